This design comes from an exercise in tuning for small area, a short achievable clock period and few clock cycles on the open sky130 flow, not from production work.
Function was checked by simulation only, so behaviour that the tests miss may differ from the original.
The runs stand in the order in which they began. Some may have run side by side, so a run need not build on the results above it, and the first need not be the original design.
Some runs may be left out. An edit can pass the tests and still lose a function that they never use.

===== flow/design.v =====
module fbe (
    input  wire        clk,
    input  wire        rst,           
    input  wire        host_valid,
    output wire        host_ready,
    input  wire        host_write,
    input  wire [1:0]  host_size,     
    input  wire [15:0] host_addr,     
    input  wire [31:0] host_wdata,
    output reg         resp_valid,
    output reg  [31:0] resp_rdata,
    output wire        src_valid,
    output wire [31:0] src_addr,
    input  wire        src_ready,
    input  wire [7:0]  src_data,
    output wire        sink_valid,
    output wire [1:0]  sink_kind,     
    output wire [7:0]  sink_data,
    input  wire        sink_ready
);
    localparam integer W  = 48;
    localparam integer H  = 32;
    localparam integer N  = W * H / 8;
    localparam [15:0] FB_OFFSET = 16'h1000;
    localparam [1:0] M_WHITE = 2'd0, M_BLACK = 2'd1, M_XOR = 2'd2, M_OR = 2'd3;
    localparam [7:0] OP_NOP = 8'h00, OP_CLEAR = 8'h01, OP_INVERT = 8'h02,
                     OP_SETPIXEL = 8'h03, OP_GETPIXEL = 8'h04, OP_LINE = 8'h05,
                     OP_HRUN = 8'h06, OP_VRUN = 8'h07, OP_RECT = 8'h08,
                     OP_FILLRECT = 8'h09, OP_CIRCLE = 8'h0A, OP_FILLCIRCLE = 8'h0B,
                     OP_BLIT = 8'h0C, OP_PRESENT = 8'h0D, OP_BACKLIGHT = 8'h0E;
    localparam [4:0] S_IDLE   = 5'd0,
                     S_RESP   = 5'd1,
                     S_FILL   = 5'd2,    
                     S_PRES   = 5'd3,    
                     S_FLUSH  = 5'd4,
                     S_BLSINK = 5'd5,
                     S_RUNSET = 5'd6,    
                     S_RUN    = 5'd7,    
                     S_LINE   = 5'd8,
                     S_RECT   = 5'd9,
                     S_FRECT  = 5'd10,
                     S_CIRC   = 5'd11,
                     S_FCIRC  = 5'd12,
                     S_CSTEP  = 5'd13,
                     S_BSET   = 5'd14,
                     S_BCOL   = 5'd15,
                     S_BFETCH = 5'd16,
                     S_BPIX   = 5'd17;
    reg [31:0] arg0, arg1, arg2;
    reg [3:0]  flags;                
    reg        bl;
    reg        result;
    reg [8*N-1:0] fb;                
    reg [4:0]  state;
    reg [7:0]  cmd_op;
    reg [1:0]  cmd_mode;
    reg [7:0]  cnt;                  
    reg        run_vert;
    reg signed [31:0] run_c, run_lo, run_hi, run_pos, run_end;
    reg [4:0]  run_ret;
    reg signed [31:0] lx, ly, ldx, ldy, lsx, lsy, lerr;
    reg [1:0]  rect_step;
    reg signed [31:0] fr_x;
    reg signed [31:0] ca, cb, cd;
    reg [2:0]  slot;
    reg signed [31:0] bi, bj, bi1, bj0, bj1;
    reg [31:0] col_addr;
    reg [13:0] bstrips;
    reg [7:0]  bbyte;
    wire signed [31:0] A  = {{16{arg0[15]}}, arg0[15:0]};
    wire signed [31:0] B  = {{16{arg0[31]}}, arg0[31:16]};
    wire signed [31:0] C  = {{16{arg1[15]}}, arg1[15:0]};
    wire signed [31:0] D  = {{16{arg1[31]}}, arg1[31:16]};
    wire [31:0] Cu = {16'd0, arg1[15:0]};
    wire [31:0] Du = {16'd0, arg1[31:16]};
    wire [31:0] E  = arg2;
    wire signed [31:0] xl = (A < C) ? A : C;
    wire signed [31:0] xr = (A < C) ? C : A;
    wire signed [31:0] yt = (B < D) ? B : D;
    wire signed [31:0] yb = (B < D) ? D : B;
    reg               plot_en;
    reg signed [31:0] plot_x, plot_y;
    reg [1:0]         plot_mode;
    wire plot_in = (plot_x >= 0) && (plot_x < W) && (plot_y >= 0) && (plot_y < H);
    wire [7:0] plot_idx  = plot_x[7:0] + plot_y[7:3] * W;
    wire [7:0] plot_mask = 8'd1 << plot_y[2:0];
    wire [7:0] plot_old;
    reg  [7:0] plot_new;
    always @(*) begin
        case (plot_mode)
            M_WHITE: plot_new = plot_old & ~plot_mask;
            M_BLACK: plot_new = plot_old | plot_mask;
            default: plot_new = plot_old ^ plot_mask;
        endcase
    end
    wire       use_cnt  = (state == S_FILL) || (state == S_PRES);
    wire       use_win  = (state == S_IDLE) && !host_write;
    wire [15:0] win_i   = host_addr - FB_OFFSET;
    wire [5:0] rd_word  = use_cnt ? cnt[7:2] : use_win ? win_i[7:2] : plot_idx[7:2];
    wire [1:0] rd_sel   = use_cnt ? cnt[1:0] : plot_idx[1:0];
    reg  [31:0] fb_rword;
    integer kw;
    always @(*) begin
        fb_rword = 32'd0;
        for (kw = 0; kw < N / 4; kw = kw + 1)
            if (rd_word == kw) fb_rword = fb_rword | fb[32*kw +: 32];
    end
    wire [7:0] fb_rbyte = fb_rword[8*rd_sel +: 8];
    assign plot_old = fb_rbyte;
    wire [7:0] cnt_byte = fb_rbyte;
    reg signed [31:0] c_u, c_v;
    reg               c_ok;
    always @(*) begin
        case (slot)
            3'd0: begin c_u =  ca; c_v =  cb; c_ok = 1'b1; end
            3'd1: begin c_u = -ca; c_v =  cb; c_ok = (ca != 0); end
            3'd2: begin c_u =  ca; c_v = -cb; c_ok = (cb != 0); end
            3'd3: begin c_u = -ca; c_v = -cb; c_ok = (ca != 0) && (cb != 0); end
            3'd4: begin c_u =  cb; c_v =  ca; c_ok = (ca != cb); end
            3'd5: begin c_u = -cb; c_v =  ca; c_ok = (ca != cb) && (cb != 0); end
            3'd6: begin c_u =  cb; c_v = -ca; c_ok = (ca != cb) && (ca != 0); end
            default: begin c_u = -cb; c_v = -ca; c_ok = (ca != cb) && (ca != 0) && (cb != 0); end
        endcase
    end
    wire c_last = (cd >= 0) || (ca + 1 > cb);
    reg signed [31:0] f_u, f_e;
    reg               f_ok;
    always @(*) begin
        case (slot[1:0])
            2'd0: begin f_u =  ca; f_e = cb; f_ok = 1'b1; end
            2'd1: begin f_u = -ca; f_e = cb; f_ok = (ca != 0); end
            2'd2: begin f_u =  cb; f_e = ca; f_ok = c_last && (ca != cb); end
            default: begin f_u = -cb; f_e = ca; f_ok = c_last && (ca != cb); end
        endcase
    end
    wire signed [31:0] cd_next = (cd < 0) ? cd + 2 * ca + 3 : cd + 2 * (ca - cb) + 5;
    wire signed [31:0] cb_next = (cd < 0) ? cb : cb - 1;
    wire signed [31:0] ca_next = ca + 1;
    wire [13:0] b_strips = Du[16:3] + {13'd0, (Du[2:0] != 3'd0)};
    wire [16:0] b_negA   = -A[16:0];
    wire [16:0] b_skip   = (A < 0) ? b_negA : 17'd0;
    wire [31:0] b_off    = b_skip * b_strips;
    wire signed [31:0] le2 = 2 * lerr;
    wire               lstep_x = (le2 >= ldy);
    wire               lstep_y = (le2 <= ldx);
    wire        acc      = host_valid && host_ready;
    wire        is_reg   = (host_addr < 16'h001C) && (host_size == 2'd2) && (host_addr[1:0] == 2'b00);
    wire        is_win   = (host_addr >= FB_OFFSET);
    wire [2:0]  win_s    = (host_size == 2'd0) ? 3'd1 : (host_size == 2'd1) ? 3'd2 : 3'd4;
    wire        win_al   = (host_size == 2'd0) ? 1'b1 :
                           (host_size == 2'd1) ? (win_i[0] == 1'b0) : (win_i[1:0] == 2'b00);
    wire        win_ok   = is_win && !host_write && (host_size != 2'd3) && win_al &&
                           ({1'b0, win_i} + win_s <= N);
    wire [31:0] win_word = fb_rword;
    wire [7:0]  win_byte = win_word[8*win_i[1:0] +: 8];
    wire [15:0] win_half = win_i[1] ? win_word[31:16] : win_word[15:0];
    wire [31:0] win_data = (host_size == 2'd0) ? {24'd0, win_byte} :
                           (host_size == 2'd1) ? {16'd0, win_half} : win_word;
    wire [31:0] hdr      = host_wdata;
    wire        hdr_ill  = (hdr[31:10] != 22'd0) || (hdr[7:0] > OP_BACKLIGHT);
    wire        hdr_draw = (hdr[7:0] == OP_SETPIXEL) || (hdr[7:0] == OP_LINE) ||
                           (hdr[7:0] == OP_HRUN) || (hdr[7:0] == OP_VRUN) ||
                           (hdr[7:0] == OP_RECT) || (hdr[7:0] == OP_FILLRECT) ||
                           (hdr[7:0] == OP_CIRCLE) || (hdr[7:0] == OP_FILLCIRCLE);
    wire        hdr_badm = (hdr_draw && hdr[9:8] == M_OR) ||
                           (hdr[7:0] == OP_BLIT && hdr[9:8] != M_OR);
    assign host_ready = (state == S_IDLE);
    assign src_valid  = (state == S_BFETCH);
    assign src_addr   = col_addr + {3'd0, bj[31:3]};
    assign sink_valid = (state == S_PRES) || (state == S_FLUSH) || (state == S_BLSINK);
    assign sink_kind  = (state == S_FLUSH) ? 2'd1 : (state == S_BLSINK) ? 2'd2 : 2'd0;
    assign sink_data  = (state == S_PRES) ? cnt_byte : (state == S_BLSINK) ? {7'd0, bl} : 8'd0;
    always @(*) begin
        plot_en   = 1'b0;
        plot_x    = A;
        plot_y    = B;
        plot_mode = cmd_mode;
        case (state)
            S_RUN: begin
                plot_en = 1'b1;
                plot_x  = run_vert ? run_c : run_pos;
                plot_y  = run_vert ? run_pos : run_c;
            end
            S_LINE: begin
                plot_en = 1'b1;
                plot_x  = lx;
                plot_y  = ly;
            end
            S_CIRC: begin
                plot_en = c_ok;
                plot_x  = A + c_u;
                plot_y  = B + c_v;
            end
            S_BPIX: begin
                plot_en   = bbyte[bj[2:0]];
                plot_x    = A + bi;
                plot_y    = B + bj;
                plot_mode = M_BLACK;
            end
            default: ;
        endcase
    end
    wire       fb_we    = (state == S_FILL) || (plot_en && plot_in);
    wire [7:0] fb_widx  = (state == S_FILL) ? cnt : plot_idx;
    wire [7:0] fb_wdata = (state == S_FILL) ? ((cmd_op == OP_INVERT) ? ~cnt_byte : 8'h00)
                                            : plot_new;
    genvar g;
    generate
        for (g = 0; g < N; g = g + 1) begin : g_fb
            always @(posedge clk) begin
                if (rst)
                    fb[8*g +: 8] <= 8'h00;
                else if (fb_we && fb_widx == g)
                    fb[8*g +: 8] <= fb_wdata;
            end
        end
    endgenerate
    task start_run(input vert, input signed [31:0] c, input signed [31:0] lo,
                   input signed [31:0] hi, input [4:0] ret);
        begin
            run_vert <= vert;
            run_c    <= c;
            run_lo   <= lo;
            run_hi   <= hi;
            run_ret  <= ret;
            state    <= S_RUNSET;
        end
    endtask
    always @(posedge clk) begin
        if (rst) begin
            state      <= S_IDLE;
            arg0       <= 32'd0;
            arg1       <= 32'd0;
            arg2       <= 32'd0;
            flags      <= 4'd0;
            bl         <= 1'b0;
            result     <= 1'b0;
            resp_valid <= 1'b0;
            resp_rdata <= 32'd0;
            cmd_op     <= 8'd0;
            cmd_mode   <= 2'd0;
            cnt        <= 8'd0;
            run_vert   <= 1'b0;
            run_c      <= 32'sd0;
            run_lo     <= 32'sd0;
            run_hi     <= 32'sd0;
            run_pos    <= 32'sd0;
            run_end    <= 32'sd0;
            run_ret    <= S_IDLE;
            lx         <= 32'sd0;
            ly         <= 32'sd0;
            ldx        <= 32'sd0;
            ldy        <= 32'sd0;
            lsx        <= 32'sd0;
            lsy        <= 32'sd0;
            lerr       <= 32'sd0;
            rect_step  <= 2'd0;
            fr_x       <= 32'sd0;
            ca         <= 32'sd0;
            cb         <= 32'sd0;
            cd         <= 32'sd0;
            slot       <= 3'd0;
            bi         <= 32'sd0;
            bj         <= 32'sd0;
            bi1        <= 32'sd0;
            bj0        <= 32'sd0;
            bj1        <= 32'sd0;
            col_addr   <= 32'd0;
            bstrips    <= 14'd0;
            bbyte      <= 8'd0;
        end else begin
            resp_valid <= 1'b0;
            case (state)
                S_IDLE: if (acc) begin
                    resp_rdata <= 32'd0;
                    state      <= S_RESP;
                    if (host_size == 2'd3) begin
                        flags[3] <= 1'b1;
                    end else if (is_win) begin
                        if (win_ok) resp_rdata <= win_data;
                        else        flags[3]   <= 1'b1;
                    end else if (!is_reg) begin
                        flags[3] <= 1'b1;
                    end else if (!host_write) begin
                        case (host_addr[4:2])
                            3'd1: resp_rdata <= arg0;
                            3'd2: resp_rdata <= arg1;
                            3'd3: resp_rdata <= arg2;
                            3'd4: resp_rdata <= {23'd0, bl, 4'd0, flags};
                            3'd5: resp_rdata <= {31'd0, result};
                            3'd6: resp_rdata <= {H[15:0], W[15:0]};
                            default: resp_rdata <= 32'd0;
                        endcase
                    end else begin
                        case (host_addr[4:2])
                            3'd1: arg0 <= host_wdata;
                            3'd2: arg1 <= host_wdata;
                            3'd3: arg2 <= host_wdata;
                            3'd4: flags <= flags & ~host_wdata[3:0];
                            3'd5, 3'd6: flags[3] <= 1'b1;
                            default: begin
                                cmd_op   <= hdr[7:0];
                                cmd_mode <= hdr[9:8];
                                if (hdr_ill) begin
                                    flags[0] <= 1'b1;
                                end else if (hdr_badm) begin
                                    flags[1] <= 1'b1;
                                end else begin
                                    case (hdr[7:0])
                                        OP_CLEAR, OP_INVERT: begin
                                            cnt   <= 8'd0;
                                            state <= S_FILL;
                                        end
                                        OP_SETPIXEL:
                                            start_run(1'b1, A, B, B, S_RESP);
                                        OP_GETPIXEL: begin
                                            if (plot_in) begin
                                                result <= plot_old[plot_y[2:0]];
                                            end else begin
                                                result   <= 1'b0;
                                                flags[2] <= 1'b1;
                                            end
                                        end
                                        OP_LINE: begin
                                            lx    <= A;
                                            ly    <= B;
                                            ldx   <= (C > A) ? C - A : A - C;
                                            lsx   <= (A < C) ? 32'sd1 : -32'sd1;
                                            ldy   <= (D > B) ? B - D : D - B;
                                            lsy   <= (B < D) ? 32'sd1 : -32'sd1;
                                            lerr  <= ((C > A) ? C - A : A - C) +
                                                     ((D > B) ? B - D : D - B);
                                            state <= S_LINE;
                                        end
                                        OP_HRUN:
                                            start_run(1'b0, A, (B < C) ? B : C, (B < C) ? C : B, S_RESP);
                                        OP_VRUN:
                                            start_run(1'b1, A, (B < C) ? B : C, (B < C) ? C : B, S_RESP);
                                        OP_RECT: begin
                                            rect_step <= 2'd0;
                                            state     <= S_RECT;
                                        end
                                        OP_FILLRECT: begin
                                            if (xr >= 0 && xl <= W - 1) begin
                                                fr_x  <= (xl < 0) ? 32'sd0 : xl;
                                                state <= S_FRECT;
                                            end
                                        end
                                        OP_CIRCLE, OP_FILLCIRCLE: begin
                                            if (C >= 0) begin
                                                ca    <= 32'sd0;
                                                cb    <= C;
                                                cd    <= 32'sd1 - C;
                                                slot  <= 3'd0;
                                                state <= (hdr[7:0] == OP_CIRCLE) ? S_CIRC : S_FCIRC;
                                            end
                                        end
                                        OP_BLIT: begin
                                            if (Cu != 0 && Du != 0)
                                                state <= S_BSET;
                                        end
                                        OP_PRESENT: begin
                                            cnt   <= 8'd0;
                                            state <= S_PRES;
                                        end
                                        OP_BACKLIGHT: begin
                                            bl    <= arg0[0];
                                            state <= S_BLSINK;
                                        end
                                        default: ;   
                                    endcase
                                end
                            end
                        endcase
                    end
                end
                S_RESP: begin
                    resp_valid <= 1'b1;
                    state      <= S_IDLE;
                end
                S_FILL: begin
                    cnt <= cnt + 8'd1;
                    if (cnt == N - 1) state <= S_RESP;
                end
                S_PRES: if (sink_ready) begin
                    cnt <= cnt + 8'd1;
                    if (cnt == N - 1) state <= S_FLUSH;
                end
                S_FLUSH: if (sink_ready) state <= S_RESP;
                S_BLSINK: if (sink_ready) state <= S_RESP;
                S_RUNSET: begin
                    if (run_vert) begin
                        if (run_c < 0 || run_c > W - 1 || run_hi < 0 || run_lo > H - 1) begin
                            state <= run_ret;
                        end else begin
                            run_pos <= (run_lo < 0) ? 32'sd0 : run_lo;
                            run_end <= (run_hi > H - 1) ? H - 1 : run_hi;
                            state   <= S_RUN;
                        end
                    end else begin
                        if (run_c < 0 || run_c > H - 1 || run_hi < 0 || run_lo > W - 1) begin
                            state <= run_ret;
                        end else begin
                            run_pos <= (run_lo < 0) ? 32'sd0 : run_lo;
                            run_end <= (run_hi > W - 1) ? W - 1 : run_hi;
                            state   <= S_RUN;
                        end
                    end
                end
                S_RUN: begin
                    run_pos <= run_pos + 1;
                    if (run_pos == run_end) state <= run_ret;
                end
                S_LINE: begin
                    if (lx == C && ly == D) begin
                        state <= S_RESP;
                    end else begin
                        lerr <= lerr + (lstep_x ? ldy : 32'sd0) + (lstep_y ? ldx : 32'sd0);
                        if (lstep_x) lx <= lx + lsx;
                        if (lstep_y) ly <= ly + lsy;
                    end
                end
                S_RECT: begin
                    rect_step <= rect_step + 2'd1;
                    if (xl == xr)
                        start_run(1'b1, xl, yt, yb, S_RESP);
                    else if (yt == yb)
                        start_run(1'b0, yt, xl, xr, S_RESP);
                    else case (rect_step)
                        2'd0: start_run(1'b0, yt, xl, xr - 1, S_RECT);
                        2'd1: start_run(1'b1, xr, yt, yb - 1, S_RECT);
                        2'd2: start_run(1'b0, yb, xl + 1, xr, S_RECT);
                        default: start_run(1'b1, xl, yt + 1, yb, S_RESP);
                    endcase
                end
                S_FRECT: begin
                    fr_x <= fr_x + 1;
                    start_run(1'b1, fr_x, yt, yb,
                              (fr_x == ((xr > W - 1) ? W - 1 : xr)) ? S_RESP : S_FRECT);
                end
                S_CIRC: begin
                    slot <= slot + 3'd1;
                    if (slot == 3'd7) state <= S_CSTEP;
                end
                S_FCIRC: begin
                    slot <= slot + 3'd1;
                    if (f_ok)
                        start_run(1'b1, B + f_u, A - f_e, A + f_e,
                                  (slot[1:0] == 2'd3) ? S_CSTEP : S_FCIRC);
                    else if (slot[1:0] == 2'd3)
                        state <= S_CSTEP;
                end
                S_CSTEP: begin
                    ca   <= ca_next;
                    cb   <= cb_next;
                    cd   <= cd_next;
                    slot <= 3'd0;
                    if (ca_next > cb_next)
                        state <= S_RESP;
                    else
                        state <= (cmd_op == OP_CIRCLE) ? S_CIRC : S_FCIRC;
                end
                S_BSET: begin
                    if ((B + $signed(Du) - 1 < 0) || (B > H - 1) ||
                        (A + $signed(Cu) - 1 < 0) || (A > W - 1)) begin
                        state <= S_RESP;
                    end else begin
                        bi       <= (A < 0) ? -A : 32'sd0;
                        bi1      <= (A + $signed(Cu) - 1 > W - 1) ? W - 1 - A : $signed(Cu) - 1;
                        bj0      <= (B < 0) ? -B : 32'sd0;
                        bj1      <= (B + $signed(Du) - 1 > H - 1) ? H - 1 - B : $signed(Du) - 1;
                        bstrips  <= b_strips;
                        col_addr <= E + b_off;
                        state    <= S_BCOL;
                    end
                end
                S_BCOL: begin
                    bj    <= bj0;
                    state <= S_BFETCH;
                end
                S_BFETCH: if (src_ready) begin
                    bbyte <= src_data;
                    state <= S_BPIX;
                end
                S_BPIX: begin
                    if (bj == bj1) begin
                        if (bi == bi1) begin
                            state <= S_RESP;
                        end else begin
                            bi       <= bi + 1;
                            col_addr <= col_addr + {18'd0, bstrips};
                            state    <= S_BCOL;
                        end
                    end else begin
                        bj <= bj + 1;
                        if (bj[2:0] == 3'd7) state <= S_BFETCH;
                    end
                end
                default: state <= S_IDLE;
            endcase
        end
    end
endmodule

===== flow/constraint.sdc =====
create_clock -name core_clock -period 16.0 [get_ports {clk}]
set_input_delay 3.2000 -clock core_clock [delete_from_list [all_inputs] [get_ports {clk}]]
set_output_delay 3.2000 -clock core_clock [all_outputs]
set_load 0.01 [all_outputs]

===== flow/config.mk =====
export PLATFORM = sky130hd
export DESIGN_NAME = fbe
export DESIGN_NICKNAME = fbe
export VERILOG_FILES = /design/flow/design.v
export SDC_FILE = /design/flow/constraint.sdc
export NUM_CORES = 4
export LEC_CHECK = 0
export CAP_MARGIN = 30
export CELL_PAD_IN_SITES_DETAIL_PLACEMENT = 1
export CELL_PAD_IN_SITES_GLOBAL_PLACEMENT = 2
export CORE_MARGIN = 2
export CORE_UTILIZATION = 20
export PLACE_DENSITY = 0.3
export SLEW_MARGIN = 40

===== flow/run.sh =====
#!/bin/bash
# synth_recipe.tcl (not shown) runs the flow's synth.tcl, then flattens the netlist and writes it again
# the make line also repeats each setting of config.mk as NAME=value (left out here)
make -C /OpenROAD-flow-scripts/flow DESIGN_CONFIG=/design/flow/config.mk WORK_HOME=/design/flow/orfs CLKGATE_MAP_FILE= SYNTH_SCRIPT=/design/flow/synth_recipe.tcl finish

==> metrics.md, run 1 <==
| Metric | Value |
|---|---|
| Status | timing/DRC/antenna clean |
| Worst Skew | 0.0908 ns |
| Hold WS | 0.448 ns |
| Port Buffers | 141 |
| Row cnt | 321 |
| Share of layout cells above drive strength 1 | 0.118 |
| Simple-Gate Fraction of Synth Area | 0.210 |
| WL/cell | 38.2 um |
| Crit path top cell by count | ha_1 |
| Inserted Clock Buffers | 338 |
| Post-synthesis adder-cell area fraction | 0.106 |
| Die area | 775000 um2 |
| Largest family of logic cells by synthesized area | compound AO/OA/AOI/OAI gates |
| Count of final max-slew check failures | 0 |
| Worst-path clk slew | 0.06 ns |
| Routed WL | 1130000 um |
| Xor/xnor share of the synthesized area | 0.0409 |
| Post-synth cell types | 111 |
| Final HPWL DP | 859000 um |
| Reg-to-reg endpoint | fb[1467] |
| Largest fanout on the critical path | 42 |
| Worst EP arrival | 12.51 ns |
| Antenna Violating Nets Remaining | 0 |
| Drt pass-1 iters | 8 |
| Vias in the first global route | 154k |
| Post-Place Setup Slack | 1.02 ns |
| Largest net degree at the start of global routing | 161 |
| Ys flop type | dfxtp_1 |
| Drt first-iter violations | 11.0k |
| Asr flop ratio synth | 0 |
| Hold/Removal Path Class | register to register |
| TritonCTS Sinks | 2308 |
| Seq/Total Area, Yosys | 0.301 |
| First-pass GRT wire length | 1500000 um |
| Synth-to-layout area growth | 18.9% |
| Post-synth EDFFs | 0 |
| Htree depth | 5 |
| Tmin final | 15.71 ns |
| Synthesized area | 154000 um2 |
| Slew HR | 0.328 |
| Seq cells post-synth | 2308 |
| DIE WIDTH | 880 um |
| Final setup vio count | 0 |
| Slowest cell on the critical path | and3_2 |
| Ratio of final minimum period to clock period | 0.982 |
| CP Capture Type | output port |
| Reg2reg setup slack | 2.32 ns |
| Worst skew pair latency | 1.05 ns |
| Worst hold stages | 2 |
| Initial antenna violation count | 88 |
| Worst Hold Path EP | bj0[4] |
| Slack of the critical path | 0.290 ns |
| Nets | 20.3k |
| Initial core utilization | 0.201 |
| Final Hold Vio Count | 0 |
| Die Span Y | 880 um |
| Crit Path Class | register to output port |
| Fill count | 89.3k |
| CORE AREA | 765000 um2 |
| Compound-Gate Fraction of Synth Area | 0.227 |
| R2R cell count | 40 |
| IO Count | 142 |
| Cells after synthesis | 19.1k |
| CTS Hold Buffers Added | 0 |
| Synth warn | 1 |
| # DRC | 0 |
| Commonest non-fill, non-tap cell in the layout | nor2_1 |
| Mux share of post-synthesis cell area | 0.0581 |
| Max Freq | 63.7 MHz |
| Worst R2R Start | slot[0] |
| DR vias/cell | 5.14 |
| Max reg flops | 1536 |
| Total grt overflow | 0 |
| Hold Crit Start | bj0[4] |
| Critical path required time | 12.80 ns |
| MaxCap Viol Count | 0 |
| Gr usage total | 0.281 |
| Root buf cell | clkbuf_16 |
| CP max stage delay | 0.84 ns |
| Setup_tns | 0 ns |
| Reg with most FFs | fb |
| CTS tree | built |
| Leading cell types in the layout, fill and taps excluded | nor2_1, dfxtp_1, nand2_1 |
| Via Count | 152k |
| Clock buffer depth | 4 |
| Syn Area/Cell | 8.03 um2 |
| Startpoint type of the worst setup path | register |
| Final GP Congestion | 0.860 |
| Worst Max-Slew Pin Slew | 1.00 ns |
Yosys cell counts (all sizes together) (81+ instances only):
master	count	area [um2]
o211ai	81	618
a31oi	138	885
xor2	215	1880
a22oi	437	3280
fa	263	5270
and3	401	2510
nand4	292	1830
a21o	164	1230
or3	87	544
o21bai	89	668
nand2b	110	688
a211oi	1001	8880
inv	684	2570
buf	397	2160
and2	131	820
nor3	409	2050
o21ai	906	4540
a221oi	92	823
nor4	169	1090
nand3	667	3970
ha	879	11000
a2111oi	107	956
xnor2	502	4400
clkbuf	1081	4060
o22ai	95	608
a21oi	1173	5880
mux2i	797	7980
nand2	1815	6810
nor2b	109	682
dfxtp	2308	46200
nor2	2525	9490
how the worst max path moves through the flow:
stage,start,end,slack (ns),cells after the start
final,slot[0],sink_data[0],0.29,35
after global routing,slot[0],sink_data[6],-0.02,36
after CTS,slot[0],sink_data[0],0.1,36
after detailed placement,slot[0],sink_data[0],1.02,39
after global placement,slot[0],sink_data[0],0.95,38
after floorplan,state[2],sink_data[0],4.29,41
layout make-up:
class | count | area (um2) | area share
Clock inverter | 90 | 1170 | 0.00642
Tap cell | 10174 | 12700 | 0.0697
Multi-Input combinational cell | 14676 | 101000 | 0.551
Clock buffer | 513 | 10100 | 0.0554
Antenna cell | 49 | 123 | 0.000671
Sequential cell | 2308 | 46200 | 0.253
Timing Repair Buffer | 1037 | 8940 | 0.0489
Inverter | 693 | 2610 | 0.0143
logic make-up (layout without fill, tap and decap cells):
logic type / Yosys count / count (layout)
xor+xnor: 717 / 717
other cells: 2 / 64
simple gates: 6933 / 6933
mux: 853 / 853
fa+ha+maj: 1144 / 1144
compound gates: 5014 / 5014
flops: 2308 / 2308
buf+inv: 2171 / 2333
through the flow:
step,instance area (um2),util,std cells
global placement,170000,0.222,28846
global route,183000,0.239,29505
CTS,182000,0.238,29486
finish,183000,0.239,29540
detailed placement,171000,0.224,28882
floorplan,154000,-,19155
worst max-delay path: cells and delay by family (launching register included):
family                     cells  cell delay (ns)
AOI/OAI and AO/OA              8             1.87
xor gates and xnor gates       3             1.10
adders and majority gates      7             2.49
buffers and inverters          7             2.07
DFF                            1             0.51
muxes                          2             0.89
and+or+nand+nor                8             2.41
timing repair:
| action | CTS | global route |
|---|---|---|
| gates resized for setup | 0 | 4 |
| setup buffers | 1 | 0 |
| endpoints found under the setup margin | 1 | 7 |
| pin swaps | 1 | 0 |
layer usage:
layer / wire [um] / GRT usage / up-vias
met3: 33300 / 0.0234 / 1009
met2: 554000 / 0.496 / 3188
met5: 166 / 0 / -
li1: - / - / 68867
met4: 43000 / 0.0889 / 26
met1: 499000 / 0.361 / 78823
Testbench counts, summed over its fixed seeds: cycles 44,389.
Power of run 1 is not shown: the default activity estimate is doubtful for this run.
==> run 2, diff against run 1 <==
==> flow/design.v (replaced) <==
module fbe (
    input  wire        clk,
    input  wire        rst,           
    input  wire        host_valid,
    output wire        host_ready,
    input  wire        host_write,
    input  wire [1:0]  host_size,     
    input  wire [15:0] host_addr,     
    input  wire [31:0] host_wdata,
    output reg         resp_valid,
    output reg  [31:0] resp_rdata,
    output reg         src_valid,
    output reg  [31:0] src_addr,
    input  wire        src_ready,
    input  wire [7:0]  src_data,
    output reg         sink_valid,
    output reg  [1:0]  sink_kind,     
    output reg  [7:0]  sink_data,
    input  wire        sink_ready
);
    localparam integer W  = 48;
    localparam integer H  = 32;
    localparam integer N  = W * H / 8;
    localparam [1:0] M_WHITE = 2'd0, M_BLACK = 2'd1, M_XOR = 2'd2, M_OR = 2'd3;
    localparam [7:0] OP_NOP = 8'h00, OP_CLEAR = 8'h01, OP_INVERT = 8'h02,
                     OP_SETPIXEL = 8'h03, OP_GETPIXEL = 8'h04, OP_LINE = 8'h05,
                     OP_HRUN = 8'h06, OP_VRUN = 8'h07, OP_RECT = 8'h08,
                     OP_FILLRECT = 8'h09, OP_CIRCLE = 8'h0A, OP_FILLCIRCLE = 8'h0B,
                     OP_BLIT = 8'h0C, OP_PRESENT = 8'h0D, OP_BACKLIGHT = 8'h0E;
    localparam [4:0] S_IDLE   = 5'd0,
                     S_WIN0   = 5'd1,    
                     S_WIN1   = 5'd2,    
                     S_GETP   = 5'd3,
                     S_FILL   = 5'd4,    
                     S_PRES   = 5'd5,
                     S_FLUSH  = 5'd6,
                     S_BLS    = 5'd7,
                     S_BOX    = 5'd8,    
                     S_RECT1  = 5'd9,
                     S_RECT2  = 5'd10,
                     S_LSET   = 5'd11,
                     S_LINE   = 5'd12,
                     S_CSET   = 5'd13,
                     S_CW1    = 5'd14,
                     S_CW2    = 5'd15,
                     S_BSET   = 5'd16,
                     S_BSKIP  = 5'd17,
                     S_BRUN   = 5'd18,
                     S_BDRAIN = 5'd19,
                     S_DONE   = 5'd20;
    reg [31:0] arg0, arg1, arg2;
    reg [3:0]  flags;                
    reg        bl;
    reg        result;
    reg [W*H-1:0] fb;                
    reg [4:0]  state;
    reg [7:0]  cmd_op;
    reg [1:0]  cmd_mode;
    reg [W-1:0] c0m, c1m;
    reg [H-1:0] rm;
    reg [5:0]  rda_col;
    reg [1:0]  rda_strip;
    reg        plast;
    reg [7:0]  wi;
    reg [1:0]  wn, wk;
    reg signed [15:0] lx, ly;
    reg signed [17:0] ldx, ldy;
    reg signed [18:0] lerr;
    reg               lsx, lsy;
    reg [15:0]        ca;            
    reg signed [16:0] cb;
    reg signed [18:0] cd;
    reg [31:0] bca;                  
    reg [5:0]  bx, bxl;              
    reg [2:0]  bkc, bnk;             
    reg signed [5:0] bp;             
    reg        blastm;               
    reg        bv;                   
    reg [7:0]  bb;
    reg [5:0]  pbx;
    reg signed [5:0] pbp;
    wire signed [17:0] A = {{2{arg0[15]}}, arg0[15:0]};
    wire signed [17:0] B = {{2{arg0[31]}}, arg0[31:16]};
    wire signed [17:0] C = {{2{arg1[15]}}, arg1[15:0]};
    wire signed [17:0] D = {{2{arg1[31]}}, arg1[31:16]};
    wire [15:0] Cu = arg1[15:0];
    wire [15:0] Du = arg1[31:16];
    wire [31:0] E  = arg2;
    wire ac_lt = (A < C);
    wire bd_lt = (B < D);
    wire bc_lt = (B < C);
    wire signed [17:0] xl = ac_lt ? A : C;
    wire signed [17:0] xr = ac_lt ? C : A;
    wire signed [17:0] yt = bd_lt ? B : D;
    wire signed [17:0] yb = bd_lt ? D : B;
    wire signed [17:0] rl = bc_lt ? B : C;
    wire signed [17:0] rh = bc_lt ? C : B;
    reg [H-1:0] rd_col;
    integer kx;
    always @(*) begin
        rd_col = {H{1'b0}};
        for (kx = 0; kx < W; kx = kx + 1)
            if (rda_col == kx) rd_col = rd_col | fb[H*kx +: H];
    end
    wire [7:0] rd_byte = rd_col[8*rda_strip +: 8];
    wire               c_fill = (cmd_op == OP_FILLCIRCLE);
    wire signed [17:0] ca_s   = {2'b00, ca};
    wire signed [17:0] cb_s   = {cb[16], cb};
    wire               c_ab   = (ca_s == cb_s);
    wire               c_last = (cd >= 0) || (ca_s + 1 > cb_s);
    wire               c_w2   = c_fill ? (c_last && !c_ab) : !c_ab;
    wire signed [18:0] cd_next = (cd < 0) ? cd + 2 * ca_s + 3 : cd + 2 * (ca_s - cb_s) + 5;
    wire signed [17:0] cb_next = (cd < 0) ? cb_s : cb_s - 1;
    wire signed [17:0] ca_next = ca_s + 1;
    wire               c_end   = (ca_next > cb_next);
    wire signed [17:0] c_cc = c_fill ? B : A;    
    wire signed [17:0] c_cr = c_fill ? A : B;    
    wire signed [17:0] c_u  = (state == S_CW1) ? ca_s : cb_s;
    wire signed [17:0] c_v  = (state == S_CW1) ? cb_s : ca_s;
    wire signed [19:0] le2     = {lerr, 1'b0};
    wire               lstep_x = (le2 >= ldy);
    wire               lstep_y = (le2 <= ldx);
    wire               l_end   = (lx == C[15:0]) && (ly == D[15:0]);
    wire [13:0] b_S     = {1'b0, Du[15:3]} + {13'd0, (Du[2:0] != 3'd0)};
    wire signed [17:0] b_ae = A + $signed({2'b00, Cu}) - 1;    
    wire signed [17:0] b_be = B + $signed({2'b00, Du}) - 1;    
    wire [15:0] b_negA  = -arg0[15:0];
    wire [15:0] b_negB  = -arg0[31:16];
    wire [12:0] b_k0    = B[17] ? b_negB[15:3] : 13'd0;        
    wire signed [17:0] b_t  = 18'sd31 - B;
    wire [13:0] b_t8    = b_t[16:3];                           
    wire        b_lastm = ({1'b0, b_S} - 15'd1 <= {1'b0, b_t8});
    wire [13:0] b_k1    = b_lastm ? b_S - 14'd1 : b_t8;
    wire [13:0] b_nk    = b_k1 - {1'b0, b_k0};
    wire signed [5:0] b_p0 = B[17] ? ((arg0[18:16] == 3'd0) ? 6'sd0 : {3'b111, arg0[18:16]})
                                   : B[5:0];
    wire [2:0]  b_hl    = arg1[18:16] - 3'd1;                  
    wire [7:0]  b_lmask = (8'd2 << b_hl) - 8'd1;
    reg               d_we, d_xrng, d_yrng, d_pat;
    reg signed [17:0] X1, X2, Y1, Y2;
    reg               d_k0, d_k1;
    always @(*) begin
        d_we   = 1'b0;
        d_xrng = 1'b1;
        d_yrng = 1'b1;
        d_pat  = 1'b0;
        X1 = A; X2 = A; Y1 = B; Y2 = B;
        case (state)
            S_BOX: begin
                d_we = 1'b1;
                case (cmd_op)
                    OP_HRUN:     begin X1 = rl; X2 = rh; Y1 = A;  Y2 = A;  end
                    OP_VRUN:     begin X1 = A;  X2 = A;  Y1 = rl; Y2 = rh; end
                    OP_FILLRECT: begin X1 = xl; X2 = xr; Y1 = yt; Y2 = yb; end
                    default:     begin X1 = A;  X2 = A;  Y1 = B;  Y2 = B;  end
                endcase
            end
            S_RECT1: begin
                d_we = 1'b1; d_yrng = 1'b0;
                X1 = xl; X2 = xr; Y1 = yt; Y2 = yb;
            end
            S_RECT2: begin
                d_we = 1'b1; d_xrng = 1'b0;
                X1 = xl; X2 = xr; Y1 = yt + 1; Y2 = yb - 1;
            end
            S_LINE: begin
                d_we = 1'b1;
                X1 = lx; X2 = lx; Y1 = ly; Y2 = ly;
            end
            S_CW1, S_CW2: begin
                d_we   = (state == S_CW1) || c_w2;
                d_xrng = 1'b0;
                d_yrng = c_fill;
                X1 = c_cc - c_u; X2 = c_cc + c_u;
                Y1 = c_cr - c_v; Y2 = c_cr + c_v;
            end
            S_BRUN, S_BDRAIN: begin
                d_we  = bv;
                d_pat = 1'b1;
                X1 = {12'd0, pbx}; X2 = {12'd0, pbx};
            end
            default: ;
        endcase
        if (state == S_BRUN || state == S_BDRAIN) begin
            d_k0 = 1'b0; d_k1 = 1'b1;
        end else begin
            d_k0 = (cmd_mode != M_BLACK);
            d_k1 = (cmd_mode != M_WHITE);
        end
    end
    wire signed [17:0] XH     = d_xrng ? X2 : X1;
    wire               x1_big = ~X1[17] & ((|X1[16:6]) | (X1[5:4] == 2'b11));
    wire               xh_big = ~XH[17] & ((|XH[16:6]) | (XH[5:4] == 2'b11));
    wire               x2_ok  = ~X2[17] & ~((|X2[16:6]) | (X2[5:4] == 2'b11));
    wire               x_empty = XH[17] | x1_big;
    wire [5:0]         x_lo   = X1[17] ? 6'd0 : X1[5:0];
    wire [5:0]         x_hi   = xh_big ? 6'd47 : XH[5:0];
    reg  [W-1:0]       colm;
    integer ix;
    always @(*) begin
        for (ix = 0; ix < W; ix = ix + 1)
            colm[ix] = (~x_empty & (ix >= x_lo) & (ix <= x_hi)) |
                       (~d_xrng & x2_ok & (X2[5:0] == ix));
    end
    wire signed [17:0] YH     = d_yrng ? Y2 : Y1;
    wire               y1_big = ~Y1[17] & (|Y1[16:5]);
    wire               yh_big = ~YH[17] & (|YH[16:5]);
    wire               y2_ok  = ~Y2[17] & ~(|Y2[16:5]);
    wire               y_empty = YH[17] | y1_big;
    wire [4:0]         y_lo   = Y1[17] ? 5'd0 : Y1[4:0];
    wire [4:0]         y_hi   = yh_big ? 5'd31 : YH[4:0];
    reg  [H-1:0]       rowg;
    integer iy;
    always @(*) begin
        for (iy = 0; iy < H; iy = iy + 1)
            rowg[iy] = (~y_empty & (iy >= y_lo) & (iy <= y_hi)) |
                       (~d_yrng & y2_ok & (Y2[4:0] == iy));
    end
    wire [2:0]  pb_r  = pbp[2:0];
    wire [14:0] pb_sh = {7'd0, bb} << pb_r;
    wire signed [2:0] pb_q = pbp[5:3];             
    reg  [H-1:0] rowp;
    integer is;
    always @(*) begin
        for (is = 0; is < 4; is = is + 1) begin
            rowp[8*is +: 8] = (pb_q == is)     ? pb_sh[7:0] :
                              (pb_q == is - 1) ? {1'b0, pb_sh[14:8]} : 8'd0;
        end
    end
    wire [H-1:0] rowm = d_pat ? rowp : rowg;
    genvar gx, gy;
    generate
        for (gx = 0; gx < W; gx = gx + 1) begin : g_col
            for (gy = 0; gy < H; gy = gy + 1) begin : g_row
                always @(posedge clk)
                    fb[H*gx + gy] <= fb[H*gx + gy] ? ~(c0m[gx] & rm[gy]) : (c1m[gx] & rm[gy]);
            end
        end
    endgenerate
    always @(posedge clk) begin
        if (rst || state == S_FILL) begin
            c0m <= {W{1'b1}};
            c1m <= {W{!rst && cmd_op == OP_INVERT}};
            rm  <= {H{1'b1}};
        end else begin
            c0m <= (d_we && d_k0) ? colm : {W{1'b0}};
            c1m <= (d_we && d_k1) ? colm : {W{1'b0}};
            rm  <= rowm;
        end
    end
    wire        acc      = host_valid && (state == S_IDLE);
    wire        is_reg   = (host_addr < 16'h001C) && (host_size == 2'd2) && (host_addr[1:0] == 2'b00);
    wire        is_win   = (host_addr >= 16'h1000);
    wire [15:0] win_i    = host_addr - 16'h1000;
    wire [2:0]  win_s    = (host_size == 2'd0) ? 3'd1 : (host_size == 2'd1) ? 3'd2 : 3'd4;
    wire        win_al   = (host_size == 2'd0) ? 1'b1 :
                           (host_size == 2'd1) ? (win_i[0] == 1'b0) : (win_i[1:0] == 2'b00);
    wire        win_ok   = is_win && !host_write && (host_size != 2'd3) && win_al &&
                           ({1'b0, win_i} + win_s <= N);
    wire [31:0] hdr      = host_wdata;
    wire        hdr_ill  = (hdr[31:10] != 22'd0) || (hdr[7:0] > OP_BACKLIGHT);
    wire        hdr_draw = (hdr[7:0] == OP_SETPIXEL) || (hdr[7:0] == OP_LINE) ||
                           (hdr[7:0] == OP_HRUN) || (hdr[7:0] == OP_VRUN) ||
                           (hdr[7:0] == OP_RECT) || (hdr[7:0] == OP_FILLRECT) ||
                           (hdr[7:0] == OP_CIRCLE) || (hdr[7:0] == OP_FILLCIRCLE);
    wire        hdr_badm = (hdr_draw && hdr[9:8] == M_OR) ||
                           (hdr[7:0] == OP_BLIT && hdr[9:8] != M_OR);
    assign host_ready = (state == S_IDLE);
    wire a_in  = (A >= 0) && (A < W) && (B >= 0) && (B < H);
    wire [1:0] wi_strip = (wi >= 8'd144) ? 2'd3 : (wi >= 8'd96) ? 2'd2 : (wi >= 8'd48) ? 2'd1 : 2'd0;
    wire [7:0] wi_col   = wi - {wi_strip, 5'd0} - {1'b0, wi_strip, 4'd0};
    wire b_fetch = src_valid && src_ready;
    wire b_colend = (bkc == 3'd0);
    always @(posedge clk) begin
        if (rst) begin
            state      <= S_IDLE;
            arg0       <= 32'd0;
            arg1       <= 32'd0;
            arg2       <= 32'd0;
            flags      <= 4'd0;
            bl         <= 1'b0;
            result     <= 1'b0;
            resp_valid <= 1'b0;
            resp_rdata <= 32'd0;
            src_valid  <= 1'b0;
            src_addr   <= 32'd0;
            sink_valid <= 1'b0;
            sink_kind  <= 2'd0;
            sink_data  <= 8'd0;
            cmd_op     <= 8'd0;
            cmd_mode   <= 2'd0;
            rda_col    <= 6'd0;
            rda_strip  <= 2'd0;
            plast      <= 1'b0;
            wi         <= 8'd0;
            wn         <= 2'd0;
            wk         <= 2'd0;
            lx         <= 16'sd0;
            ly         <= 16'sd0;
            ldx        <= 18'sd0;
            ldy        <= 18'sd0;
            lerr       <= 19'sd0;
            lsx        <= 1'b0;
            lsy        <= 1'b0;
            ca         <= 16'd0;
            cb         <= 17'sd0;
            cd         <= 19'sd0;
            bca        <= 32'd0;
            bx         <= 6'd0;
            bxl        <= 6'd0;
            bkc        <= 3'd0;
            bnk        <= 3'd0;
            bp         <= 6'sd0;
            blastm     <= 1'b0;
            bv         <= 1'b0;
            bb         <= 8'd0;
            pbx        <= 6'd0;
            pbp        <= 6'sd0;
        end else begin
            resp_valid <= 1'b0;
            case (state)
                S_IDLE: if (acc) begin
                    resp_rdata <= 32'd0;
                    resp_valid <= 1'b1;
                    if (host_size == 2'd3) begin
                        flags[3] <= 1'b1;
                    end else if (is_win) begin
                        if (win_ok) begin
                            resp_valid <= 1'b0;
                            wi    <= win_i[7:0];
                            wn    <= host_size;
                            state <= S_WIN0;
                        end else begin
                            flags[3] <= 1'b1;
                        end
                    end else if (!is_reg) begin
                        flags[3] <= 1'b1;
                    end else if (!host_write) begin
                        case (host_addr[4:2])
                            3'd1: resp_rdata <= arg0;
                            3'd2: resp_rdata <= arg1;
                            3'd3: resp_rdata <= arg2;
                            3'd4: resp_rdata <= {23'd0, bl, 4'd0, flags};
                            3'd5: resp_rdata <= {31'd0, result};
                            3'd6: resp_rdata <= {H[15:0], W[15:0]};
                            default: resp_rdata <= 32'd0;
                        endcase
                    end else begin
                        case (host_addr[4:2])
                            3'd1: arg0 <= host_wdata;
                            3'd2: arg1 <= host_wdata;
                            3'd3: arg2 <= host_wdata;
                            3'd4: flags <= flags & ~host_wdata[3:0];
                            3'd5, 3'd6: flags[3] <= 1'b1;
                            default: begin
                                cmd_op   <= hdr[7:0];
                                cmd_mode <= hdr[9:8];
                                if (hdr_ill) begin
                                    flags[0] <= 1'b1;
                                end else if (hdr_badm) begin
                                    flags[1] <= 1'b1;
                                end else begin
                                    case (hdr[7:0])
                                        OP_CLEAR, OP_INVERT: begin
                                            resp_valid <= 1'b0;
                                            state      <= S_FILL;
                                        end
                                        OP_SETPIXEL, OP_HRUN, OP_VRUN, OP_FILLRECT: begin
                                            resp_valid <= 1'b0;
                                            state      <= S_BOX;
                                        end
                                        OP_GETPIXEL: begin
                                            resp_valid <= 1'b0;
                                            rda_col    <= arg0[5:0];
                                            rda_strip  <= arg0[20:19];
                                            state      <= S_GETP;
                                        end
                                        OP_LINE: begin
                                            resp_valid <= 1'b0;
                                            state      <= S_LSET;
                                        end
                                        OP_RECT: begin
                                            resp_valid <= 1'b0;
                                            state      <= S_RECT1;
                                        end
                                        OP_CIRCLE, OP_FILLCIRCLE: begin
                                            resp_valid <= 1'b0;
                                            state      <= S_CSET;
                                        end
                                        OP_BLIT: begin
                                            resp_valid <= 1'b0;
                                            state      <= S_BSET;
                                        end
                                        OP_PRESENT: begin
                                            resp_valid <= 1'b0;
                                            sink_valid <= 1'b1;
                                            sink_kind  <= 2'd0;
                                            sink_data  <= rd_byte;
                                            rda_col    <= 6'd1;
                                            plast      <= 1'b0;
                                            state      <= S_PRES;
                                        end
                                        OP_BACKLIGHT: begin
                                            resp_valid <= 1'b0;
                                            bl         <= arg0[0];
                                            sink_valid <= 1'b1;
                                            sink_kind  <= 2'd2;
                                            sink_data  <= {7'd0, arg0[0]};
                                            state      <= S_BLS;
                                        end
                                        default: ;   
                                    endcase
                                end
                            end
                        endcase
                    end
                end
                S_WIN0: begin
                    rda_col   <= wi_col[5:0];
                    rda_strip <= wi_strip;
                    wk        <= 2'd0;
                    state     <= S_WIN1;
                end
                S_WIN1: begin
                    resp_rdata[8*wk +: 8] <= rd_byte;
                    wk      <= wk + 2'd1;
                    rda_col <= rda_col + 6'd1;
                    if (wk == ((wn == 2'd0) ? 2'd0 : (wn == 2'd1) ? 2'd1 : 2'd3)) begin
                        resp_valid <= 1'b1;
                        rda_col    <= 6'd0;
                        rda_strip  <= 2'd0;
                        state      <= S_IDLE;
                    end
                end
                S_GETP: begin
                    if (a_in) begin
                        result <= rd_byte[arg0[18:16]];
                    end else begin
                        result   <= 1'b0;
                        flags[2] <= 1'b1;
                    end
                    rda_col    <= 6'd0;
                    rda_strip  <= 2'd0;
                    resp_valid <= 1'b1;
                    state      <= S_IDLE;
                end
                S_FILL: state <= S_DONE;
                S_PRES: if (sink_ready) begin
                    if (plast) begin
                        sink_kind <= 2'd1;
                        sink_data <= 8'd0;
                        state     <= S_FLUSH;
                    end else begin
                        sink_data <= rd_byte;
                        plast     <= (rda_col == 6'd47) && (rda_strip == 2'd3);
                        if (rda_col == 6'd47) begin
                            rda_col   <= 6'd0;
                            rda_strip <= rda_strip + 2'd1;
                        end else begin
                            rda_col   <= rda_col + 6'd1;
                        end
                    end
                end
                S_FLUSH, S_BLS: if (sink_ready) begin
                    sink_valid <= 1'b0;
                    sink_kind  <= 2'd0;
                    sink_data  <= 8'd0;
                    resp_valid <= 1'b1;
                    state      <= S_IDLE;
                end
                S_BOX:   state <= S_DONE;
                S_RECT1: state <= S_RECT2;
                S_RECT2: state <= S_DONE;
                S_LSET: begin
                    lx    <= arg0[15:0];
                    ly    <= arg0[31:16];
                    ldx   <= (C > A) ? C - A : A - C;
                    lsx   <= (A < C);
                    ldy   <= (D > B) ? B - D : D - B;
                    lsy   <= (B < D);
                    lerr  <= ((C > A) ? C - A : A - C) + ((D > B) ? B - D : D - B);
                    state <= S_LINE;
                end
                S_LINE: begin
                    if (l_end) begin
                        state <= S_DONE;
                    end else begin
                        lerr <= lerr + (lstep_x ? ldy : 18'sd0) + (lstep_y ? ldx : 18'sd0);
                        if (lstep_x) lx <= lsx ? lx + 16'sd1 : lx - 16'sd1;
                        if (lstep_y) ly <= lsy ? ly + 16'sd1 : ly - 16'sd1;
                    end
                end
                S_CSET: begin
                    if (C < 0) begin
                        resp_valid <= 1'b1;
                        state      <= S_IDLE;
                    end else begin
                        ca    <= 16'd0;
                        cb    <= {1'b0, arg1[15:0]};
                        cd    <= 19'sd1 - C;
                        state <= S_CW1;
                    end
                end
                S_CW1, S_CW2: begin
                    if (state == S_CW1 && c_w2) begin
                        state <= S_CW2;
                    end else begin
                        ca    <= ca_next[15:0];
                        cb    <= cb_next[16:0];
                        cd    <= cd_next;
                        state <= c_end ? S_DONE : S_CW1;
                    end
                end
                S_BSET: begin
                    if (Cu == 16'd0 || Du == 16'd0 || b_be < 0 || B > H - 1 ||
                        b_ae < 0 || A > W - 1) begin
                        resp_valid <= 1'b1;
                        state      <= S_IDLE;
                    end else begin
                        bca    <= E + {19'd0, b_k0};
                        ca     <= A[17] ? b_negA : 16'd0;
                        bx     <= A[17] ? 6'd0 : arg0[5:0];
                        bxl    <= (b_ae > W - 1) ? 6'd47 : b_ae[5:0];
                        bnk    <= b_nk[2:0];
                        blastm <= b_lastm;
                        state  <= S_BSKIP;
                    end
                end
                S_BSKIP: begin
                    if (ca == 16'd0) begin
                        src_valid <= 1'b1;
                        src_addr  <= bca;
                        bkc       <= bnk;
                        bp        <= b_p0;
                        bv        <= 1'b0;
                        state     <= S_BRUN;
                    end else begin
                        ca  <= ca - 16'd1;
                        bca <= bca + {18'd0, b_S};
                    end
                end
                S_BRUN: begin
                    bv <= b_fetch;
                    if (b_fetch) begin
                        bb  <= (b_colend && blastm) ? (src_data & b_lmask) : src_data;
                        pbx <= bx;
                        pbp <= bp;
                        if (b_colend) begin
                            if (bx == bxl) begin
                                src_valid <= 1'b0;
                                state     <= S_BDRAIN;
                            end else begin
                                bx       <= bx + 6'd1;
                                bca      <= bca + {18'd0, b_S};
                                src_addr <= bca + {18'd0, b_S};
                                bkc      <= bnk;
                                bp       <= b_p0;
                            end
                        end else begin
                            bkc      <= bkc - 3'd1;
                            src_addr <= src_addr + 32'd1;
                            bp       <= bp + 6'sd8;
                        end
                    end
                end
                S_BDRAIN: begin
                    bv    <= 1'b0;
                    state <= S_DONE;
                end
                S_DONE: begin
                    resp_valid <= 1'b1;
                    state      <= S_IDLE;
                end
                default: state <= S_IDLE;
            endcase
        end
    end
endmodule
==> run 2 against run 1 <==
- non-clock buffer count is 282 lower
- cell area is 24% lower
- first-iteration DRC count is 8.5% higher
- still clean
- die area is 25% lower
- routed wire length is 13% lower
==> metrics.md, run 2 <==
| Metric | Value |
|---|---|
| Status | timing/DRC/antenna clean |
| Via Count | 126k |
| Cells after synthesis | 14.5k |
| Largest registers | fb x1536, c0m x48, c1m x48 |
| IO Count | 142 |
| First-pass GRT wire length | 1270000 um |
| Tmin final | 8.45 ns |
| Max Freq | 118 MHz |
| Worst skew pair latency | 1.00 ns |
| Largest fanout on the critical path | 15 |
| Row cnt | 278 |
| Post-synth top area cell | dfxtp_1 |
| Drt first-iter violations | 11.9k |
| Synth-to-layout area growth | 19.8% |
| Post-synth cell types | 127 |
| Critical path required time | 16.77 ns |
| Ys flop type | dfxtp_1 |
| Ratio of final minimum period to clock period | 0.528 |
| Slew HR | 0.326 |
| Asr flop ratio synth | 0 |
| Synth top area share | 0.364 |
| Synthesized area | 115000 um2 |
| Simple-Gate Fraction of Synth Area | 0.131 |
| TritonCTS Sinks | 2096 |
| Buf+Inv Stages, Crit Path | 2 |
| Final Hold Vio Count | 0 |
| Initial core utilization | 0.201 |
| Most frequent cell after synthesis | a21oi_1 |
| Mux share of post-synthesis cell area | 0.0124 |
| DIE WIDTH | 763 um |
| Worst Max-Slew Pin Slew | 1.00 ns |
| Vias in the first global route | 124k |
| Post-Place Setup Slack | 7.65 ns |
| CP Capture Type | register |
| Count of final max-slew check failures | 0 |
| Syn Area/Cell | 7.95 um2 |
| WL/cell | 44.4 um |
| Max reg flops | 1536 |
| DR vias/cell | 5.72 |
| Drt pass-1 iters | 8 |
| Die area | 582000 um2 |
| Largest net degree at the start of global routing | 97 |
| Share of layout cells above drive strength 1 | 0.106 |
| Hold/Removal Path Class | register to register |
| Antenna Violating Nets Remaining | 0 |
| Slowest cell on the critical path | ha_1 |
| Worst Skew | 0.0792 ns |
| Synth warn | 1 |
| Final setup vio count | 0 |
| CTS tree | built |
| Slack of the critical path | 7.55 ns |
| # DRC | 0 |
| Post-synthesis adder-cell area fraction | 0.0618 |
| Crit-path cells | buf_4, clkinv_1, ha_1, nand2b_1, o2111ai_1, a21oi_2, a31o_2, nand2_1, a21oi_1, ha_1, nor4b_1, nand2_1, xnor2_1, o311ai_0, o211ai_1, a221o_1, nor4b_1, nand4_2, o21ai_2, nand4_2, nand2b_1, o311ai_0 |
| Commonest non-fill, non-tap cell in the layout | a21oi_1 |
| Final GP Congestion | 0.916 |
| Port Buffers | 141 |
| Startpoint type of the worst setup path | register |
| Clock buffer depth | 4 |
| Root buf cell | clkbuf_16 |
| Total grt overflow | 0 |
| Worst-path clk slew | 0.06 ns |
| CORE AREA | 574000 um2 |
| Number of setup buffers added after CTS | 0 |
| CTS resizes | 0 |
| Area contributors post-synth | dfxtp_1, a21oi_1, a31oi_1 |
| Post-synth EDFFs | 0 |
| Seq cells post-synth | 2096 |
| Inserted Clock Buffers | 304 |
| Leading cell types in the layout, fill and taps excluded | a21oi_1, dfxtp_1, a31oi_1 |
| Reg2reg setup slack | 7.55 ns |
| Routed WL | 981000 um |
| Initial antenna violation count | 126 |
| Reg with most FFs | fb |
| Die Span Y | 763 um |
| RSZ-0062 raised after global routing | false |
| Gr usage total | 0.324 |
| Xor/xnor share of the synthesized area | 0.0299 |
| Final HPWL DP | 677000 um |
| Crit-path leading delay family | simple AND/OR/NAND/NOR gates |
| Htree depth | 5 |
| Nets | 14.9k |
| CP max stage delay | 0.66 ns |
| CTS Hold Buffers Added | 0 |
| Seq/Total Area, Yosys | 0.364 |
| Setup_tns | 0 ns |
| Largest family of logic cells by synthesized area | compound AO/OA/AOI/OAI gates |
| Crit Path Class | register to register |
| Worst EP arrival | 9.22 ns |
| Synth cell count leaders | a21oi_1, dfxtp_1, a31oi_1 |
| MaxCap Viol Count | 0 |
| Compound-Gate Fraction of Synth Area | 0.343 |
run 2: kinds of logic (layout without fill, tap and decap cells):
logic type | after synthesis | after routing
AO/OA/AOI/OAI | 6399 | 6399
AND/OR/NAND/NOR | 3190 | 3190
flip-flops | 2096 | 2096
buffers and inverters | 1739 | 1731
adder cells (fa/ha/maj) | 545 | 545
XOR/XNOR | 392 | 392
multiplexers | 138 | 138
other | 0 | 52
run 2: through the flow:
| stage | hold WS (ns) | util | cell area [um2] | cells |
|---|---|---|---|---|
| floorplan | 0.428 | - | 115000 | 14499 |
| global placement | 0.442 | 0.221 | 127000 | 21477 |
| detailed placement | 0.448 | 0.223 | 128000 | 21515 |
| CTS | 0.457 | 0.240 | 138000 | 22048 |
| global route | 0.477 | 0.240 | 138000 | 22066 |
| finish | 0.456 | 0.241 | 138000 | 22103 |
run 2: cell type report:
| cell class | count | area, um2 |
|---|---|---|
| Fill cell | 66557 | 436000 |
| Multi-Input combinational cell | 10664 | 67800 |
| Sequential cell | 2096 | 42400 |
| Tap cell | 7560 | 9460 |
| Clock buffer | 463 | 8950 |
| Timing Repair Buffer | 755 | 6740 |
| Inverter | 443 | 1660 |
| Clock inverter | 70 | 920 |
| Antenna cell | 52 | 130 |
run 2: path summary, 6_finish.rpt:
path             from      to  cells past startpoint
min            bkc[1]  bkc[1]                      2
min reg2reg    bkc[1]  bkc[1]                      2
max reg2reg  arg0[18]  rm[24]                     22
max          arg0[18]  rm[24]                     22
run 2: metal layers:
layer / track usage / up-vias / share of wire
li1: - / 54252 / -
met1: 0.387 / 65587 / 0.40
met2: 0.554 / 4913 / 0.48
met3: 0.0402 / 1630 / 0.047
met4: 0.196 / 26 / 0.072
met5: 0 / - / 0.00018
run 2: worst register-to-register path, delay by kind of cell, from the launching register on:
family	cells	cell delay [ns]
AND/OR/NAND/NOR	8	2.97
AO/OA/AOI/OAI	9	2.87
adder cells (fa/ha/maj)	2	1.22
buffers and inverters	2	0.74
flip-flops	1	0.31
XOR/XNOR	1	0.17
Testbench counts for the RTL of run 2, summed over its fixed seeds: cycles 16,590.
Power of run 2 is not shown: the default activity estimate is doubtful for this run.
==> run 3, diff against run 2 <==
==> flow/design.v (replaced) <==
module fbe (
    input  wire        clk,
    input  wire        rst,           
    input  wire        host_valid,
    output wire        host_ready,
    input  wire        host_write,
    input  wire [1:0]  host_size,     
    input  wire [15:0] host_addr,     
    input  wire [31:0] host_wdata,
    output reg         resp_valid,
    output reg  [31:0] resp_rdata,
    output reg         src_valid,
    output reg  [31:0] src_addr,
    input  wire        src_ready,
    input  wire [7:0]  src_data,
    output reg         sink_valid,
    output reg  [1:0]  sink_kind,     
    output reg  [7:0]  sink_data,
    input  wire        sink_ready
);
    localparam integer W  = 48;
    localparam integer H  = 32;
    localparam integer N  = W * H / 8;
    localparam [1:0] M_WHITE = 2'd0, M_BLACK = 2'd1, M_XOR = 2'd2, M_OR = 2'd3;
    localparam [7:0] OP_NOP = 8'h00, OP_CLEAR = 8'h01, OP_INVERT = 8'h02,
                     OP_SETPIXEL = 8'h03, OP_GETPIXEL = 8'h04, OP_LINE = 8'h05,
                     OP_HRUN = 8'h06, OP_VRUN = 8'h07, OP_RECT = 8'h08,
                     OP_FILLRECT = 8'h09, OP_CIRCLE = 8'h0A, OP_FILLCIRCLE = 8'h0B,
                     OP_BLIT = 8'h0C, OP_PRESENT = 8'h0D, OP_BACKLIGHT = 8'h0E;
    localparam integer S_IDLE  = 0,
                       S_WIN0  = 1,     
                       S_WIN1  = 2,     
                       S_GETP  = 3,
                       S_PRES  = 4,
                       S_FLUSH = 5,
                       S_BLS   = 6,
                       S_RECT2 = 7,
                       S_LSET  = 8,
                       S_LINE  = 9,
                       S_CW1   = 10,
                       S_CW2   = 11,
                       S_BSKIP = 12,
                       S_BRUN  = 13,
                       S_DONE  = 14,    
                       NS      = 15;
    function [NS-1:0] go(input integer s);
        begin
            go = {NS{1'b0}};
            go[s] = 1'b1;
        end
    endfunction
    reg [31:0] arg0, arg1, arg2;
    reg [3:0]  flags;                
    reg        bl;
    reg        result;
    reg [W*H-1:0] fb;                
    reg [NS-1:0] st;
    reg [7:0]  cmd_op;
    reg [1:0]  cmd_mode;
    reg               dwe, dxr, dyr, dpat, dk0, dk1;
    reg signed [17:0] dX1, dX2, dY1, dY2;
    reg [7:0]         bb;
    reg signed [5:0]  pbp;
    reg               fclr, finv;    
    reg [5:0]  rda_col;
    reg [1:0]  rda_strip;
    reg        plast;
    reg [7:0]  wi;
    reg [1:0]  wn, wk;
    reg signed [15:0] p;
    reg signed [16:0] q;
    reg signed [18:0] e;
    reg signed [17:0] ldx, ldy;
    reg               lsx, lsy;
    reg [5:0]  bx, bxl;              
    reg [2:0]  bkc, bnk;             
    reg signed [5:0] bp;             
    reg        blastm;               
    wire signed [17:0] A = {{2{arg0[15]}}, arg0[15:0]};
    wire signed [17:0] B = {{2{arg0[31]}}, arg0[31:16]};
    wire signed [17:0] C = {{2{arg1[15]}}, arg1[15:0]};
    wire signed [17:0] D = {{2{arg1[31]}}, arg1[31:16]};
    wire [15:0] Cu = arg1[15:0];
    wire [15:0] Du = arg1[31:16];
    wire [31:0] E  = arg2;
    wire ac_lt = (A < C);
    wire bd_lt = (B < D);
    wire bc_lt = (B < C);
    wire signed [17:0] xl = ac_lt ? A : C;
    wire signed [17:0] xr = ac_lt ? C : A;
    wire signed [17:0] yt = bd_lt ? B : D;
    wire signed [17:0] yb = bd_lt ? D : B;
    wire signed [17:0] rl = bc_lt ? B : C;
    wire signed [17:0] rh = bc_lt ? C : B;
    reg [H-1:0] rd_col;
    integer kx;
    always @(*) begin
        rd_col = {H{1'b0}};
        for (kx = 0; kx < W; kx = kx + 1)
            if (rda_col == kx) rd_col = rd_col | fb[H*kx +: H];
    end
    wire [7:0] rd_byte = rd_col[8*rda_strip +: 8];
    wire               c_fill = (cmd_op == OP_FILLCIRCLE);
    wire signed [17:0] ca_s   = {{2{p[15]}}, p};
    wire signed [17:0] cb_s   = {q[16], q};
    wire               c_ab   = (ca_s == cb_s);
    wire               c_last = (e >= 0) || (ca_s + 1 > cb_s);
    wire               c_w2   = c_fill ? (c_last && !c_ab) : !c_ab;
    wire signed [18:0] cd_next = (e < 0) ? e + 2 * ca_s + 3 : e + 2 * (ca_s - cb_s) + 5;
    wire signed [17:0] cb_next = (e < 0) ? cb_s : cb_s - 1;
    wire signed [17:0] ca_next = ca_s + 1;
    wire               c_end   = (ca_next > cb_next);
    wire signed [17:0] c_cc = c_fill ? B : A;    
    wire signed [17:0] c_cr = c_fill ? A : B;    
    wire signed [17:0] c_u  = st[S_CW1] ? ca_s : cb_s;
    wire signed [17:0] c_v  = st[S_CW1] ? cb_s : ca_s;
    wire signed [19:0] le2     = {e, 1'b0};
    wire               lstep_x = (le2 >= ldy);
    wire               lstep_y = (le2 <= ldx);
    wire               l_end   = (p == arg1[15:0]) && (q[15:0] == arg1[31:16]);
    wire signed [17:0] l_ddx   = C - A;
    wire signed [17:0] l_ddy   = D - B;
    wire signed [17:0] l_adx   = l_ddx[17] ? -l_ddx : l_ddx;
    wire signed [17:0] l_ady   = l_ddy[17] ? l_ddy : -l_ddy;      
    wire [13:0] b_S     = {1'b0, Du[15:3]} + {13'd0, (Du[2:0] != 3'd0)};
    wire signed [17:0] b_ae = A + $signed({2'b00, Cu}) - 1;    
    wire signed [17:0] b_be = B + $signed({2'b00, Du}) - 1;    
    wire [15:0] b_negA  = -arg0[15:0];
    wire [15:0] b_negB  = -arg0[31:16];
    wire [12:0] b_k0    = B[17] ? b_negB[15:3] : 13'd0;        
    wire signed [17:0] b_t  = 18'sd31 - B;
    wire [13:0] b_t8    = b_t[16:3];                           
    wire        b_lastm = ({1'b0, b_S} - 15'd1 <= {1'b0, b_t8});
    wire [13:0] b_k1    = b_lastm ? b_S - 14'd1 : b_t8;
    wire [13:0] b_nk    = b_k1 - {1'b0, b_k0};
    wire signed [5:0] b_p0 = B[17] ? ((arg0[18:16] == 3'd0) ? 6'sd0 : {3'b111, arg0[18:16]})
                                   : B[5:0];
    wire [2:0]  b_hl    = arg1[18:16] - 3'd1;                  
    wire [7:0]  b_lmask = (8'd2 << b_hl) - 8'd1;
    wire        b_clip  = (Cu == 16'd0) || (Du == 16'd0) || b_be[17] || (B > H - 1) ||
                          b_ae[17] || (A > W - 1);
    wire        b_fetch  = src_valid && src_ready;
    wire        b_colend = (bkc == 3'd0);
    wire [31:0] b_base   = st[S_IDLE] ? E : src_addr;
    wire [13:0] b_add    = st[S_IDLE] ? {1'b0, b_k0} : (st[S_BSKIP] || b_colend) ? b_S - {11'd0, bnk}
                                                                                 : 14'd1;
    wire [31:0] b_sum    = b_base + {18'd0, b_add};
    wire        acc      = host_valid && st[S_IDLE];
    wire        is_reg   = (host_addr < 16'h001C) && (host_size == 2'd2) && (host_addr[1:0] == 2'b00);
    wire        is_win   = (host_addr >= 16'h1000);
    wire [15:0] win_i    = host_addr - 16'h1000;
    wire [2:0]  win_s    = (host_size == 2'd0) ? 3'd1 : (host_size == 2'd1) ? 3'd2 : 3'd4;
    wire        win_al   = (host_size == 2'd0) ? 1'b1 :
                           (host_size == 2'd1) ? (win_i[0] == 1'b0) : (win_i[1:0] == 2'b00);
    wire        win_ok   = is_win && !host_write && (host_size != 2'd3) && win_al &&
                           ({1'b0, win_i} + win_s <= N);
    wire [31:0] hdr      = host_wdata;
    wire [7:0]  hop      = hdr[7:0];
    wire        hdr_ill  = (hdr[31:10] != 22'd0) || (hop > OP_BACKLIGHT);
    wire        hdr_draw = (hop == OP_SETPIXEL) || (hop == OP_LINE) ||
                           (hop == OP_HRUN) || (hop == OP_VRUN) ||
                           (hop == OP_RECT) || (hop == OP_FILLRECT) ||
                           (hop == OP_CIRCLE) || (hop == OP_FILLCIRCLE);
    wire        hdr_badm = (hdr_draw && hdr[9:8] == M_OR) ||
                           (hop == OP_BLIT && hdr[9:8] != M_OR);
    wire        cmdw     = acc && is_reg && host_write && (host_addr[4:2] == 3'd0) &&
                           !hdr_ill && !hdr_badm;
    assign host_ready = st[S_IDLE];
    wire a_in  = (A >= 0) && (A < W) && (B >= 0) && (B < H);
    wire [1:0] wi_strip = (wi >= 8'd144) ? 2'd3 : (wi >= 8'd96) ? 2'd2 : (wi >= 8'd48) ? 2'd1 : 2'd0;
    wire [7:0] wi_col   = wi - {wi_strip, 5'd0} - {1'b0, wi_strip, 4'd0};
    reg               n_we, n_xr, n_yr, n_pat;
    reg signed [17:0] n_X1, n_X2, n_Y1, n_Y2;
    always @(*) begin
        n_we  = 1'b0;
        n_xr  = 1'b1;
        n_yr  = 1'b1;
        n_pat = 1'b0;
        n_X1 = A; n_X2 = A; n_Y1 = B; n_Y2 = B;
        if (st[S_IDLE]) begin
            n_we = cmdw && ((hop == OP_SETPIXEL) || (hop == OP_HRUN) || (hop == OP_VRUN) ||
                            (hop == OP_FILLRECT) || (hop == OP_RECT));
            case (hop[3:0])
                4'h6:    begin n_X1 = rl; n_X2 = rh; n_Y1 = A;  n_Y2 = A;  end
                4'h7:    begin n_X1 = A;  n_X2 = A;  n_Y1 = rl; n_Y2 = rh; end
                4'h8:    begin n_X1 = xl; n_X2 = xr; n_Y1 = yt; n_Y2 = yb; n_yr = 1'b0; end
                4'h9:    begin n_X1 = xl; n_X2 = xr; n_Y1 = yt; n_Y2 = yb; end
                default: begin n_X1 = A;  n_X2 = A;  n_Y1 = B;  n_Y2 = B;  end
            endcase
        end
        if (st[S_RECT2]) begin
            n_we = 1'b1; n_xr = 1'b0;
            n_X1 = xl; n_X2 = xr; n_Y1 = yt + 1; n_Y2 = yb - 1;
        end
        if (st[S_LINE]) begin
            n_we = 1'b1;
            n_X1 = p; n_X2 = p; n_Y1 = q; n_Y2 = q;
        end
        if (st[S_CW1] || st[S_CW2]) begin
            n_we = st[S_CW1] || c_w2;
            n_xr = 1'b0;
            n_yr = c_fill;
            n_X1 = c_cc - c_u; n_X2 = c_cc + c_u;
            n_Y1 = c_cr - c_v; n_Y2 = c_cr + c_v;
        end
        if (st[S_BRUN]) begin
            n_we  = b_fetch;
            n_pat = 1'b1;
            n_X1 = {12'd0, bx}; n_X2 = {12'd0, bx};
        end
    end
    wire signed [17:0] XH      = dxr ? dX2 : dX1;
    wire               x1_big  = ~dX1[17] & ((|dX1[16:6]) | (dX1[5:4] == 2'b11));
    wire               xh_big  = ~XH[17] & ((|XH[16:6]) | (XH[5:4] == 2'b11));
    wire               x2_ok   = ~dX2[17] & ~((|dX2[16:6]) | (dX2[5:4] == 2'b11));
    wire               x_empty = XH[17] | x1_big;
    wire [5:0]         x_lo    = dX1[17] ? 6'd0 : dX1[5:0];
    wire [5:0]         x_hi    = xh_big ? 6'd47 : XH[5:0];
    reg  [W-1:0]       x_ge, x_le, colm;
    integer ix;
    always @(*) begin
        x_ge[0] = (x_lo == 6'd0);
        for (ix = 1; ix < W; ix = ix + 1)
            x_ge[ix] = x_ge[ix-1] | (x_lo == ix);
        x_le[W-1] = (x_hi == W - 1);
        for (ix = W - 2; ix >= 0; ix = ix - 1)
            x_le[ix] = x_le[ix+1] | (x_hi == ix);
        for (ix = 0; ix < W; ix = ix + 1)
            colm[ix] = (~x_empty & x_ge[ix] & x_le[ix]) |
                       (~dxr & x2_ok & (dX2[5:0] == ix));
    end
    wire signed [17:0] YH      = dyr ? dY2 : dY1;
    wire               y1_big  = ~dY1[17] & (|dY1[16:5]);
    wire               yh_big  = ~YH[17] & (|YH[16:5]);
    wire               y2_ok   = ~dY2[17] & ~(|dY2[16:5]);
    wire               y_empty = YH[17] | y1_big;
    wire [4:0]         y_lo    = dY1[17] ? 5'd0 : dY1[4:0];
    wire [4:0]         y_hi    = yh_big ? 5'd31 : YH[4:0];
    reg  [H-1:0]       y_ge, y_le, rowg;
    integer iy;
    always @(*) begin
        y_ge[0] = (y_lo == 5'd0);
        for (iy = 1; iy < H; iy = iy + 1)
            y_ge[iy] = y_ge[iy-1] | (y_lo == iy);
        y_le[H-1] = (y_hi == H - 1);
        for (iy = H - 2; iy >= 0; iy = iy - 1)
            y_le[iy] = y_le[iy+1] | (y_hi == iy);
        for (iy = 0; iy < H; iy = iy + 1)
            rowg[iy] = (~y_empty & y_ge[iy] & y_le[iy]) |
                       (~dyr & y2_ok & (dY2[4:0] == iy));
    end
    wire [2:0]  pb_r  = pbp[2:0];
    wire [14:0] pb_sh = {7'd0, bb} << pb_r;
    wire signed [2:0] pb_q = pbp[5:3];             
    reg  [H-1:0] rowp;
    integer is;
    always @(*) begin
        for (is = 0; is < 4; is = is + 1) begin
            rowp[8*is +: 8] = (pb_q == is)     ? pb_sh[7:0] :
                              (pb_q == is - 1) ? {1'b0, pb_sh[14:8]} : 8'd0;
        end
    end
    wire [H-1:0] rm  = (dpat ? rowp : rowg) | {H{fclr}};
    wire [W-1:0] c0m = ({W{dwe & dk0}} & colm) | {W{fclr}};
    wire [W-1:0] c1m = ({W{dwe & dk1}} & colm) | {W{finv}};
    genvar gx, gy;
    generate
        for (gx = 0; gx < W; gx = gx + 1) begin : g_col
            for (gy = 0; gy < H; gy = gy + 1) begin : g_row
                always @(posedge clk)
                    fb[H*gx + gy] <= fb[H*gx + gy] ? ~(c0m[gx] & rm[gy]) : (c1m[gx] & rm[gy]);
            end
        end
    endgenerate
    always @(posedge clk) begin
        if (rst) begin
            dwe  <= 1'b0;
            fclr <= 1'b1;
            finv <= 1'b0;
        end else begin
            dwe  <= n_we;
            fclr <= cmdw && (hop == OP_CLEAR || hop == OP_INVERT);
            finv <= cmdw && (hop == OP_INVERT);
        end
        dxr  <= n_xr;
        dyr  <= n_yr;
        dpat <= n_pat;
        dX1  <= n_X1;
        dX2  <= n_X2;
        dY1  <= n_Y1;
        dY2  <= n_Y2;
        if (st[S_IDLE]) begin
            dk0 <= (hdr[9:8] != M_BLACK) && (hop != OP_BLIT);
            dk1 <= (hdr[9:8] != M_WHITE) || (hop == OP_BLIT);
        end
        if (st[S_BRUN] && b_fetch) begin
            bb  <= (b_colend && blastm) ? (src_data & b_lmask) : src_data;
            pbp <= bp;
        end
    end
    always @(posedge clk) begin
        if (rst) begin
            st         <= go(S_IDLE);
            arg0       <= 32'd0;
            arg1       <= 32'd0;
            arg2       <= 32'd0;
            flags      <= 4'd0;
            bl         <= 1'b0;
            result     <= 1'b0;
            resp_valid <= 1'b0;
            src_valid  <= 1'b0;
            sink_valid <= 1'b0;
            sink_kind  <= 2'd0;
            sink_data  <= 8'd0;
            rda_col    <= 6'd0;
            rda_strip  <= 2'd0;
        end else begin
            resp_valid <= 1'b0;
            if (st[S_IDLE] && acc) begin
                resp_rdata <= 32'd0;
                resp_valid <= 1'b1;
                if (host_size == 2'd3) begin
                    flags[3] <= 1'b1;
                end else if (is_win) begin
                    if (win_ok) begin
                        resp_valid <= 1'b0;
                        wi <= win_i[7:0];
                        wn <= host_size;
                        st <= go(S_WIN0);
                    end else begin
                        flags[3] <= 1'b1;
                    end
                end else if (!is_reg) begin
                    flags[3] <= 1'b1;
                end else if (!host_write) begin
                    case (host_addr[4:2])
                        3'd1: resp_rdata <= arg0;
                        3'd2: resp_rdata <= arg1;
                        3'd3: resp_rdata <= arg2;
                        3'd4: resp_rdata <= {23'd0, bl, 4'd0, flags};
                        3'd5: resp_rdata <= {31'd0, result};
                        3'd6: resp_rdata <= {H[15:0], W[15:0]};
                        default: resp_rdata <= 32'd0;
                    endcase
                end else begin
                    case (host_addr[4:2])
                        3'd1: arg0 <= host_wdata;
                        3'd2: arg1 <= host_wdata;
                        3'd3: arg2 <= host_wdata;
                        3'd4: flags <= flags & ~host_wdata[3:0];
                        3'd5, 3'd6: flags[3] <= 1'b1;
                        default: begin
                            cmd_op   <= hop;
                            cmd_mode <= hdr[9:8];
                            if (hdr_ill) begin
                                flags[0] <= 1'b1;
                            end else if (hdr_badm) begin
                                flags[1] <= 1'b1;
                            end else begin
                                case (hop)
                                    OP_CLEAR, OP_INVERT, OP_SETPIXEL, OP_HRUN, OP_VRUN,
                                    OP_FILLRECT: begin
                                        resp_valid <= 1'b0;
                                        st         <= go(S_DONE);
                                    end
                                    OP_RECT: begin
                                        resp_valid <= 1'b0;
                                        st         <= go(S_RECT2);
                                    end
                                    OP_GETPIXEL: begin
                                        resp_valid <= 1'b0;
                                        rda_col    <= arg0[5:0];
                                        rda_strip  <= arg0[20:19];
                                        st         <= go(S_GETP);
                                    end
                                    OP_LINE: begin
                                        resp_valid <= 1'b0;
                                        p   <= arg0[15:0];
                                        q   <= B[16:0];
                                        ldx <= l_adx;
                                        ldy <= l_ady;
                                        lsx <= ~l_ddx[17] & (l_ddx != 0);
                                        lsy <= ~l_ddy[17] & (l_ddy != 0);
                                        st  <= go(S_LSET);
                                    end
                                    OP_CIRCLE, OP_FILLCIRCLE: begin
                                        if (!C[17]) begin
                                            resp_valid <= 1'b0;
                                            p  <= 16'sd0;
                                            q  <= C[16:0];
                                            e  <= 19'sd1 - C;
                                            st <= go(S_CW1);
                                        end
                                    end
                                    OP_BLIT: begin
                                        if (!b_clip) begin
                                            resp_valid <= 1'b0;
                                            src_addr   <= b_sum;
                                            p          <= A[17] ? b_negA : 16'd0;
                                            bx         <= A[17] ? 6'd0 : arg0[5:0];
                                            st         <= go(S_BSKIP);
                                        end
                                    end
                                    OP_PRESENT: begin
                                        resp_valid <= 1'b0;
                                        sink_valid <= 1'b1;
                                        sink_kind  <= 2'd0;
                                        sink_data  <= rd_byte;
                                        rda_col    <= 6'd1;
                                        plast      <= 1'b0;
                                        st         <= go(S_PRES);
                                    end
                                    OP_BACKLIGHT: begin
                                        resp_valid <= 1'b0;
                                        bl         <= arg0[0];
                                        sink_valid <= 1'b1;
                                        sink_kind  <= 2'd2;
                                        sink_data  <= {7'd0, arg0[0]};
                                        st         <= go(S_BLS);
                                    end
                                    default: ;   
                                endcase
                            end
                        end
                    endcase
                end
            end
            if (st[S_WIN0]) begin
                rda_col   <= wi_col[5:0];
                rda_strip <= wi_strip;
                wk        <= 2'd0;
                st        <= go(S_WIN1);
            end
            if (st[S_WIN1]) begin
                resp_rdata[8*wk +: 8] <= rd_byte;
                wk      <= wk + 2'd1;
                rda_col <= rda_col + 6'd1;
                if (wk == ((wn == 2'd0) ? 2'd0 : (wn == 2'd1) ? 2'd1 : 2'd3)) begin
                    resp_valid <= 1'b1;
                    rda_col    <= 6'd0;
                    rda_strip  <= 2'd0;
                    st         <= go(S_IDLE);
                end
            end
            if (st[S_GETP]) begin
                if (a_in) begin
                    result <= rd_byte[arg0[18:16]];
                end else begin
                    result   <= 1'b0;
                    flags[2] <= 1'b1;
                end
                rda_col    <= 6'd0;
                rda_strip  <= 2'd0;
                resp_valid <= 1'b1;
                st         <= go(S_IDLE);
            end
            if (st[S_PRES] && sink_ready) begin
                if (plast) begin
                    sink_kind <= 2'd1;
                    sink_data <= 8'd0;
                    st        <= go(S_FLUSH);
                end else begin
                    sink_data <= rd_byte;
                    plast     <= (rda_col == 6'd47) && (rda_strip == 2'd3);
                    if (rda_col == 6'd47) begin
                        rda_col   <= 6'd0;
                        rda_strip <= rda_strip + 2'd1;
                    end else begin
                        rda_col   <= rda_col + 6'd1;
                    end
                end
            end
            if ((st[S_FLUSH] || st[S_BLS]) && sink_ready) begin
                sink_valid <= 1'b0;
                sink_kind  <= 2'd0;
                sink_data  <= 8'd0;
                resp_valid <= 1'b1;
                st         <= go(S_IDLE);
            end
            if (st[S_RECT2]) st <= go(S_DONE);
            if (st[S_DONE]) begin
                resp_valid <= 1'b1;
                st         <= go(S_IDLE);
            end
            if (st[S_LSET]) begin
                e  <= ldx + ldy;
                st <= go(S_LINE);
            end
            if (st[S_LINE]) begin
                if (l_end) begin
                    st <= go(S_DONE);
                end else begin
                    e <= e + (lstep_x ? ldy : 18'sd0) + (lstep_y ? ldx : 18'sd0);
                    if (lstep_x) p <= lsx ? p + 16'sd1 : p - 16'sd1;
                    if (lstep_y) q <= lsy ? q + 17'sd1 : q - 17'sd1;
                end
            end
            if (st[S_CW1] || st[S_CW2]) begin
                if (st[S_CW1] && c_w2) begin
                    st <= go(S_CW2);
                end else begin
                    p  <= ca_next[15:0];
                    q  <= cb_next[16:0];
                    e  <= cd_next;
                    st <= c_end ? go(S_DONE) : go(S_CW1);
                end
            end
            if (st[S_BSKIP]) begin
                bxl    <= (b_ae > W - 1) ? 6'd47 : b_ae[5:0];
                bnk    <= b_nk[2:0];
                blastm <= b_lastm;
                bkc    <= b_nk[2:0];
                bp     <= b_p0;
                if (p == 16'sd0) begin
                    src_valid <= 1'b1;
                    st        <= go(S_BRUN);
                end else begin
                    p        <= p - 16'sd1;
                    src_addr <= src_addr + {18'd0, b_S};
                end
            end
            if (st[S_BRUN] && b_fetch) begin
                if (b_colend) begin
                    if (bx == bxl) begin
                        src_valid <= 1'b0;
                        st        <= go(S_DONE);
                    end else begin
                        bx       <= bx + 6'd1;
                        src_addr <= b_sum;
                        bkc      <= bnk;
                        bp       <= b_p0;
                    end
                end else begin
                    bkc      <= bkc - 3'd1;
                    src_addr <= b_sum;
                    bp       <= bp + 6'sd8;
                end
            end
        end
    end
endmodule
==> run 3 against run 2 <==
- count of clock-buffer cells in the layout decreased by 42
- non-clock buffer count decreased by 34
- cell area decreased by 2.9%
- final cell count decreased by 4.6%
- sequential share of layout area increased by 0.30 points
- critical endpoint is now p[3]
- maximum frequency increased by 20%
- largest cell class unchanged
- global-route usage decreased by 0.99 points
- sequential cell count decreased by 128
- worst setup slack improved by 1.4 ns
- still clean
- synthesized cell count decreased by 6.0%
- synthesized area decreased by 3.2%
- routed wire length decreased by 6.3%
==> metrics.md, run 3 <==
| Metric | Value |
|---|---|
| Status | timing/DRC/antenna clean |
| Post-synth top area cell | dfxtp_1 |
| Vias in the first global route | 117k |
| Post-synth cell types | 107 |
| Asr flop ratio synth | 0 |
| Final setup vio count | 0 |
| Nets | 14.0k |
| Tmin final | 7.07 ns |
| Number of setup buffers added after CTS | 0 |
| Post-Place Setup Slack | 8.03 ns |
| Synth top area share | 0.315 |
| Seq cells post-synth | 1968 |
| Total grt overflow | 0 |
| Die Span Y | 751 um |
| Synth-to-layout area growth | 20.3% |
| Max reg flops | 1536 |
| Fill count | 64.3k |
| Commonest non-fill, non-tap cell in the layout | a21oi_1 |
| Htree depth | 5 |
| Worst Max-Slew Pin Slew | 1.00 ns |
| Max Freq | 142 MHz |
| Cells after synthesis | 13.6k |
| Largest net degree at the start of global routing | 97 |
| Most frequent cell after synthesis | a21oi_1 |
| Inserted Clock Buffers | 289 |
| TritonCTS Sinks | 1968 |
| WL/cell | 43.6 um |
| Hold WS | 0.455 ns |
| Largest fanout on the critical path | 9 |
| Area contributors post-synth | dfxtp_1, a21oi_1, a31oi_1 |
| IO Count | 142 |
| Layout Utilization | 0.241 |
| Clock buffer depth | 4 |
| Critical path required time | 16.78 ns |
| Post-synth EDFFs | 216 |
| DR vias/cell | 5.66 |
| CP Capture Type | register |
| Initial antenna violation count | 91 |
| Root buf cell | clkbuf_16 |
| Final GP Congestion | 0.875 |
| Synth cell count leaders | a21oi_1, dfxtp_1, a31oi_1 |
| Worst R2R Start | p[1] |
| Crit Path Class | input pin to register |
| Via Count | 119k |
| First-pass GRT wire length | 1200000 um |
| Row cnt | 274 |
| MaxCap Viol Count | 0 |
| Die area | 564000 um2 |
| Gr usage total | 0.314 |
| Drt pass-1 iters | 5 |
| Hold Crit Start | arg0[17] |
| DIE WIDTH | 751 um |
| Initial core utilization | 0.201 |
| Share of layout cells above drive strength 1 | 0.106 |
| CTS tree | built |
| Ratio of final minimum period to clock period | 0.442 |
| Count of final max-slew check failures | 0 |
| Ys flop type | dfxtp_1 |
| Leading cell types in the layout, fill and taps excluded | a21oi_1, dfxtp_1, a31oi_1 |
| Worst Skew | 0.0820 ns |
| Storage cell area | 41600 um2 |
| CORE AREA | 556000 um2 |
| Slew HR | 0.331 |
| RSZ-0062 raised after global routing | false |
| Reg with most FFs | fb |
| Seq/Total Area, Yosys | 0.373 |
| Area taken by multi-input logic gates | 65800 um2 |
| Syn Area/Cell | 8.18 um2 |
| Routed WL | 919000 um |
| Hold/Removal Path Class | register to register |
| CTS resizes | 0 |
| Setup_tns | 0 ns |
| Setup crit start | host_wdata[5] |
| Slack of the critical path | 8.93 ns |
| Startpoint type of the worst setup path | input pin |
| Synth warn | 1 |
| # DRC | 0 |
| Final HPWL DP | 618000 um |
| Drt first-iter violations | 11.2k |
| Worst EP arrival | 7.85 ns |
| Worst skew pair latency | 0.99 ns |
| Final Hold Vio Count | 0 |
| CTS Hold Buffers Added | 0 |
| Synthesized area | 112000 um2 |
| Worst-path clk slew | 0.05 ns |
| Antenna Violating Nets Remaining | 0 |
| Port Buffers | 141 |
==> run 3: cell count changes in the layout (fill, tap and decap cells not counted), moves of 112 or more <==
cell      change
edfxtp_1    +216
a31oi_1     -136
nor2_1      -207
and3_1      +159
nand2_1     -179
a21oi_1     -165
a22oi_1     -283
dfxtp_1     -222
a221oi_1    +112
==> run 3: worst paths after layout <==
path / end / slack (ns) / depth (start not counted)
setup / recovery: p[3] / 8.93 / 11
hold / removal: arg0[17] / 0.46 / 2
setup reg to reg: p[13] / 9.33 / 17
hold reg to reg: arg0[17] / 0.46 / 2
==> run 3: cell families (layout without fill, tap and decap cells) <==
family / after synthesis / in the layout / share of synthesized area
other: 1 / 33 / 0.0000336
and+or+nand+nor: 2935 / 2935 / 0.130
muxes: 175 / 175 / 0.0163
AOI/OAI and AO/OA: 5969 / 5969 / 0.332
adders and majority gates: 510 / 510 / 0.0598
xor gates and xnor gates: 413 / 413 / 0.0325
buffers and inverters: 1653 / 1635 / 0.0576
DFF: 1968 / 1968 / 0.373
==> run 3: layer usage <==
layer / vias to the layer above / routed length [um] / GRT usage / part of all wire
li1: 51323 / - / - / -
met1: 62732 / 389000 / 0.394 / 0.42
met4: 12 / 46200 / 0.135 / 0.050
met3: 1246 / 37800 / 0.0321 / 0.041
met2: 4126 / 445000 / 0.545 / 0.48
met5: - / 82 / 0 / 0.000089
==> run 3: worst max-delay path, cell delays in order <==
cell,delay [ns]
clkdlybuf4s50_1,0.59
nor4_4,0.82
nand4_1,0.21
nor3_2,0.64
nand3_1,0.36
nor3_2,0.51
buf_4,0.32
nand2_1,0.46
o22ai_1,0.37
a21oi_1,0.11
a211oi_1,0.24
==> run 3: area by class of cell <==
cell class,instances,area share
diodes,32,0.000597
inverters,407,0.0114
multi-input cells,10003,0.491
clock buffers,421,0.0628
repair buffers,721,0.0469
flip-flops and latches,1968,0.310
clock inverters,86,0.00786
well taps,7452,0.0695
==> run 3: per-stage QoR <==
step	area [um2]	instances
floorplan	112000	13624
global placement	123000	20530
detailed placement	124000	20543
CTS	134000	21050
global route	134000	21060
finish	134000	21090
Testbench counts for the RTL of run 3, summed over its fixed seeds: cycles 16,000.
Power of run 3 is not shown: the default activity estimate is doubtful for this run.
==> run 4, diff against run 3 <==
--- a/flow/config.mk
+++ b/flow/config.mk
@@ -7,2 +7,3 @@
 export LEC_CHECK = 0
+export ABC_CLOCK_PERIOD_IN_PS = 3000
 export CAP_MARGIN = 30
==> run 4 against run 3 <==
- still clean on timing, DRC and antenna
- global-route usage did not move
- via count did not move
- cell area did not move
- synthesized cell count did not move
- first-iteration DRC count did not move
- routed wire length did not move
- die area did not move
- synthesized area did not move
- hold slack did not move
- final cell count did not move
- critical path type unchanged
- highest routed layer unchanged
==> metrics.md, run 4 <==
| Metric | Value |
|---|---|
| Global-route layer with the greatest usage | met2 |
| Worst-path clk slew | 0.05 ns |
| Worst skew pair latency | 0.99 ns |
| Finished Cell Area | 134000 um2 |
| WL/cell | 43.6 um |
| Synth cell count leaders | a21oi_1, dfxtp_1, a31oi_1 |
| Routed WL | 919000 um |
| Crit Path Class | input pin to register |
| Seq cells post-synth | 1968 |
| MaxCap Viol Count | 0 |
| Antenna Violating Nets Remaining | 0 |
| Inserted Clock Buffers | 289 |
| Commonest non-fill, non-tap cell in the layout | a21oi_1 |
| Asr flop ratio synth | 0 |
| Worst EP arrival | 7.85 ns |
| Nets | 14.0k |
| Max Freq | 142 MHz |
| Syn Area/Cell | 8.18 um2 |
| Seq/Total Area, Yosys | 0.373 |
| Reg with most FFs | fb |
| CP Capture Type | register |
| RSZ-0062 raised after global routing | false |
| Post-synth cell types | 107 |
| Met3 Usage GRT | 0.0321 |
| M1 GR Usage | 0.394 |
| Vias in the first global route | 117k |
| Total grt overflow | 0 |
| R2R cell count | 17 |
| Count of final max-slew check failures | 0 |
| Status | timing/DRC/antenna clean |
| Synth-to-layout area growth | 20.3% |
| Die area | 564000 um2 |
| CTS tree | built |
| Slew HR | 0.331 |
| Hold/Removal Path Class | register to register |
| TritonCTS Sinks | 1968 |
| Critical path required time | 16.78 ns |
| # DRC | 0 |
| Via Count | 119k |
| Drt first-iter violations | 11.2k |
| Largest fanout on the critical path | 9 |
| Post-synth top area cell | dfxtp_1 |
| Worst Skew | 0.0820 ns |
| Ratio of final minimum period to clock period | 0.442 |
| CTS Hold Buffers Added | 0 |
| Final setup vio count | 0 |
| GR Layer Usage met2 | 0.545 |
| Port Buffers | 141 |
| Synth top area share | 0.315 |
| Number of setup buffers added after CTS | 0 |
| Largest net degree at the start of global routing | 97 |
| Drt pass-1 iters | 5 |
| Most frequent cell after synthesis | a21oi_1 |
| Worst hold stages | 2 |
| Root buf cell | clkbuf_16 |
| First-pass GRT wire length | 1200000 um |
| Htree depth | 5 |
| CTS resizes | 0 |
| Final GP Congestion | 0.875 |
| Synthesized area | 112000 um2 |
| Final Hold Vio Count | 0 |
| Share of layout cells above drive strength 1 | 0.106 |
| CORE AREA | 556000 um2 |
| Leading cell types in the layout, fill and taps excluded | a21oi_1, dfxtp_1, a31oi_1 |
| Startpoint type of the worst setup path | input pin |
| Synth warn | 1 |
| Setup_tns | 0 ns |
| Area contributors post-synth | dfxtp_1, a21oi_1, a31oi_1 |
| Dpl cell area | 124000 um2 |
| Hold WS | 0.455 ns |
| Ys flop type | dfxtp_1 |
| Initial antenna violation count | 91 |
| DR vias/cell | 5.66 |
| Row cnt | 274 |
| Initial core utilization | 0.201 |
| Worst Max-Slew Pin Slew | 1.00 ns |
| Post-synth EDFFs | 216 |
| DIE WIDTH | 751 um |
| Max reg flops | 1536 |
| Die Span Y | 751 um |
| Final HPWL DP | 618000 um |
| Tmin final | 7.07 ns |
| IO Count | 142 |
| Layout Utilization | 0.241 |
| Cells after synthesis | 13.6k |
| Clock buffer depth | 4 |
| Fill count | 64.3k |
| Gr usage total | 0.314 |
## run 4: cells by family (layout without fill, tap and decap cells)
group	after synthesis	after routing	share of synthesized area
adder cells (fa/ha/maj)	510	510	0.0598
buffers and inverters	1653	1635	0.0576
multiplexers	175	175	0.0163
flip-flops	1968	1968	0.373
other	1	33	0.0000336
AND/OR/NAND/NOR	2935	2935	0.130
AO/OA/AOI/OAI	5969	5969	0.332
XOR/XNOR	413	413	0.0325
## run 4: stage by stage
stage / cells / setup WS [ns]
after floorplan: 13624 / 9.19
after global placement: 20530 / 7.59
after detailed placement: 20543 / 8.03
after CTS: 21050 / 9.09
after global routing: 21060 / 8.79
final: 21090 / 8.93
## run 4: worst paths after layout
check	slack (ns)	startpoint	end
max	8.93	host_wdata[5]	p[3]
min	0.46	arg0[17]	arg0[17]
max reg2reg	9.33	p[1]	p[13]
min reg2reg	0.46	arg0[17]	arg0[17]
## run 4: per-layer routing
metal / part of all wire / vias up / wire, um
met1: 0.42 / 62732 / 389000
met4: 0.050 / 12 / 46200
li1: - / 51323 / -
met5: 0.000089 / - / 82
met2: 0.48 / 4126 / 445000
met3: 0.041 / 1246 / 37800
## run 4: worst max-delay path, stage by stage
cell and delay (ns):
clkdlybuf4s50_1 0.59, nor4_4 0.82, nand4_1 0.21, nor3_2 0.64, nand3_1 0.36, nor3_2 0.51
buf_4 0.32, nand2_1 0.46, o22ai_1 0.37, a21oi_1 0.11, a211oi_1 0.24
## run 4: final cells by class
type / instances / area [um2] / share of cell area
clock inverters: 86 / 1050 / 0.00786
multi-input cells: 10003 / 65800 / 0.491
well taps: 7452 / 9320 / 0.0695
repair buffers: 721 / 6290 / 0.0469
clock buffers: 421 / 8420 / 0.0628
diodes: 32 / 80.1 / 0.000597
inverters: 407 / 1530 / 0.0114
flip-flops and latches: 1968 / 41600 / 0.310
Power of run 4 is not shown: the default activity estimate is doubtful for this run.
==> run 5, diff against run 4 <==
--- a/flow/design.v
+++ b/flow/design.v
@@ -44,3 +44,7 @@
                        S_DONE  = 14,    
-                       NS      = 15;
+                       S_BS1   = 15,    
+                       S_PST   = 16,    
+                       S_BL0   = 17,    
+                       S_FILL  = 18,    
+                       NS      = 19;
     function [NS-1:0] go(input integer s);
@@ -73,3 +77,5 @@
     reg signed [17:0] ldx, ldy;
+    reg signed [18:0] ldxy;          
     reg               lsx, lsy;
+    reg signed [17:0] cdab;          
     reg [5:0]  bx, bxl;              
@@ -78,2 +84,3 @@
     reg        blastm;               
+    reg [13:0] bS, bSn;              
     wire signed [17:0] A = {{2{arg0[15]}}, arg0[15:0]};
@@ -105,9 +112,11 @@
     wire signed [17:0] cb_s   = {q[16], q};
-    wire               c_ab   = (ca_s == cb_s);
-    wire               c_last = (e >= 0) || (ca_s + 1 > cb_s);
+    wire               c_ab   = (cdab == 0);
+    wire               c_last = (e >= 0) || (cdab >= 0);
     wire               c_w2   = c_fill ? (c_last && !c_ab) : !c_ab;
-    wire signed [18:0] cd_next = (e < 0) ? e + 2 * ca_s + 3 : e + 2 * (ca_s - cb_s) + 5;
+    wire signed [18:0] cd_inc = (e < 0) ? {ca_s, 1'b1} + 19'sd2 : {cdab, 1'b1} + 19'sd4;
+    wire signed [18:0] cd_next = e + cd_inc;
     wire signed [17:0] cb_next = (e < 0) ? cb_s : cb_s - 1;
     wire signed [17:0] ca_next = ca_s + 1;
-    wire               c_end   = (ca_next > cb_next);
+    wire signed [17:0] cdab_next = (e < 0) ? cdab + 18'sd1 : cdab + 18'sd2;
+    wire               c_end   = (e < 0) ? (cdab >= 0) : (cdab >= -1);
     wire signed [17:0] c_cc = c_fill ? B : A;    
@@ -120,2 +129,6 @@
     wire               l_end   = (p == arg1[15:0]) && (q[15:0] == arg1[31:16]);
+    wire signed [18:0] l_ex    = e + ldy;
+    wire signed [18:0] l_ey    = e + ldx;
+    wire signed [18:0] l_exy   = e + ldxy;
+    wire signed [18:0] l_enext = lstep_x ? (lstep_y ? l_exy : l_ex) : (lstep_y ? l_ey : e);
     wire signed [17:0] l_ddx   = C - A;
@@ -144,4 +157,3 @@
     wire [31:0] b_base   = st[S_IDLE] ? E : src_addr;
-    wire [13:0] b_add    = st[S_IDLE] ? {1'b0, b_k0} : (st[S_BSKIP] || b_colend) ? b_S - {11'd0, bnk}
-                                                                                 : 14'd1;
+    wire [13:0] b_add    = st[S_IDLE] ? {1'b0, b_k0} : st[S_BSKIP] ? bS : b_colend ? bSn : 14'd1;
     wire [31:0] b_sum    = b_base + {18'd0, b_add};
@@ -281,4 +293,4 @@
             dwe  <= n_we;
-            fclr <= cmdw && (hop == OP_CLEAR || hop == OP_INVERT);
-            finv <= cmdw && (hop == OP_INVERT);
+            fclr <= st[S_FILL];
+            finv <= st[S_FILL] && (cmd_op == OP_INVERT);
         end
@@ -318,2 +330,24 @@
             resp_valid <= 1'b0;
+            if (st[S_IDLE]) begin
+                cmd_op <= hop;
+                ldx  <= l_adx;
+                ldy  <= l_ady;
+                lsx  <= ~l_ddx[17] & (l_ddx != 0);
+                lsy  <= ~l_ddy[17] & (l_ddy != 0);
+                cdab <= -C;
+                src_addr <= b_sum;
+                bx   <= A[17] ? 6'd0 : arg0[5:0];
+                wi   <= win_i[7:0];
+                wn   <= host_size;
+                if (hop[3:0] == 4'h5) begin           
+                    p <= arg0[15:0];
+                    q <= B[16:0];
+                end else if (hop[3:0] == 4'hC) begin  
+                    p <= A[17] ? b_negA : 16'd0;
+                end else begin                        
+                    p <= 16'sd0;
+                    q <= C[16:0];
+                    e <= 19'sd1 - C;
+                end
+            end
             if (st[S_IDLE] && acc) begin
@@ -326,4 +360,2 @@
                         resp_valid <= 1'b0;
-                        wi <= win_i[7:0];
-                        wn <= host_size;
                         st <= go(S_WIN0);
@@ -352,4 +384,2 @@
                         default: begin
-                            cmd_op   <= hop;
-                            cmd_mode <= hdr[9:8];
                             if (hdr_ill) begin
@@ -360,4 +390,7 @@
                                 case (hop)
-                                    OP_CLEAR, OP_INVERT, OP_SETPIXEL, OP_HRUN, OP_VRUN,
-                                    OP_FILLRECT: begin
+                                    OP_CLEAR, OP_INVERT: begin
+                                        resp_valid <= 1'b0;
+                                        st         <= go(S_FILL);
+                                    end
+                                    OP_SETPIXEL, OP_HRUN, OP_VRUN, OP_FILLRECT: begin
                                         resp_valid <= 1'b0;
@@ -377,8 +410,2 @@
                                         resp_valid <= 1'b0;
-                                        p   <= arg0[15:0];
-                                        q   <= B[16:0];
-                                        ldx <= l_adx;
-                                        ldy <= l_ady;
-                                        lsx <= ~l_ddx[17] & (l_ddx != 0);
-                                        lsy <= ~l_ddy[17] & (l_ddy != 0);
                                         st  <= go(S_LSET);
@@ -388,5 +415,2 @@
                                             resp_valid <= 1'b0;
-                                            p  <= 16'sd0;
-                                            q  <= C[16:0];
-                                            e  <= 19'sd1 - C;
                                             st <= go(S_CW1);
@@ -397,6 +421,3 @@
                                             resp_valid <= 1'b0;
-                                            src_addr   <= b_sum;
-                                            p          <= A[17] ? b_negA : 16'd0;
-                                            bx         <= A[17] ? 6'd0 : arg0[5:0];
-                                            st         <= go(S_BSKIP);
+                                            st         <= go(S_BS1);
                                         end
@@ -405,8 +426,3 @@
                                         resp_valid <= 1'b0;
-                                        sink_valid <= 1'b1;
-                                        sink_kind  <= 2'd0;
-                                        sink_data  <= rd_byte;
-                                        rda_col    <= 6'd1;
-                                        plast      <= 1'b0;
-                                        st         <= go(S_PRES);
+                                        st         <= go(S_PST);
                                     end
@@ -414,7 +430,3 @@
                                         resp_valid <= 1'b0;
-                                        bl         <= arg0[0];
-                                        sink_valid <= 1'b1;
-                                        sink_kind  <= 2'd2;
-                                        sink_data  <= {7'd0, arg0[0]};
-                                        st         <= go(S_BLS);
+                                        st         <= go(S_BL0);
                                     end
@@ -456,2 +468,18 @@
             end
+            if (st[S_FILL]) st <= go(S_DONE);
+            if (st[S_PST]) begin
+                sink_valid <= 1'b1;
+                sink_kind  <= 2'd0;
+                sink_data  <= rd_byte;
+                rda_col    <= 6'd1;
+                plast      <= 1'b0;
+                st         <= go(S_PRES);
+            end
+            if (st[S_BL0]) begin
+                bl         <= arg0[0];
+                sink_valid <= 1'b1;
+                sink_kind  <= 2'd2;
+                sink_data  <= {7'd0, arg0[0]};
+                st         <= go(S_BLS);
+            end
             if (st[S_PRES] && sink_ready) begin
@@ -485,4 +513,5 @@
             if (st[S_LSET]) begin
-                e  <= ldx + ldy;
-                st <= go(S_LINE);
+                e    <= ldx + ldy;
+                ldxy <= ldx + ldy;
+                st   <= go(S_LINE);
             end
@@ -492,3 +521,3 @@
                 end else begin
-                    e <= e + (lstep_x ? ldy : 18'sd0) + (lstep_y ? ldx : 18'sd0);
+                    e <= l_enext;
                     if (lstep_x) p <= lsx ? p + 16'sd1 : p - 16'sd1;
@@ -501,5 +530,6 @@
                 end else begin
-                    p  <= ca_next[15:0];
-                    q  <= cb_next[16:0];
-                    e  <= cd_next;
+                    p    <= ca_next[15:0];
+                    q    <= cb_next[16:0];
+                    e    <= cd_next;
+                    cdab <= cdab_next;
                     st <= c_end ? go(S_DONE) : go(S_CW1);
@@ -507,3 +537,3 @@
             end
-            if (st[S_BSKIP]) begin
+            if (st[S_BS1]) begin
                 bxl    <= (b_ae > W - 1) ? 6'd47 : b_ae[5:0];
@@ -511,4 +541,9 @@
                 blastm <= b_lastm;
-                bkc    <= b_nk[2:0];
+                bS     <= b_S;
+                st     <= go(S_BSKIP);
+            end
+            if (st[S_BSKIP]) begin
+                bkc    <= bnk;
                 bp     <= b_p0;
+                bSn    <= bS - {11'd0, bnk};
                 if (p == 16'sd0) begin
@@ -518,3 +553,3 @@
                     p        <= p - 16'sd1;
-                    src_addr <= src_addr + {18'd0, b_S};
+                    src_addr <= b_sum;
                 end
--- a/flow/config.mk
+++ b/flow/config.mk
@@ -7,3 +7,2 @@
 export LEC_CHECK = 0
-export ABC_CLOCK_PERIOD_IN_PS = 3000
 export CAP_MARGIN = 30
==> run 5 against run 4 <==
- final cell count down 0.66%
- synthesized area about the same
- die area about the same
- sequential cell count up 69
- core utilization increased by 0.16 points
- register-to-register slack lost 0.26 ns
- hold slack improved by 0.0030 ns
- routed wire length barely moved
- count of clock-buffer cells in the layout grew 23
- clock skew up 0.036 ns
- sequential share of layout area rose by 1.3 points
==> metrics.md, run 5 <==
| Metric | Value |
|---|---|
| Max Freq | 144 MHz |
| CP Capture Type | register |
| Most frequent cell after synthesis | a21oi_1 |
| Asr flop ratio synth | 0 |
| Slew HR | 0.336 |
| Number of setup buffers added after CTS | 0 |
| Fill count | 64.0k |
| Count of final max-slew check failures | 0 |
| Final setup vio count | 0 |
| # DRC | 0 |
| Synthesized area | 112000 um2 |
| Seq cells post-synth | 2037 |
| Commonest non-fill, non-tap cell in the layout | a21oi_1 |
| Status | timing/DRC/antenna clean |
| Max reg flops | 1536 |
| Ratio of final minimum period to clock period | 0.433 |
| Worst Max-Slew Pin Slew | 0.988 ns |
| Hold WS | 0.458 ns |
| Total grt overflow | 0 |
| Crit Path Class | register to register |
| Final GP Congestion | 0.880 |
| Via Count | 118k |
| Worst Skew | 0.118 ns |
| Row cnt | 274 |
| Hold/Removal Path Class | register to register |
| Syn Area/Cell | 8.33 um2 |
| Setup_tns | 0 ns |
| RSZ-0062 raised after global routing | false |
| Worst skew pair latency | 1.01 ns |
| Share of layout cells above drive strength 1 | 0.116 |
| Post-synth cell types | 115 |
| Ys flop type | dfxtp_1 |
| Gr usage total | 0.314 |
| First-pass GRT wire length | 1190000 um |
| Post-synth top area cell | dfxtp_1 |
| Critical path required time | 16.72 ns |
| Post-Place Setup Slack | 8.67 ns |
| Largest fanout on the critical path | 12 |
| Initial antenna violation count | 137 |
| TritonCTS Sinks | 2037 |
| Post-synth EDFFs | 281 |
| Htree depth | 5 |
| DIE WIDTH | 751 um |
| Synth top area share | 0.315 |
| Slack of the critical path | 9.07 ns |
| Startpoint type of the worst setup path | register |
| Reg with most FFs | fb |
| CTS resizes | 0 |
| Die Span Y | 751 um |
| Leading cell types in the layout, fill and taps excluded | a21oi_1, dfxtp_1, a31oi_1 |
| Post-Place Cells | 20.4k |
| Drt first-iter violations | 11.5k |
| Routed WL | 919000 um |
| DR vias/cell | 5.65 |
| Final Non-Filler Cells | 21.0k |
| Clock buffer depth | 4 |
| Area contributors post-synth | dfxtp_1, a21oi_1, a31oi_1 |
| Seq/Total Area, Yosys | 0.391 |
| Initial core utilization | 0.201 |
| Root buf cell | clkbuf_16 |
| Die area | 564000 um2 |
| CTS tree | built |
| Port Buffers | 141 |
| Cells after synthesis | 13.4k |
| Final HPWL DP | 617000 um |
| Largest net degree at the start of global routing | 94 |
| Synth cell count leaders | a21oi_1, dfxtp_1, a31oi_1 |
| MaxCap Viol Count | 0 |
| Global-route layer with the greatest usage | met2 |
| WL/cell | 43.9 um |
| Drt pass-1 iters | 8 |
| Inserted Clock Buffers | 296 |
| IO Count | 142 |
| CORE AREA | 556000 um2 |
| Synth-to-layout area growth | 21.0% |
| Synth warn | 1 |
| Reg2reg setup slack | 9.07 ns |
| Final Hold Vio Count | 0 |
| CTS Hold Buffers Added | 0 |
| Worst-path clk slew | 0.06 ns |
| Worst EP arrival | 7.65 ns |
| Tmin final | 6.93 ns |
| Nets | 13.7k |
| Vias in the first global route | 115k |
| Met3 Usage GRT | 0.0376 |
| M1 GR Usage | 0.405 |
| GR Layer Usage met2 | 0.528 |
| Antenna Violating Nets Remaining | 0 |
run 5: final timing paths:
check	startpoint	to	depth (start not counted)
setup reg to reg	arg1[17]	bnk[2]	26
hold / removal	fb[1170]	fb[1170]	1
hold reg to reg	fb[1170]	fb[1170]	1
setup / recovery	arg1[17]	bnk[2]	26
run 5: layout make-up:
type,instances,area [um2],share of cell area
multi-input combinational,9735,63700,0.472
timing repair buffer,803,7210,0.0534
antenna,35,87.6,0.000649
clock buffer,444,8720,0.0646
inverter,366,1380,0.0102
sequential,2037,43600,0.323
tap,7452,9320,0.0691
clock inverter,79,882,0.00654
run 5: kinds of logic after synthesis:
family / Yosys count / synth area share
fa+ha+maj: 377 / 0.0434
other cells: 1 / 0.0000336
mux: 148 / 0.0142
simple gates: 2799 / 0.125
compound gates: 5975 / 0.335
buf+inv: 1616 / 0.0580
xor+xnor: 435 / 0.0342
flops: 2037 / 0.391
run 5: layer usage:
| layer | up-vias | part of all wire |
|---|---|---|
| met5 | - | 0.00015 |
| met4 | 22 | 0.051 |
| met3 | 1253 | 0.049 |
| met2 | 4531 | 0.47 |
| met1 | 61688 | 0.43 |
| li1 | 50877 | - |
run 5: metrics by stage:
step | instance area (um2) | utilization
3_3_place_gp | 124000 | 0.222
5_1_grt | 135000 | 0.243
6_report | 135000 | 0.243
2_1_floorplan | 112000 | -
4_1_cts | 135000 | 0.242
3_5_place_dp | 125000 | 0.225
run 5: worst max-delay path, stage by stage, from the launching register on:
cell and delay (ns):
dfxtp_1 0.69, clkinv_1 0.44, nand2_1 0.27, inv_1 0.14, ha_1 0.24, inv_1 0.07
ha_1 0.17, ha_1 0.27, inv_1 0.08, ha_1 0.18, nand2_1 0.09, nor4_1 0.58
nand4_1 0.25, or3_1 0.47, xnor2_1 0.15, ha_1 0.31, a21o_1 0.16, a21oi_1 0.22
o211ai_1 0.12, a21oi_1 0.55, nand2_1 0.12, o21ai_0 0.10, ha_1 0.18, inv_1 0.06
fa_1 0.44, xor2_1 0.18, xnor2_1 0.13
Testbench counts for the RTL of run 5, summed over its fixed seeds: cycles 16,170.
Power of run 5 is not shown: the default activity estimate is doubtful for this run.
==> run 6, diff against run 5 <==
--- a/flow/design.v
+++ b/flow/design.v
@@ -48,3 +48,5 @@
                        S_FILL  = 18,    
-                       NS      = 19;
+                       S_DEC   = 19,    
+                       S_GETP2 = 20,
+                       NS      = 21;
     function [NS-1:0] go(input integer s);
@@ -60,3 +62,8 @@
     reg [W*H-1:0] fb;                
-    reg [NS-1:0] st;
+    reg [NS-1:0] st, nst;
+    reg          rdy;
+    reg          hq_w;           
+    reg [1:0]    hq_sz;
+    reg [15:0]   hq_ad;
+    reg [31:0]   hq_wd;
     reg [7:0]  cmd_op;
@@ -73,5 +80,6 @@
     reg [1:0]  wn, wk;
+    reg [7:0]  gb;                   
     reg signed [15:0] p;
     reg signed [16:0] q;
-    reg signed [18:0] e;
+    reg signed [19:0] e, g;          
     reg signed [17:0] ldx, ldy;
@@ -92,5 +100,3 @@
     wire [31:0] E  = arg2;
-    wire ac_lt = (A < C);
-    wire bd_lt = (B < D);
-    wire bc_lt = (B < C);
+    reg  ac_lt, bd_lt, bc_lt;        
     wire signed [17:0] xl = ac_lt ? A : C;
@@ -125,10 +131,8 @@
     wire signed [17:0] c_v  = st[S_CW1] ? cb_s : ca_s;
-    wire signed [19:0] le2     = {e, 1'b0};
-    wire               lstep_x = (le2 >= ldy);
-    wire               lstep_y = (le2 <= ldx);
+    wire               lstep_x = ~e[19];
+    wire               lstep_y = ~g[19];
     wire               l_end   = (p == arg1[15:0]) && (q[15:0] == arg1[31:16]);
-    wire signed [18:0] l_ex    = e + ldy;
-    wire signed [18:0] l_ey    = e + ldx;
-    wire signed [18:0] l_exy   = e + ldxy;
-    wire signed [18:0] l_enext = lstep_x ? (lstep_y ? l_exy : l_ex) : (lstep_y ? l_ey : e);
+    wire [19:0]        l_df    = ({20{lstep_x & ~lstep_y}} & {ldy[17], ldy, 1'b0}) |
+                                 ({20{~lstep_x & lstep_y}} & {ldx[17], ldx, 1'b0}) |
+                                 ({20{lstep_x & lstep_y}}  & {ldxy, 1'b0});
     wire signed [17:0] l_ddx   = C - A;
@@ -145,7 +149,11 @@
     wire [13:0] b_t8    = b_t[16:3];                           
-    wire        b_lastm = ({1'b0, b_S} - 15'd1 <= {1'b0, b_t8});
-    wire [13:0] b_k1    = b_lastm ? b_S - 14'd1 : b_t8;
-    wire [13:0] b_nk    = b_k1 - {1'b0, b_k0};
     wire signed [5:0] b_p0 = B[17] ? ((arg0[18:16] == 3'd0) ? 6'sd0 : {3'b111, arg0[18:16]})
                                    : B[5:0];
+    wire [15:0] b_dm1   = Du - 16'd1;
+    wire [13:0] b_sk    = {1'b0, b_dm1[15:3]} - {1'b0, b_k0};       
+    wire signed [6:0] b_ns7 = 7'sd31 - {b_p0[5], b_p0};
+    wire [2:0]  b_ns    = b_ns7[5:3];                              
+    reg  [13:0] bsk;
+    wire        b_lastm = (bsk <= {11'd0, b_ns});
+    wire [2:0]  b_nk    = b_lastm ? bsk[2:0] : b_ns;
     wire [2:0]  b_hl    = arg1[18:16] - 3'd1;                  
@@ -160,11 +168,14 @@
     wire        acc      = host_valid && st[S_IDLE];
-    wire        is_reg   = (host_addr < 16'h001C) && (host_size == 2'd2) && (host_addr[1:0] == 2'b00);
-    wire        is_win   = (host_addr >= 16'h1000);
-    wire [15:0] win_i    = host_addr - 16'h1000;
-    wire [2:0]  win_s    = (host_size == 2'd0) ? 3'd1 : (host_size == 2'd1) ? 3'd2 : 3'd4;
-    wire        win_al   = (host_size == 2'd0) ? 1'b1 :
-                           (host_size == 2'd1) ? (win_i[0] == 1'b0) : (win_i[1:0] == 2'b00);
-    wire        win_ok   = is_win && !host_write && (host_size != 2'd3) && win_al &&
+    wire        acc_simple = host_write && !((host_addr == 16'h0000) && (host_size == 2'd2));
+    wire        dec      = st[S_DEC];
+    wire        hq_simple = hq_w && !((hq_ad == 16'h0000) && (hq_sz == 2'd2));
+    wire        is_reg   = (hq_ad < 16'h001C) && (hq_sz == 2'd2) && (hq_ad[1:0] == 2'b00);
+    wire        is_win   = (hq_ad >= 16'h1000);
+    wire [15:0] win_i    = hq_ad - 16'h1000;
+    wire [2:0]  win_s    = (hq_sz == 2'd0) ? 3'd1 : (hq_sz == 2'd1) ? 3'd2 : 3'd4;
+    wire        win_al   = (hq_sz == 2'd0) ? 1'b1 :
+                           (hq_sz == 2'd1) ? (win_i[0] == 1'b0) : (win_i[1:0] == 2'b00);
+    wire        win_ok   = is_win && !hq_w && (hq_sz != 2'd3) && win_al &&
                            ({1'b0, win_i} + win_s <= N);
-    wire [31:0] hdr      = host_wdata;
+    wire [31:0] hdr      = hq_wd;
     wire [7:0]  hop      = hdr[7:0];
@@ -177,5 +188,5 @@
                            (hop == OP_BLIT && hdr[9:8] != M_OR);
-    wire        cmdw     = acc && is_reg && host_write && (host_addr[4:2] == 3'd0) &&
+    wire        cmdw     = dec && is_reg && hq_w && (hq_ad[4:2] == 3'd0) &&
                            !hdr_ill && !hdr_badm;
-    assign host_ready = st[S_IDLE];
+    assign host_ready = rdy;
     wire a_in  = (A >= 0) && (A < W) && (B >= 0) && (B < H);
@@ -191,3 +202,3 @@
         n_X1 = A; n_X2 = A; n_Y1 = B; n_Y2 = B;
-        if (st[S_IDLE]) begin
+        if (dec) begin
             n_we = cmdw && ((hop == OP_SETPIXEL) || (hop == OP_HRUN) || (hop == OP_VRUN) ||
@@ -303,3 +314,3 @@
         dY2  <= n_Y2;
-        if (st[S_IDLE]) begin
+        if (dec) begin
             dk0 <= (hdr[9:8] != M_BLACK) && (hop != OP_BLIT);
@@ -313,4 +324,14 @@
     always @(posedge clk) begin
+        if (st[S_BRUN]) begin
+            if (src_ready) src_addr <= b_sum;
+        end else if (st[S_BSKIP]) begin
+            if (p != 16'sd0) src_addr <= b_sum;
+        end else if (st[S_IDLE]) begin
+            src_addr <= b_sum;
+        end
+    end
+    always @(posedge clk) begin
         if (rst) begin
             st         <= go(S_IDLE);
+            rdy        <= 1'b1;
             arg0       <= 32'd0;
@@ -329,5 +350,12 @@
         end else begin
+            nst = st;
             resp_valid <= 1'b0;
             if (st[S_IDLE]) begin
-                cmd_op <= hop;
+                ac_lt <= (A < C);
+                bd_lt <= (B < D);
+                bc_lt <= (B < C);
+                hq_w  <= host_write;
+                hq_sz <= host_size;
+                hq_ad <= host_addr;
+                hq_wd <= host_wdata;
                 ldx  <= l_adx;
@@ -337,21 +365,19 @@
                 cdab <= -C;
-                src_addr <= b_sum;
                 bx   <= A[17] ? 6'd0 : arg0[5:0];
-                wi   <= win_i[7:0];
-                wn   <= host_size;
-                if (hop[3:0] == 4'h5) begin           
-                    p <= arg0[15:0];
-                    q <= B[16:0];
-                end else if (hop[3:0] == 4'hC) begin  
-                    p <= A[17] ? b_negA : 16'd0;
-                end else begin                        
-                    p <= 16'sd0;
-                    q <= C[16:0];
-                    e <= 19'sd1 - C;
+                p    <= 16'sd0;
+                q    <= C[16:0];
+                e    <= 19'sd1 - C;
+                if (acc) begin
+                    resp_valid <= acc_simple;
+                    nst = go(S_DEC);
                 end
             end
-            if (st[S_IDLE] && acc) begin
+            if (dec) begin
+                cmd_op <= hop;
+                wi     <= win_i[7:0];
+                wn     <= hq_sz;
                 resp_rdata <= 32'd0;
-                resp_valid <= 1'b1;
-                if (host_size == 2'd3) begin
+                resp_valid <= !hq_simple;
+                nst = go(S_IDLE);
+                if (hq_sz == 2'd3) begin
                     flags[3] <= 1'b1;
@@ -360,3 +386,3 @@
                         resp_valid <= 1'b0;
-                        st <= go(S_WIN0);
+                        nst = go(S_WIN0);
                     end else begin
@@ -366,4 +392,4 @@
                     flags[3] <= 1'b1;
-                end else if (!host_write) begin
-                    case (host_addr[4:2])
+                end else if (!hq_w) begin
+                    case (hq_ad[4:2])
                         3'd1: resp_rdata <= arg0;
@@ -377,7 +403,7 @@
                 end else begin
-                    case (host_addr[4:2])
-                        3'd1: arg0 <= host_wdata;
-                        3'd2: arg1 <= host_wdata;
-                        3'd3: arg2 <= host_wdata;
-                        3'd4: flags <= flags & ~host_wdata[3:0];
+                    case (hq_ad[4:2])
+                        3'd1: arg0 <= hq_wd;
+                        3'd2: arg1 <= hq_wd;
+                        3'd3: arg2 <= hq_wd;
+                        3'd4: flags <= flags & ~hq_wd[3:0];
                         3'd5, 3'd6: flags[3] <= 1'b1;
@@ -392,3 +418,3 @@
                                         resp_valid <= 1'b0;
-                                        st         <= go(S_FILL);
+                                        nst         = go(S_FILL);
                                     end
@@ -396,3 +422,3 @@
                                         resp_valid <= 1'b0;
-                                        st         <= go(S_DONE);
+                                        nst         = go(S_DONE);
                                     end
@@ -400,3 +426,3 @@
                                         resp_valid <= 1'b0;
-                                        st         <= go(S_RECT2);
+                                        nst         = go(S_RECT2);
                                     end
@@ -406,3 +432,3 @@
                                         rda_strip  <= arg0[20:19];
-                                        st         <= go(S_GETP);
+                                        nst         = go(S_GETP);
                                     end
@@ -410,3 +436,3 @@
                                         resp_valid <= 1'b0;
-                                        st  <= go(S_LSET);
+                                        nst  = go(S_LSET);
                                     end
@@ -415,3 +441,3 @@
                                             resp_valid <= 1'b0;
-                                            st <= go(S_CW1);
+                                            nst = go(S_CW1);
                                         end
@@ -421,3 +447,3 @@
                                             resp_valid <= 1'b0;
-                                            st         <= go(S_BS1);
+                                            nst         = go(S_BS1);
                                         end
@@ -426,3 +452,3 @@
                                         resp_valid <= 1'b0;
-                                        st         <= go(S_PST);
+                                        nst         = go(S_PST);
                                     end
@@ -430,3 +456,3 @@
                                         resp_valid <= 1'b0;
-                                        st         <= go(S_BL0);
+                                        nst         = go(S_BL0);
                                     end
@@ -443,3 +469,3 @@
                 wk        <= 2'd0;
-                st        <= go(S_WIN1);
+                nst        = go(S_WIN1);
             end
@@ -453,3 +479,3 @@
                     rda_strip  <= 2'd0;
-                    st         <= go(S_IDLE);
+                    nst         = go(S_IDLE);
                 end
@@ -457,4 +483,8 @@
             if (st[S_GETP]) begin
+                gb   <= rd_byte;
+                nst   = go(S_GETP2);
+            end
+            if (st[S_GETP2]) begin
                 if (a_in) begin
-                    result <= rd_byte[arg0[18:16]];
+                    result <= gb[arg0[18:16]];
                 end else begin
@@ -466,5 +496,5 @@
                 resp_valid <= 1'b1;
-                st         <= go(S_IDLE);
+                nst         = go(S_IDLE);
             end
-            if (st[S_FILL]) st <= go(S_DONE);
+            if (st[S_FILL]) nst = go(S_DONE);
             if (st[S_PST]) begin
@@ -475,3 +505,3 @@
                 plast      <= 1'b0;
-                st         <= go(S_PRES);
+                nst         = go(S_PRES);
             end
@@ -482,3 +512,3 @@
                 sink_data  <= {7'd0, arg0[0]};
-                st         <= go(S_BLS);
+                nst         = go(S_BLS);
             end
@@ -488,3 +518,3 @@
                     sink_data <= 8'd0;
-                    st        <= go(S_FLUSH);
+                    nst        = go(S_FLUSH);
                 end else begin
@@ -505,13 +535,16 @@
                 resp_valid <= 1'b1;
-                st         <= go(S_IDLE);
+                nst         = go(S_IDLE);
             end
-            if (st[S_RECT2]) st <= go(S_DONE);
+            if (st[S_RECT2]) nst = go(S_DONE);
             if (st[S_DONE]) begin
                 resp_valid <= 1'b1;
-                st         <= go(S_IDLE);
+                nst         = go(S_IDLE);
             end
             if (st[S_LSET]) begin
-                e    <= ldx + ldy;
+                p    <= arg0[15:0];
+                q    <= B[16:0];
+                e    <= 2 * ldx + ldy;
+                g    <= -ldx - 2 * ldy;
                 ldxy <= ldx + ldy;
-                st   <= go(S_LINE);
+                nst   = go(S_LINE);
             end
@@ -519,5 +552,6 @@
                 if (l_end) begin
-                    st <= go(S_DONE);
+                    nst = go(S_DONE);
                 end else begin
-                    e <= l_enext;
+                    e <= e + $signed(l_df);
+                    g <= g - $signed(l_df);
                     if (lstep_x) p <= lsx ? p + 16'sd1 : p - 16'sd1;
@@ -528,3 +562,3 @@
                 if (st[S_CW1] && c_w2) begin
-                    st <= go(S_CW2);
+                    nst = go(S_CW2);
                 end else begin
@@ -534,3 +568,3 @@
                     cdab <= cdab_next;
-                    st <= c_end ? go(S_DONE) : go(S_CW1);
+                    nst = c_end ? go(S_DONE) : go(S_CW1);
                 end
@@ -539,17 +573,18 @@
                 bxl    <= (b_ae > W - 1) ? 6'd47 : b_ae[5:0];
-                bnk    <= b_nk[2:0];
-                blastm <= b_lastm;
+                bsk    <= b_sk;
                 bS     <= b_S;
-                st     <= go(S_BSKIP);
+                p      <= A[17] ? b_negA : 16'd0;
+                nst     = go(S_BSKIP);
             end
             if (st[S_BSKIP]) begin
-                bkc    <= bnk;
+                bnk    <= b_nk;
+                blastm <= b_lastm;
+                bkc    <= b_nk;
                 bp     <= b_p0;
-                bSn    <= bS - {11'd0, bnk};
+                bSn    <= bS - {11'd0, b_nk};
                 if (p == 16'sd0) begin
                     src_valid <= 1'b1;
-                    st        <= go(S_BRUN);
+                    nst        = go(S_BRUN);
                 end else begin
                     p        <= p - 16'sd1;
-                    src_addr <= b_sum;
                 end
@@ -560,6 +595,5 @@
                         src_valid <= 1'b0;
-                        st        <= go(S_DONE);
+                        nst        = go(S_DONE);
                     end else begin
                         bx       <= bx + 6'd1;
-                        src_addr <= b_sum;
                         bkc      <= bnk;
@@ -569,3 +603,2 @@
                     bkc      <= bkc - 3'd1;
-                    src_addr <= b_sum;
                     bp       <= bp + 6'sd8;
@@ -573,2 +606,4 @@
             end
+            st  <= nst;
+            rdy <= nst[S_IDLE] || (nst[S_DEC] && acc && acc_simple);
         end
==> flow/config.mk (replaced) <==
export PLATFORM = sky130hd
export DESIGN_NAME = fbe
export DESIGN_NICKNAME = fbe
export VERILOG_FILES = /design/flow/design.v
export SDC_FILE = /design/flow/constraint.sdc
export NUM_CORES = 4
export LEC_CHECK = 0
export CAP_MARGIN = 20
export CORE_MARGIN = 2
export CORE_UTILIZATION = 40
export CTS_BUF_LIST = sky130_fd_sc_hd__clkbuf_4 sky130_fd_sc_hd__clkbuf_8
export PLACE_DENSITY = 0.5
export SLEW_MARGIN = 20
==> run 6 against run 5 <==
- still clean
- cell area fell by 4.0%
- synthesized cell count is 0.83% higher
- count of clock-buffer cells in the layout increased by 143
- die area decreased by 48%
- worst setup slack gained 1.1 ns
- hold slack is essentially flat
- global-route usage rose by 12 points
- non-clock buffer count shrank 272
- maximum frequency rose by 19%
- register-to-register slack better by 1.1 ns
- critical path depth shrank 13
- routed wire length fell by 27%
==> metrics.md, run 6 <==
| Metric | Value |
|---|---|
| DIE WIDTH | 542 um |
| RSZ-0062 raised after global routing | false |
| Asr flop ratio synth | 0 |
| Reg2reg setup slack | 10.17 ns |
| Post-synth cell types | 121 |
| CTS tree | built |
| CTS resizes | 0 |
| Synthesized area | 116000 um2 |
| IO Count | 142 |
| Largest fanout on the critical path | 22 |
| Max Freq | 172 MHz |
| Max reg flops | 1536 |
| Share of layout cells above drive strength 1 | 0.108 |
| Crit Path Class | register to register |
| Area contributors post-synth | dfxtp_1, edfxtp_1, a21oi_1 |
| Ys flop type | dfxtp_1 |
| Status | timing/DRC/antenna clean |
| Vias in the first global route | 107k |
| Setup_tns | 0 ns |
| Ratio of final minimum period to clock period | 0.364 |
| Routed WL | 667000 um |
| Port Buffers | 141 |
| Reg with most FFs | fb |
| Worst-path clk slew | 0.06 ns |
| Seq/Total Area, Yosys | 0.402 |
| Initial antenna violation count | 77 |
| Number of setup buffers added after CTS | 0 |
| Startpoint type of the worst setup path | register |
| Crit path top cell by count | buf_4 |
| Worst Max-Slew Pin Slew | 1.43 ns |
| Root buf cell | clkbuf_8 |
| Synth cell count leaders | a21oi_1, dfxtp_1, a31oi_1 |
| WL/cell | 38.6 um |
| Area taken by multi-input logic gates | 64000 um2 |
| # DRC | 0 |
| Gr usage total | 0.432 |
| Initial core utilization | 0.402 |
| Worst Skew | 0.147 ns |
| Syn Area/Cell | 8.57 um2 |
| Most frequent cell after synthesis | a21oi_1 |
| DR vias/cell | 7.13 |
| Drt first-iter violations | 24.1k |
| Worst skew pair latency | 1.16 ns |
| Die area | 294000 um2 |
| Seq cells post-synth | 2136 |
| TritonCTS Sinks | 2136 |
| Post-synth EDFFs | 377 |
| Synth-to-layout area growth | 12.0% |
| Synth top area share | 0.304 |
| Total grt overflow | 0 |
| CP Capture Type | register |
| Critical path required time | 16.82 ns |
| CP max stage delay | 1.10 ns |
| Nets | 13.6k |
| Antenna Violating Nets Remaining | 0 |
| Die Span Y | 542 um |
| Leading cell types in the layout, fill and taps excluded | a21oi_1, dfxtp_1, a31oi_1 |
| Slowest cell on the critical path | a2111oi_2 |
| Largest net degree at the start of global routing | 96 |
| CTS Hold Buffers Added | 0 |
| Post-synth top area cell | dfxtp_1 |
| Tmin final | 5.83 ns |
| Commonest non-fill, non-tap cell in the layout | a21oi_1 |
| Drt pass-1 iters | 8 |
| CORE AREA | 288000 um2 |
| GR Layer Usage met2 | 0.565 |
| Count of final max-slew check failures | 0 |
| Worst EP arrival | 6.65 ns |
| Inserted Clock Buffers | 385 |
| Global-route layer with the greatest usage | met1 |
| Synth warn | 1 |
| Crit-path cells | inv_1, ha_1, buf_4, and3b_1, buf_4, and2_2, buf_4, a2111oi_2, nand3_1, or4_1, nor4_1, o31ai_4, a22o_1 |
| Clock buffer depth | 4 |
| Fill count | 28.0k |
| Final HPWL DP | 412000 um |
| Cells after synthesis | 13.5k |
| Hold/Removal Path Class | register to register |
| Via Count | 123k |
| Final GP Congestion | 0.994 |
| Final setup vio count | 0 |
| M1 GR Usage | 0.604 |
| Final Hold Vio Count | 0 |
| Met3 Usage GRT | 0.162 |
| MaxCap Viol Count | 0 |
| Htree depth | 5 |
| Storage cell area | 46600 um2 |
| Slew HR | 0.0363 |
| Row cnt | 197 |
| First-pass GRT wire length | 892000 um |
==> run 6: cell count changes in the layout (fill, tap and decap cells not counted), sizes merged, moves of 53 or more <==
cell	before	now
clkbuf	445	587
mux2i	76	255
and2	37	90
o21bai	86	26
a21oi	2108	2041
edfxtp	281	377
a221oi	183	101
o21ai	546	488
nand2	857	728
a22o	170	79
nand3	220	276
buf	664	389
a22oi	457	621
==> run 6: logic make-up after synthesis <==
group,synth area share
simple gates,0.120
fa+ha+maj,0.0437
flops,0.402
xor+xnor,0.0334
buf+inv,0.0584
other cells,0.0000324
compound gates,0.314
mux,0.0291
==> run 6: worst paths after layout <==
| path | from | endpoint | depth (start not counted) |
|---|---|---|---|
| max | rda_col[0] | resp_rdata[16] | 13 |
| min | fb[725] | fb[725] | 1 |
| max reg2reg | rda_col[0] | resp_rdata[16] | 13 |
| min reg2reg | fb[725] | fb[725] | 1 |
==> run 6: worst max-delay path, delay by kind of cell (launching register included) <==
kind / cells / cell delay (ns)
compound gates: 3 / 1.76
fa+ha+maj: 1 / 0.22
buf+inv: 4 / 0.96
flops: 1 / 0.62
simple gates: 5 / 1.93
==> run 6: stage by stage <==
step                      area, um2  hold slack (ns)  setup WS [ns]  instances   util
after CTS                    129000            0.455          10.51      17230  0.450
after floorplan              116000            0.370           7.82      13499      -
after global placement       121000            0.438           9.86      16538  0.420
after detailed placement     121000            0.447           9.76      16539  0.420
after global routing         129000            0.466          10.35      17234  0.450
final                        130000            0.459          10.17      17276  0.450
==> run 6: area by class of cell <==
type	count	share of cell area
antenna	44	0.000850
clock buffer	587	0.0567
clock inverter	104	0.00852
inverter	369	0.0107
multi-input combinational	9724	0.494
sequential	2136	0.359
tap	3781	0.0365
timing repair buffer	531	0.0336
==> run 6: routing by layer <==
metal / part of all wire / routed length, um
met1: 0.40 / 268000
met2: 0.37 / 249000
met3: 0.16 / 107000
met4: 0.063 / 42100
met5: 0.00053 / 352
Testbench counts for the RTL of run 6, summed over its fixed seeds: cycles 16,897.
Power of run 6 is not shown: the default activity estimate is doubtful for this run.
==> run 7, diff against run 6 <==
--- a/flow/design.v
+++ b/flow/design.v
@@ -304,4 +304,4 @@
             dwe  <= n_we;
-            fclr <= st[S_FILL];
-            finv <= st[S_FILL] && (cmd_op == OP_INVERT);
+            fclr <= cmdw && (hop == OP_CLEAR || hop == OP_INVERT);
+            finv <= cmdw && (hop == OP_INVERT);
         end
@@ -418,3 +418,3 @@
                                         resp_valid <= 1'b0;
-                                        nst         = go(S_FILL);
+                                        nst         = go(S_DONE);
                                     end
@@ -436,3 +436,8 @@
                                         resp_valid <= 1'b0;
-                                        nst  = go(S_LSET);
+                                        p    <= arg0[15:0];
+                                        q    <= B[16:0];
+                                        e    <= 2 * ldx + ldy;
+                                        g    <= -ldx - 2 * ldy;
+                                        ldxy <= ldx + ldy;
+                                        nst  = go(S_LINE);
                                     end
@@ -447,3 +452,7 @@
                                             resp_valid <= 1'b0;
-                                            nst         = go(S_BS1);
+                                            bxl <= (b_ae > W - 1) ? 6'd47 : b_ae[5:0];
+                                            bsk <= b_sk;
+                                            bS  <= b_S;
+                                            p   <= A[17] ? b_negA : 16'd0;
+                                            nst  = go(S_BSKIP);
                                         end
@@ -452,3 +461,8 @@
                                         resp_valid <= 1'b0;
-                                        nst         = go(S_PST);
+                                        sink_valid <= 1'b1;
+                                        sink_kind  <= 2'd0;
+                                        sink_data  <= rd_byte;
+                                        rda_col    <= 6'd1;
+                                        plast      <= 1'b0;
+                                        nst         = go(S_PRES);
                                     end
==> run 7 against run 6 <==
- maximum frequency decreased by 2.4%
- critical path depth increased by 1
- sequential cell count unchanged
- sequential share of layout area decreased by 0.12 points
- worst setup slack got worse by 0.14 ns
- via count increased by 0.30%
==> metrics.md, run 7 <==
| Metric | Value |
|---|---|
| Setup crit start | arg1[2] |
| R2R cell count | 14 |
| Critical path required time | 16.84 ns |
| Row cnt | 197 |
| Via Count | 123k |
| DIE WIDTH | 542 um |
| Seq cells post-synth | 2136 |
| Syn Area/Cell | 8.41 um2 |
| Post-synth cell types | 116 |
| Antenna Violating Nets Remaining | 0 |
| Final HPWL DP | 416000 um |
| Crit Path Class | register to register |
| Final setup vio count | 0 |
| Reg2reg setup slack | 10.03 ns |
| Max reg flops | 1536 |
| Worst skew pair latency | 1.14 ns |
| Die area | 294000 um2 |
| Commonest non-fill, non-tap cell in the layout | a21oi_1 |
| CTS Hold Buffers Added | 0 |
| Gr usage total | 0.434 |
| Share of layout cells above drive strength 1 | 0.106 |
| WL/cell | 38.3 um |
| TritonCTS Sinks | 2136 |
| Asr flop ratio synth | 0 |
| # DRC | 0 |
| Worst EP arrival | 6.81 ns |
| Cells after synthesis | 13.8k |
| Total grt overflow | 0 |
| CTS tree | built |
| RSZ-0062 raised after global routing | false |
| MaxCap Viol Count | 0 |
| Root buf cell | clkbuf_8 |
| Port Buffers | 141 |
| Leading cell types in the layout, fill and taps excluded | a21oi_1, dfxtp_1, a31oi_1 |
| Worst Max-Slew Pin Slew | 1.32 ns |
| Inserted Clock Buffers | 380 |
| Drt first-iter violations | 22.9k |
| CTS resizes | 0 |
| Ys flop type | dfxtp_1 |
| Htree depth | 5 |
| Nets | 13.9k |
| Synth-to-layout area growth | 12.2% |
| Synth cell count leaders | a21oi_1, dfxtp_1, a31oi_1 |
| CORE AREA | 288000 um2 |
| Count of final max-slew check failures | 0 |
| Slew HR | 0.119 |
| Worst Skew | 0.146 ns |
| Final Non-Filler Cells | 17.6k |
| Clock buffer depth | 4 |
| Synth top area share | 0.304 |
| Area contributors post-synth | dfxtp_1, edfxtp_1, a21oi_1 |
| Tmin final | 5.97 ns |
| Status | timing/DRC/antenna clean |
| Post-Place Cells | 16.8k |
| Initial core utilization | 0.402 |
| Reg-to-reg endpoint | p[0] |
| Hold/Removal Path Class | register to register |
| CP endpoint | p[0] |
| Worst hold stages | 1 |
| Worst R2R Start | arg1[2] |
| Synth warn | 1 |
| Startpoint type of the worst setup path | register |
| First-pass GRT wire length | 898000 um |
| CP Capture Type | register |
| Worst-path clk slew | 0.07 ns |
| Vias in the first global route | 108k |
| Ratio of final minimum period to clock period | 0.373 |
| Routed WL | 672000 um |
| Initial antenna violation count | 65 |
| Synthesized area | 116000 um2 |
| Largest fanout on the critical path | 11 |
| Largest net degree at the start of global routing | 97 |
| Max Freq | 168 MHz |
| IO Count | 142 |
| Setup_tns | 0 ns |
| Most frequent cell after synthesis | a21oi_1 |
| Post-synth top area cell | dfxtp_1 |
| Final GP Congestion | 0.996 |
| Post-synth EDFFs | 377 |
| Seq/Total Area, Yosys | 0.402 |
| Die Span Y | 542 um |
| Reg with most FFs | fb |
| Final Hold Vio Count | 0 |
| Number of setup buffers added after CTS | 0 |
| Drt pass-1 iters | 9 |
| DR vias/cell | 7.03 |
[run 7: cell count changes after synthesis, moves of 67 or more]
| cell | change |
|---|---|
| buf_2 | -111 |
| clkbuf_1 | +154 |
| nand3_1 | +146 |
| mux2i_1 | -67 |
| nand2_1 | +155 |
[run 7: kinds of logic after synthesis]
kind of cell               after synthesis  share of synthesized area
AOI/OAI and AO/OA                     5881                      0.314
xor gates and xnor gates               433                     0.0327
adders and majority gates              391                     0.0435
buffers and inverters                 1703                     0.0582
DFF                                   2136                      0.402
muxes                                  249                     0.0224
other                                    1                  0.0000324
and+or+nand+nor                       2983                      0.127
[run 7: layout make-up]
class	count	area [um2]
multi-input combinational	9942	64400
clock buffer	592	7320
clock inverter	81	795
fill	28051	158000
sequential	2136	46600
antenna	50	125
tap	3781	4730
inverter	429	1620
timing repair buffer	542	4430
[run 7: worst min path at each step]
stage,start,to,slack (ns)
after floorplan,st[13],dpat,0.35
after global placement,arg1[15],arg1[15],0.44
after detailed placement,fb[1416],fb[1416],0.45
after CTS,fb[1532],fb[1532],0.46
after global routing,fb[1238],fb[1238],0.47
final,fb[1238],fb[1238],0.46
[run 7: critical path, cell delays in order (launching register included)]
cell and delay, ns:
dfxtp_1 0.77, inv_1 0.56, ha_1 0.56, inv_1 0.10
fa_1 0.45, a211oi_2 0.35, o21ai_1 0.21, a311o_1 0.35
a2111oi_2 0.39, o31a_1 0.40, o21ai_1 0.13, buf_4 0.22
a21oi_1 0.67, a311oi_1 0.20, a222oi_1 0.37
[run 7: through the flow]
stage,cell area (um2),setup WS (ns),util,hold slack [ns]
final,130000,10.03,0.451,0.457
after global routing,130000,9.85,0.451,0.472
after CTS,130000,10.15,0.450,0.457
after detailed placement,122000,9.80,0.422,0.449
after global placement,122000,9.82,0.422,0.442
after floorplan,116000,7.82,-,0.349
[run 7: routing by layer]
metal | track usage | part of all wire
met5 | 0.00279 | 0.00033
met4 | 0.217 | 0.057
met3 | 0.160 | 0.15
met2 | 0.585 | 0.39
met1 | 0.600 | 0.40
Testbench counts for the RTL of run 7, summed over its fixed seeds: cycles 16,632.
Power of run 7 is not shown: the default activity estimate is doubtful for this run.
==> run 8, diff against run 7 <==
--- a/flow/design.v
+++ b/flow/design.v
@@ -75,8 +75,8 @@
     reg               fclr, finv;    
-    reg [5:0]  rda_col;
+    reg [W-1:0] rda_col;             
     reg [1:0]  rda_strip;
     reg        plast;
-    reg [7:0]  wi;
-    reg [1:0]  wn, wk;
-    reg [7:0]  gb;                   
+    reg [1:0]  wk;
+    wire [7:0] wi = hq_ad[7:0];
+    wire [1:0] wn = hq_sz;
     reg signed [15:0] p;
@@ -112,5 +112,10 @@
         for (kx = 0; kx < W; kx = kx + 1)
-            if (rda_col == kx) rd_col = rd_col | fb[H*kx +: H];
+            rd_col = rd_col | ({H{rda_col[kx]}} & fb[H*kx +: H]);
     end
     wire [7:0] rd_byte = rd_col[8*rda_strip +: 8];
+    function [W-1:0] onehot(input [5:0] v);
+        begin
+            onehot = {{(W-1){1'b0}}, 1'b1} << v;
+        end
+    endfunction
     wire               c_fill = (cmd_op == OP_FILLCIRCLE);
@@ -160,3 +165,4 @@
     wire [7:0]  b_lmask = (8'd2 << b_hl) - 8'd1;
-    wire        b_clip  = (Cu == 16'd0) || (Du == 16'd0) || b_be[17] || (B > H - 1) ||
+    reg         b_clip;          
+    wire        b_clip_c = (Cu == 16'd0) || (Du == 16'd0) || b_be[17] || (B > H - 1) ||
                           b_ae[17] || (A > W - 1);
@@ -336,2 +342,3 @@
             rdy        <= 1'b1;
+            resp_rdata <= 32'd0;
             arg0       <= 32'd0;
@@ -347,3 +354,3 @@
             sink_data  <= 8'd0;
-            rda_col    <= 6'd0;
+            rda_col    <= onehot(6'd0);
             rda_strip  <= 2'd0;
@@ -352,4 +359,6 @@
             resp_valid <= 1'b0;
+            resp_rdata <= 32'd0;         
             if (st[S_IDLE]) begin
                 ac_lt <= (A < C);
+                b_clip <= b_clip_c;
                 bd_lt <= (B < D);
@@ -376,4 +385,2 @@
                 cmd_op <= hop;
-                wi     <= win_i[7:0];
-                wn     <= hq_sz;
                 resp_rdata <= 32'd0;
@@ -430,3 +437,3 @@
                                         resp_valid <= 1'b0;
-                                        rda_col    <= arg0[5:0];
+                                        rda_col    <= onehot(arg0[5:0]);
                                         rda_strip  <= arg0[20:19];
@@ -464,3 +471,3 @@
                                         sink_data  <= rd_byte;
-                                        rda_col    <= 6'd1;
+                                        rda_col    <= onehot(6'd1);
                                         plast      <= 1'b0;
@@ -480,3 +487,3 @@
             if (st[S_WIN0]) begin
-                rda_col   <= wi_col[5:0];
+                rda_col   <= onehot(wi_col[5:0]);
                 rda_strip <= wi_strip;
@@ -486,8 +493,10 @@
             if (st[S_WIN1]) begin
-                resp_rdata[8*wk +: 8] <= rd_byte;
+                hq_wd[8*wk +: 8] <= rd_byte;
                 wk      <= wk + 2'd1;
-                rda_col <= rda_col + 6'd1;
+                rda_col <= {rda_col[W-2:0], rda_col[W-1]};
                 if (wk == ((wn == 2'd0) ? 2'd0 : (wn == 2'd1) ? 2'd1 : 2'd3)) begin
                     resp_valid <= 1'b1;
-                    rda_col    <= 6'd0;
+                    resp_rdata <= (wn == 2'd0) ? {24'd0, rd_byte} :
+                                  (wn == 2'd1) ? {16'd0, rd_byte, hq_wd[7:0]} : {rd_byte, hq_wd[23:0]};
+                    rda_col    <= onehot(6'd0);
                     rda_strip  <= 2'd0;
@@ -497,3 +506,3 @@
             if (st[S_GETP]) begin
-                gb   <= rd_byte;
+                hq_wd[31:24] <= rd_byte;
                 nst   = go(S_GETP2);
@@ -502,3 +511,3 @@
                 if (a_in) begin
-                    result <= gb[arg0[18:16]];
+                    result <= hq_wd[24 + arg0[18:16]];
                 end else begin
@@ -507,3 +516,3 @@
                 end
-                rda_col    <= 6'd0;
+                rda_col    <= onehot(6'd0);
                 rda_strip  <= 2'd0;
@@ -517,3 +526,3 @@
                 sink_data  <= rd_byte;
-                rda_col    <= 6'd1;
+                rda_col    <= onehot(6'd1);
                 plast      <= 1'b0;
@@ -535,8 +544,8 @@
                     sink_data <= rd_byte;
-                    plast     <= (rda_col == 6'd47) && (rda_strip == 2'd3);
-                    if (rda_col == 6'd47) begin
-                        rda_col   <= 6'd0;
+                    plast     <= rda_col[W-1] && (rda_strip == 2'd3);
+                    if (rda_col[W-1]) begin
+                        rda_col   <= onehot(6'd0);
                         rda_strip <= rda_strip + 2'd1;
                     end else begin
-                        rda_col   <= rda_col + 6'd1;
+                        rda_col   <= {rda_col[W-2:0], rda_col[W-1]};
                     end
--- a/flow/config.mk
+++ b/flow/config.mk
@@ -8,6 +8,7 @@
 export CAP_MARGIN = 20
+export CELL_PAD_IN_SITES_DETAIL_PLACEMENT = 1
+export CELL_PAD_IN_SITES_GLOBAL_PLACEMENT = 2
 export CORE_MARGIN = 2
-export CORE_UTILIZATION = 40
-export CTS_BUF_LIST = sky130_fd_sc_hd__clkbuf_4 sky130_fd_sc_hd__clkbuf_8
-export PLACE_DENSITY = 0.5
+export CORE_UTILIZATION = 20
+export PLACE_DENSITY = 0.3
 export SLEW_MARGIN = 20
==> run 8 against run 7 <==
- still clean on timing, DRC and antenna
- critical path depth is the same
- maximum frequency grew 5.1%
- synthesized area grew 0.58%
- cell area grew 6.7%
- register-to-register slack gained 0.29 ns
- synthesized cell count grew 0.25%
- via count shrank 2.1%
- global-route usage shrank 13 points
- worst setup slack gained 0.29 ns
- first-iteration DRC count shrank 50%
- largest cell class unchanged
==> metrics.md, run 8 <==
| Metric | Value |
|---|---|
| Worst EP arrival | 6.40 ns |
| Dpl cell area | 129000 um2 |
| CP max stage delay | 0.79 ns |
| Leading cell types in the layout, fill and taps excluded | a21oi_1, dfxtp_1, a31oi_1 |
| CP Capture Type | register |
| # DRC | 0 |
| Ys flop type | dfxtp_1 |
| Asr flop ratio synth | 0 |
| Slowest cell on the critical path | a2111oi_0 |
| Port Buffers | 141 |
| Synth top area share | 0.315 |
| Initial antenna violation count | 127 |
| Largest net degree at the start of global routing | 97 |
| Seq cells post-synth | 2161 |
| Share of layout cells above drive strength 1 | 0.103 |
| DR vias/cell | 5.61 |
| Drt pass-1 iters | 6 |
| Inserted Clock Buffers | 310 |
| Fill count | 66.9k |
| Final HPWL DP | 619000 um |
| Worst skew pair latency | 1.01 ns |
| Hold/Removal Path Class | register to register |
| Buf+Inv Stages, Crit Path | 0 |
| Largest fanout on the critical path | 11 |
| Routed WL | 931000 um |
| Final GP Congestion | 0.843 |
| Tmin final | 5.68 ns |
| Antenna Violating Nets Remaining | 0 |
| Final setup vio count | 0 |
| Die area | 588000 um2 |
| Worst Max-Slew Pin Slew | 1.24 ns |
| Row cnt | 280 |
| Synth warn | 1 |
| Seq/Total Area, Yosys | 0.400 |
| Setup_tns | 0 ns |
| Max reg flops | 1536 |
| Nets | 14.0k |
| Finished Cell Area | 139000 um2 |
| Crit-path cells | ha_1, nand3_1, nor2_1, xnor2_1, a21oi_1, ha_1, o211ai_1, a21boi_0, nand2_1, a2111oi_0, nor3_1, o41ai_1, xnor2_1, a221o_1 |
| Reg with most FFs | fb |
| Gr usage total | 0.304 |
| Initial core utilization | 0.201 |
| Max Freq | 176 MHz |
| Syn Area/Cell | 8.43 um2 |
| Startpoint type of the worst setup path | register |
| Vias in the first global route | 119k |
| Htree depth | 5 |
| Status | timing/DRC/antenna clean |
| Worst Skew | 0.0784 ns |
| Post-synth EDFFs | 328 |
| Synth-to-layout area growth | 19.0% |
| CTS resizes | 0 |
| Crit-path leading delay family | compound AO/OA/AOI/OAI gates |
| Die Span Y | 767 um |
| Ratio of final minimum period to clock period | 0.355 |
| CTS Hold Buffers Added | 0 |
| TritonCTS Sinks | 2161 |
| WL/cell | 43.2 um |
| First-pass GRT wire length | 1210000 um |
| Synthesized area | 116000 um2 |
| Crit Path Class | register to register |
| Total grt overflow | 0 |
| Post-synth cell types | 104 |
| Clock buffer depth | 4 |
| Drt first-iter violations | 11.4k |
| Count of final max-slew check failures | 0 |
| Number of setup buffers added after CTS | 0 |
| MaxCap Viol Count | 0 |
| Commonest non-fill, non-tap cell in the layout | a21oi_1 |
| Post-synth top area cell | dfxtp_1 |
| Critical path required time | 16.72 ns |
| RSZ-0062 raised after global routing | false |
| Final Hold Vio Count | 0 |
| CTS tree | built |
| Root buf cell | clkbuf_16 |
| Largest registers | fb x1536, rda_col x48 |
| Slew HR | 0.167 |
| Synth cell count leaders | a21oi_1, dfxtp_1, a31oi_1 |
| Area contributors post-synth | dfxtp_1, a21oi_1, a31oi_1 |
| Most frequent cell after synthesis | a21oi_1 |
| CORE AREA | 581000 um2 |
| Cells after synthesis | 13.8k |
| IO Count | 142 |
| Worst-path clk slew | 0.06 ns |
| DIE WIDTH | 767 um |
| Via Count | 121k |
[run 8: cell count changes in the layout (fill, tap and decap cells not counted), sizes merged, moves of 47 or more]
cell	before	now
clkbuf	593	456
o21ai	505	552
a22o	61	300
nor2	560	612
dfxtp	1759	1833
and3	159	72
a221oi	104	363
a22oi	592	185
edfxtp	377	328
inv	446	390
nand3	422	193
buf	401	584
[run 8: per-layer routing]
layer	GRT usage	wire [um]	vias up
li1	-	-	52109
met1	0.385	397000	63500
met2	0.523	448000	4100
met3	0.0303	40300	1138
met4	0.129	46400	12
met5	0	83	-
[run 8: layout make-up]
cell class | count | area, um2 | share of cell area
multi-input combinational | 9932 | 65000 | 0.469
clock inverter | 98 | 887 | 0.00640
clock buffer | 455 | 8900 | 0.0642
inverter | 381 | 1440 | 0.0104
sequential | 2161 | 46700 | 0.337
tap | 7755 | 9700 | 0.0700
antenna | 34 | 85.1 | 0.000614
timing repair buffer | 725 | 5840 | 0.0421
[run 8: worst paths after layout]
check        startpoint     end  slack [ns]  depth (start not counted)
min reg2reg      fb[75]  fb[75]        0.46                          1
min              fb[75]  fb[75]        0.46                          1
max reg2reg        p[1]   e[18]       10.32                         14
max                p[1]   e[18]       10.32                         14
[run 8: kinds of logic after synthesis]
logic type | after synthesis | synth area share
other | 1 | 0.0000322
xor gates and xnor gates | 442 | 0.0332
and+or+nand+nor | 2705 | 0.112
buffers and inverters | 1723 | 0.0567
AOI/OAI and AO/OA | 6081 | 0.328
DFF | 2161 | 0.400
muxes | 304 | 0.0271
adders and majority gates | 395 | 0.0437
[run 8: worst reg2reg max path: cells and delay by family (launching register included)]
kind            cells  cell delay [ns]
flops               1             0.75
compound gates      6             2.48
fa+ha+maj           2             0.71
simple gates        4             1.08
xor+xnor            2             0.39
[run 8: through the flow]
| step | utilization | std cells | setup slack, ns | hold WS, ns |
|---|---|---|---|---|
| after floorplan | - | 13816 | 8.57 | 0.329 |
| after global placement | 0.222 | 20951 | 9.28 | 0.446 |
| after detailed placement | 0.222 | 20952 | 9.40 | 0.453 |
| after CTS | 0.238 | 21505 | 10.34 | 0.464 |
| after global routing | 0.239 | 21526 | 9.81 | 0.482 |
| final | 0.239 | 21541 | 10.32 | 0.464 |
Testbench counts for the RTL of run 8, summed over its fixed seeds: cycles 16,632.
Power of run 8 is not shown: the default activity estimate is doubtful for this run.
==> run 9, diff against run 8 <==
--- a/flow/design.v
+++ b/flow/design.v
@@ -68,2 +68,4 @@
     reg [31:0]   hq_wd;
+    reg          hq_cmd;         
+    reg          hq_ok;          
     reg [7:0]  cmd_op;
@@ -194,4 +196,11 @@
                            (hop == OP_BLIT && hdr[9:8] != M_OR);
-    wire        cmdw     = dec && is_reg && hq_w && (hq_ad[4:2] == 3'd0) &&
-                           !hdr_ill && !hdr_badm;
+    wire        cmdw     = dec && hq_cmd && hq_ok;
+    wire [7:0]  h_op     = host_wdata[7:0];
+    wire        h_ill    = (host_wdata[31:10] != 22'd0) || (h_op > OP_BACKLIGHT);
+    wire        h_draw   = (h_op == OP_SETPIXEL) || (h_op == OP_LINE) ||
+                           (h_op == OP_HRUN) || (h_op == OP_VRUN) ||
+                           (h_op == OP_RECT) || (h_op == OP_FILLRECT) ||
+                           (h_op == OP_CIRCLE) || (h_op == OP_FILLCIRCLE);
+    wire        h_badm   = (h_draw && host_wdata[9:8] == M_OR) ||
+                           (h_op == OP_BLIT && host_wdata[9:8] != M_OR);
     assign host_ready = rdy;
@@ -366,2 +375,4 @@
                 hq_w  <= host_write;
+                hq_cmd <= host_write && (host_addr == 16'h0000) && (host_size == 2'd2);
+                hq_ok  <= !h_ill && !h_badm;
                 hq_sz <= host_size;
@@ -417,6 +428,5 @@
                         default: begin
-                            if (hdr_ill) begin
-                                flags[0] <= 1'b1;
-                            end else if (hdr_badm) begin
-                                flags[1] <= 1'b1;
+                            if (!hq_ok) begin
+                                if (hdr_ill) flags[0] <= 1'b1;
+                                else         flags[1] <= 1'b1;
                             end else begin
==> run 9 against run 8 <==
- core utilization up 0.21 points
- routed wire length down 1.3%
- critical path depth down 4
- synthesized area down 0.69%
- clock skew down 0.0059 ns
- sequential cell count up 2
- critical path type is now input pin to register
- largest cell class unchanged
- highest routed layer unchanged
==> metrics.md, run 9 <==
| Metric | Value |
|---|---|
| Buf+Inv Stages, Crit Path | 1 |
| # DRC | 0 |
| Post-synthesis adder-cell area fraction | 0.0439 |
| Startpoint type of the worst setup path | input pin |
| Tmin final | 6.12 ns |
| Dpl cell area | 128000 um2 |
| Post-synth top area cell | dfxtp_1 |
| Met3 Usage GRT | 0.0329 |
| Fill count | 66.4k |
| Reg-to-reg endpoint | src_addr[29] |
| Post-synth EDFFs | 330 |
| Most frequent cell after synthesis | a21oi_1 |
| Nets | 13.9k |
| Share of layout cells above drive strength 1 | 0.105 |
| Worst Skew | 0.0725 ns |
| WL/cell | 42.8 um |
| Seq/Total Area, Yosys | 0.403 |
| Simple-Gate Fraction of Synth Area | 0.108 |
| Synth warn | 1 |
| Synth top area share | 0.317 |
| CTS Hold Buffers Added | 0 |
| IO Count | 142 |
| Final setup vio count | 0 |
| RSZ-0062 raised after global routing | false |
| GR Layer Usage met2 | 0.531 |
| Cells after synthesis | 13.8k |
| Post-synth cell types | 100 |
| Routed WL | 919000 um |
| Vias in the first global route | 118k |
| TritonCTS Sinks | 2163 |
| DR vias/cell | 5.57 |
| Hold/Removal Path Class | register to register |
| Crit-path cells | clkdlybuf4s50_1, nand2_1, nor2_1, or4_1, nor3_4, and2_1, a22oi_1, o21ai_0, a21oi_1, nor2_1 |
| Max Freq | 163 MHz |
| Stages on worst setup path | 10 |
| Compound-Gate Fraction of Synth Area | 0.330 |
| Global-route layer with the greatest usage | met2 |
| Worst EP arrival | 6.99 ns |
| Gr usage total | 0.303 |
| CP max stage delay | 0.86 ns |
| CP Capture Type | register |
| Synth-to-layout area growth | 20.0% |
| Slew HR | 0.158 |
| Largest registers | fb x1536, rda_col x48 |
| Ratio of final minimum period to clock period | 0.382 |
| Antenna Violating Nets Remaining | 0 |
| Worst Max-Slew Pin Slew | 1.26 ns |
| Crit-path leading delay family | simple AND/OR/NAND/NOR gates |
| Setup crit start | sink_ready |
| Worst R2R Start | arg0[16] |
| Die Span Y | 764 um |
| Asr flop ratio synth | 0 |
| Area contributors post-synth | dfxtp_1, a21oi_1, edfxtp_1 |
| Setup_tns | 0 ns |
| Worst skew pair latency | 1.01 ns |
| Hold WS | 0.463 ns |
| Via Count | 120k |
| Count of final max-slew check failures | 0 |
| CTS tree | built |
| Finished Cell Area | 139000 um2 |
| Total grt overflow | 0 |
| Root buf cell | clkbuf_16 |
| Largest family of logic cells by synthesized area | compound AO/OA/AOI/OAI gates |
| Final HPWL DP | 616000 um |
| Htree depth | 5 |
| Largest fanout on the critical path | 16 |
| Number of setup buffers added after CTS | 0 |
| CORE AREA | 577000 um2 |
| Xor/xnor share of the synthesized area | 0.0329 |
| Crit path top cell by count | nor2_1 |
| Synthesized area | 116000 um2 |
| Seq cells post-synth | 2163 |
| Hold Crit Start | arg1[9] |
| First-pass GRT wire length | 1200000 um |
| Initial core utilization | 0.201 |
| R2R cell count | 16 |
| CP endpoint | rda_col[26] |
| Final Hold Vio Count | 0 |
| Commonest non-fill, non-tap cell in the layout | a21oi_1 |
| Drt pass-1 iters | 6 |
| Synth cell count leaders | a21oi_1, dfxtp_1, a31oi_1 |
| Row cnt | 279 |
| Syn Area/Cell | 8.40 um2 |
| MaxCap Viol Count | 0 |
| Final GP Congestion | 0.849 |
| Status | timing/DRC/antenna clean |
| Crit Path Class | input pin to register |
| CTS resizes | 0 |
| Reg2reg setup slack | 10.37 ns |
| Die area | 584000 um2 |
| Port Buffers | 141 |
| Largest net degree at the start of global routing | 97 |
| Layout Utilization | 0.241 |
| DIE WIDTH | 764 um |
| Leading cell types in the layout, fill and taps excluded | a21oi_1, dfxtp_1, a31oi_1 |
| M1 GR Usage | 0.378 |
| Slowest cell on the critical path | or4_1 |
| Critical path required time | 16.87 ns |
| Worst-path clk slew | 0.06 ns |
| Initial antenna violation count | 97 |
| Clock buffer depth | 4 |
| Drt first-iter violations | 11.6k |
| Ys flop type | dfxtp_1 |
| Inserted Clock Buffers | 316 |
| Max reg flops | 1536 |
| Mux share of post-synthesis cell area | 0.0268 |
| Reg with most FFs | fb |
==> run 9: changes by cell type after synthesis, moves of 32 or more <==
cell      before   now
a31oi_1     1596  1564
buf_2         67    23
o21ai_0      463   550
o21ai_1       88    51
a21oi_1     2140  2238
o22ai_1      141    99
a22o_1       300   265
a22oi_1      185   251
nand2_1      868   961
nor3_1       216   179
a211oi_1     118    62
==> run 9: cell families after synthesis <==
group	after synthesis
muxes	299
AOI/OAI and AO/OA	6112
buffers and inverters	1700
DFF	2163
and+or+nand+nor	2658
other	1
xor gates and xnor gates	435
adders and majority gates	394
==> run 9: cell type report <==
type,instances,area (um2),share of cell area
Clock buffer,488,9580,0.0690
Sequential cell,2163,46800,0.337
Clock inverter,80,895,0.00644
Antenna cell,36,90.1,0.000649
Timing Repair Buffer,724,6050,0.0436
Multi-Input combinational cell,9903,64400,0.464
Tap cell,7727,9670,0.0696
Inverter,370,1390,0.0100
==> run 9: worst min path at each step <==
stage	to	slack, ns	cells after the start
after detailed placement	fb[1100]	0.46	1
final	arg1[9]	0.46	2
after floorplan	dpat	0.36	0
after CTS	fb[592]	0.47	1
after global routing	fb[225]	0.48	1
after global placement	fb[63]	0.44	1
==> run 9: routing by layer <==
layer / vias to the layer above / part of all wire
met5: - / 0.000082
li1: 51815 / -
met2: 3859 / 0.49
met4: 12 / 0.045
met1: 63001 / 0.42
met3: 1112 / 0.040
==> run 9: per-stage QoR <==
| stage | cells | worst slack, ns |
|---|---|---|
| 2_1_floorplan | 13766 | 8.99 |
| 3_3_place_gp | 20869 | 8.53 |
| 3_5_place_dp | 20884 | 8.92 |
| 4_1_cts | 21452 | 9.95 |
| 5_1_grt | 21461 | 9.73 |
| 6_report | 21491 | 9.88 |
==> run 9: worst register-to-register path, delay by kind of cell, from the launching register on <==
kind,cells,cell delay (ns)
AOI/OAI and AO/OA,5,1.71
xor gates and xnor gates,1,0.19
adders and majority gates,1,0.46
buffers and inverters,1,0.24
DFF,1,0.30
muxes,1,0.09
and+or+nand+nor,7,2.41
Testbench counts for the RTL of run 9, summed over its fixed seeds: cycles 16,632.
Power of run 9 is not shown: the default activity estimate is doubtful for this run.
==> run 10, diff against run 9 <==
--- a/flow/config.mk
+++ b/flow/config.mk
@@ -7,3 +7,3 @@
 export LEC_CHECK = 0
-export CAP_MARGIN = 20
+export CAP_MARGIN = 10
 export CELL_PAD_IN_SITES_DETAIL_PLACEMENT = 1
@@ -12,3 +12,5 @@
 export CORE_UTILIZATION = 20
+export CTS_CLUSTER_DIAMETER = 80
+export CTS_CLUSTER_SIZE = 40
 export PLACE_DENSITY = 0.3
-export SLEW_MARGIN = 20
+export SLEW_MARGIN = 10
==> run 10 against run 9 <==
- highest routed layer unchanged
- non-clock buffer count decreased by 13
- core utilization decreased by 0.41 points
- count of clock-buffer cells in the layout decreased by 234
- critical endpoint is now rda_col[27]
- largest cell class unchanged
==> metrics.md, run 10 <==
| Metric | Value |
|---|---|
| Status | timing/DRC/antenna clean |
| Share of layout cells above drive strength 1 | 0.101 |
| R2R cell count | 18 |
| Initial core utilization | 0.201 |
| Drt first-iter violations | 11.7k |
| CTS Hold Buffers Added | 0 |
| IO Count | 142 |
| DR vias/cell | 5.57 |
| Reg with most FFs | fb |
| Cells after synthesis | 13.8k |
| Worst Max-Slew Pin Slew | 1.35 ns |
| Worst Skew | 0.161 ns |
| Ratio of final minimum period to clock period | 0.382 |
| Clock buffer depth | 4 |
| Root buf cell | clkbuf_16 |
| Inserted Clock Buffers | 234 |
| CTS tree | built |
| Vias in the first global route | 117k |
| Final GP Congestion | 0.849 |
| CORE AREA | 577000 um2 |
| Syn Area/Cell | 8.40 um2 |
| Seq cells post-synth | 2163 |
| Seq/Total Area, Yosys | 0.403 |
| Gr usage total | 0.302 |
| Synth cell count leaders | a21oi_1, dfxtp_1, a31oi_1 |
| CP Capture Type | register |
| Fill count | 66.5k |
| Die Span Y | 764 um |
| Crit Path Class | input pin to register |
| Max reg flops | 1536 |
| Largest registers | fb x1536, rda_col x48 |
| Slew HR | 0.0886 |
| Routed WL | 916000 um |
| Commonest non-fill, non-tap cell in the layout | a21oi_1 |
| Final setup vio count | 0 |
| Port Buffers | 141 |
| Die area | 584000 um2 |
| DIE WIDTH | 764 um |
| Worst hold stages | 2 |
| Max Freq | 163 MHz |
| Synth top area share | 0.317 |
| Largest net degree at the start of global routing | 97 |
| RSZ-0062 raised after global routing | false |
| Post-Place Setup Slack | 8.49 ns |
| Setup_tns | 0 ns |
| Antenna Violating Nets Remaining | 0 |
| TritonCTS Sinks | 2163 |
| Dpl cell area | 128000 um2 |
| Most frequent cell after synthesis | a21oi_1 |
| Drt pass-1 iters | 6 |
| Startpoint type of the worst setup path | input pin |
| Critical path required time | 16.90 ns |
| Area contributors post-synth | dfxtp_1, a21oi_1, edfxtp_1 |
| Slack of the critical path | 9.88 ns |
| Asr flop ratio synth | 0 |
| First-pass GRT wire length | 1190000 um |
| Largest fanout on the critical path | 16 |
| CTS resizes | 0 |
| # DRC | 0 |
| Htree depth | 4 |
| Initial antenna violation count | 113 |
| Count of final max-slew check failures | 0 |
| Nets | 13.8k |
| WL/cell | 42.9 um |
| Synth-to-layout area growth | 18.0% |
| Tmin final | 6.12 ns |
| Synthesized area | 116000 um2 |
| Worst-path clk slew | 0.07 ns |
| Post-synth EDFFs | 330 |
| Final HPWL DP | 614000 um |
| Total grt overflow | 0 |
| Via Count | 119k |
| Post-synth top area cell | dfxtp_1 |
| Ys flop type | dfxtp_1 |
| MaxCap Viol Count | 0 |
| Worst skew pair latency | 1.09 ns |
| Finished Cell Area | 137000 um2 |
| Worst EP arrival | 7.01 ns |
| Post-synth cell types | 100 |
| Number of setup buffers added after CTS | 0 |
| Leading cell types in the layout, fill and taps excluded | a21oi_1, dfxtp_1, a31oi_1 |
| Hold/Removal Path Class | register to register |
| Synth warn | 1 |
| Final Hold Vio Count | 0 |
| Row cnt | 279 |
-- run 10: stage by stage --
stage                     hold WS, ns  utilization  instances
after detailed placement        0.452        0.222      20874
final                           0.463        0.237      21347
after global placement          0.440        0.222      20869
after global routing            0.480        0.237      21321
after floorplan                 0.362            -      13766
after CTS                       0.462        0.237      21313
-- run 10: worst paths after layout --
path / slack (ns) / endpoint / start
worst max-delay path: 9.88 / rda_col[27] / sink_ready
worst min register to register: 0.46 / sink_data[5] / sink_data[5]
worst max register to register: 10.37 / src_addr[29] / arg0[16]
worst min-delay path: 0.46 / sink_data[5] / sink_data[5]
-- run 10: worst max-delay path: stages --
cell and delay (ns):
clkdlybuf4s50_1 0.56, nand2_1 0.27, nor2_1 0.17, or4_1 0.85, nor3_4 0.76, and2_1 0.65
a22oi_1 0.15, o21ai_0 0.16, a21oi_1 0.07, nor2_1 0.14
-- run 10: final cells by class --
| type | count | area, um2 | area share |
|---|---|---|---|
| clock buffer | 254 | 6070 | 0.0445 |
| timing repair buffer | 711 | 5780 | 0.0423 |
| clock inverter | 185 | 2360 | 0.0173 |
| tap | 7727 | 9670 | 0.0708 |
| multi-input combinational | 9903 | 64300 | 0.471 |
| inverter | 370 | 1390 | 0.0102 |
| sequential | 2163 | 46800 | 0.343 |
| antenna | 34 | 85.1 | 0.000623 |
-- run 10: cell families after synthesis --
kind of cell / share of synthesized area
flops: 0.403
mux: 0.0268
simple gates: 0.108
xor+xnor: 0.0329
buf+inv: 0.0558
fa+ha+maj: 0.0439
compound gates: 0.330
other cells: 0.0000324
-- run 10: routing by layer --
layer | GRT usage | share of wire | vias to the layer above
li1 | - | - | 51615
met1 | 0.378 | 0.42 | 62368
met2 | 0.529 | 0.49 | 3833
met3 | 0.0297 | 0.043 | 1088
met4 | 0.124 | 0.048 | 18
met5 | 0 | 0.00014 | -
Power of run 10 is not shown: the default activity estimate is doubtful for this run.
==> run 11, diff against run 10 <==
--- a/flow/design.v
+++ b/flow/design.v
@@ -89,2 +89,3 @@
     reg               lsx, lsy;
+    reg               lx0, ly0;      
     reg signed [17:0] cdab;          
@@ -141,2 +142,4 @@
     wire               l_end   = (p == arg1[15:0]) && (q[15:0] == arg1[31:16]);
+    wire               l_gone  = (p[15] && !lsx) || (!p[15] && (p > 16'sd47) && (lsx || lx0)) ||
+                                 (q[16] && !lsy) || (!q[16] && (q > 17'sd31) && (lsy || ly0));
     wire [19:0]        l_df    = ({20{lstep_x & ~lstep_y}} & {ldy[17], ldy, 1'b0}) |
@@ -339,2 +342,59 @@
     always @(posedge clk) begin
+        if (rst) begin
+            sink_valid <= 1'b0;
+            sink_kind  <= 2'd0;
+            sink_data  <= 8'd0;
+            rda_col    <= onehot(6'd0);
+            rda_strip  <= 2'd0;
+        end else if (st[S_PRES]) begin
+            if (sink_ready) begin
+                if (plast) begin
+                    sink_kind <= 2'd1;
+                    sink_data <= 8'd0;
+                end else begin
+                    sink_data <= rd_byte;
+                    plast     <= rda_col[W-1] && (rda_strip == 2'd3);
+                    if (rda_col[W-1]) begin
+                        rda_col   <= onehot(6'd0);
+                        rda_strip <= rda_strip + 2'd1;
+                    end else begin
+                        rda_col   <= {rda_col[W-2:0], rda_col[W-1]};
+                    end
+                end
+            end
+        end else if (st[S_FLUSH] || st[S_BLS]) begin
+            if (sink_ready) begin
+                sink_valid <= 1'b0;
+                sink_kind  <= 2'd0;
+                sink_data  <= 8'd0;
+            end
+        end else if (st[S_BL0]) begin
+            sink_valid <= 1'b1;
+            sink_kind  <= 2'd2;
+            sink_data  <= {7'd0, arg0[0]};
+        end else if (st[S_WIN0]) begin
+            rda_col   <= onehot(wi_col[5:0]);
+            rda_strip <= wi_strip;
+        end else if (st[S_WIN1]) begin
+            if (wk == ((wn == 2'd0) ? 2'd0 : (wn == 2'd1) ? 2'd1 : 2'd3)) begin
+                rda_col   <= onehot(6'd0);
+                rda_strip <= 2'd0;
+            end else begin
+                rda_col   <= {rda_col[W-2:0], rda_col[W-1]};
+            end
+        end else if (st[S_GETP2]) begin
+            rda_col   <= onehot(6'd0);
+            rda_strip <= 2'd0;
+        end else if (cmdw && hop == OP_PRESENT) begin
+            sink_valid <= 1'b1;
+            sink_kind  <= 2'd0;
+            sink_data  <= rd_byte;
+            rda_col    <= onehot(6'd1);
+            plast      <= 1'b0;
+        end else if (cmdw && hop == OP_GETPIXEL) begin
+            rda_col   <= onehot(arg0[5:0]);
+            rda_strip <= arg0[20:19];
+        end
+    end
+    always @(posedge clk) begin
         if (st[S_BRUN]) begin
@@ -360,7 +420,2 @@
             src_valid  <= 1'b0;
-            sink_valid <= 1'b0;
-            sink_kind  <= 2'd0;
-            sink_data  <= 8'd0;
-            rda_col    <= onehot(6'd0);
-            rda_strip  <= 2'd0;
         end else begin
@@ -384,2 +439,4 @@
                 lsy  <= ~l_ddy[17] & (l_ddy != 0);
+                lx0  <= (l_ddx == 0);
+                ly0  <= (l_ddy == 0);
                 cdab <= -C;
@@ -447,4 +504,2 @@
                                         resp_valid <= 1'b0;
-                                        rda_col    <= onehot(arg0[5:0]);
-                                        rda_strip  <= arg0[20:19];
                                         nst         = go(S_GETP);
@@ -478,7 +533,2 @@
                                         resp_valid <= 1'b0;
-                                        sink_valid <= 1'b1;
-                                        sink_kind  <= 2'd0;
-                                        sink_data  <= rd_byte;
-                                        rda_col    <= onehot(6'd1);
-                                        plast      <= 1'b0;
                                         nst         = go(S_PRES);
@@ -497,4 +547,2 @@
             if (st[S_WIN0]) begin
-                rda_col   <= onehot(wi_col[5:0]);
-                rda_strip <= wi_strip;
                 wk        <= 2'd0;
@@ -505,3 +553,2 @@
                 wk      <= wk + 2'd1;
-                rda_col <= {rda_col[W-2:0], rda_col[W-1]};
                 if (wk == ((wn == 2'd0) ? 2'd0 : (wn == 2'd1) ? 2'd1 : 2'd3)) begin
@@ -510,4 +557,2 @@
                                   (wn == 2'd1) ? {16'd0, rd_byte, hq_wd[7:0]} : {rd_byte, hq_wd[23:0]};
-                    rda_col    <= onehot(6'd0);
-                    rda_strip  <= 2'd0;
                     nst         = go(S_IDLE);
@@ -526,4 +571,2 @@
                 end
-                rda_col    <= onehot(6'd0);
-                rda_strip  <= 2'd0;
                 resp_valid <= 1'b1;
@@ -532,37 +575,8 @@
             if (st[S_FILL]) nst = go(S_DONE);
-            if (st[S_PST]) begin
-                sink_valid <= 1'b1;
-                sink_kind  <= 2'd0;
-                sink_data  <= rd_byte;
-                rda_col    <= onehot(6'd1);
-                plast      <= 1'b0;
-                nst         = go(S_PRES);
-            end
             if (st[S_BL0]) begin
                 bl         <= arg0[0];
-                sink_valid <= 1'b1;
-                sink_kind  <= 2'd2;
-                sink_data  <= {7'd0, arg0[0]};
                 nst         = go(S_BLS);
             end
-            if (st[S_PRES] && sink_ready) begin
-                if (plast) begin
-                    sink_kind <= 2'd1;
-                    sink_data <= 8'd0;
-                    nst        = go(S_FLUSH);
-                end else begin
-                    sink_data <= rd_byte;
-                    plast     <= rda_col[W-1] && (rda_strip == 2'd3);
-                    if (rda_col[W-1]) begin
-                        rda_col   <= onehot(6'd0);
-                        rda_strip <= rda_strip + 2'd1;
-                    end else begin
-                        rda_col   <= {rda_col[W-2:0], rda_col[W-1]};
-                    end
-                end
-            end
+            if (st[S_PRES] && sink_ready && plast) nst = go(S_FLUSH);
             if ((st[S_FLUSH] || st[S_BLS]) && sink_ready) begin
-                sink_valid <= 1'b0;
-                sink_kind  <= 2'd0;
-                sink_data  <= 8'd0;
                 resp_valid <= 1'b1;
@@ -584,3 +598,3 @@
             if (st[S_LINE]) begin
-                if (l_end) begin
+                if (l_end || l_gone) begin
                     nst = go(S_DONE);
--- a/flow/config.mk
+++ b/flow/config.mk
@@ -7,3 +7,3 @@
 export LEC_CHECK = 0
-export CAP_MARGIN = 10
+export CAP_MARGIN = 20
 export CELL_PAD_IN_SITES_DETAIL_PLACEMENT = 1
@@ -12,5 +12,3 @@
 export CORE_UTILIZATION = 20
-export CTS_CLUSTER_DIAMETER = 80
-export CTS_CLUSTER_SIZE = 40
 export PLACE_DENSITY = 0.3
-export SLEW_MARGIN = 10
+export SLEW_MARGIN = 20
==> run 11 against run 10 <==
- critical path depth is 5 higher
- global-route usage hardly changed
- still clean on timing, DRC and antenna
- first-iteration DRC count is 26% higher
- final cell count is 1.1% higher
==> metrics.md, run 11 <==
| Metric | Value |
|---|---|
| Vias in the first global route | 118k |
| Initial core utilization | 0.201 |
| Count of final max-slew check failures | 0 |
| Status | timing/DRC/antenna clean |
| Post-synth EDFFs | 332 |
| CTS tree | built |
| Slowest cell on the critical path | inv_1 |
| Largest fanout on the critical path | 15 |
| Clock buffer depth | 4 |
| Inserted Clock Buffers | 311 |
| Asr flop ratio synth | 0 |
| CP max stage delay | 0.93 ns |
| Initial antenna violation count | 214 |
| Worst EP arrival | 6.36 ns |
| Syn Area/Cell | 8.44 um2 |
| Synthesized area | 117000 um2 |
| Worst-path clk slew | 0.06 ns |
| Synth-to-layout area growth | 19.4% |
| Synth top area share | 0.314 |
| Final setup vio count | 0 |
| Ratio of final minimum period to clock period | 0.357 |
| Slew HR | 0.139 |
| Via Count | 124k |
| Hold/Removal Path Class | register to register |
| Setup_tns | 0 ns |
| Crit Path Class | register to register |
| Gr usage total | 0.302 |
| Synth cell count leaders | a21oi_1, dfxtp_1, a31oi_1 |
| Cells after synthesis | 13.8k |
| Worst skew pair latency | 1.00 ns |
| Antenna Violating Nets Remaining | 0 |
| Synth warn | 1 |
| DR vias/cell | 5.73 |
| Routed WL | 930000 um |
| Post-synth top area cell | dfxtp_1 |
| Dpl cell area | 129000 um2 |
| Drt first-iter violations | 14.7k |
| WL/cell | 43.1 um |
| Number of setup buffers added after CTS | 0 |
| Final GP Congestion | 0.858 |
| Die Span Y | 768 um |
| Critical path required time | 16.65 ns |
| CTS resizes | 0 |
| Drt pass-1 iters | 8 |
| Root buf cell | clkbuf_16 |
| Largest net degree at the start of global routing | 97 |
| Max Freq | 175 MHz |
| Leading cell types in the layout, fill and taps excluded | a21oi_1, dfxtp_1, a31oi_1 |
| Ys flop type | dfxtp_1 |
| Commonest non-fill, non-tap cell in the layout | a21oi_1 |
| IO Count | 142 |
| Nets | 14.0k |
| Finished Cell Area | 139000 um2 |
| Worst Skew | 0.108 ns |
| DIE WIDTH | 768 um |
| Worst Max-Slew Pin Slew | 1.28 ns |
| Post-synth cell types | 111 |
| Seq/Total Area, Yosys | 0.400 |
| TritonCTS Sinks | 2164 |
| # DRC | 0 |
| Final HPWL DP | 620000 um |
| Port Buffers | 141 |
| Htree depth | 5 |
| MaxCap Viol Count | 0 |
| Hold WS | 0.451 ns |
| Final Hold Vio Count | 0 |
| Total grt overflow | 0 |
| Die area | 590000 um2 |
| CORE AREA | 581000 um2 |
| Crit-path cells | buf_4, inv_1, ha_1, inv_1, ha_1, fa_1, a21o_1, a21oi_1, o21bai_1, a2111oi_0, a311oi_1, a2111oi_0, nand4_1, o21bai_1, nand2_1 |
| Most frequent cell after synthesis | a21oi_1 |
| Max reg flops | 1536 |
| Row cnt | 280 |
| CP Capture Type | register |
| Tmin final | 5.72 ns |
| Share of layout cells above drive strength 1 | 0.107 |
| Largest registers | fb x1536, rda_col x48 |
| Area contributors post-synth | dfxtp_1, a21oi_1, edfxtp_1 |
| First-pass GRT wire length | 1210000 um |
| CTS Hold Buffers Added | 0 |
| Startpoint type of the worst setup path | register |
| RSZ-0062 raised after global routing | false |
| Reg with most FFs | fb |
| Seq cells post-synth | 2164 |
-- run 11: cell types whose count changed after synthesis, moves of 52 or more --
cell      delta
a211oi_1    +52
a21oi_1     -98
clkbuf_1    -96
nand2_1     -53
xnor2_1     +53
buf_2      +144
xor2_1      -53
-- run 11: final timing paths --
path | from | end | slack, ns | cells after the start
hold reg to reg | bp[2] | pbp[2] | 0.45 | 0
setup / recovery | arg1[0] | bxl[3] | 10.28 | 15
setup reg to reg | arg1[0] | bxl[3] | 10.28 | 15
hold / removal | bp[2] | pbp[2] | 0.45 | 0
-- run 11: cell type report --
type / count / area, um2
Antenna cell: 41 / 103
Clock buffer: 470 / 9080
Clock inverter: 87 / 970
Fill cell: 66704 / 442000
Inverter: 393 / 1480
Multi-Input combinational cell: 9934 / 65000
Sequential cell: 2164 / 46900
Tap cell: 7755 / 9700
Timing Repair Buffer: 746 / 6090
-- run 11: kinds of logic after synthesis --
kind of cell,after synthesis,share of synthesized area
AOI/OAI and AO/OA,6113,0.331
and+or+nand+nor,2696,0.110
DFF,2164,0.400
buffers and inverters,1738,0.0580
xor gates and xnor gates,435,0.0326
adders and majority gates,397,0.0438
muxes,289,0.0257
other,1,0.0000321
-- run 11: worst max-delay path, delay by kind of cell, from the launching register on --
kind	cells	cell delay, ns
AOI/OAI and AO/OA	7	2.44
buffers and inverters	3	1.22
adders and majority gates	3	0.98
and+or+nand+nor	2	0.36
DFF	1	0.31
-- run 11: per-stage QoR --
step                cells  utilization  worst slack (ns)
floorplan           13836            -              8.99
global placement    20986        0.222              9.67
detailed placement  20989        0.222              9.73
CTS                 21546        0.239             10.36
global route        21551        0.239             10.01
finish              21590        0.240             10.28
-- run 11: routing by layer --
| metal | track usage | up-vias | routed length (um) |
|---|---|---|---|
| met3 | 0.0442 | 902 | 59900 |
| met4 | 0.0721 | 10 | 24300 |
| met1 | 0.447 | 65236 | 449000 |
| met5 | 0 | - | 52 |
| li1 | - | 52257 | - |
| met2 | 0.458 | 5388 | 397000 |
Testbench counts for the RTL of run 11, summed over its fixed seeds: cycles 16,095.
Power of run 11 is not shown: the default activity estimate is doubtful for this run.
==> run 12, diff against run 11 <==
--- a/flow/config.mk
+++ b/flow/config.mk
@@ -7,3 +7,3 @@
 export LEC_CHECK = 0
-export CAP_MARGIN = 20
+export CAP_MARGIN = 10
 export CELL_PAD_IN_SITES_DETAIL_PLACEMENT = 1
@@ -12,3 +12,5 @@
 export CORE_UTILIZATION = 20
+export CTS_CLUSTER_DIAMETER = 80
+export CTS_CLUSTER_SIZE = 40
 export PLACE_DENSITY = 0.3
-export SLEW_MARGIN = 20
+export SLEW_MARGIN = 10
==> run 12 against run 11 <==
- still clean
- register-to-register slack worse by 0.08 ns
- sequential share of layout area increased by 0.46 points
- count of clock-buffer cells in the layout down 201
- die area unchanged
- global-route usage fell by 0.081 points
==> metrics.md, run 12 <==
| Metric | Value |
|---|---|
| Synth cell count leaders | a21oi_1, dfxtp_1, a31oi_1 |
| Setup_tns | 0 ns |
| # DRC | 0 |
| Synth warn | 1 |
| Die area | 590000 um2 |
| Final HPWL DP | 620000 um |
| Drt pass-1 iters | 6 |
| CTS tree | built |
| Reg2reg setup slack | 10.20 ns |
| Largest net degree at the start of global routing | 97 |
| CP max stage delay | 0.87 ns |
| Total grt overflow | 0 |
| RSZ-0062 raised after global routing | false |
| Final GP Congestion | 0.858 |
| Seq/Total Area, Yosys | 0.400 |
| Largest fanout on the critical path | 15 |
| Inserted Clock Buffers | 235 |
| Die Span Y | 768 um |
| Final Hold Vio Count | 0 |
| Fill count | 66.9k |
| Slowest cell on the critical path | inv_1 |
| First-pass GRT wire length | 1200000 um |
| Crit-path cells | buf_4, inv_1, ha_1, inv_1, ha_1, fa_1, a21o_1, a21oi_1, o21bai_1, a2111oi_0, a311oi_1, a2111oi_0, nand4_1, o21bai_1, nand2b_1 |
| Largest registers | fb x1536, rda_col x48 |
| Max reg flops | 1536 |
| Via Count | 123k |
| Count of final max-slew check failures | 0 |
| Slew HR | 0.0750 |
| CTS Hold Buffers Added | 0 |
| Post-synth top area cell | dfxtp_1 |
| WL/cell | 43.3 um |
| Antenna Violating Nets Remaining | 0 |
| Most frequent cell after synthesis | a21oi_1 |
| Vias in the first global route | 117k |
| Post-Place Cells | 21.0k |
| Reg with most FFs | fb |
| Synth top area share | 0.314 |
| Status | timing/DRC/antenna clean |
| Ys flop type | dfxtp_1 |
| Share of layout cells above drive strength 1 | 0.105 |
| Clock buffer depth | 4 |
| Synth-to-layout area growth | 17.7% |
| Worst Skew | 0.177 ns |
| Area contributors post-synth | dfxtp_1, a21oi_1, edfxtp_1 |
| MaxCap Viol Count | 0 |
| Nets | 13.9k |
| Row cnt | 280 |
| CP Capture Type | register |
| IO Count | 142 |
| Storage cell area | 46900 um2 |
| Startpoint type of the worst setup path | register |
| Buf+Inv Stages, Crit Path | 3 |
| Syn Area/Cell | 8.44 um2 |
| Tmin final | 5.80 ns |
| Gr usage total | 0.301 |
| DIE WIDTH | 768 um |
| TritonCTS Sinks | 2164 |
| Cells after synthesis | 13.8k |
| Hold/Removal Path Class | register to register |
| Crit Path Class | register to register |
| Worst EP arrival | 6.44 ns |
| Htree depth | 4 |
| Initial core utilization | 0.201 |
| Synthesized area | 117000 um2 |
| Final setup vio count | 0 |
| Asr flop ratio synth | 0 |
| Post-synth cell types | 111 |
| Worst skew pair latency | 1.09 ns |
| Critical path required time | 16.65 ns |
| Leading cell types in the layout, fill and taps excluded | a21oi_1, dfxtp_1, a31oi_1 |
| Crit-path leading delay family | compound AO/OA/AOI/OAI gates |
| Ratio of final minimum period to clock period | 0.362 |
| Drt first-iter violations | 14.8k |
| Port Buffers | 141 |
| Root buf cell | clkbuf_16 |
| CORE AREA | 581000 um2 |
| CTS resizes | 0 |
| Area taken by multi-input logic gates | 65000 um2 |
| Worst Max-Slew Pin Slew | 1.39 ns |
| Routed WL | 928000 um |
| Final Non-Filler Cells | 21.5k |
| Max Freq | 172 MHz |
| Seq cells post-synth | 2164 |
| Worst-path clk slew | 0.09 ns |
| Post-synth EDFFs | 332 |
| Number of setup buffers added after CTS | 0 |
| DR vias/cell | 5.73 |
| Initial antenna violation count | 219 |
| Commonest non-fill, non-tap cell in the layout | a21oi_1 |
## run 12: cell counts after synthesis
Identical to the previous run, type by type.
## run 12: metal layers
layer,wire length (um),vias to the layer above,global-route usage
met5,157,-,0
met1,447000,64864,0.446
met4,23400,24,0.0669
li1,-,52042,-
met2,397000,5194,0.459
met3,61700,850,0.0436
## run 12: cell type report
cell class | count | area share
multi-input cells | 9934 | 0.473
flip-flops and latches | 2164 | 0.341
well taps | 7755 | 0.0706
clock buffers | 269 | 0.0455
repair buffers | 741 | 0.0438
clock inverters | 168 | 0.0146
inverters | 393 | 0.0108
diodes | 36 | 0.000656
## run 12: cells by family (layout without fill, tap and decap cells)
group,after synthesis,count (layout),synth area share
xor+xnor,435,435,0.0326
mux,289,289,0.0257
fa+ha+maj,397,397,0.0438
compound gates,6113,6113,0.331
flops,2164,2164,0.400
buf+inv,1738,1571,0.0580
simple gates,2696,2696,0.110
other cells,1,40,0.0000321
## run 12: metrics by stage
stage	worst slack (ns)	hold slack, ns	instance area [um2]	utilization
final	10.20	0.455	137000	0.236
after global routing	10.08	0.470	137000	0.236
after CTS	10.36	0.455	137000	0.236
after detailed placement	9.77	0.440	129000	0.222
after global placement	9.67	0.444	129000	0.222
after floorplan	8.99	0.373	117000	-
## run 12: final timing paths
check,startpoint,end,depth (start not counted)
setup / recovery,arg1[0],bxl[2],15
hold / removal,bp[2],pbp[2],0
setup reg to reg,arg1[0],bxl[2],15
hold reg to reg,bp[2],pbp[2],0
Power of run 12 is not shown: the default activity estimate is doubtful for this run.
==> run 13, diff against run 12 <==
--- a/flow/design.v
+++ b/flow/design.v
@@ -426,2 +426,5 @@
                 ac_lt <= (A < C);
+                bxl   <= (b_ae > W - 1) ? 6'd47 : b_ae[5:0];
+                bsk   <= b_sk;
+                bS    <= b_S;
                 b_clip <= b_clip_c;
@@ -524,5 +527,2 @@
                                             resp_valid <= 1'b0;
-                                            bxl <= (b_ae > W - 1) ? 6'd47 : b_ae[5:0];
-                                            bsk <= b_sk;
-                                            bS  <= b_S;
                                             p   <= A[17] ? b_negA : 16'd0;
==> run 13 against run 12 <==
- the layout now fails its checks (max-capacitance violations, max-slew violations)
- global-route usage is 0.45 points higher
- routed wire length is 1.1% higher
- worst setup slack worse by 0.024 ns
- synthesized area is 0.30% lower
- register-to-register slack worse by 0.02 ns
- sequential cell count stayed put
- clock skew is 0.067 ns lower
- count of clock-buffer cells in the layout is 10 lower
- hold slack better by 0.0014 ns
- critical path depth is 2 lower
- critical path type unchanged
==> metrics.md, run 13 <==
| Metric | Value |
|---|---|
| Synthesized area | 116000 um2 |
| Syn Area/Cell | 8.46 um2 |
| CTS tree | built |
| Routed WL | 939000 um |
| DR vias/cell | 5.75 |
| Asr flop ratio synth | 0 |
| # DRC | 0 |
| Largest fanout on the critical path | 42 |
| Port Buffers | 141 |
| Simple-Gate Fraction of Synth Area | 0.110 |
| Worst-path clk slew | 0.08 ns |
| IO Count | 142 |
| Worst Max-Slew Pin Slew | 1.51 ns |
| Final setup vio count | 0 |
| Seq/Total Area, Yosys | 0.401 |
| CTS Hold Buffers Added | 0 |
| Post-synth cell types | 106 |
| Ys flop type | dfxtp_1 |
| Synth-to-layout area growth | 17.9% |
| Nets | 13.8k |
| Worst skew pair latency | 1.05 ns |
| Setup_tns | 0 ns |
| MaxCap Viol Count | 1 |
| Post-synth top area cell | dfxtp_1 |
| Synth warn | 1 |
| Worst EP arrival | 6.50 ns |
| Worst Skew | 0.111 ns |
| Hold/Removal Path Class | register to register |
| Vias in the first global route | 117k |
| Max Freq | 172 MHz |
| Initial core utilization | 0.200 |
| Failed Checks | max-capacitance violations, max-slew violations |
| Clock buffer depth | 4 |
| Cells after synthesis | 13.7k |
| Drt pass-1 iters | 6 |
| Synth top area share | 0.315 |
| Final Hold Vio Count | 0 |
| Most frequent cell after synthesis | a21oi_1 |
| Slew HR | -0.0157 |
| WL/cell | 43.9 um |
| CORE AREA | 581000 um2 |
| Number of setup buffers added after CTS | 0 |
| Seq cells post-synth | 2164 |
| Area contributors post-synth | dfxtp_1, a21oi_1, edfxtp_1 |
| Compound-Gate Fraction of Synth Area | 0.328 |
| Via Count | 123k |
| Crit Path Class | register to register |
| Status | finished with violations |
| Die Span Y | 767 um |
| DIE WIDTH | 767 um |
| Mux share of post-synthesis cell area | 0.0280 |
| Max reg flops | 1536 |
| Largest registers | fb x1536, rda_col x48 |
| Count of final max-slew check failures | 3 |
| Final HPWL DP | 628000 um |
| Leading cell types in the layout, fill and taps excluded | a21oi_1, dfxtp_1, a31oi_1 |
| First-pass GRT wire length | 1210000 um |
| Htree depth | 4 |
| Post-synth EDFFs | 332 |
| Antenna Violating Nets Remaining | 0 |
| Synth cell count leaders | a21oi_1, dfxtp_1, a31oi_1 |
| Share of layout cells above drive strength 1 | 0.102 |
| Xor/xnor share of the synthesized area | 0.0325 |
| Row cnt | 280 |
| Reg with most FFs | fb |
| Hold WS | 0.457 ns |
| TritonCTS Sinks | 2164 |
| Ratio of final minimum period to clock period | 0.364 |
| Drt first-iter violations | 15.0k |
| Root buf cell | clkbuf_16 |
| Total grt overflow | 0 |
| Gr usage total | 0.306 |
| Tmin final | 5.82 ns |
| Startpoint type of the worst setup path | register |
| CP Capture Type | register |
| Inserted Clock Buffers | 230 |
| Commonest non-fill, non-tap cell in the layout | a21oi_1 |
| Post-synthesis adder-cell area fraction | 0.0435 |
| Initial antenna violation count | 213 |
| Largest net degree at the start of global routing | 97 |
| CTS resizes | 0 |
| Largest family of logic cells by synthesized area | compound AO/OA/AOI/OAI gates |
| RSZ-0062 raised after global routing | false |
| Final GP Congestion | 0.888 |
| Critical path required time | 16.68 ns |
| Die area | 588000 um2 |
run 13: path summary, 6_finish.rpt:
check | start | to | slack (ns) | cells after the start
worst max-delay path | hq_ad[3] | q[10] | 10.18 | 13
worst min-delay path | arg1[29] | arg1[29] | 0.46 | 2
worst max register to register | hq_ad[3] | q[10] | 10.18 | 13
worst min register to register | arg1[29] | arg1[29] | 0.46 | 2
run 13: cell type report:
type	count	area [um2]
Timing Repair Buffer	732	5990
Fill cell	66937	443000
Multi-Input combinational cell	9874	64800
Sequential cell	2164	46900
Clock inverter	172	2220
Antenna cell	49	123
Tap cell	7755	9700
Inverter	389	1470
Clock buffer	259	6050
run 13: through the flow:
stage                     utilization  worst slack, ns  area [um2]  instances
after floorplan                     -             8.65      116000      13748
after global placement          0.222             9.39      129000      20912
after detailed placement        0.222             9.49      129000      20913
after CTS                       0.236            10.17      137000      21344
after global routing            0.236             9.97      137000      21351
final                           0.236            10.18      137000      21394
run 13: worst max-delay path: stages, from the launching register on:
cell	delay [ns]
edfxtp_1	0.33
buf_4	0.45
buf_4	0.59
and3_1	0.40
o21ai_1	0.30
or4_1	0.77
nor3_4	0.17
buf_4	0.30
a21o_2	0.40
buf_4	0.41
buf_4	0.49
a211oi_1	0.10
a211oi_1	0.56
a211oi_1	0.09
run 13: cells by family (layout without fill, tap and decap cells):
family,after synthesis,in the layout
AOI/OAI and AO/OA,6026,6026
xor gates and xnor gates,432,432
adders and majority gates,393,393
buffers and inverters,1710,1552
DFF,2164,2164
muxes,315,315
other,1,53
and+or+nand+nor,2704,2704
run 13: routing by layer:
layer / share of wire / GRT usage / vias up / routed length (um)
met4: 0.027 / 0.0720 / 10 / 25600
met1: 0.48 / 0.456 / 64909 / 453000
met5: 0.000074 / 0 / - / 69
li1: - / - / 51806 / -
met3: 0.066 / 0.0392 / 903 / 61700
met2: 0.42 / 0.463 / 5300 / 399000
Testbench counts for the RTL of run 13, summed over its fixed seeds: cycles 16,095.
Power of run 13 is not shown: the default activity estimate is doubtful for this run.
==> run 14, diff against run 13 <==
--- a/flow/config.mk
+++ b/flow/config.mk
@@ -7,3 +7,3 @@
 export LEC_CHECK = 0
-export CAP_MARGIN = 10
+export CAP_MARGIN = 20
 export CELL_PAD_IN_SITES_DETAIL_PLACEMENT = 1
@@ -15,2 +15,2 @@
 export PLACE_DENSITY = 0.3
-export SLEW_MARGIN = 10
+export SLEW_MARGIN = 20
==> run 14 against run 13 <==
- the run now finishes clean
- worst setup slack got worse by 0.011 ns
- first-iteration DRC count rose by 2.7%
- via count rose by 0.20%
- synthesized area did not move
- sequential cell count did not move
- critical path depth did not move
- critical path type unchanged
==> metrics.md, run 14 <==
| Metric | Value |
|---|---|
| Status | timing/DRC/antenna clean |
| Drt first-iter violations | 15.4k |
| MaxCap Viol Count | 0 |
| Count of final max-slew check failures | 0 |
| Initial antenna violation count | 223 |
| Final setup vio count | 0 |
| Critical path required time | 16.68 ns |
| Worst Skew | 0.114 ns |
| Startpoint type of the worst setup path | register |
| Seq cells post-synth | 2164 |
| RSZ-0062 raised after global routing | false |
| Worst Max-Slew Pin Slew | 1.35 ns |
| DR vias/cell | 5.76 |
| Share of layout cells above drive strength 1 | 0.104 |
| Syn Area/Cell | 8.46 um2 |
| CTS Hold Buffers Added | 0 |
| Final HPWL DP | 629000 um |
| TritonCTS Sinks | 2164 |
| Initial core utilization | 0.200 |
| CP Capture Type | register |
| Reg with most FFs | fb |
| Leading cell types in the layout, fill and taps excluded | a21oi_1, dfxtp_1, a31oi_1 |
| Commonest non-fill, non-tap cell in the layout | a21oi_1 |
| Crit Path Class | register to register |
| WL/cell | 43.9 um |
| Post-synth top area cell | dfxtp_1 |
| Inserted Clock Buffers | 229 |
| Worst EP arrival | 6.51 ns |
| Slack of the critical path | 10.17 ns |
| Setup_tns | 0 ns |
| DIE WIDTH | 767 um |
| CTS resizes | 0 |
| Synth-to-layout area growth | 17.9% |
| Tmin final | 5.83 ns |
| CTS tree | built |
| Cells after synthesis | 13.7k |
| Largest fanout on the critical path | 42 |
| Root buf cell | clkbuf_16 |
| Worst-path clk slew | 0.08 ns |
| Worst skew pair latency | 1.05 ns |
| Total grt overflow | 0 |
| Most frequent cell after synthesis | a21oi_1 |
| Ratio of final minimum period to clock period | 0.365 |
| Synth top area share | 0.315 |
| Final GP Congestion | 0.888 |
| Hold/Removal Path Class | register to register |
| Routed WL | 939000 um |
| IO Count | 142 |
| First-pass GRT wire length | 1220000 um |
| Die area | 588000 um2 |
| Largest registers | fb x1536, rda_col x48 |
| Htree depth | 4 |
| Number of setup buffers added after CTS | 0 |
| Post-synth EDFFs | 332 |
| Row cnt | 280 |
| Synthesized area | 116000 um2 |
| Asr flop ratio synth | 0 |
| Port Buffers | 141 |
| Via Count | 123k |
| Final Hold Vio Count | 0 |
| Drt pass-1 iters | 8 |
| Max Freq | 171 MHz |
| Synth warn | 1 |
| Slew HR | 0.0919 |
| Post-synth cell types | 106 |
| Gr usage total | 0.306 |
| Nets | 13.9k |
| Synth cell count leaders | a21oi_1, dfxtp_1, a31oi_1 |
| Seq/Total Area, Yosys | 0.401 |
| # DRC | 0 |
| Post-Place Setup Slack | 9.49 ns |
| Max reg flops | 1536 |
| Ys flop type | dfxtp_1 |
| Clock buffer depth | 4 |
| Largest net degree at the start of global routing | 97 |
| Die Span Y | 767 um |
| CORE AREA | 581000 um2 |
| Area contributors post-synth | dfxtp_1, a21oi_1, edfxtp_1 |
| Vias in the first global route | 117k |
| Antenna Violating Nets Remaining | 0 |
==> run 14: cell counts after synthesis <==
Identical to the previous run, type by type.
==> run 14: routing by layer <==
| layer | vias up | part of all wire | track usage |
|---|---|---|---|
| met5 | - | 0.00010 | 0 |
| met1 | 65111 | 0.48 | 0.456 |
| met3 | 853 | 0.064 | 0.0397 |
| met2 | 5387 | 0.42 | 0.462 |
| met4 | 12 | 0.028 | 0.0740 |
| li1 | 51807 | - | - |
==> run 14: logic make-up (layout without fill, tap and decap cells) <==
group,after synthesis,after routing,synth area share
adders and majority gates,393,393,0.0435
muxes,315,315,0.0280
xor gates and xnor gates,432,432,0.0325
other,1,54,0.0000322
buffers and inverters,1710,1555,0.0566
AOI/OAI and AO/OA,6026,6026,0.328
and+or+nand+nor,2704,2704,0.110
DFF,2164,2164,0.401
==> run 14: through the flow <==
step	cell area, um2	utilization	hold WS (ns)	cells
floorplan	116000	-	0.370	13748
global placement	129000	0.222	0.436	20912
detailed placement	129000	0.222	0.452	20920
CTS	137000	0.236	0.460	21345
global route	137000	0.236	0.480	21352
finish	137000	0.236	0.458	21398
==> run 14: path summary, 6_finish.rpt <==
| check | end | from | cells past startpoint | slack, ns |
|---|---|---|---|---|
| max | q[10] | hq_ad[3] | 13 | 10.17 |
| min | arg1[29] | arg1[29] | 2 | 0.46 |
| max reg2reg | q[10] | hq_ad[3] | 13 | 10.17 |
| min reg2reg | arg1[29] | arg1[29] | 2 | 0.46 |
==> run 14: worst max-delay path, cell delays in order (launching register included) <==
cell,delay [ns]
edfxtp_1,0.33
buf_4,0.45
buf_4,0.59
and3_1,0.38
o21ai_1,0.28
or4_1,0.78
nor3_4,0.18
buf_4,0.31
a21o_2,0.42
buf_4,0.42
buf_4,0.50
a211oi_1,0.10
a211oi_1,0.53
a211oi_1,0.10
==> run 14: final cells by class <==
cell class / count / area, um2
fill: 66791 / 443000
multi-input combinational: 9874 / 64800
sequential: 2164 / 46900
tap: 7755 / 9700
timing repair buffer: 741 / 6110
clock buffer: 244 / 5860
clock inverter: 181 / 2300
inverter: 389 / 1470
antenna: 50 / 125
Power of run 14 is not shown: the default activity estimate is doubtful for this run.
==> run 15, diff against run 14 <==
--- a/flow/config.mk
+++ b/flow/config.mk
@@ -12,4 +12,2 @@
 export CORE_UTILIZATION = 20
-export CTS_CLUSTER_DIAMETER = 80
-export CTS_CLUSTER_SIZE = 40
 export PLACE_DENSITY = 0.3
==> run 15 against run 14 <==
- synthesized cell count unchanged
- sequential share of layout area is 0.48 points lower
- first-iteration DRC count increased by 2.6%
- routed wire length grew 0.40%
- critical path type unchanged
- worst setup slack lost 0.058 ns
- core utilization is 0.33 points higher
==> metrics.md, run 15 <==
| Metric | Value |
|---|---|
| TritonCTS Sinks | 2164 |
| IO Count | 142 |
| Row cnt | 280 |
| Inserted Clock Buffers | 315 |
| Hold/Removal Path Class | register to register |
| Post-Place Cells | 20.9k |
| Drt pass-1 iters | 7 |
| Initial core utilization | 0.200 |
| Reg-to-reg endpoint | fb[1125] |
| Setup crit start | dX1[5] |
| Number of setup buffers added after CTS | 0 |
| CTS resizes | 0 |
| Worst-path clk slew | 0.07 ns |
| Drt first-iter violations | 15.8k |
| CP max stage delay | 0.93 ns |
| Fill count | 66.7k |
| Port Buffers | 141 |
| Die Span Y | 767 um |
| Nets | 13.9k |
| Slack of the critical path | 10.11 ns |
| Initial antenna violation count | 233 |
| Dpl cell area | 129000 um2 |
| Commonest non-fill, non-tap cell in the layout | a21oi_1 |
| DR vias/cell | 5.75 |
| Reg with most FFs | fb |
| WL/cell | 43.8 um |
| Worst R2R Start | dX1[5] |
| Seq cells post-synth | 2164 |
| Max Freq | 170 MHz |
| Startpoint type of the worst setup path | register |
| Final setup vio count | 0 |
| Htree depth | 5 |
| Share of layout cells above drive strength 1 | 0.106 |
| Storage cell area | 46900 um2 |
| Worst skew pair latency | 1.04 ns |
| Cells after synthesis | 13.7k |
| Final Hold Vio Count | 0 |
| Post-synth cell types | 106 |
| RSZ-0062 raised after global routing | false |
| Finished Cell Area | 139000 um2 |
| Setup_tns | 0 ns |
| Seq/Total Area, Yosys | 0.401 |
| Synth-to-layout area growth | 19.6% |
| Largest net degree at the start of global routing | 97 |
| Post-synth EDFFs | 332 |
| Ys flop type | dfxtp_1 |
| CTS Hold Buffers Added | 0 |
| Via Count | 124k |
| Die area | 588000 um2 |
| R2R cell count | 11 |
| Leading cell types in the layout, fill and taps excluded | a21oi_1, dfxtp_1, a31oi_1 |
| Clock buffer depth | 4 |
| Largest fanout on the critical path | 22 |
| DIE WIDTH | 767 um |
| Synth cell count leaders | a21oi_1, dfxtp_1, a31oi_1 |
| CP Capture Type | register |
| Critical path required time | 16.90 ns |
| Routed WL | 943000 um |
| Slew HR | 0.147 |
| # DRC | 0 |
| Post-Place Setup Slack | 9.49 ns |
| Crit Path Class | register to register |
| Final Non-Filler Cells | 21.5k |
| Vias in the first global route | 118k |
| Largest registers | fb x1536, rda_col x48 |
| Tmin final | 5.89 ns |
| Post-synth top area cell | dfxtp_1 |
| Final GP Congestion | 0.888 |
| Most frequent cell after synthesis | a21oi_1 |
| Status | timing/DRC/antenna clean |
| Count of final max-slew check failures | 0 |
| Slowest cell on the critical path | buf_4 |
| CTS tree | built |
| Syn Area/Cell | 8.46 um2 |
| Worst Max-Slew Pin Slew | 1.27 ns |
| Crit-path cells | buf_4, nand2_1, o21ai_1, a21oi_1, nor2_1, o311ai_0, o21ai_0, a21o_2, buf_4, a21oi_1, a31oi_1 |
| Final HPWL DP | 629000 um |
| Root buf cell | clkbuf_16 |
| Reg2reg setup slack | 10.11 ns |
| Asr flop ratio synth | 0 |
| Antenna Violating Nets Remaining | 0 |
| Ratio of final minimum period to clock period | 0.368 |
| CORE AREA | 581000 um2 |
| Area taken by multi-input logic gates | 64800 um2 |
| Gr usage total | 0.307 |
| Area contributors post-synth | dfxtp_1, a21oi_1, edfxtp_1 |
| Max reg flops | 1536 |
| First-pass GRT wire length | 1220000 um |
| Total grt overflow | 0 |
| Worst Skew | 0.107 ns |
| Worst EP arrival | 6.79 ns |
| Synthesized area | 116000 um2 |
| Synth top area share | 0.315 |
| MaxCap Viol Count | 0 |
| CP endpoint | fb[1125] |
| Synth warn | 1 |
[run 15: cell types whose count changed in the layout (fill, tap and decap cells not counted), moves of 15 or more]
cell	change
clkbuf_8	+49
clkinv_2	+30
clkinv_8	-22
clkbuf_1	+74
inv_12	-15
clkbuf_16	+89
inv_8	-33
inv_6	-30
[run 15: worst max-delay path, delay by kind of cell (launching register included)]
| kind | cells | cell delay (ns) |
|---|---|---|
| simple gates | 2 | 1.08 |
| compound gates | 7 | 2.63 |
| flops | 1 | 0.59 |
| buf+inv | 2 | 1.33 |
[run 15: per-layer routing]
layer | vias up | track usage | part of all wire
met4 | 12 | 0.0793 | 0.029
met2 | 5456 | 0.462 | 0.42
li1 | 51999 | - | -
met3 | 900 | 0.0415 | 0.064
met1 | 65466 | 0.457 | 0.48
met5 | - | 0 | 0.000091
[run 15: worst min-delay path by stage]
stage / slack (ns) / start / endpoint / cells after the start
after floorplan: 0.37 / st[13] / dpat / 0
after global placement: 0.44 / bp[0] / pbp[0] / 0
after detailed placement: 0.45 / arg1[29] / arg1[29] / 2
after CTS: 0.46 / arg1[29] / arg1[29] / 2
after global routing: 0.47 / bp[2] / pbp[2] / 0
final: 0.46 / arg1[29] / arg1[29] / 2
[run 15: logic make-up (layout without fill, tap and decap cells)]
logic type | Yosys count | in the layout | share of synthesized area
compound gates | 6026 | 6026 | 0.328
simple gates | 2704 | 2704 | 0.110
flops | 2164 | 2164 | 0.401
buf+inv | 1710 | 1689 | 0.0566
xor+xnor | 432 | 432 | 0.0325
fa+ha+maj | 393 | 393 | 0.0435
mux | 315 | 315 | 0.0280
other cells | 1 | 57 | 0.0000322
[run 15: cell type report]
class / count / share of cell area
flip-flops and latches: 2164 / 0.337
clock inverters: 102 / 0.00753
inverters: 389 / 0.0105
well taps: 7755 / 0.0697
clock buffers: 456 / 0.0649
diodes: 53 / 0.000953
repair buffers: 742 / 0.0439
multi-input cells: 9874 / 0.466
[run 15: metrics by stage]
| stage | hold WS (ns) | util |
|---|---|---|
| 2_1_floorplan | 0.370 | - |
| 3_3_place_gp | 0.436 | 0.222 |
| 3_5_place_dp | 0.452 | 0.222 |
| 4_1_cts | 0.459 | 0.239 |
| 5_1_grt | 0.471 | 0.240 |
| 6_report | 0.456 | 0.240 |
Power of run 15 is not shown: the default activity estimate is doubtful for this run.

what the ideal ports hide:
Ports are ideal in the flow. The routed layouts listed here were re-timed in OpenROAD.
Step 1 sets driving cells, clkbuf_16 on the clock port and buf_2 on the other inputs (assumed; they add their load-dependent delay and slew).
Step 2 times the ports against the registers' clock, not the clock port: input delays grow and output delays shrink by t, the midpoint of the rising clock arrivals with the driver on.
Three values: no drivers, after step 1, after step 2; two values: the first two.
run	shift t [ns]	setup slack, ns	hold WS [ns]	worst data-port slew with drivers (ns)
run 1	1.147	0.290 / 0.152 / 1.299	0.448 / 0.448 / 0.448	0.45
run 2	1.114	7.553 / 7.553 / 7.553	0.456 / 0.456 / 0.456	0.16
run 3	1.075	8.934 / 9.015 / 7.940	0.455 / 0.455 / 0.455	0.09
run 4	1.075	8.934 / 9.015 / 7.940	0.455 / 0.455 / 0.455	0.09
run 5	1.090	9.068 / 9.068 / 8.704	0.458 / 0.458 / 0.458	0.07
run 6	1.186	10.175 / 10.175 / 9.551	0.459 / 0.459 / 0.459	0.08
run 7	1.165	10.031 / 10.031 / 9.684	0.457 / 0.457 / 0.457	0.09
run 8	1.101	10.323 / 10.323 / 9.435	0.464 / 0.464 / 0.464	0.15
run 9	1.113	9.882 / 9.989 / 8.876	0.463 / 0.463 / 0.463	0.13
run 10	1.137	9.882 / 9.985 / 8.848	0.463 / 0.463 / 0.463	0.12
run 11	1.080	10.283 / 10.283 / 9.683	0.451 / 0.451 / 0.451	0.16
run 12	1.130	10.201 / 10.201 / 9.649	0.455 / 0.455 / 0.455	0.15
run 13	1.126	10.177 / 10.177 / 9.421	0.457 / 0.457 / 0.457	0.14
run 14	1.130	10.167 / 10.167 / 9.441	0.458 / 0.458 / 0.458	0.15
run 15	1.122	10.109 / 10.109 / 9.429	0.456 / 0.456 / 0.456	0.14
For run 10, which loses most, drivers alone change the setup slack by +0.103 ns; drivers and shift together by -1.034 ns.
